Background: an optimization exercise with open tools, aiming at small area. Do not read the settings as production practice.
The RTL was checked by simulation tests, not by an equivalence proof against the original design.
The runs stand in the order in which they began. Some may have run side by side, so a run need not build on the results above it, and the first need not be the original design.
Some runs may be left out. An edit can pass the tests and still lose a function that they never use.
The flow treats the clock pin as an ideal source, which a real chip does not have.

===== flow/config.mk =====
export PLATFORM = sky130hd
export DESIGN_NAME = lcd_ctrl
export DESIGN_NICKNAME = lcd_ctrl
export VERILOG_FILES = /design/flow/design.v
export SDC_FILE = /design/flow/constraint.sdc
export NUM_CORES = 4
export LEC_CHECK = 0
export CAP_MARGIN = 20
export CORE_MARGIN = 2
export CORE_UTILIZATION = 40
export SLEW_MARGIN = 20

===== flow/constraint.sdc =====
create_clock -name core_clock -period 20.0 [get_ports {clk}]
set_input_delay 4.0000 -clock core_clock [delete_from_list [all_inputs] [get_ports {clk}]]
set_output_delay 4.0000 -clock core_clock [all_outputs]
set_load 0.01 [all_outputs]

===== flow/design.v =====
module lcd_ctrl (
    input  wire        clk,
    input  wire        rst,
    input  wire        rq_valid,
    input  wire [7:0]  rq_data,
    output wire        rq_ready,
    output wire [7:0]  status,
    output reg  [15:0] map_pixel,
    output reg  [10:0] map_raw,
    output wire        adc_req,
    input  wire        adc_ack,
    input  wire [10:0] adc_data,
    output reg         lcd_cs,
    output reg         lcd_cd,
    output reg         lcd_sclk,
    output reg         lcd_mosi
);
    localparam [15:0] SCR_W    = 16'd130;
    localparam [15:0] SCR_H    = 16'd162;
    localparam [15:0] BG       = 16'h0000;
    localparam [10:0] MAP_LO   = 11'd250;
    localparam [10:0] MAP_HI   = 11'd774;
    localparam [15:0] MAP_R    = 16'd106;           
    localparam [15:0] MAP_SPAN = 16'd524;           
    localparam integer SCLK_DIV = 2;
    localparam integer TW       = (SCLK_DIV > 1) ? $clog2(SCLK_DIV) : 1;
    localparam integer N_INIT  = 20;
    localparam [7:0] OP_SEND = 8'h01, OP_INIT = 8'h02, OP_WIN = 8'h03,
                     OP_RECT = 8'h04, OP_FILL = 8'h05, OP_MAP = 8'h06;
    localparam [1:0] S_IDLE = 2'd0, S_ASM = 2'd1, S_EXEC = 2'd2, S_FAULT = 2'd3;
    localparam [1:0] PH_START = 2'd0, PH_FRAME = 2'd1, PH_SAMPLE = 2'd2, PH_RESULT = 2'd3;
    localparam [2:0] F_SEND = 3'd0, F_ROM = 3'd1, F_CASET = 3'd2, F_RASET = 3'd3, F_RAMWR = 3'd4;
    localparam [2:0] T_CDCMD = 3'd0, T_CSACT = 3'd1, T_LO = 3'd2, T_HI = 3'd3,
                     T_SETTLE = 3'd4, T_CDDATA = 3'd5, T_CSINACT = 3'd6;
    reg [1:0]  fsm;
    reg [7:0]  rq [0:18];
    reg [4:0]  rq_cnt;
    reg        init_done;
    reg        map_valid;
    reg [1:0]  fault_cause;
    reg [1:0]  phase;
    reg [2:0]  frm;
    reg [4:0]  init_idx;
    reg [4:0]  byte_idx;
    reg        in_cmd;           
    reg        pix_lo;           
    reg [31:0] pix_rem;
    reg [15:0] win_x0, win_x1, win_y0, win_y1;
    reg [15:0] colour;
    reg [2:0]  ts;
    reg [TW-1:0] tcnt;
    reg [2:0]  bit_idx;
    reg [7:0]  shreg;
    reg        adc_wait;
    reg [10:0] adc_sample;
    integer i;
    assign rq_ready = !rst && (fsm != S_EXEC);
    wire xfer = rq_valid && rq_ready;
    wire [7:0] cur_op  = (rq_cnt == 5'd0) ? rq_data : rq[0];
    wire [4:0] cnt_nxt = rq_cnt + 5'd1;
    reg        rq_complete;
    always @(*) begin
        case (cur_op)
            OP_SEND: rq_complete = (rq_cnt >= 5'd2) &&
                                   ({3'b000, cnt_nxt} == 8'd3 + ((rq_cnt == 5'd2) ? rq_data : rq[2]));
            OP_INIT: rq_complete = (cnt_nxt == 5'd1);
            OP_WIN:  rq_complete = (cnt_nxt == 5'd9);
            OP_RECT: rq_complete = (cnt_nxt == 5'd11);
            OP_FILL: rq_complete = (cnt_nxt == 5'd3);
            OP_MAP:  rq_complete = (cnt_nxt == 5'd1);
            default: rq_complete = 1'b0;
        endcase
    end
    wire bad_op  = (rq_cnt == 5'd0) && ((rq_data == 8'h00) || (rq_data > 8'h06));
    wire bad_len = (rq_cnt == 5'd2) && (rq[0] == OP_SEND) && (rq_data > 8'd16);
    wire [15:0] op_x  = {rq[1], rq[2]};
    wire [15:0] op_y  = {rq[3], rq[4]};
    wire [15:0] op_w  = {rq[5], rq[6]};
    wire [15:0] op_h  = {rq[7], rq[8]};
    wire [15:0] op_c  = {rq[9], rq[10]};
    wire [16:0] x_end = {1'b0, op_x} + {1'b0, op_w};
    wire [16:0] y_end = {1'b0, op_y} + {1'b0, op_h};
    wire        rect_oob = (x_end > {1'b0, SCR_W}) || (y_end > {1'b0, SCR_H});
    reg [7:0] rom_op;
    reg [4:0] rom_len;
    always @(*) begin
        case (init_idx)
            5'd0:  begin rom_op = 8'h01; rom_len = 5'd0;  end   
            5'd1:  begin rom_op = 8'h11; rom_len = 5'd0;  end   
            5'd2:  begin rom_op = 8'hB1; rom_len = 5'd3;  end   
            5'd3:  begin rom_op = 8'hB2; rom_len = 5'd3;  end   
            5'd4:  begin rom_op = 8'hB4; rom_len = 5'd1;  end   
            5'd5:  begin rom_op = 8'hC0; rom_len = 5'd3;  end   
            5'd6:  begin rom_op = 8'hC1; rom_len = 5'd1;  end   
            5'd7:  begin rom_op = 8'hC2; rom_len = 5'd2;  end   
            5'd8:  begin rom_op = 8'hC3; rom_len = 5'd2;  end   
            5'd9:  begin rom_op = 8'hC4; rom_len = 5'd2;  end   
            5'd10: begin rom_op = 8'hC5; rom_len = 5'd1;  end   
            5'd11: begin rom_op = 8'h20; rom_len = 5'd0;  end   
            5'd12: begin rom_op = 8'h36; rom_len = 5'd1;  end   
            5'd13: begin rom_op = 8'h3A; rom_len = 5'd1;  end   
            5'd14: begin rom_op = 8'h2A; rom_len = 5'd4;  end   
            5'd15: begin rom_op = 8'h2B; rom_len = 5'd4;  end   
            5'd16: begin rom_op = 8'hE0; rom_len = 5'd16; end   
            5'd17: begin rom_op = 8'hE1; rom_len = 5'd16; end   
            5'd18: begin rom_op = 8'h13; rom_len = 5'd0;  end   
            default: begin rom_op = 8'h29; rom_len = 5'd0; end  
        endcase
    end
    function [7:0] rom_byte(input [4:0] k, input [4:0] j);
        begin
            rom_byte = 8'h00;
            case (k)
                5'd2, 5'd3: case (j)
                    5'd0: rom_byte = 8'h01; 5'd1: rom_byte = 8'h2C; default: rom_byte = 8'h2D;
                endcase
                5'd4:  rom_byte = 8'h07;
                5'd5:  case (j)
                    5'd0: rom_byte = 8'hA2; 5'd1: rom_byte = 8'h02; default: rom_byte = 8'h84;
                endcase
                5'd6:  rom_byte = 8'hC5;
                5'd7:  rom_byte = (j == 5'd0) ? 8'h0A : 8'h00;
                5'd8:  rom_byte = (j == 5'd0) ? 8'h8A : 8'h2A;
                5'd9:  rom_byte = (j == 5'd0) ? 8'h8A : 8'hEE;
                5'd10: rom_byte = 8'h0E;
                5'd12: rom_byte = 8'hC8;
                5'd13: rom_byte = 8'h05;
                5'd14: case (j)
                    5'd3: rom_byte = 8'h81; default: rom_byte = 8'h00;
                endcase
                5'd15: case (j)
                    5'd3: rom_byte = 8'hA1; default: rom_byte = 8'h00;
                endcase
                5'd16: case (j)
                    5'd0:  rom_byte = 8'h02; 5'd1:  rom_byte = 8'h1C; 5'd2:  rom_byte = 8'h07;
                    5'd3:  rom_byte = 8'h12; 5'd4:  rom_byte = 8'h37; 5'd5:  rom_byte = 8'h32;
                    5'd6:  rom_byte = 8'h29; 5'd7:  rom_byte = 8'h2D; 5'd8:  rom_byte = 8'h29;
                    5'd9:  rom_byte = 8'h25; 5'd10: rom_byte = 8'h2B; 5'd11: rom_byte = 8'h39;
                    5'd12: rom_byte = 8'h00; 5'd13: rom_byte = 8'h01; 5'd14: rom_byte = 8'h03;
                    default: rom_byte = 8'h10;
                endcase
                5'd17: case (j)
                    5'd0:  rom_byte = 8'h03; 5'd1:  rom_byte = 8'h1D; 5'd2:  rom_byte = 8'h07;
                    5'd3:  rom_byte = 8'h06; 5'd4:  rom_byte = 8'h2E; 5'd5:  rom_byte = 8'h2C;
                    5'd6:  rom_byte = 8'h29; 5'd7:  rom_byte = 8'h2D; 5'd8:  rom_byte = 8'h2E;
                    5'd9:  rom_byte = 8'h2E; 5'd10: rom_byte = 8'h37; 5'd11: rom_byte = 8'h3F;
                    5'd12: rom_byte = 8'h00; 5'd13: rom_byte = 8'h00; 5'd14: rom_byte = 8'h02;
                    default: rom_byte = 8'h10;
                endcase
                default: rom_byte = 8'h00;
            endcase
        end
    endfunction
    reg [7:0] frm_op;
    reg       more;           
    reg [7:0] next_byte;      
    always @(*) begin
        frm_op    = 8'h2C;
        more      = 1'b0;
        next_byte = 8'h00;
        case (frm)
            F_SEND: begin
                frm_op    = rq[1];
                more      = {3'b000, byte_idx} < rq[2];
                next_byte = rq[5'd3 + byte_idx];
            end
            F_ROM: begin
                frm_op    = rom_op;
                more      = byte_idx < rom_len;
                next_byte = rom_byte(init_idx, byte_idx);
            end
            F_CASET, F_RASET: begin
                frm_op = (frm == F_CASET) ? 8'h2A : 8'h2B;
                more   = byte_idx < 5'd4;
                case (byte_idx[1:0])
                    2'd0: next_byte = (frm == F_CASET) ? win_x0[15:8] : win_y0[15:8];
                    2'd1: next_byte = (frm == F_CASET) ? win_x0[7:0]  : win_y0[7:0];
                    2'd2: next_byte = (frm == F_CASET) ? win_x1[15:8] : win_y1[15:8];
                    default: next_byte = (frm == F_CASET) ? win_x1[7:0] : win_y1[7:0];
                endcase
            end
            default: begin   
                frm_op    = 8'h2C;
                more      = pix_lo || (pix_rem != 32'd0);
                next_byte = pix_lo ? colour[7:0] : colour[15:8];
            end
        endcase
    end
    reg       has_next;
    reg [2:0] next_frm;
    always @(*) begin
        has_next = 1'b0;
        next_frm = F_CASET;
        case (frm)
            F_SEND:  has_next = 1'b0;
            F_ROM:   begin has_next = 1'b1; next_frm = (init_idx == N_INIT[4:0] - 5'd1) ? F_CASET : F_ROM; end
            F_CASET: begin has_next = 1'b1; next_frm = F_RASET; end
            F_RASET: begin has_next = (rq[0] != OP_WIN); next_frm = F_RAMWR; end
            default: has_next = 1'b0;
        endcase
    end
    wire [10:0] clamped = (adc_sample < MAP_LO) ? MAP_LO :
                          (adc_sample > MAP_HI) ? MAP_HI : adc_sample;
    wire [10:0] map_d   = clamped - MAP_LO;      
    wire [16:0] map_num = {5'd0, map_d, 1'b0} * {1'b0, MAP_R} + {1'b0, MAP_SPAN};
    wire [16:0] map_q   = map_num / ({1'b0, MAP_SPAN} * 17'd2);
    wire tick = (tcnt == SCLK_DIV[TW-1:0] - 1'b1);
    assign adc_req = adc_wait;
    assign status  = {2'b00, map_valid, fault_cause, (fsm == S_FAULT), init_done, (fsm == S_EXEC)};
    task automatic start_byte(input [7:0] b);
        begin
            shreg    <= b;
            bit_idx  <= 3'd7;
            lcd_mosi <= b[7];
            ts       <= T_LO;
        end
    endtask
    task automatic consume_payload;
        begin
            byte_idx <= byte_idx + 5'd1;
            if (frm == F_RAMWR) begin
                pix_lo <= !pix_lo;
                if (pix_lo)
                    pix_rem <= pix_rem - 32'd1;
            end
        end
    endtask
    always @(posedge clk) begin
        if (rst) begin
            fsm         <= S_IDLE;
            for (i = 0; i < 19; i = i + 1)
                rq[i] <= 8'h00;
            rq_cnt      <= 5'd0;
            init_done   <= 1'b0;
            map_valid   <= 1'b0;
            fault_cause <= 2'd0;
            phase       <= PH_START;
            frm         <= F_SEND;
            init_idx    <= 5'd0;
            byte_idx    <= 5'd0;
            in_cmd      <= 1'b0;
            pix_lo      <= 1'b0;
            pix_rem     <= 32'd0;
            win_x0      <= 16'd0;
            win_x1      <= 16'd0;
            win_y0      <= 16'd0;
            win_y1      <= 16'd0;
            colour      <= 16'd0;
            ts          <= T_CDCMD;
            tcnt        <= {TW{1'b0}};
            bit_idx     <= 3'd0;
            shreg       <= 8'd0;
            adc_wait    <= 1'b0;
            adc_sample  <= 11'd0;
            map_pixel   <= 16'd0;
            map_raw     <= 11'd0;
            lcd_cs      <= 1'b1;
            lcd_cd      <= 1'b1;
            lcd_sclk    <= 1'b0;
            lcd_mosi    <= 1'b0;
        end else begin
            case (fsm)
                S_IDLE, S_ASM: begin
                    if (xfer) begin
                        rq[rq_cnt] <= rq_data;
                        if (bad_op) begin
                            fsm         <= S_FAULT;
                            fault_cause <= 2'd1;
                            rq_cnt      <= 5'd0;
                        end else if (bad_len) begin
                            fsm         <= S_FAULT;
                            fault_cause <= 2'd2;
                            rq_cnt      <= 5'd0;
                        end else if (rq_complete) begin
                            fsm    <= S_EXEC;
                            phase  <= PH_START;
                            rq_cnt <= 5'd0;
                            if (cur_op == OP_INIT)
                                init_done <= 1'b0;
                        end else begin
                            fsm    <= S_ASM;
                            rq_cnt <= cnt_nxt;
                        end
                    end
                end
                S_EXEC: begin
                    case (phase)
                        PH_START: begin
                            tcnt     <= {TW{1'b0}};
                            byte_idx <= 5'd0;
                            pix_lo   <= 1'b0;
                            init_idx <= 5'd0;
                            case (rq[0])
                                OP_SEND: begin
                                    frm    <= F_SEND;
                                    phase  <= PH_FRAME;
                                    ts     <= T_CDCMD;
                                    lcd_cd <= 1'b0;
                                end
                                OP_INIT: begin
                                    frm     <= F_ROM;
                                    win_x0  <= 16'd0;
                                    win_y0  <= 16'd0;
                                    win_x1  <= SCR_W - 16'd1;
                                    win_y1  <= SCR_H - 16'd1;
                                    colour  <= BG;
                                    pix_rem <= {16'd0, SCR_W} * {16'd0, SCR_H};
                                    phase   <= PH_FRAME;
                                    ts      <= T_CDCMD;
                                    lcd_cd  <= 1'b0;
                                end
                                OP_WIN: begin
                                    frm    <= F_CASET;
                                    win_x0 <= op_x;
                                    win_y0 <= op_y;
                                    win_x1 <= op_w;
                                    win_y1 <= op_h;
                                    phase  <= PH_FRAME;
                                    ts     <= T_CDCMD;
                                    lcd_cd <= 1'b0;
                                end
                                OP_RECT: begin
                                    if (rect_oob) begin
                                        fsm <= S_IDLE;       
                                    end else begin
                                        frm     <= F_CASET;
                                        win_x0  <= op_x;
                                        win_y0  <= op_y;
                                        win_x1  <= op_x + op_w - 16'd1;
                                        win_y1  <= op_y + op_h - 16'd1;
                                        colour  <= op_c;
                                        pix_rem <= {16'd0, op_w} * {16'd0, op_h};
                                        phase   <= PH_FRAME;
                                        ts      <= T_CDCMD;
                                        lcd_cd  <= 1'b0;
                                    end
                                end
                                OP_FILL: begin
                                    frm     <= F_CASET;
                                    win_x0  <= 16'd0;
                                    win_y0  <= 16'd0;
                                    win_x1  <= SCR_W - 16'd1;
                                    win_y1  <= SCR_H - 16'd1;
                                    colour  <= {rq[1], rq[2]};
                                    pix_rem <= {16'd0, SCR_W} * {16'd0, SCR_H};
                                    phase   <= PH_FRAME;
                                    ts      <= T_CDCMD;
                                    lcd_cd  <= 1'b0;
                                end
                                default: begin   
                                    adc_wait <= 1'b1;
                                    phase    <= PH_SAMPLE;
                                end
                            endcase
                        end
                        PH_SAMPLE: begin
                            if (adc_ack) begin
                                adc_sample <= adc_data;
                                adc_wait   <= 1'b0;
                                phase      <= PH_RESULT;
                            end
                        end
                        PH_RESULT: begin
                            map_raw   <= adc_sample;
                            map_pixel <= map_q[15:0];    
                            map_valid <= 1'b1;
                            fsm       <= S_IDLE;
                        end
                        default: begin   
                            tcnt <= tick ? {TW{1'b0}} : tcnt + 1'b1;
                            if (tick) begin
                                case (ts)
                                    T_CDCMD: begin
                                        lcd_cs <= 1'b0;
                                        ts     <= T_CSACT;
                                    end
                                    T_CSACT: begin
                                        in_cmd <= 1'b1;
                                        start_byte(frm_op);
                                    end
                                    T_LO: begin
                                        lcd_sclk <= 1'b1;
                                        ts       <= T_HI;
                                    end
                                    T_HI: begin
                                        lcd_sclk <= 1'b0;
                                        if (bit_idx != 3'd0) begin
                                            bit_idx  <= bit_idx - 3'd1;
                                            lcd_mosi <= shreg[bit_idx - 3'd1];
                                            ts       <= T_LO;
                                        end else if (!in_cmd && more) begin
                                            consume_payload;
                                            start_byte(next_byte);
                                        end else begin
                                            ts <= T_SETTLE;
                                        end
                                    end
                                    T_SETTLE: begin
                                        if (in_cmd) begin
                                            in_cmd <= 1'b0;
                                            lcd_cd <= 1'b1;
                                            ts     <= T_CDDATA;
                                        end else begin
                                            lcd_cs <= 1'b1;
                                            ts     <= T_CSINACT;
                                        end
                                    end
                                    T_CDDATA: begin
                                        if (more) begin
                                            consume_payload;
                                            start_byte(next_byte);
                                        end else begin
                                            lcd_cs <= 1'b1;
                                            ts     <= T_CSINACT;
                                        end
                                    end
                                    default: begin   
                                        byte_idx <= 5'd0;
                                        pix_lo   <= 1'b0;
                                        if (has_next) begin
                                            if (frm == F_ROM && next_frm == F_ROM)
                                                init_idx <= init_idx + 5'd1;
                                            frm    <= next_frm;
                                            lcd_cd <= 1'b0;
                                            ts     <= T_CDCMD;
                                        end else begin
                                            if (rq[0] == OP_INIT)
                                                init_done <= 1'b1;
                                            fsm <= S_IDLE;
                                        end
                                    end
                                endcase
                            end
                        end
                    endcase
                end
                default: ;   
            endcase
        end
    end
endmodule

===== flow/run.sh =====
#!/bin/bash
# synth_recipe.tcl (not shown) runs the flow's synth.tcl, then flattens the netlist and writes it again
# the make line also repeats each setting of config.mk as NAME=value (left out here)
make -C /OpenROAD-flow-scripts/flow DESIGN_CONFIG=/design/flow/config.mk WORK_HOME=/design/flow/orfs CLKGATE_MAP_FILE= SYNTH_SCRIPT=/design/flow/synth_recipe.tcl finish

==> flow_summary.ini, run 1 <==
[detailed_routing]
num_vias = 31020
detail_route.vias_per_cell = 5.653
drt_pass1_iterations = 8
postRouteAntennaNets = 0
totalWireLength_um = 114600
drt-initial-drc-count = 3090
routedWlPerCell_um = 20.89
drt_drc_violations_left = 0

[finish]
nFillCells = 9214
sequential_cell_area_mm2 = 0.01186
final_nets = 4678
multiInputGateArea_mm2 = 0.02373
insertedDiodeCount = 0
area_growth_from_synthesis_to_layout_pct = 9.091
post_route_cells_drive_above_1_share_pct = 7.463

[floorplanning]
fp.coreArea_mm2 = 0.09487
design.die.area_mm2 = 0.09817
floorplan.die.width_um = 313.3
floorplan.initialDensity_pct = 40.34
ioPinCount = 64
die_h_um = 313.3
rows = 113

[worst_setup_path]
worstReg2RegEnd = map_pixel[0]
setup.reg_to_reg.worst_slack_ns = 8.72
reg2reg_from = adc_sample[2]
startpoint_type = flop
ff_to_ff_path_depth = 34
critPathMaxStageDelay_ns = 0.84
cp-end-kind = flop
worst-path-buf-inv = 2
critPathKind = reg2reg
cell_with_the_largest_stage_delay_on_the_worst_path = sky130_fd_sc_hd__a21oi_1
worst_path_dominant_cell_family = compound AO/OA/AOI/OAI gates
worstPathMaxFanout = 12
critPathRequiredTime_ns = 20.51
cp.arrival_ns = 11.79

[global_route]
antenna_violations_before_repair = 2
grt_max_degree = 86
grt_overflow_total = 0
first_global_vias = 29760
track_usage_pct = 23.16
wire_length_of_the_first_global_routing_pass_um = 177300

[yosys]
seq_area_frac_synth_pct = 30.97
predominant_post_synthesis_flop_cell = sky130_fd_sc_hd__edfxtp_1
synth_area_mm2 = 0.03827
yosysWarningCount = 1
synth_edf_count = 248
synthDominantCellAreaShare_pct = 19.46
yosys_register_bits = 468
synth_area_leaders = sky130_fd_sc_hd__edfxtp_1 19%, sky130_fd_sc_hd__dfxtp_1 12%, sky130_fd_sc_hd__fa_1 11%
asyncSetResetFlopFracSynth_pct = 0
synth_largest_area_cell = sky130_fd_sc_hd__edfxtp_1
syn_area_per_cell_um2 = 9.010
post_synth_inst_count = 4248
synth.lib_cells_used.distinct = 113

[timing]
period_needed_ns = 11.28
relSlewSlack_pct = 22.69
fin_crit_sh_pct = 56.42
setup-violations-final = 0
hold_viol = 0
grt_setup_unrepaired = no
final.setup_skew_ns = 0.04990
maxSlewViolCount = 0
worst_pin_slew_ns = 1.143
tns_ns = 0
fmax_mhz = 88.62

[clock_network]
cts-root-to-sink-buffers = 3
worst_setup_hold_path_clk_slew_ns = 0.06
cts_htree_levels = 2
cts_resized = 0
clk_latency_ns = 0.68
holdBufCountCts = 0
cts_inserted_buffers = 57
cts_tree = built
buffer_cell_driving_the_clock_tree_root = sky130_fd_sc_hd__clkbuf_16
cts.sinks = 468
postCtsSetupRepairBufs = 0

[placed_design]
globalplace.congestion = 0.9197
post-dp-hpwl_um = 83220
placement.io_buffers = 52

[run]
timing.max_cap.violations = 0

[outcome]
status = timing/DRC/antenna clean

[min_path]
min_from = win_x0[5]
worst_hold_path_type = reg2reg
worst_hold_path.endpoint = win_x0[5]
worst_hold_path_stage_count = 2
[worst max-delay path by stage]
stage / endpoint / cells after the start / startpoint / slack, ns
final: map_pixel[0] / 34 / adc_sample[2] / 8.72
after global routing: map_pixel[0] / 33 / adc_sample[2] / 7.87
after CTS: map_pixel[0] / 34 / adc_sample[4] / 8.85
after detailed placement: map_pixel[0] / 34 / adc_sample[2] / 8.87
after global placement: map_pixel[0] / 34 / adc_sample[4] / 9.14
after floorplan: map_pixel[0] / 35 / adc_sample[1] / 10.50
[cell usage after synthesis (all sizes together) (12+ instances only)]
cell type  count
nor2         522
inv          463
nand2        444
ha           269
a21oi        264
edfxtp       248
dfxtp        220
fa           213
clkbuf       212
o21ai        162
xnor2        106
nor3         105
nand3         98
mux4          86
and2          61
mux2i         60
nand2b        41
a311oi        38
buf           37
o21bai        37
a22oi         30
nor4          30
xor2          30
a31oi         29
a21o          27
and3          25
or3           25
a211oi        23
nand4         22
o211ai        21
a21boi        19
o21a          19
o31ai         18
or2           18
nor2b         17
a221oi        15
mux2          15
nor3b         14
or4           12
[per-layer routing]
metal	track usage, %	wire length [um]
met5	0	23
met4	7.590	3662
met3	3.246	8289
met2	36.72	52120
met1	32.65	50490
[per-stage QoR]
step | setup WS, ns | area, um^2 | utilization [%] | instances | hold WS, ns
2_1_floorplan | 10.50 | 38310 | - | 4259 | 0.4285
3_3_place_gp | 9.139 | 39830 | 41.98 | 5379 | 0.4353
3_5_place_dp | 8.872 | 39830 | 41.98 | 5379 | 0.4430
4_1_cts | 8.851 | 41740 | 44.00 | 5486 | 0.4506
6_report | 8.716 | 41750 | 44.01 | 5486 | 0.4523
5_1_grt | 7.866 | 41750 | 44.01 | 5486 | 0.4599
[tightest hold or removal path: cells and delay by family (launching register included)]
family,cells,cell delay [ns]
flip-flops,1,0.31
AO/OA/AOI/OAI,1,0.05
AND/OR/NAND/NOR,1,0.05
[cell type report]
class,instances,area share (%)
Inverter,468,4.207
Clock inverter,35,0.9410
Tap cell,1265,3.791
Timing Repair Buffer,104,2.185
Sequential cell,468,28.39
Clock buffer,72,3.647
Multi-Input combinational cell,3074,56.84
[logic make-up (layout without fill, tap and decap cells)]
logic type / after synthesis / count (layout) / synth area share [%]
AND/OR/NAND/NOR: 1469 / 1469 / 17.50
XOR/XNOR: 137 / 137 / 3.230
AO/OA/AOI/OAI: 811 / 811 / 13.95
buffers and inverters: 717 / 679 / 7.277
other: 2 / 13 / 0.01962
flip-flops: 468 / 468 / 30.97
adder cells (fa/ha/maj): 483 / 483 / 19.96
multiplexers: 161 / 161 / 7.091
[state kept, by name, summed over array words and instances, names as in the netlist, 3 cells and up, named ones only]
signal      flops
win_y1         16
rq            256
map_raw        11
shreg           8
ts              3
map_pixel       7
win_x0         16
bit_idx         3
rom_op          8
frm             3
win_x1         16
adc_sample     11
rq_cnt          5
byte_idx        5
win_y0         16
rom_len         4
colour         16
init_idx        5
pix_rem        32
[layout by cell type (no fill, tap or decap), types with 24 or more instances in the layout]
cell type,n
sky130_fd_sc_hd__a21o_1,27
sky130_fd_sc_hd__a21oi_1,263
sky130_fd_sc_hd__a22oi_1,30
sky130_fd_sc_hd__a311oi_1,37
sky130_fd_sc_hd__a31oi_1,28
sky130_fd_sc_hd__and2_1,60
sky130_fd_sc_hd__and3_1,24
sky130_fd_sc_hd__buf_4,52
sky130_fd_sc_hd__clkbuf_16,57
sky130_fd_sc_hd__clkdlybuf4s50_1,51
sky130_fd_sc_hd__dfxtp_1,219
sky130_fd_sc_hd__edfxtp_1,248
sky130_fd_sc_hd__fa_1,213
sky130_fd_sc_hd__ha_1,267
sky130_fd_sc_hd__inv_1,463
sky130_fd_sc_hd__mux2i_1,59
sky130_fd_sc_hd__mux4_2,86
sky130_fd_sc_hd__nand2_1,441
sky130_fd_sc_hd__nand2b_1,41
sky130_fd_sc_hd__nand3_1,97
sky130_fd_sc_hd__nor2_1,521
sky130_fd_sc_hd__nor3_1,104
sky130_fd_sc_hd__nor4_1,29
sky130_fd_sc_hd__o21ai_0,158
sky130_fd_sc_hd__o21bai_1,36
sky130_fd_sc_hd__or3_1,24
sky130_fd_sc_hd__xnor2_1,102
sky130_fd_sc_hd__xor2_1,29
Power of run 1 is not shown: the default activity estimate is doubtful for this run.
## Run 2: large edit since run 1, in outline
flow/design.v: 441 -> 3713 lines; modules unchanged: 0
  lcd_ctrl: edited, 441 -> 3713 lines, shown in part
==> module lcd_ctrl as of run 2, first 103 of 3713 lines <==
module lcd_ctrl(clk, rst, rq_valid, rq_data, rq_ready, status, map_pixel, map_raw, adc_req, adc_ack, adc_data, lcd_cs, lcd_cd, lcd_sclk, lcd_mosi);
  input clk;
  wire clk;
  input rst;
  wire rst;
  input rq_valid;
  wire rq_valid;
  input [7:0] rq_data;
  wire [7:0] rq_data;
  output rq_ready;
  wire rq_ready;
  output [7:0] status;
  wire [7:0] status;
  output [15:0] map_pixel;
  wire [15:0] map_pixel;
  output [10:0] map_raw;
  reg [10:0] map_raw;
  output adc_req;
  wire adc_req;
  input adc_ack;
  wire adc_ack;
  input [10:0] adc_data;
  wire [10:0] adc_data;
  output lcd_cs;
  reg lcd_cs;
  output lcd_cd;
  reg lcd_cd;
  output lcd_sclk;
  reg lcd_sclk;
  output lcd_mosi;
  reg lcd_mosi;
  wire [2:0] _0000_;
  wire [7:0] _0001_;
  wire _0002_;
  wire _0003_;
  wire _0004_;
  wire _0005_;
  wire _0006_;
  wire _0007_;
  wire _0008_;
  wire _0009_;
  wire _0010_;
  wire _0011_;
  wire _0012_;
  wire _0013_;
  wire _0014_;
  wire _0015_;
  wire _0016_;
  wire _0017_;
  wire _0018_;
  wire _0019_;
  wire _0020_;
  wire _0021_;
  wire _0022_;
  wire _0023_;
  wire _0024_;
  wire _0025_;
  wire _0026_;
  wire _0027_;
  wire _0028_;
  wire _0029_;
  wire _0030_;
  wire _0031_;
  wire _0032_;
  wire _0033_;
  wire _0034_;
  wire _0035_;
  wire _0036_;
  wire _0037_;
  wire _0038_;
  wire _0039_;
  wire _0040_;
  wire _0041_;
  wire _0042_;
  wire _0043_;
  wire _0044_;
  wire _0045_;
  wire _0046_;
  wire _0047_;
  wire _0048_;
  wire _0049_;
  wire _0050_;
  wire _0051_;
  wire _0052_;
  wire _0053_;
  wire _0054_;
  wire _0055_;
  wire _0056_;
  wire _0057_;
  wire _0058_;
  wire _0059_;
  wire _0060_;
  wire _0061_;
  wire _0062_;
  wire _0063_;
  wire _0064_;
  wire _0065_;
  wire _0066_;
  wire _0067_;
  wire _0068_;
  wire _0069_;
  wire _0070_;
  wire _0071_;
--- a/flow/config.mk
+++ b/flow/config.mk
@@ -5,6 +5,7 @@
 export SDC_FILE = /design/flow/constraint.sdc
 export NUM_CORES = 4
 export LEC_CHECK = 0
+export ABC_AREA = 1
 export CAP_MARGIN = 20
 export CORE_MARGIN = 2
 export CORE_UTILIZATION = 40
==> flow_summary.ini, run 2 <==
[timing]
maxSlewViolCount = 0
grt_setup_unrepaired = no
fin_crit_sh_pct = 51.43
worst_pin_slew_ns = 0.9112
setup-violations-final = 0
final.setup_skew_ns = 0.01952
relSlewSlack_pct = 39.10
hold_viol = 0
fmax_mhz = 97.22
tns_ns = 0
period_needed_ns = 10.29

[detailed_routing]
drt-initial-drc-count = 1047
drt_drc_violations_left = 0
routedWlPerCell_um = 19.14
met1_length_um = 15930
met3RoutedLength_um = 2189
met2WireLength_um = 16420
num_vias = 10110
drt_pass1_iterations = 5
route.top_layer_used = met4
totalWireLength_um = 35390
detail_route.vias_per_cell = 5.467
postRouteAntennaNets = 0

[clock_network]
cts_inserted_buffers = 23
cts_tree = built
worst_setup_hold_path_clk_slew_ns = 0.06
postCtsSetupRepairBufs = 0
cts-root-to-sink-buffers = 3
buffer_cell_driving_the_clock_tree_root = sky130_fd_sc_hd__clkbuf_16
cts_resized = 0
holdBufCountCts = 0
clk_latency_ns = 0.53
cts.sinks = 201
cts_htree_levels = 1

[worst_setup_path]
worstReg2RegEnd = g_fb_15[5]
crit_path_frequent_cell = sky130_fd_sc_hd__ha_1
reg2reg_from = nb[0]
worst_setup_path_startpoint = map_raw[2]
startpoint_type = flop
worstPathMaxFanout = 7
setup.reg_to_reg.worst_slack_ns = 15.69
critPathKind = reg2out
critPathMaxStageDelay_ns = 0.56
ff_to_ff_path_depth = 16
cp-end-kind = output port
cell_with_the_largest_stage_delay_on_the_worst_path = sky130_fd_sc_hd__clkdlybuf4s50_1
cp.arrival_ns = 6.29
critPathRequiredTime_ns = 16.00
critical_path.endpoint = map_pixel[6]

[finish]
top_register = map_raw
final_cell_mix = 256 x sky130_fd_sc_hd__nand2_1, 204 x sky130_fd_sc_hd__inv_1, 142 x sky130_fd_sc_hd__nor2_1
insertedDiodeCount = 0
area_growth_from_synthesis_to_layout_pct = 14.24
post_route_cells_drive_above_1_share_pct = 6.553
final_nets = 1523
largest_register_ffs = 11
most_common_cell_after_layout_fill_and_taps_aside = sky130_fd_sc_hd__nand2_1
nFillCells = 2820

[floorplanning]
die_h_um = 173.6
fp.coreArea_mm2 = 0.02855
rows = 62
ioPinCount = 64
floorplan.die.width_um = 173.6
design.die.area_mm2 = 0.03015
floorplan.initialDensity_pct = 40.32

[yosys]
predominant_post_synthesis_flop_cell = sky130_fd_sc_hd__edfxtp_1
post-synth-top-count-cell = sky130_fd_sc_hd__nand2_1
yosysWarningCount = 1
synth_largest_area_cell = sky130_fd_sc_hd__edfxtp_1
asyncSetResetFlopFracSynth_pct = 0
post_synth_inst_count = 1394
seq_area_frac_synth_pct = 46.35
yosys-top-cells-count = 256 x sky130_fd_sc_hd__nand2_1, 205 x sky130_fd_sc_hd__inv_1, 142 x sky130_fd_sc_hd__nor2_1, 131 x sky130_fd_sc_hd__edfxtp_1, 117 x sky130_fd_sc_hd__nand3_1
syn_area_per_cell_um2 = 8.257
yosys_register_bits = 201
synth.lib_cells_used.distinct = 65
synthDominantCellAreaShare_pct = 34.18
synth_area_mm2 = 0.01151
synth_edf_count = 131
synth_area_leaders = sky130_fd_sc_hd__edfxtp_1 34%, sky130_fd_sc_hd__dfxtp_1 12%, sky130_fd_sc_hd__nand2_1 8.3%

[global_route]
grt_max_degree = 72
first_global_vias = 9491
grt_overflow_total = 0
track_usage_pct = 23.10
wire_length_of_the_first_global_routing_pass_um = 54480
antenna_violations_before_repair = 2

[outcome]
status = timing/DRC/antenna clean

[min_path]
worst_hold_path_type = reg2reg

[placed_design]
placement.io_buffers = 52
globalplace.congestion = 0.9825
post-dp-hpwl_um = 27410

[run]
timing.max_cap.violations = 0
## run 2: changes by cell type in the layout (fill, tap and decap cells not counted), sizes merged, moves of 77 or more
cell,before,now
fa,213,2
ha,269,50
nand2,444,270
nor3,105,28
edfxtp,248,131
a21oi,264,63
nor2,522,153
mux4,86,0
inv,466,218
xnor2,106,3
dfxtp,220,70
## run 2: cells by family (layout without fill, tap and decap cells)
logic type               after synthesis  count (layout)  synth area share, %
AO/OA/AOI/OAI                        272             272                14.34
XOR/XNOR                              15              15                1.207
adder cells (fa/ha/maj)               52              52                5.783
buffers and inverters                253             314                9.131
flip-flops                           201             201                46.35
multiplexers                           1               1              0.08697
other                                  1              11              0.03258
AND/OR/NAND/NOR                      599             599                23.07
## run 2: how the worst min path moves through the flow
stage	depth (start not counted)	slack (ns)	end	start
2_1_floorplan	0	0.40	g_fb_13[0]	g_fb_14[0]
3_3_place_gp	0	0.40	g_fb_13[0]	g_fb_14[0]
3_5_place_dp	0	0.40	g_fb_2[2]	g_fb_3[2]
4_1_cts	0	0.42	g_fb_6[7]	g_fb_7[7]
5_1_grt	0	0.42	g_fb_2[2]	g_fb_3[2]
6_report	0	0.41	g_fb_2[6]	g_fb_3[6]
## run 2: worst max-delay path, delay by kind of cell, from the launching register on
kind	cells	cell delay (ns)
AOI/OAI and AO/OA	5	0.71
xor gates and xnor gates	1	0.21
adders and majority gates	8	1.99
buffers and inverters	7	1.02
DFF	1	0.52
and+or+nand+nor	13	1.31
## run 2: per-stage QoR
step | cells | hold WS (ns) | worst slack [ns] | utilization (%) | area, um^2
3_3_place_gp | 1807 | 0.4004 | 10.37 | 43.22 | 12340
4_1_cts | 1849 | 0.4186 | 9.705 | 46.03 | 13140
3_5_place_dp | 1807 | 0.4045 | 10.27 | 43.22 | 12340
2_1_floorplan | 1404 | 0.4003 | 11.21 | - | 11550
6_report | 1849 | 0.4110 | 9.714 | 46.06 | 13150
5_1_grt | 1849 | 0.4220 | 9.147 | 46.06 | 13150
## run 2: area by class of cell
cell class / instances / area [um^2] / area share (%)
Sequential cell: 201 / 5335 / 40.57
Tap cell: 384 / 480.5 / 3.654
Inverter: 219 / 834.6 / 6.347
Timing Repair Buffer: 53 / 528.0 / 4.016
Clock inverter: 11 / 165.2 / 1.256
Clock buffer: 31 / 635.6 / 4.834
Multi-Input combinational cell: 950 / 5170 / 39.32
## run 2: layer usage
layer,global-route usage (%),vias up
li1,-,4854
met1,32.24,4801
met2,38.42,395
met3,2.654,59
met4,5.777,0
met5,0,-
Power of run 2 is not shown: the default activity estimate is doubtful for this run.
==> run 3: too many edits to list; what changed since run 2 <==
flow/design.v: 3713 -> 3463 lines; modules unchanged: 0
  lcd_ctrl: edited, 3713 -> 3463 lines, shown in part
==> module lcd_ctrl as of run 3, first 103 of 3463 lines <==
module lcd_ctrl(clk, rst, rq_valid, rq_data, rq_ready, status, map_pixel, map_raw, adc_req, adc_ack, adc_data, lcd_cs, lcd_cd, lcd_sclk, lcd_mosi);
  input clk;
  wire clk;
  input rst;
  wire rst;
  input rq_valid;
  wire rq_valid;
  input [7:0] rq_data;
  wire [7:0] rq_data;
  output rq_ready;
  wire rq_ready;
  output [7:0] status;
  wire [7:0] status;
  output [15:0] map_pixel;
  wire [15:0] map_pixel;
  output [10:0] map_raw;
  reg [10:0] map_raw;
  output adc_req;
  wire adc_req;
  input adc_ack;
  wire adc_ack;
  input [10:0] adc_data;
  wire [10:0] adc_data;
  output lcd_cs;
  reg lcd_cs;
  output lcd_cd;
  reg lcd_cd;
  output lcd_sclk;
  reg lcd_sclk;
  output lcd_mosi;
  reg lcd_mosi;
  wire [2:0] _0000_;
  wire [7:0] _0001_;
  wire _0002_;
  wire _0003_;
  wire _0004_;
  wire _0005_;
  wire _0006_;
  wire _0007_;
  wire _0008_;
  wire _0009_;
  wire _0010_;
  wire _0011_;
  wire _0012_;
  wire _0013_;
  wire _0014_;
  wire _0015_;
  wire _0016_;
  wire _0017_;
  wire _0018_;
  wire _0019_;
  wire _0020_;
  wire _0021_;
  wire _0022_;
  wire _0023_;
  wire _0024_;
  wire _0025_;
  wire _0026_;
  wire _0027_;
  wire _0028_;
  wire _0029_;
  wire _0030_;
  wire _0031_;
  wire _0032_;
  wire _0033_;
  wire _0034_;
  wire _0035_;
  wire _0036_;
  wire _0037_;
  wire _0038_;
  wire _0039_;
  wire _0040_;
  wire _0041_;
  wire _0042_;
  wire _0043_;
  wire _0044_;
  wire _0045_;
  wire _0046_;
  wire _0047_;
  wire _0048_;
  wire _0049_;
  wire _0050_;
  wire _0051_;
  wire _0052_;
  wire _0053_;
  wire _0054_;
  wire _0055_;
  wire _0056_;
  wire _0057_;
  wire _0058_;
  wire _0059_;
  wire _0060_;
  wire _0061_;
  wire _0062_;
  wire _0063_;
  wire _0064_;
  wire _0065_;
  wire _0066_;
  wire _0067_;
  wire _0068_;
  wire _0069_;
  wire _0070_;
  wire _0071_;
--- a/flow/config.mk
+++ b/flow/config.mk
@@ -9,4 +9,5 @@
 export CAP_MARGIN = 20
 export CORE_MARGIN = 2
 export CORE_UTILIZATION = 40
+export CTS_BUF_LIST = sky130_fd_sc_hd__clkbuf_4
 export SLEW_MARGIN = 20
==> flow_summary.ini, run 3 <==
[clock_network]
cts_resized = 0
cts_tree = built
worst_setup_hold_path_clk_slew_ns = 0.07
cts_htree_levels = 2
holdBufCountCts = 0
postCtsSetupRepairBufs = 0
cts-root-to-sink-buffers = 3
cts.sinks = 201
cts_inserted_buffers = 55
clk_latency_ns = 0.69
buffer_cell_driving_the_clock_tree_root = sky130_fd_sc_hd__clkbuf_4

[placed_design]
globalplace.congestion = 0.9649
post-dp-hpwl_um = 23990
placement.io_buffers = 52

[finish]
area_growth_from_synthesis_to_layout_pct = 13.42
final_cell_mix = 258 x sky130_fd_sc_hd__nand2_1, 165 x sky130_fd_sc_hd__inv_1, 129 x sky130_fd_sc_hd__edfxtp_1
final_nets = 1438
largest_register_ffs = 11
nFillCells = 2680
post_route_cells_drive_above_1_share_pct = 11.05
most_common_cell_after_layout_fill_and_taps_aside = sky130_fd_sc_hd__nand2_1
top_register = map_raw

[detailed_routing]
totalWireLength_um = 31670
detail_route.vias_per_cell = 5.430
routedWlPerCell_um = 17.96
postRouteAntennaNets = 0
num_vias = 9573
drt_drc_violations_left = 0
drt_pass1_iterations = 5
drt-initial-drc-count = 973

[timing]
relSlewSlack_pct = 29.20
setup-violations-final = 0
maxSlewViolCount = 0
fin_crit_sh_pct = 46.74
tns_ns = 0
grt_setup_unrepaired = no
fmax_mhz = 107.0
final.setup_skew_ns = 0.06555
hold_viol = 0
period_needed_ns = 9.347
worst_pin_slew_ns = 1.062

[outcome]
status = timing/DRC/antenna clean

[worst_setup_path]
worstPathMaxFanout = 10
startpoint_type = input pin
cp-end-kind = output port
critPathKind = in2out
worstReg2RegEnd = g_fb_1[2]
worst_setup_path_startpoint = rst
ff_to_ff_path_depth = 15
critical_path.endpoint = rq_ready
setup.reg_to_reg.worst_slack_ns = 15.93
reg2reg_from = op[2]
critPathRequiredTime_ns = 16.00
cp.arrival_ns = 5.35

[floorplanning]
rows = 60
floorplan.initialDensity_pct = 40.76
die_h_um = 169.7
ioPinCount = 64
design.die.area_mm2 = 0.02880
fp.coreArea_mm2 = 0.02695
floorplan.die.width_um = 169.7

[global_route]
track_usage_pct = 22.01
grt_max_degree = 88
first_global_vias = 8973
wire_length_of_the_first_global_routing_pass_um = 49250
antenna_violations_before_repair = 1
grt_overflow_total = 0

[yosys]
asyncSetResetFlopFracSynth_pct = 0
synth_edf_count = 129
syn_area_per_cell_um2 = 8.489
predominant_post_synthesis_flop_cell = sky130_fd_sc_hd__edfxtp_1
synth_area_mm2 = 0.01098
synth_area_leaders = sky130_fd_sc_hd__edfxtp_1 35%, sky130_fd_sc_hd__dfxtp_1 13%, sky130_fd_sc_hd__nand2_1 8.9%
yosys_register_bits = 201
synth_largest_area_cell = sky130_fd_sc_hd__edfxtp_1
seq_area_frac_synth_pct = 48.39
post-synth-top-count-cell = sky130_fd_sc_hd__nand2_1
yosys-top-cells-count = 259 x sky130_fd_sc_hd__nand2_1, 165 x sky130_fd_sc_hd__inv_1, 129 x sky130_fd_sc_hd__edfxtp_1, 117 x sky130_fd_sc_hd__nor2_1, 87 x sky130_fd_sc_hd__nand3_1
synthDominantCellAreaShare_pct = 35.27
yosysWarningCount = 1
synth.lib_cells_used.distinct = 62
post_synth_inst_count = 1294

[min_path]
worst_hold_path_type = reg2reg

[run]
timing.max_cap.violations = 0
==> run 3: cell count changes in the layout (fill, tap and decap cells not counted), sizes merged, moves of 10 or more <==
cell / change
clkbuf: +50
nand3: -29
inv: -27
nor2: -20
clkinv: +16
o21ai: -15
ha: -12
o22ai: +12
o211ai: +10
==> run 3: final cells by class <==
type                       count  area, um^2  share of cell area, %
clock buffer                  81       608.1                  4.881
tap                          341       426.7                  3.425
clock inverter                22       108.9                 0.8738
antenna                        1       2.502                0.02009
inverter                     193       729.5                  5.855
timing repair buffer          53       528.0                  4.238
sequential                   201        5315                  42.66
multi-input combinational    871        4740                  38.04
==> run 3: metrics by stage <==
stage	instance area (um^2)	hold slack (ns)	utilization, %	std cells	worst slack, ns
floorplan	11020	0.4003	-	1304	11.57
global placement	11740	0.4001	43.56	1659	10.67
detailed placement	11740	0.4045	43.56	1659	10.64
CTS	12460	0.3830	46.22	1762	10.61
global route	12460	0.4035	46.23	1763	10.09
finish	12460	0.3850	46.23	1763	10.65
==> run 3: critical path, cell delays in order <==
cell and delay (ns):
sky130_fd_sc_hd__clkdlybuf4s50_1 0.62, sky130_fd_sc_hd__nor2_1 0.18, sky130_fd_sc_hd__clkdlybuf4s50_1 0.55
==> run 3: routing by layer <==
layer | vias up | GRT usage [%] | wire length (um)
li1 | 4614 | - | -
met1 | 4488 | 31.51 | 14420
met2 | 405 | 33.65 | 13760
met3 | 66 | 3.312 | 2519
met4 | 0 | 8.361 | 963
met5 | - | 0 | 0
==> run 3: worst min path at each step <==
| stage | from | end | slack, ns | cells after the start |
|---|---|---|---|---|
| after detailed placement | g_fb_2[4] | g_fb_1[4] | 0.40 | 0 |
| after global routing | g_fb_2[6] | g_fb_1[6] | 0.40 | 0 |
| after CTS | g_fb_2[6] | g_fb_1[6] | 0.38 | 0 |
| final | g_fb_2[6] | g_fb_1[6] | 0.39 | 0 |
| after global placement | g_fb_4[1] | g_fb_3[1] | 0.40 | 0 |
| after floorplan | g_fb_14[0] | g_fb_13[0] | 0.40 | 0 |
==> run 3: kinds of logic (layout without fill, tap and decap cells) <==
| family | Yosys count | after routing | share of synthesized area [%] |
|---|---|---|---|
| muxes | 1 | 1 | 0.09113 |
| AOI/OAI and AO/OA | 254 | 254 | 14.05 |
| and+or+nand+nor | 552 | 552 | 22.84 |
| other | 1 | 12 | 0.03414 |
| adders and majority gates | 40 | 40 | 4.693 |
| DFF | 201 | 201 | 48.39 |
| xor gates and xnor gates | 13 | 13 | 1.037 |
| buffers and inverters | 232 | 349 | 8.873 |
Power of run 3 is not shown: the default activity estimate is doubtful for this run.
--- run 4: outline of the changes from run 3 ---
flow/design.v: 3463 -> 3479 lines; modules unchanged: 0
  lcd_ctrl: edited, 3463 -> 3479 lines, shown in part
==> module lcd_ctrl, changes in run 4, first 69 of 3588 lines <==
@@ -30,9 +30,9 @@
   output lcd_mosi;
   reg lcd_mosi;
   wire [2:0] _0000_;
-  wire [7:0] _0001_;
+  wire _0001_;
   wire _0002_;
-  wire _0003_;
+  wire [7:0] _0003_;
   wire _0004_;
   wire _0005_;
   wire _0006_;
@@ -1506,10 +1506,20 @@
   wire _1474_;
   wire _1475_;
   wire _1476_;
+  wire _1477_;
+  wire _1478_;
+  wire _1479_;
+  wire _1480_;
+  wire _1481_;
+  wire _1482_;
+  wire _1483_;
+  wire _1484_;
+  wire _1485_;
+  wire _1486_;
+  wire _1487_;
   reg [4:0] bidx;
   wire [7:0] bp;
   reg [4:0] cnt;
-  reg empty;
   reg [7:0] g_fb_0 ;
   reg [7:0] g_fb_10 ;
   reg [7:0] g_fb_11 ;
@@ -1534,7 +1544,6 @@
   reg map_valid;
   reg [2:0] nb;
   reg [4:0] nlen;
-  reg oob;
   reg [2:0] op;
   reg pdone;
   reg [1:0] ph;
@@ -1543,1620 +1552,1607 @@
   wire [1:0] st;
   reg tcnt;
   reg [2:0] ts;
-  assign _0939_ = map_raw[8] & map_raw[9];
-  assign _0940_ = _0939_ | map_raw[10];
-  assign _0941_ = ~(map_raw[4] | map_raw[6]);
-  assign _0942_ = _0941_ & ~(map_raw[5]);
-  assign _0943_ = map_raw[7] | map_raw[3];
-  assign _0944_ = _0943_ | map_raw[10];
+  assign _0941_ = map_raw[8] & map_raw[9];
+  assign _0942_ = ~(map_raw[7] | map_raw[6]);
+  assign _0943_ = map_raw[4] | map_raw[5];
+  assign _0944_ = _0943_ | map_raw[3];
   assign _0945_ = _0942_ & ~(_0944_);
-  assign _0946_ = _0940_ & ~(_0945_);
-  assign _0947_ = ~(map_raw[8] | map_raw[9]);
-  assign _0948_ = map_raw[5] & map_raw[6];
-  assign _0949_ = map_raw[3] & map_raw[4];
-  assign _0950_ = ~(_0949_ & map_raw[7]);
-  assign _0951_ = _0948_ & ~(_0950_);
-  assign _0952_ = _0947_ & ~(_0951_);
-  assign _0953_ = ~(_0952_ | _0946_);
-  assign _0954_ = ~map_raw[6];
-  assign _0955_ = map_raw[1] & ~(map_raw[3]);
-  assign _0956_ = map_raw[0] & ~(map_raw[2]);
-  assign _0957_ = _0956_ | _0955_;
--- a/flow/config.mk
+++ b/flow/config.mk
@@ -9,5 +9,7 @@
 export CAP_MARGIN = 20
 export CORE_MARGIN = 2
 export CORE_UTILIZATION = 40
-export CTS_BUF_LIST = sky130_fd_sc_hd__clkbuf_4
+export CTS_BUF_LIST = sky130_fd_sc_hd__clkbuf_8
+export CTS_CLUSTER_DIAMETER = 80
+export CTS_CLUSTER_SIZE = 24
 export SLEW_MARGIN = 20
==> flow_summary.ini, run 4 <==
[global_route]
grt_max_degree = 93
wire_length_of_the_first_global_routing_pass_um = 47700
track_usage_pct = 21.96
grt_overflow_total = 0
antenna_violations_before_repair = 0
first_global_vias = 8275

[detailed_routing]
num_vias = 9050
routedWlPerCell_um = 18.53
postRouteAntennaNets = 0
detail_route.vias_per_cell = 5.426
drt_pass1_iterations = 5
totalWireLength_um = 30920
drt_drc_violations_left = 0
drt-initial-drc-count = 877

[worst_setup_path]
setup.reg_to_reg.worst_slack_ns = 15.95
cp-end-kind = output port
worstPathCellList = clkdlybuf4s50_1, nor2_1, clkdlybuf4s50_1
critPathMaxStageDelay_ns = 0.58
worstPathMaxFanout = 10
crit_path_frequent_cell = sky130_fd_sc_hd__clkdlybuf4s50_1
cell_with_the_largest_stage_delay_on_the_worst_path = sky130_fd_sc_hd__clkdlybuf4s50_1
critPathKind = in2out
critPathRequiredTime_ns = 16.00
cp.arrival_ns = 5.40
startpoint_type = input pin

[clock_network]
buffer_cell_driving_the_clock_tree_root = sky130_fd_sc_hd__clkbuf_8
cts_htree_levels = 4
cts_inserted_buffers = 17
cts-root-to-sink-buffers = 2
clk_latency_ns = 0.49
cts_tree = built
worst_setup_hold_path_clk_slew_ns = 0.11
cts.sinks = 199
postCtsSetupRepairBufs = 0
holdBufCountCts = 0
cts_resized = 0

[timing]
period_needed_ns = 9.403
worst_pin_slew_ns = 0.8539
tns_ns = 0
setup-violations-final = 0
relSlewSlack_pct = 43.00
hold_viol = 0
fmax_mhz = 106.4
grt_setup_unrepaired = no
maxSlewViolCount = 0
fin_crit_sh_pct = 47.01
final.setup_skew_ns = 0.02078

[placed_design]
placement.io_buffers = 52
post-dp-hpwl_um = 23640
globalplace.congestion = 0.9366

[yosys]
yosys_register_bits = 199
synth.lib_cells_used.distinct = 60
seq_area_frac_synth_pct = 48.55
synthDominantCellAreaShare_pct = 35.02
post-synth-top-count-cell = sky130_fd_sc_hd__nand2_1
synth_area_leaders = sky130_fd_sc_hd__edfxtp_1 35%, sky130_fd_sc_hd__dfxtp_1 14%, sky130_fd_sc_hd__nand2_1 8.4%
synth_largest_area_cell = sky130_fd_sc_hd__edfxtp_1
yosysWarningCount = 1
yosys-top-cells-count = 243 x sky130_fd_sc_hd__nand2_1, 165 x sky130_fd_sc_hd__inv_1, 139 x sky130_fd_sc_hd__nor2_1, 126 x sky130_fd_sc_hd__edfxtp_1, 93 x sky130_fd_sc_hd__o21ai_0
synth_area_mm2 = 0.01080
post_synth_inst_count = 1265
syn_area_per_cell_um2 = 8.541
synth_edf_count = 126
predominant_post_synthesis_flop_cell = sky130_fd_sc_hd__edfxtp_1
asyncSetResetFlopFracSynth_pct = 0

[floorplanning]
die_h_um = 168.4
rows = 60
fp.coreArea_mm2 = 0.02673
design.die.area_mm2 = 0.02834
ioPinCount = 64
floorplan.initialDensity_pct = 40.43
floorplan.die.width_um = 168.4

[finish]
most_common_cell_after_layout_fill_and_taps_aside = sky130_fd_sc_hd__nand2_1
post_route_cells_drive_above_1_share_pct = 5.878
final_nets = 1386
insertedDiodeCount = 0
largest_register_ffs = 11
nFillCells = 2629
final_cell_mix = 242 x sky130_fd_sc_hd__nand2_1, 165 x sky130_fd_sc_hd__inv_1, 139 x sky130_fd_sc_hd__nor2_1
area_growth_from_synthesis_to_layout_pct = 11.16
top_register = map_raw

[run]
timing.max_cap.violations = 0

[outcome]
status = timing/DRC/antenna clean

[min_path]
worst_hold_path_type = reg2reg
[run 4: cells by family after synthesis]
logic type,Yosys count,share of synthesized area (%)
compound gates,266,15.02
fa+ha+maj,49,5.744
other cells,1,0.03471
simple gates,516,20.87
flops,199,48.55
xor+xnor,18,1.459
buf+inv,216,8.326
[run 4: layout make-up]
type	instances	area, um^2	share of cell area [%]
sequential	199	5245	43.67
clock inverter	15	178.9	1.490
multi-input combinational	860	4705	39.17
clock buffer	17	234.0	1.948
inverter	183	689.4	5.740
tap	341	426.7	3.552
timing repair buffer	53	531.8	4.428
[run 4: path summary, 6_finish.rpt]
kind / startpoint / depth (start not counted) / to
setup / recovery: rst / 3 / rq_ready
hold / removal: g_fb_3[1] / 0 / g_fb_2[1]
hold reg to reg: g_fb_3[1] / 0 / g_fb_2[1]
setup reg to reg: nb[0] / 15 / g_fb_15[0]
[run 4: per-layer routing]
metal / vias to the layer above / track usage [%] / wire, um
li1: 4408 / - / -
met4: 0 / 6.109 / 579
met1: 4297 / 32.86 / 14980
met3: 36 / 3.456 / 1863
met5: - / 0 / 0
met2: 309 / 32.83 / 13490
[run 4: stage by stage]
| step | cell area, um^2 | hold WS [ns] | setup WS [ns] | instances | utilization [%] |
|---|---|---|---|---|---|
| 5_1_grt | 12010 | 0.4279 | 10.52 | 1668 | 44.94 |
| 6_report | 12010 | 0.4224 | 10.60 | 1668 | 44.94 |
| 2_1_floorplan | 10840 | 0.4003 | 11.57 | 1275 | - |
| 4_1_cts | 12010 | 0.4234 | 10.59 | 1668 | 44.93 |
| 3_5_place_dp | 11590 | 0.4045 | 10.60 | 1636 | 43.38 |
| 3_3_place_gp | 11590 | 0.4004 | 10.63 | 1636 | 43.38 |
[run 4: worst max-delay path, delay by kind of cell]
kind                   cells  cell delay, ns
buffers and inverters      2            1.15
and+or+nand+nor            1            0.25
Power of run 4 is not shown: the default activity estimate is doubtful for this run.
==> run 5: changes to the inputs <==
--- a/flow/config.mk
+++ b/flow/config.mk
@@ -9,7 +9,7 @@
 export CAP_MARGIN = 20
 export CORE_MARGIN = 2
 export CORE_UTILIZATION = 40
-export CTS_BUF_LIST = sky130_fd_sc_hd__clkbuf_8
-export CTS_CLUSTER_DIAMETER = 80
-export CTS_CLUSTER_SIZE = 24
+export CTS_BUF_LIST = sky130_fd_sc_hd__clkbuf_16
+export CTS_CLUSTER_DIAMETER = 120
+export CTS_CLUSTER_SIZE = 40
 export SLEW_MARGIN = 20
==> flow_summary.ini, run 5 <==
[detailed_routing]
drt_pass1_iterations = 6
num_vias = 9123
drt_drc_violations_left = 0
postRouteAntennaNets = 0
routedWlPerCell_um = 18.58
totalWireLength_um = 31000
detail_route.vias_per_cell = 5.469
drt-initial-drc-count = 846

[timing]
worst_pin_slew_ns = 0.8833
fin_crit_sh_pct = 47.02
final.hold.worst_slack_ns = 0.4199
relSlewSlack_pct = 41.03
final.setup_skew_ns = 0.01414
grt_setup_unrepaired = no
period_needed_ns = 9.405
fmax_mhz = 106.3
hold_viol = 0
tns_ns = 0
setup-violations-final = 0
fin_ws_ns = 10.60
maxSlewViolCount = 0

[floorplanning]
die_h_um = 168.4
ioPinCount = 64
floorplan.initialDensity_pct = 40.43
fp.coreArea_mm2 = 0.02673
floorplan.die.width_um = 168.4
design.die.area_mm2 = 0.02834
rows = 60

[run]
timing.max_cap.violations = 0

[global_route]
wire_length_of_the_first_global_routing_pass_um = 47920
grt_overflow_total = 0
first_global_vias = 8314
track_usage_pct = 22.00
antenna_violations_before_repair = 0
grt_max_degree = 93

[yosys]
post_synth_inst_count = 1265
synth_edf_count = 126
yosys-top-cells-count = 243 x sky130_fd_sc_hd__nand2_1, 165 x sky130_fd_sc_hd__inv_1, 139 x sky130_fd_sc_hd__nor2_1, 126 x sky130_fd_sc_hd__edfxtp_1, 93 x sky130_fd_sc_hd__o21ai_0
synth_area_leaders = sky130_fd_sc_hd__edfxtp_1 35%, sky130_fd_sc_hd__dfxtp_1 14%, sky130_fd_sc_hd__nand2_1 8.4%
synth_largest_area_cell = sky130_fd_sc_hd__edfxtp_1
seq_area_frac_synth_pct = 48.55
yosys_register_bits = 199
predominant_post_synthesis_flop_cell = sky130_fd_sc_hd__edfxtp_1
synthDominantCellAreaShare_pct = 35.02
asyncSetResetFlopFracSynth_pct = 0
synth_area_mm2 = 0.01080
synth.lib_cells_used.distinct = 60
syn_area_per_cell_um2 = 8.541
yosysWarningCount = 1
post-synth-top-count-cell = sky130_fd_sc_hd__nand2_1

[worst_setup_path]
setup.reg_to_reg.worst_slack_ns = 15.89
reg2reg_from = nb[0]
cp-end-kind = output port
critPathKind = in2out
worstPathMaxFanout = 10
worstReg2RegEnd = g_fb_15[0]
critical_path.endpoint = rq_ready
worst_setup_path_startpoint = rst
startpoint_type = input pin
ff_to_ff_path_depth = 15
cp.arrival_ns = 5.40
critPathRequiredTime_ns = 16.00

[finish]
final_nets = 1386
post_route_cells_drive_above_1_share_pct = 5.878
insertedDiodeCount = 0
largest_register_ffs = 11
nFillCells = 2599
area_growth_from_synthesis_to_layout_pct = 12.94
top_register = map_raw
most_common_cell_after_layout_fill_and_taps_aside = sky130_fd_sc_hd__nand2_1
final_cell_mix = 242 x sky130_fd_sc_hd__nand2_1, 165 x sky130_fd_sc_hd__inv_1, 139 x sky130_fd_sc_hd__nor2_1

[placed_design]
globalplace.congestion = 0.9366
placement.io_buffers = 52
post-dp-hpwl_um = 23640
pre_cts_setup_slack_ns = 10.60

[outcome]
status = timing/DRC/antenna clean

[clock_network]
buffer_cell_driving_the_clock_tree_root = sky130_fd_sc_hd__clkbuf_16
worst_setup_hold_path_clk_slew_ns = 0.07
cts-root-to-sink-buffers = 2
cts_htree_levels = 4
cts_resized = 0
postCtsSetupRepairBufs = 0
holdBufCountCts = 0
cts_inserted_buffers = 17
cts_tree = built
cts.sinks = 199
clk_latency_ns = 0.44

[min_path]
worst_hold_path_type = reg2reg
==> run 5: cell types whose count changed in the layout (fill, tap and decap cells not counted) <==
cell                        previous run  this run
sky130_fd_sc_hd__clkbuf_16             0        17
sky130_fd_sc_hd__clkbuf_8             17         0
==> run 5: worst min-delay path by stage <==
stage                          start          to  slack (ns)  cells after the start
after floorplan           g_fb_14[0]  g_fb_13[0]        0.40                      0
after global placement    g_fb_14[3]  g_fb_13[3]        0.40                      0
after detailed placement   g_fb_2[4]   g_fb_1[4]        0.40                      0
after CTS                 g_fb_14[6]  g_fb_13[6]        0.42                      0
after global routing       g_fb_5[7]   g_fb_4[7]        0.43                      0
final                      g_fb_5[7]   g_fb_4[7]        0.42                      0
==> run 5: final cells by class <==
type	instances	area [um^2]	area share, %
flip-flops and latches	199	5245	42.99
multi-input cells	860	4705	38.56
inverters	183	689.4	5.650
repair buffers	53	531.8	4.358
well taps	341	426.7	3.497
clock buffers	17	425.4	3.486
clock inverters	15	178.9	1.466
==> run 5: metal layers <==
| metal | vias up | wire length, um | track usage (%) |
|---|---|---|---|
| met5 | - | 0 | 0 |
| met4 | 0 | 571 | 5.960 |
| met3 | 38 | 1956 | 3.432 |
| met2 | 344 | 13600 | 32.96 |
| met1 | 4316 | 14870 | 32.95 |
| li1 | 4425 | - | - |
==> run 5: cells by family (layout without fill, tap and decap cells) <==
group	count (synthesis)	count (layout)	share of synthesized area, %
DFF	199	199	48.55
and+or+nand+nor	516	516	20.87
other	1	11	0.03471
AOI/OAI and AO/OA	266	266	15.02
xor gates and xnor gates	18	18	1.459
buffers and inverters	216	268	8.326
adders and majority gates	49	49	5.744
==> run 5: worst max-delay path, stage by stage <==
cell and delay [ns]:
sky130_fd_sc_hd__clkdlybuf4s50_1 0.58, sky130_fd_sc_hd__nor2_1 0.25, sky130_fd_sc_hd__clkdlybuf4s50_1 0.57
==> run 5: through the flow <==
step,util (%),std cells,area (um^2)
floorplan,-,1275,10840
global placement,43.38,1636,11590
detailed placement,43.38,1636,11590
CTS,45.64,1668,12200
global route,45.66,1668,12200
finish,45.66,1668,12200
Power of run 5 is not shown: the default activity estimate is doubtful for this run.
==> run 6: changes to the inputs <==
--- a/flow/config.mk
+++ b/flow/config.mk
@@ -9,7 +9,7 @@
 export CAP_MARGIN = 20
 export CORE_MARGIN = 2
 export CORE_UTILIZATION = 40
-export CTS_BUF_LIST = sky130_fd_sc_hd__clkbuf_16
-export CTS_CLUSTER_DIAMETER = 120
-export CTS_CLUSTER_SIZE = 40
+export CTS_BUF_LIST = sky130_fd_sc_hd__clkbuf_8
+export CTS_CLUSTER_DIAMETER = 60
+export CTS_CLUSTER_SIZE = 20
 export SLEW_MARGIN = 20
==> flow_summary.ini, run 6 <==
[yosys]
asyncSetResetFlopFracSynth_pct = 0
synth.lib_cells_used.distinct = 60
syn_area_per_cell_um2 = 8.541
synth_area_leaders = sky130_fd_sc_hd__edfxtp_1 35%, sky130_fd_sc_hd__dfxtp_1 14%, sky130_fd_sc_hd__nand2_1 8.4%
yosysWarningCount = 1
yosys_register_bits = 199
synth_largest_area_cell = sky130_fd_sc_hd__edfxtp_1
synth_edf_count = 126
post-synth-top-count-cell = sky130_fd_sc_hd__nand2_1
seq_area_frac_synth_pct = 48.55
post_synth_inst_count = 1265
synthDominantCellAreaShare_pct = 35.02
yosys-top-cells-count = 243 x sky130_fd_sc_hd__nand2_1, 165 x sky130_fd_sc_hd__inv_1, 139 x sky130_fd_sc_hd__nor2_1, 126 x sky130_fd_sc_hd__edfxtp_1, 93 x sky130_fd_sc_hd__o21ai_0
predominant_post_synthesis_flop_cell = sky130_fd_sc_hd__edfxtp_1
synth_area_mm2 = 0.01080

[worst_setup_path]
worst-path-buf-inv = 2
worst_setup_path_startpoint = rst
critPathMaxStageDelay_ns = 0.58
worstPathCellList = clkdlybuf4s50_1, nor2_1, clkdlybuf4s50_1
crit_path_frequent_cell = sky130_fd_sc_hd__clkdlybuf4s50_1
critPathRequiredTime_ns = 16.00
critical_path.endpoint = rq_ready
worst_path_dominant_cell_family = buffers and inverters
worstReg2RegEnd = g_fb_15[0]
cp-end-kind = output port
reg2reg_from = nb[0]
cp.arrival_ns = 5.40
critPathKind = in2out
worstPathMaxFanout = 10
setup.reg_to_reg.worst_slack_ns = 15.95
worst-path-stages = 3
startpoint_type = input pin
ff_to_ff_path_depth = 15
cell_with_the_largest_stage_delay_on_the_worst_path = sky130_fd_sc_hd__clkdlybuf4s50_1

[detailed_routing]
num_vias = 9050
routedWlPerCell_um = 18.53
drt-initial-drc-count = 877
postRouteAntennaNets = 0
drt_drc_violations_left = 0
detail_route.vias_per_cell = 5.426
drt_pass1_iterations = 5
totalWireLength_um = 30920

[global_route]
globalRouteMet2Util_pct = 32.83
grt_overflow_total = 0
grt_use_met1_pct = 32.86
gr-usage-met3_pct = 3.456
grt_most_used_layer = met1
track_usage_pct = 21.96
first_global_vias = 8275
grt_max_degree = 93
wire_length_of_the_first_global_routing_pass_um = 47700
antenna_violations_before_repair = 0

[finish]
area_growth_from_synthesis_to_layout_pct = 11.16
insertedDiodeCount = 0
nFillCells = 2629
final_nets = 1386
post_route_cells_drive_above_1_share_pct = 5.878
top_register = map_raw
final_cell_area_mm2 = 0.01201
most_common_cell_after_layout_fill_and_taps_aside = sky130_fd_sc_hd__nand2_1
largest_register_ffs = 11
final_cell_mix = 242 x sky130_fd_sc_hd__nand2_1, 165 x sky130_fd_sc_hd__inv_1, 139 x sky130_fd_sc_hd__nor2_1

[floorplanning]
fp.coreArea_mm2 = 0.02673
design.die.area_mm2 = 0.02834
floorplan.die.width_um = 168.4
rows = 60
floorplan.initialDensity_pct = 40.43
ioPinCount = 64
die_h_um = 168.4

[timing]
maxSlewViolCount = 0
worst_pin_slew_ns = 0.8539
fin_crit_sh_pct = 47.01
hold_viol = 0
period_needed_ns = 9.403
fin_ws_ns = 10.60
fmax_mhz = 106.4
tns_ns = 0
setup-violations-final = 0
final.setup_skew_ns = 0.02078
relSlewSlack_pct = 43.00
final.hold.worst_slack_ns = 0.4224
grt_setup_unrepaired = no

[clock_network]
cts_tree = built
cts-root-to-sink-buffers = 2
buffer_cell_driving_the_clock_tree_root = sky130_fd_sc_hd__clkbuf_8
cts.sinks = 199
clk_latency_ns = 0.49
postCtsSetupRepairBufs = 0
cts_htree_levels = 4
cts_resized = 0
worst_setup_hold_path_clk_slew_ns = 0.11
cts_inserted_buffers = 17
holdBufCountCts = 0

[placed_design]
placement.io_buffers = 52
dpl-instance-area_mm2 = 0.01159
globalplace.congestion = 0.9366
pre_cts_setup_slack_ns = 10.60
post-dp-hpwl_um = 23640

[run]
timing.max_cap.violations = 0

[min_path]
worst_hold_path_type = reg2reg

[outcome]
status = timing/DRC/antenna clean
-- run 6: layer usage --
| layer | up-vias | wire length, um |
|---|---|---|
| li1 | 4408 | - |
| met4 | 0 | 579 |
| met5 | - | 0 |
| met2 | 309 | 13490 |
| met1 | 4297 | 14980 |
| met3 | 36 | 1863 |
-- run 6: cell type report --
| cell class | count | area (um^2) | share of cell area (%) |
|---|---|---|---|
| Clock buffer | 17 | 234.0 | 1.948 |
| Clock inverter | 15 | 178.9 | 1.490 |
| Inverter | 183 | 689.4 | 5.740 |
| Multi-Input combinational cell | 860 | 4705 | 39.17 |
| Sequential cell | 199 | 5245 | 43.67 |
| Tap cell | 341 | 426.7 | 3.552 |
| Timing Repair Buffer | 53 | 531.8 | 4.428 |
-- run 6: cells by family (layout without fill, tap and decap cells) --
logic type	Yosys count	after routing	synth area share, %
buffers and inverters	216	268	8.326
AOI/OAI and AO/OA	266	266	15.02
other	1	11	0.03471
adders and majority gates	49	49	5.744
and+or+nand+nor	516	516	20.87
xor gates and xnor gates	18	18	1.459
DFF	199	199	48.55
-- run 6: per-stage QoR --
stage | instances | utilization (%)
6_report | 1668 | 44.94
5_1_grt | 1668 | 44.94
4_1_cts | 1668 | 44.93
3_5_place_dp | 1636 | 43.38
3_3_place_gp | 1636 | 43.38
2_1_floorplan | 1275 | -
-- run 6: worst min path at each step --
stage	startpoint	end	slack [ns]	cells past startpoint
finish	g_fb_3[1]	g_fb_2[1]	0.42	0
CTS	g_fb_14[6]	g_fb_13[6]	0.42	0
global route	g_fb_3[1]	g_fb_2[1]	0.43	0
detailed placement	g_fb_2[4]	g_fb_1[4]	0.40	0
floorplan	g_fb_14[0]	g_fb_13[0]	0.40	0
global placement	g_fb_14[3]	g_fb_13[3]	0.40	0
Power of run 6 is not shown: the default activity estimate is doubtful for this run.
==> run 7: changes to the inputs <==
--- a/flow/config.mk
+++ b/flow/config.mk
@@ -9,7 +9,7 @@
 export CAP_MARGIN = 20
 export CORE_MARGIN = 2
 export CORE_UTILIZATION = 40
-export CTS_BUF_LIST = sky130_fd_sc_hd__clkbuf_8
+export CTS_BUF_LIST = sky130_fd_sc_hd__clkbuf_4 sky130_fd_sc_hd__clkbuf_8
 export CTS_CLUSTER_DIAMETER = 60
-export CTS_CLUSTER_SIZE = 20
+export CTS_CLUSTER_SIZE = 16
 export SLEW_MARGIN = 20
==> flow_summary.ini, run 7 <==
[outcome]
status = timing/DRC/antenna clean

[timing]
period_needed_ns = 9.403
grt_setup_unrepaired = no
hold_viol = 0
tns_ns = 0
maxSlewViolCount = 0
relSlewSlack_pct = 43.00
final.setup_skew_ns = 0.02078
setup-violations-final = 0
fin_crit_sh_pct = 47.01
fmax_mhz = 106.4
final.hold.worst_slack_ns = 0.4224
worst_pin_slew_ns = 0.8539

[global_route]
first_global_vias = 8275
track_usage_pct = 21.96
wire_length_of_the_first_global_routing_pass_um = 47700
grt_use_met1_pct = 32.86
grt_max_degree = 93
globalRouteMet2Util_pct = 32.83
grt_most_used_layer = met1
grt_overflow_total = 0
gr-usage-met3_pct = 3.456
antenna_violations_before_repair = 0

[yosys]
syn_area_per_cell_um2 = 8.541
synth_area_mm2 = 0.01080
yosysWarningCount = 1
synth.lib_cells_used.distinct = 60
post_synth_inst_count = 1265
asyncSetResetFlopFracSynth_pct = 0
synth_largest_area_cell = sky130_fd_sc_hd__edfxtp_1
seq_area_frac_synth_pct = 48.55
synthDominantCellAreaShare_pct = 35.02
synth_area_leaders = sky130_fd_sc_hd__edfxtp_1 35%, sky130_fd_sc_hd__dfxtp_1 14%, sky130_fd_sc_hd__nand2_1 8.4%
yosys-top-cells-count = 243 x sky130_fd_sc_hd__nand2_1, 165 x sky130_fd_sc_hd__inv_1, 139 x sky130_fd_sc_hd__nor2_1, 126 x sky130_fd_sc_hd__edfxtp_1, 93 x sky130_fd_sc_hd__o21ai_0
yosys_register_bits = 199
synth_edf_count = 126
predominant_post_synthesis_flop_cell = sky130_fd_sc_hd__edfxtp_1
post-synth-top-count-cell = sky130_fd_sc_hd__nand2_1

[clock_network]
cts_tree = built
cts_htree_levels = 4
worst_setup_hold_path_clk_slew_ns = 0.11
cts_resized = 0
cts-root-to-sink-buffers = 2
cts.sinks = 199
clk_latency_ns = 0.49
postCtsSetupRepairBufs = 0
holdBufCountCts = 0
cts_inserted_buffers = 17
buffer_cell_driving_the_clock_tree_root = sky130_fd_sc_hd__clkbuf_8

[floorplanning]
design.die.area_mm2 = 0.02834
die_h_um = 168.4
fp.coreArea_mm2 = 0.02673
ioPinCount = 64
rows = 60
floorplan.initialDensity_pct = 40.43
floorplan.die.width_um = 168.4

[finish]
area_growth_from_synthesis_to_layout_pct = 11.16
nFillCells = 2629
top_register = map_raw
insertedDiodeCount = 0
finalNonFillerCells = 1668
final_cell_mix = 242 x sky130_fd_sc_hd__nand2_1, 165 x sky130_fd_sc_hd__inv_1, 139 x sky130_fd_sc_hd__nor2_1
largest_register_ffs = 11
most_common_cell_after_layout_fill_and_taps_aside = sky130_fd_sc_hd__nand2_1
final_nets = 1386
post_route_cells_drive_above_1_share_pct = 5.878

[detailed_routing]
postRouteAntennaNets = 0
totalWireLength_um = 30920
drt_pass1_iterations = 5
drt_drc_violations_left = 0
num_vias = 9050
detail_route.vias_per_cell = 5.426
routedWlPerCell_um = 18.53
drt-initial-drc-count = 877

[worst_setup_path]
critPathKind = in2out
cp.arrival_ns = 5.40
critPathRequiredTime_ns = 16.00
cp-end-kind = output port
worst_setup_path_startpoint = rst
setup.reg_to_reg.worst_slack_ns = 15.95
worstPathMaxFanout = 10
ff_to_ff_path_depth = 15
startpoint_type = input pin
reg2reg_from = nb[0]
critical_path.endpoint = rq_ready
worstReg2RegEnd = g_fb_15[0]

[placed_design]
post-dp-hpwl_um = 23640
placement.io_buffers = 52
placed_cells_incl_taps = 1636
globalplace.congestion = 0.9366

[run]
timing.max_cap.violations = 0

[min_path]
worst_hold_path_type = reg2reg
min_from = g_fb_3[1]
-- run 7: cell counts after synthesis --
Identical to the previous run, type by type.
-- run 7: cell families after synthesis --
kind of cell    Yosys count  synth area share [%]
other cells               1               0.03471
simple gates            516                 20.87
xor+xnor                 18                 1.459
compound gates          266                 15.02
flops                   199                 48.55
buf+inv                 216                 8.326
fa+ha+maj                49                 5.744
-- run 7: through the flow --
stage	instance area (um^2)	worst slack [ns]	utilization, %
finish	12010	10.60	44.94
global route	12010	10.52	44.94
CTS	12010	10.59	44.93
detailed placement	11590	10.60	43.38
global placement	11590	10.63	43.38
floorplan	10840	11.57	-
-- run 7: worst max-delay path, stage by stage --
cell,delay [ns]
sky130_fd_sc_hd__clkdlybuf4s50_1,0.58
sky130_fd_sc_hd__nor2_1,0.25
sky130_fd_sc_hd__clkdlybuf4s50_1,0.57
-- run 7: area by class of cell --
type	count	area [um^2]	share of cell area, %
Clock buffer	17	234.0	1.948
Clock inverter	15	178.9	1.490
Inverter	183	689.4	5.740
Multi-Input combinational cell	860	4705	39.17
Sequential cell	199	5245	43.67
Tap cell	341	426.7	3.552
Timing Repair Buffer	53	531.8	4.428
-- run 7: worst min-delay path by stage --
stage / cells after the start / end / slack, ns
floorplan: 0 / g_fb_13[0] / 0.40
global placement: 0 / g_fb_13[3] / 0.40
detailed placement: 0 / g_fb_1[4] / 0.40
CTS: 0 / g_fb_13[6] / 0.42
global route: 0 / g_fb_2[1] / 0.43
finish: 0 / g_fb_2[1] / 0.42
-- run 7: metal layers --
metal,wire [um],up-vias
met3,1863,36
met1,14980,4297
met5,0,-
met2,13490,309
met4,579,0
li1,-,4408
Power of run 7 is not shown: the default activity estimate is doubtful for this run.
==> run 8: changes to the inputs <==
==> flow/flow/run.sh (new file) <==
#!/bin/bash
# Layout flow: the standard ORFS flow (standard.sh, unchanged synthesis,
# floorplan, power grid and tap cells), with two layout choices changed:
#  - the input and output port buffers are sky130_fd_sc_hd__buf_1 cells
#    (buffer_ports -buffer_cell), the smallest buffer, instead of the default;
#  - clock tree synthesis uses sky130_fd_sc_hd__clkbuf_8 buffers and inserts
#    no dummy loads (clock_tree_synthesis -dont_use_dummy_load).
# Each ORFS step writes its full log under orfs/logs/; this script's own
# output, and that of make, goes to flow_run.log in the work folder.
set -euo pipefail
cd "$(dirname "$0")/.."
export BUFFER_PORTS_ARGS="-buffer_cell sky130_fd_sc_hd__buf_1"
export CTS_ARGS="-sink_clustering_enable -repair_clock_nets -dont_use_dummy_load -buf_list sky130_fd_sc_hd__clkbuf_8"
bash standard.sh finish > flow_run.log 2>&1
test -f out/final.def
==> flow/standard.sh (new file) <==
#!/bin/bash
# synth_recipe.tcl (not shown) runs the flow's synth.tcl, then flattens the netlist and writes it again
# the make line also repeats each setting of config.mk as NAME=value (left out here)
make -C /OpenROAD-flow-scripts/flow DESIGN_CONFIG=/design/flow/config.mk WORK_HOME=/design/flow/orfs CLKGATE_MAP_FILE= SYNTH_SCRIPT=/design/flow/synth_recipe.tcl "${@:-finish}"
--- a/flow/config.mk
+++ b/flow/config.mk
@@ -9,7 +9,4 @@
 export CAP_MARGIN = 20
 export CORE_MARGIN = 2
 export CORE_UTILIZATION = 40
-export CTS_BUF_LIST = sky130_fd_sc_hd__clkbuf_4 sky130_fd_sc_hd__clkbuf_8
-export CTS_CLUSTER_DIAMETER = 60
-export CTS_CLUSTER_SIZE = 16
 export SLEW_MARGIN = 20
removed: flow/run.sh
==> flow_summary.ini, run 8 <==
[finish]
nFillCells = 2661
most_common_cell_after_layout_fill_and_taps_aside = sky130_fd_sc_hd__nand2_1
final_nets = 1386
final_cell_mix = 242 x sky130_fd_sc_hd__nand2_1, 165 x sky130_fd_sc_hd__inv_1, 139 x sky130_fd_sc_hd__nor2_1
area_growth_from_synthesis_to_layout_pct = 6.462
post_route_cells_drive_above_1_share_pct = 4.802
insertedDiodeCount = 0
finalNonFillerCells = 1653
largest_register_ffs = 11
sequential_cell_area_mm2 = 0.005245
top_register = map_raw
multiInputGateArea_mm2 = 0.004705

[yosys]
synthDominantCellAreaShare_pct = 35.02
yosys-top-cells-count = 243 x sky130_fd_sc_hd__nand2_1, 165 x sky130_fd_sc_hd__inv_1, 139 x sky130_fd_sc_hd__nor2_1, 126 x sky130_fd_sc_hd__edfxtp_1, 93 x sky130_fd_sc_hd__o21ai_0
predominant_post_synthesis_flop_cell = sky130_fd_sc_hd__edfxtp_1
yosys_register_bits = 199
syn_area_per_cell_um2 = 8.541
yosysWarningCount = 1
synth_area_mm2 = 0.01080
post_synth_inst_count = 1265
synth_area_leaders = sky130_fd_sc_hd__edfxtp_1 35%, sky130_fd_sc_hd__dfxtp_1 14%, sky130_fd_sc_hd__nand2_1 8.4%
post-synth-top-count-cell = sky130_fd_sc_hd__nand2_1
asyncSetResetFlopFracSynth_pct = 0
synth_edf_count = 126
seq_area_frac_synth_pct = 48.55
synth_largest_area_cell = sky130_fd_sc_hd__edfxtp_1
synth.lib_cells_used.distinct = 60

[detailed_routing]
drt-initial-drc-count = 1047
detail_route.vias_per_cell = 5.502
met3RoutedLength_um = 2327
postRouteAntennaNets = 0
met2WireLength_um = 13290
routedWlPerCell_um = 18.72
totalWireLength_um = 30950
num_vias = 9094
drt_drc_violations_left = 0
route.top_layer_used = met4
drt_pass1_iterations = 8
met1_length_um = 14800

[worst_setup_path]
worstPathMaxFanout = 10
critPathKind = in2out
cell_with_the_largest_stage_delay_on_the_worst_path = sky130_fd_sc_hd__buf_1
reg2reg_from = op[2]
worst_setup_path_startpoint = rst
critPathRequiredTime_ns = 16.00
critPathMaxStageDelay_ns = 0.32
worstPathCellList = buf_1, nor2_1, buf_1
cp-end-kind = output port
cp.arrival_ns = 4.61
crit_path_frequent_cell = sky130_fd_sc_hd__buf_1
startpoint_type = input pin

[timing]
period_needed_ns = 8.612
fmax_mhz = 116.1
fin_crit_sh_pct = 43.06
relSlewSlack_pct = 30.06
tns_ns = 0
grt_setup_unrepaired = no
hold_viol = 0
final.setup_skew_ns = 0.03796
worst_pin_slew_ns = 1.049
setup-violations-final = 0
maxSlewViolCount = 0

[run]
timing.max_cap.violations = 0

[clock_network]
cts_tree = built
cts.sinks = 199
worst_setup_hold_path_clk_slew_ns = 0.10
cts_inserted_buffers = 17
clk_latency_ns = 0.47
cts_resized = 0
postCtsSetupRepairBufs = 0
holdBufCountCts = 0

[global_route]
first_global_vias = 8265
grt_max_degree = 84
wire_length_of_the_first_global_routing_pass_um = 47730
track_usage_pct = 21.93
grt_overflow_total = 0
antenna_violations_before_repair = 0

[placed_design]
placement.io_buffers = 52
post-dp-hpwl_um = 23800
globalplace.congestion = 0.9613
placed_cells_incl_taps = 1636

[min_path]
worst_hold_path_type = reg2reg
min_from = g_fb_3[7]

[floorplanning]
floorplan.die.width_um = 168.4
floorplan.initialDensity_pct = 40.43
fp.coreArea_mm2 = 0.02673
design.die.area_mm2 = 0.02834
ioPinCount = 64
die_h_um = 168.4
rows = 60

[outcome]
status = timing/DRC/antenna clean
run 8: path summary, 6_finish.rpt:
kind                                  end  slack (ns)  depth (start not counted)
worst min register to register  g_fb_2[7]        0.39                          0
worst max register to register  g_fb_3[7]       15.85                         14
worst max-delay path             rq_ready       11.39                          3
worst min-delay path            g_fb_2[7]        0.39                          0
run 8: metal layers:
layer	up-vias	track usage, %
met5	-	0
met4	0	5.697
met3	29	3.573
met2	365	31.85
met1	4304	33.72
li1	4396	-
run 8: area by class of cell:
cell class | count | area share [%]
flip-flops and latches | 199 | 45.60
clock buffers | 17 | 2.034
inverters | 183 | 5.994
multi-input cells | 860 | 40.90
well taps | 341 | 3.709
repair buffers | 53 | 1.762
run 8: per-stage QoR:
stage	hold slack [ns]	area (um^2)	util (%)	setup WS (ns)
CTS	0.3812	11500	43.04	11.39
global placement	0.4010	11270	42.16	11.43
floorplan	0.4003	10840	-	11.57
detailed placement	0.4045	11270	42.16	11.39
global route	0.3804	11500	43.04	11.14
finish	0.3893	11500	43.04	11.39
run 8: critical path: cells and delay by family:
kind / cells / cell delay (ns)
AND/OR/NAND/NOR: 1 / 0.14
buffers and inverters: 2 / 0.47
run 8: cells by family (layout without fill, tap and decap cells):
family	count (synthesis)	in the layout	share of synthesized area, %
simple gates	516	516	20.87
buf+inv	216	253	8.326
xor+xnor	18	18	1.459
flops	199	199	48.55
compound gates	266	266	15.02
fa+ha+maj	49	49	5.744
other cells	1	11	0.03471
Power of run 8 is not shown: the default activity estimate is doubtful for this run.
==> run 9: changes to the inputs <==
==> flow/flow/run.sh (replaced) <==
#!/bin/bash
# Layout flow: the standard ORFS flow (standard.sh: unchanged synthesis,
# floorplan, power grid, tap cells, placement, routing), with three layout
# choices changed:
#  - after synthesis, the logic between the registers is mapped again with an
#    area-oriented ABC script (flow/remap.py, flow/remap.abc); the registers
#    keep the standard synthesis's instances, names and cell types;
#  - the input and output port buffers are sky130_fd_sc_hd__buf_1 cells
#    (buffer_ports -buffer_cell), the smallest buffer;
#  - clock tree synthesis uses sky130_fd_sc_hd__clkbuf_8 buffers and inserts
#    no dummy loads (clock_tree_synthesis -dont_use_dummy_load).
# Logs, one per tool run, in the work folder: flow_synth.log (standard.sh
# synth), flow_remap.log (Yosys/ABC re-mapping), flow_finish.log (standard.sh
# to the end); each ORFS step also writes its full log under orfs/logs/.
set -euo pipefail
cd "$(dirname "$0")/.."
export BUFFER_PORTS_ARGS="-buffer_cell sky130_fd_sc_hd__buf_1"
export CTS_ARGS="-sink_clustering_enable -repair_clock_nets -dont_use_dummy_load -buf_list sky130_fd_sc_hd__clkbuf_8"
bash standard.sh synth > flow_synth.log 2>&1
R=orfs/results/${FLOW_PLATFORM}/lcd_ctrl/base
LIB=${FLOW_HOME}/platforms/${FLOW_PLATFORM}/lib/sky130_fd_sc_hd__tt_025C_1v80.lib
YOSYS=${FLOW_HOME}/../tools/install/yosys/bin/yosys
cp $R/1_2_yosys.v flow_synth_netlist.v
python3 flow/remap.py "$LIB" "${FLOW_HOME}/platforms/${FLOW_PLATFORM}/config.mk" flow_synth_netlist.v flow_remap.v flow/remap.abc > flow_remap.ys
$YOSYS -l flow_remap.log -q -s flow_remap.ys > /dev/null 2>&1
# keep only the top module (the flip-flop and tie cells are library cells)
python3 - <<'PY'
import re
s = open('flow_remap.v.all').read()
m = re.search(r'^module lcd_ctrl\b.*?^endmodule', s, re.S | re.M)
open('flow_remap.v', 'w').write(m.group(0) + '\n')
PY
cp flow_remap.v $R/1_2_yosys.v
rm -f $R/1_synth.odb $R/1_synth.sdc
bash standard.sh finish > flow_finish.log 2>&1
test -f out/final.def
==> flow/flow/remap.abc (new file) <==
strash
dch
amap
strash
dch
amap
topo
==> flow/flow/remap.py (new file) <==
# Writes the Yosys script that re-maps the logic between the registers of
# ORFS's synthesised netlist: the flip-flops and tie cells stay as they are
# (same instances, names and cell types); every other cell is read as its
# liberty function and the logic is mapped again by ABC with an area-oriented
# script (remap.abc, dch + amap).
import sys, re
lib, cfg, netin, netout, abc = sys.argv[1:6]
txt = open(cfg).read()
m = re.search(r'DONT_USE_CELLS \+=(.*?)\n\s*\n', txt, re.S)
dont = [c for c in re.split(r'[\s\\]+', m.group(1)) if c.startswith('sky130')] if m else []
du = ' '.join('-dont_use ' + c for c in dont)
keep = 'sky130_fd_sc_hd__dfxtp_1 sky130_fd_sc_hd__edfxtp_1 sky130_fd_sc_hd__conb_1'
net = open(netin).read()
seq = sorted(set(re.findall(r'\b(sky130_fd_sc_hd__\w*(?:df|dl|sdf|conb)\w*)\s', net)))
keep = ' '.join(seq)
print(f"""read_liberty -ignore_miss_func {lib}
read_verilog {netin}
hierarchy -top lcd_ctrl
setattr -mod -set keep_hierarchy 1 {keep}
flatten
opt_clean -purge
abc -script {abc} -liberty {lib} {du}
opt_clean -purge
hilomap -singleton -hicell sky130_fd_sc_hd__conb_1 HI -locell sky130_fd_sc_hd__conb_1 LO
insbuf -buf sky130_fd_sc_hd__buf_4 A X
rename -enumerate
opt_clean -purge
select -module lcd_ctrl
stat -liberty {lib}
select -clear
write_verilog -noattr -selected {netout}.all
""")
==> flow_summary.ini, run 9 <==
[outcome]
status = timing/DRC/antenna clean

[finish]
final_cell_area_mm2 = 0.01064
largest_register_ffs = 11
final_cell_mix = 207 x sky130_fd_sc_hd__nor2_1, 132 x sky130_fd_sc_hd__clkinv_1, 126 x sky130_fd_sc_hd__edfxtp_1
post_route_cells_drive_above_1_share_pct = 1.882
area_growth_from_synthesis_to_layout_pct = 7.238
final_nets = 1194
top_register = map_raw
most_common_cell_after_layout_fill_and_taps_aside = sky130_fd_sc_hd__nor2_1
insertedDiodeCount = 0
final_core_utilization_pct = 43.76

[floorplanning]
die_h_um = 161.5
fp.coreArea_mm2 = 0.02432
rows = 57
design.die.area_mm2 = 0.02608
ioPinCount = 64
floorplan.die.width_um = 161.5
floorplan.initialDensity_pct = 40.80

[timing]
final.setup_skew_ns = 0.03583
tns_ns = 0
fin_crit_sh_pct = 44.13
relSlewSlack_pct = 24.59
hold_viol = 0
period_needed_ns = 8.827
worst_pin_slew_ns = 1.119
final.hold.worst_slack_ns = 0.4060
fmax_mhz = 113.3
maxSlewViolCount = 0
grt_setup_unrepaired = no
setup-violations-final = 0

[worst_setup_path]
cp.arrival_ns = 4.83
cp-end-kind = output port
critPathKind = reg2out
startpoint_type = flop
cell_with_the_largest_stage_delay_on_the_worst_path = sky130_fd_sc_hd__dfxtp_1
worstPathMaxFanout = 9
critPathMaxStageDelay_ns = 0.54
crit_path_frequent_cell = sky130_fd_sc_hd__nor2_1
critPathRequiredTime_ns = 16.00
worstPathCellList = clkinv_1, nor2_1, nor2_1, a211oi_1, a21oi_1, o21ai_0, o21ai_0, o32ai_1, a31o_1, nor2_1, a21oi_1, nor2b_1, nor2_1, o21bai_1, and3_1, o22ai_1, o21a_1, nor2_1, a211oi_1, nor2b_1, a211o_1, buf_1

[yosys]
synth_area_mm2 = 0.009923
post_synth_inst_count = 1111
syn_area_per_cell_um2 = 8.932
yosysWarningCount = 1

[detailed_routing]
drt-initial-drc-count = 1123
postRouteAntennaNets = 0
totalWireLength_um = 29180
drt_drc_violations_left = 0
num_vias = 8871
detail_route.vias_per_cell = 5.942
routedWlPerCell_um = 19.54
drt_pass1_iterations = 8

[min_path]
worst_hold_path_type = reg2reg

[clock_network]
cts_inserted_buffers = 17
cts_resized = 0
clk_latency_ns = 0.48
holdBufCountCts = 0
cts.sinks = 199
cts_tree = built
postCtsSetupRepairBufs = 0
worst_setup_hold_path_clk_slew_ns = 0.10

[global_route]
grt_overflow_total = 0
wire_length_of_the_first_global_routing_pass_um = 45710
grt_max_degree = 85
antenna_violations_before_repair = 0
first_global_vias = 7922
track_usage_pct = 22.64

[placed_design]
globalplace.congestion = 0.9589
post-dp-hpwl_um = 22120
placement.io_buffers = 52
dpl-instance-area_mm2 = 0.01041

[run]
timing.max_cap.violations = 0
-- run 9: final timing paths --
kind	from	end	slack [ns]	depth (start not counted)
worst max-delay path	map_raw[4]	map_pixel[5]	11.17	22
worst min-delay path	g_fb_3[7]	g_fb_2[7]	0.41	0
worst max register to register	kidx[3]	g_kp_reg_7	13.40	28
worst min register to register	g_fb_3[7]	g_fb_2[7]	0.41	0
-- run 9: per-stage QoR --
stage               instances  setup WS [ns]
floorplan                1121          11.37
global placement         1476          11.45
detailed placement       1476          11.43
CTS                      1493          11.21
global route             1493          10.54
finish                   1493          11.17
-- run 9: critical path, delay by kind of cell (launching register included) --
| kind | cells | cell delay (ns) |
|---|---|---|
| buf+inv | 2 | 0.37 |
| flops | 1 | 0.54 |
| compound gates | 12 | 2.21 |
| simple gates | 8 | 1.24 |
-- run 9: routing by layer --
layer	share of wire, %	vias up	track usage, %
li1	-	4206	-
met1	46	4197	33.16
met2	44	420	34.25
met3	7.9	48	3.929
met4	2.4	0	6.899
met5	0	-	0
-- run 9: layout make-up --
type | instances | area (um^2)
sequential | 199 | 5245
tap | 324 | 405.4
clock buffer | 17 | 234.0
fill | 2398 | 13680
multi-input combinational | 764 | 4030
inverter | 133 | 501.7
timing repair buffer | 56 | 225.2
Power of run 9 is not shown: the default activity estimate is doubtful for this run.
==> run 10: changes to the inputs <==
--- a/flow/flow/run.sh
+++ b/flow/flow/run.sh
@@ -15,7 +15,7 @@
 set -euo pipefail
 cd "$(dirname "$0")/.."
 export BUFFER_PORTS_ARGS="-buffer_cell sky130_fd_sc_hd__buf_1"
-export CTS_ARGS="-sink_clustering_enable -repair_clock_nets -dont_use_dummy_load -buf_list sky130_fd_sc_hd__clkbuf_8"
+export CTS_ARGS="-sink_clustering_enable -repair_clock_nets -dont_use_dummy_load -buf_list sky130_fd_sc_hd__clkbuf_16 -sink_clustering_size 40 -sink_clustering_max_diameter 200"
 bash standard.sh synth > flow_synth.log 2>&1
 R=orfs/results/${FLOW_PLATFORM}/lcd_ctrl/base
 LIB=${FLOW_HOME}/platforms/${FLOW_PLATFORM}/lib/sky130_fd_sc_hd__tt_025C_1v80.lib
==> flow_summary.ini, run 10 <==
[outcome]
status = timing/DRC/antenna clean

[yosys]
synth_area_mm2 = 0.009923
post_synth_inst_count = 1111
yosysWarningCount = 1
syn_area_per_cell_um2 = 8.932

[clock_network]
worst_setup_hold_path_clk_slew_ns = 0.07
postCtsSetupRepairBufs = 0
holdBufCountCts = 0
cts_inserted_buffers = 17
clk_latency_ns = 0.44
cts_tree = built
cts.sinks = 199
cts_resized = 0

[floorplanning]
ioPinCount = 64
rows = 57
design.die.area_mm2 = 0.02608
fp.coreArea_mm2 = 0.02432
floorplan.initialDensity_pct = 40.80
floorplan.die.width_um = 161.5
die_h_um = 161.5

[detailed_routing]
drt_pass1_iterations = 7
num_vias = 8873
drt_drc_violations_left = 0
detail_route.vias_per_cell = 5.943
routedWlPerCell_um = 19.56
postRouteAntennaNets = 0
drt-initial-drc-count = 1068
totalWireLength_um = 29200

[timing]
fin_ws_ns = 11.19
relSlewSlack_pct = 28.03
maxSlewViolCount = 0
fmax_mhz = 113.6
final.setup_skew_ns = 0.02568
hold_viol = 0
worst_pin_slew_ns = 1.068
tns_ns = 0
period_needed_ns = 8.807
fin_crit_sh_pct = 44.03
setup-violations-final = 0
grt_setup_unrepaired = no

[finish]
sequential_cell_area_mm2 = 0.005245
multiInputGateArea_mm2 = 0.004030
final_nets = 1194
finalNonFillerCells = 1493
largest_register_ffs = 11
final_core_utilization_pct = 44.54
top_register = map_raw
nFillCells = 2372
insertedDiodeCount = 0
post_route_cells_drive_above_1_share_pct = 1.882
area_growth_from_synthesis_to_layout_pct = 9.167
most_common_cell_after_layout_fill_and_taps_aside = sky130_fd_sc_hd__nor2_1
final_cell_mix = 207 x sky130_fd_sc_hd__nor2_1, 132 x sky130_fd_sc_hd__clkinv_1, 126 x sky130_fd_sc_hd__edfxtp_1

[worst_setup_path]
critPathKind = reg2out
worstPathMaxFanout = 9
crit_path_frequent_cell = sky130_fd_sc_hd__nor2_1
setup.reg_to_reg.worst_slack_ns = 13.48
startpoint_type = flop
reg2reg_from = kidx[3]
worstPathCellList = clkinv_1, nor2_1, nor2_1, a211oi_1, a21oi_1, o21ai_0, o21ai_0, o32ai_1, a31o_1, nor2_1, a21oi_1, nor2b_1, nor2_1, o21bai_1, and3_1, o22ai_1, o21a_1, nor2_1, a211oi_1, nor2b_1, a211o_1, buf_1
cp.arrival_ns = 4.81
cell_with_the_largest_stage_delay_on_the_worst_path = sky130_fd_sc_hd__dfxtp_1
worst_path_dominant_cell_family = compound AO/OA/AOI/OAI gates
critPathRequiredTime_ns = 16.00
ff_to_ff_path_depth = 28
critPathMaxStageDelay_ns = 0.53
worstReg2RegEnd = g_kp_reg_7
worst-path-buf-inv = 2
cp-end-kind = output port

[placed_design]
globalplace.congestion = 0.9589
placement.io_buffers = 52
placed_cells_incl_taps = 1476
post-dp-hpwl_um = 22120
pre_cts_setup_slack_ns = 11.43

[global_route]
wire_length_of_the_first_global_routing_pass_um = 45690
grt_overflow_total = 0
track_usage_pct = 22.71
antenna_violations_before_repair = 0
first_global_vias = 7878
grt_max_degree = 85

[run]
timing.max_cap.violations = 0

[min_path]
min_from = g_fb_3[7]
worst_hold_path.endpoint = g_fb_2[7]
worst_hold_path_type = reg2reg
worst_hold_path_stage_count = 0
[run 10: worst max path at each step]
stage | from | endpoint | cells past startpoint
4_1_cts | map_raw[4] | map_pixel[5] | 22
2_1_floorplan | rst | g_fb_0[0] | 9
6_report | map_raw[4] | map_pixel[5] | 22
3_5_place_dp | rst | rq_ready | 3
3_3_place_gp | rst | rq_ready | 3
5_1_grt | map_raw[6] | map_pixel[5] | 24
[run 10: routing by layer]
| metal | GRT usage, % | wire length, um | vias to the layer above | part of all wire, % |
|---|---|---|---|---|
| met4 | 7.021 | 729 | 0 | 2.5 |
| met1 | 33.18 | 13420 | 4173 | 46 |
| met3 | 4.006 | 2263 | 53 | 7.8 |
| met2 | 34.34 | 12790 | 438 | 44 |
| met5 | 0 | 0 | - | 0 |
| li1 | - | - | 4209 | - |
[run 10: metrics by stage]
step | hold slack (ns) | instance area (um^2)
2_1_floorplan | 0.4003 | 9961
3_3_place_gp | 0.4004 | 10410
3_5_place_dp | 0.4045 | 10410
4_1_cts | 0.4122 | 10830
5_1_grt | 0.4213 | 10830
6_report | 0.4101 | 10830
[run 10: worst reg2reg max path: cells and delay by family, from the launching register on]
kind | cells | cell delay, ns
flops | 1 | 0.54
compound gates | 11 | 1.89
buf+inv | 5 | 1.03
simple gates | 12 | 2.94
[run 10: area by class of cell]
class                           count  share of cell area [%]
Tap cell                          324                   3.742
Clock buffer                       17                   3.927
Timing Repair Buffer               56                   2.079
Inverter                          133                   4.632
Multi-Input combinational cell    764                   37.20
Sequential cell                   199                   48.42
Power of run 10 is not shown: the default activity estimate is doubtful for this run.
==> run 11: too many edits to list; what changed since run 10 <==
flow/design.v: 3479 -> 3235 lines; modules unchanged: 0
  lcd_ctrl: edited, 3479 -> 3235 lines, shown in part
==> module lcd_ctrl as of run 11, first 103 of 3235 lines <==
module lcd_ctrl(clk, rst, rq_valid, rq_data, rq_ready, status, map_pixel, map_raw, adc_req, adc_ack, adc_data, lcd_cs, lcd_cd, lcd_sclk, lcd_mosi);
  input clk;
  wire clk;
  input rst;
  wire rst;
  input rq_valid;
  wire rq_valid;
  input [7:0] rq_data;
  wire [7:0] rq_data;
  output rq_ready;
  wire rq_ready;
  output [7:0] status;
  wire [7:0] status;
  output [15:0] map_pixel;
  wire [15:0] map_pixel;
  output [10:0] map_raw;
  reg [10:0] map_raw;
  output adc_req;
  wire adc_req;
  input adc_ack;
  wire adc_ack;
  input [10:0] adc_data;
  wire [10:0] adc_data;
  output lcd_cs;
  reg lcd_cs;
  output lcd_cd;
  reg lcd_cd;
  output lcd_sclk;
  reg lcd_sclk;
  output lcd_mosi;
  reg lcd_mosi;
  wire [2:0] _0000_;
  wire _0001_;
  wire _0002_;
  wire [7:0] _0003_;
  wire _0004_;
  wire _0005_;
  wire _0006_;
  wire _0007_;
  wire _0008_;
  wire _0009_;
  wire _0010_;
  wire _0011_;
  wire _0012_;
  wire _0013_;
  wire _0014_;
  wire _0015_;
  wire _0016_;
  wire _0017_;
  wire _0018_;
  wire _0019_;
  wire _0020_;
  wire _0021_;
  wire _0022_;
  wire _0023_;
  wire _0024_;
  wire _0025_;
  wire _0026_;
  wire _0027_;
  wire _0028_;
  wire _0029_;
  wire _0030_;
  wire _0031_;
  wire _0032_;
  wire _0033_;
  wire _0034_;
  wire _0035_;
  wire _0036_;
  wire _0037_;
  wire _0038_;
  wire _0039_;
  wire _0040_;
  wire _0041_;
  wire _0042_;
  wire _0043_;
  wire _0044_;
  wire _0045_;
  wire _0046_;
  wire _0047_;
  wire _0048_;
  wire _0049_;
  wire _0050_;
  wire _0051_;
  wire _0052_;
  wire _0053_;
  wire _0054_;
  wire _0055_;
  wire _0056_;
  wire _0057_;
  wire _0058_;
  wire _0059_;
  wire _0060_;
  wire _0061_;
  wire _0062_;
  wire _0063_;
  wire _0064_;
  wire _0065_;
  wire _0066_;
  wire _0067_;
  wire _0068_;
  wire _0069_;
  wire _0070_;
  wire _0071_;
--- a/flow/flow/run.sh
+++ b/flow/flow/run.sh
@@ -15,7 +15,7 @@
 set -euo pipefail
 cd "$(dirname "$0")/.."
 export BUFFER_PORTS_ARGS="-buffer_cell sky130_fd_sc_hd__buf_1"
-export CTS_ARGS="-sink_clustering_enable -repair_clock_nets -dont_use_dummy_load -buf_list sky130_fd_sc_hd__clkbuf_16 -sink_clustering_size 40 -sink_clustering_max_diameter 200"
+export CTS_ARGS="-sink_clustering_enable -repair_clock_nets -dont_use_dummy_load -buf_list sky130_fd_sc_hd__clkbuf_8"
 bash standard.sh synth > flow_synth.log 2>&1
 R=orfs/results/${FLOW_PLATFORM}/lcd_ctrl/base
 LIB=${FLOW_HOME}/platforms/${FLOW_PLATFORM}/lib/sky130_fd_sc_hd__tt_025C_1v80.lib
--- a/flow/flow/remap.py
+++ b/flow/flow/remap.py
@@ -9,21 +9,22 @@
 m = re.search(r'DONT_USE_CELLS \+=(.*?)\n\s*\n', txt, re.S)
 dont = [c for c in re.split(r'[\s\\]+', m.group(1)) if c.startswith('sky130')] if m else []
 du = ' '.join('-dont_use ' + c for c in dont)
-keep = 'sky130_fd_sc_hd__dfxtp_1 sky130_fd_sc_hd__edfxtp_1 sky130_fd_sc_hd__conb_1'
 net = open(netin).read()
 seq = sorted(set(re.findall(r'\b(sky130_fd_sc_hd__\w*(?:df|dl|sdf|conb)\w*)\s', net)))
 keep = ' '.join(seq)
-print(f"""read_liberty -ignore_miss_func {lib}
+print(f"""
+read_liberty -ignore_miss_func {lib}
 read_verilog {netin}
 hierarchy -top lcd_ctrl
 setattr -mod -set keep_hierarchy 1 {keep}
 flatten
 opt_clean -purge
-abc -script {abc} -liberty {lib} {du}
+abc -script {abc} -liberty {lib} {du} lcd_ctrl
 opt_clean -purge
-hilomap -singleton -hicell sky130_fd_sc_hd__conb_1 HI -locell sky130_fd_sc_hd__conb_1 LO
-insbuf -buf sky130_fd_sc_hd__buf_4 A X
-rename -enumerate
+rename -enumerate -pattern remap_%_ lcd_ctrl
+hilomap -singleton -hicell sky130_fd_sc_hd__conb_1 HI -locell sky130_fd_sc_hd__conb_1 LO lcd_ctrl
+insbuf -buf sky130_fd_sc_hd__buf_4 A X lcd_ctrl
+rename -enumerate -pattern tail_%_ lcd_ctrl
 opt_clean -purge
 select -module lcd_ctrl
 stat -liberty {lib}
==> flow_summary.ini, run 11 <==
[outcome]
status = timing/DRC/antenna clean

[worst_setup_path]
startpoint_type = flop
worst_path_dominant_cell_family = compound AO/OA/AOI/OAI gates
worstReg2RegEnd = lcd_mosi
setup.reg_to_reg.worst_slack_ns = 12.93
cell_with_the_largest_stage_delay_on_the_worst_path = sky130_fd_sc_hd__a311oi_1
critical_path.endpoint = map_pixel[5]
reg2reg_from = kidx[3]
worstPathMaxFanout = 7
crit_path_frequent_cell = sky130_fd_sc_hd__nand2_1
critPathKind = reg2out
ff_to_ff_path_depth = 29
critPathRequiredTime_ns = 16.00
critPathMaxStageDelay_ns = 0.49
worst-path-stages = 23
cp.arrival_ns = 5.16
worstPathCellList = clkinv_1, nor2_1, nand2_1, o21ai_0, nand2_1, o22ai_1, clkinv_1, a2111oi_0, o21ai_0, nor2b_1, nor2_1, nand2_1, nand2_1, nor2_1, or3_1, a31oi_1, clkinv_1, nand2_1, a21oi_1, a311oi_1, nand2_1, o21ai_0, buf_1
worst-path-buf-inv = 4
worst_setup_path_startpoint = map_raw[3]
cp-end-kind = output port

[detailed_routing]
drt-initial-drc-count = 870
drt_drc_violations_left = 0
drt_pass1_iterations = 8
totalWireLength_um = 29190
num_vias = 8541
postRouteAntennaNets = 0
detail_route.vias_per_cell = 5.882
routedWlPerCell_um = 20.10

[global_route]
grt_max_degree = 82
antenna_violations_before_repair = 0
track_usage_pct = 22.64
grt_overflow_total = 0
wire_length_of_the_first_global_routing_pass_um = 44420
first_global_vias = 7619

[finish]
nFillCells = 2352
final_nets = 1158
largest_register_ffs = 11
most_common_cell_after_layout_fill_and_taps_aside = sky130_fd_sc_hd__nor2_1
final_cell_mix = 216 x sky130_fd_sc_hd__nor2_1, 134 x sky130_fd_sc_hd__clkinv_1, 126 x sky130_fd_sc_hd__edfxtp_1
post_route_cells_drive_above_1_share_pct = 1.853
top_register = map_raw
area_growth_from_synthesis_to_layout_pct = 7.307
insertedDiodeCount = 0

[clock_network]
worst_setup_hold_path_clk_slew_ns = 0.10
cts_inserted_buffers = 17
cts.sinks = 198
postCtsSetupRepairBufs = 0
cts_resized = 0
cts_tree = built
holdBufCountCts = 0
clk_latency_ns = 0.47

[timing]
maxSlewViolCount = 0
worst_pin_slew_ns = 0.9833
fmax_mhz = 109.1
grt_setup_unrepaired = no
fin_crit_sh_pct = 45.82
tns_ns = 0
final.setup_skew_ns = 0.04674
relSlewSlack_pct = 33.94
setup-violations-final = 0
hold_viol = 0
period_needed_ns = 9.163

[floorplanning]
design.die.area_mm2 = 0.02549
die_h_um = 159.7
fp.coreArea_mm2 = 0.02361
floorplan.die.width_um = 159.7
floorplan.initialDensity_pct = 41.04
ioPinCount = 64
rows = 56

[run]
timing.max_cap.violations = 0

[yosys]
synth_area_mm2 = 0.009692
post_synth_inst_count = 1076
syn_area_per_cell_um2 = 9.007
yosysWarningCount = 1

[placed_design]
globalplace.congestion = 0.9381
post-dp-hpwl_um = 22470
placement.io_buffers = 52

[min_path]
worst_hold_path_type = reg2reg
run 11: worst min-delay path by stage:
| stage | cells after the start | from | slack, ns | endpoint |
|---|---|---|---|---|
| after floorplan | 0 | g_fb_14[0] | 0.40 | g_fb_13[0] |
| after global placement | 0 | g_fb_7[2] | 0.40 | g_fb_6[2] |
| after detailed placement | 0 | g_fb_3[0] | 0.40 | g_fb_2[0] |
| after CTS | 0 | g_fb_4[4] | 0.41 | g_fb_3[4] |
| after global routing | 0 | g_fb_4[4] | 0.41 | g_fb_3[4] |
| final | 0 | g_fb_4[4] | 0.41 | g_fb_3[4] |
run 11: through the flow:
| stage | instances | cell area, um^2 | setup WS [ns] | utilization [%] | hold slack, ns |
|---|---|---|---|---|---|
| 2_1_floorplan | 1086 | 9729 | 10.46 | - | 0.4003 |
| 3_3_place_gp | 1435 | 10170 | 11.49 | 43.05 | 0.4003 |
| 3_5_place_dp | 1435 | 10170 | 11.47 | 43.05 | 0.4045 |
| 4_1_cts | 1452 | 10400 | 10.92 | 44.04 | 0.4103 |
| 5_1_grt | 1452 | 10400 | 10.28 | 44.04 | 0.4147 |
| 6_report | 1452 | 10400 | 10.84 | 44.04 | 0.4105 |
run 11: layer usage:
layer  vias to the layer above  share of wire, %  track usage [%]
li1                       4010                 -                -
met1                      4069                44            31.82
met2                       406                46            35.83
met3                        56               6.9            3.247
met4                         0               3.2            8.017
met5                         -                 0                0
run 11: cell type report:
class	count	area [um^2]	share of cell area (%)
multi-input combinational	729	3821	36.74
timing repair buffer	55	217.7	2.093
inverter	134	503.0	4.836
sequential	198	5225	50.24
clock buffer	17	234.0	2.250
tap	319	399.1	3.838
run 11: worst register-to-register path: cells and delay by family, from the launching register on:
family | cells | cell delay (ns)
AO/OA/AOI/OAI | 15 | 3.01
AND/OR/NAND/NOR | 10 | 2.34
buffers and inverters | 4 | 1.03
flip-flops | 1 | 0.61
Power of run 11 is not shown: the default activity estimate is doubtful for this run.
--- run 12: outline of the changes from run 11 ---
flow/design.v: 3235 -> 3247 lines; modules unchanged: 0
  lcd_ctrl: edited, 3235 -> 3247 lines, shown in part
==> module lcd_ctrl, changes in run 12, first 54 of 3072 lines <==
@@ -1396,6 +1396,12 @@
   wire _1364_;
   wire _1365_;
   wire _1366_;
+  wire _1367_;
+  wire _1368_;
+  wire _1369_;
+  wire _1370_;
+  wire _1371_;
+  wire _1372_;
   reg [4:0] acnt;
   wire [7:0] bp;
   reg [3:0] cnt;
@@ -1431,1401 +1437,1407 @@
   wire [1:0] st;
   reg tcnt;
   reg [2:0] ts;
-  assign _0822_ = ~map_raw[6];
-  assign _0823_ = ~map_raw[4];
-  assign _0824_ = ~map_raw[2];
-  assign _0825_ = map_raw[3] & ~(map_raw[1]);
-  assign _0826_ = _0825_ ^ _0824_;
-  assign _0827_ = ~(_0826_ & _0823_);
-  assign _0828_ = map_raw[1] & ~(map_raw[3]);
-  assign _0829_ = map_raw[0] & ~(map_raw[2]);
-  assign _0830_ = map_raw[0] | ~(map_raw[2]);
-  assign _0831_ = _0830_ & ~(_0829_);
-  assign _0832_ = ~(_0831_ | _0828_);
-  assign _0833_ = _0832_ | map_raw[4];
-  assign _0834_ = _0829_ | _0826_;
-  assign _0835_ = _0833_ & ~(_0834_);
-  assign _0836_ = _0827_ & ~(_0835_);
-  assign _0837_ = _0836_ & ~(_0822_);
-  assign _0838_ = _0822_ & ~(_0836_);
-  assign _0839_ = ~(_0838_ | _0837_);
-  assign _0840_ = ~(map_raw[4] & map_raw[3]);
-  assign _0841_ = _0840_ | ~(_0826_);
-  assign _0842_ = map_raw[7] & ~(map_raw[5]);
-  assign _0843_ = map_raw[5] & ~(map_raw[7]);
+  assign _0830_ = map_raw[8] & map_raw[6];
+  assign _0831_ = ~(map_raw[8] | map_raw[6]);
+  assign _0832_ = ~(_0831_ | _0830_);
+  assign _0833_ = map_raw[5] & ~(map_raw[7]);
+  assign _0834_ = _0833_ & _0832_;
+  assign _0835_ = _0830_ & ~(_0833_);
+  assign _0836_ = map_raw[7] & ~(map_raw[5]);
+  assign _0837_ = _0836_ & _0831_;
+  assign _0838_ = _0837_ | _0835_;
+  assign _0839_ = _0838_ | _0834_;
+  assign _0840_ = ~map_raw[3];
+  assign _0841_ = map_raw[4] & ~(map_raw[2]);
+  assign _0842_ = _0841_ & ~(_0840_);
+  assign _0843_ = map_raw[2] & map_raw[4];
   assign _0844_ = ~(_0843_ | _0842_);
==> flow/flow/remap.abc (replaced) <==
strash
&get -n
&dc2
&put
dch
amap
strash
dch
amap
topo
==> flow_summary.ini, run 12 <==
[worst_setup_path]
startpoint_type = flop
cp.arrival_ns = 4.73
critPathKind = reg2out
reg2reg_from = kidx[0]
worstPathCellList = clkinv_1, nor2_1, clkinv_1, o22ai_1, a31oi_1, nor2_1, nor2_1, nor2_1, a21oi_1, o21ai_0, o32ai_1, o22ai_1, nor2_1, a21oi_1, o22ai_1, nor3_1, nor2_1, nor2_1, clkinv_1, a2111oi_0, a31oi_1, o21ai_0, buf_1
worstReg2RegEnd = g_kp_reg_7
critPathRequiredTime_ns = 16.00
crit_path_frequent_cell = sky130_fd_sc_hd__nor2_1
worstPathMaxFanout = 5
ff_to_ff_path_depth = 26
cell_with_the_largest_stage_delay_on_the_worst_path = sky130_fd_sc_hd__a2111oi_0
critPathMaxStageDelay_ns = 0.66
cp-end-kind = output port
setup.reg_to_reg.worst_slack_ns = 14.21

[finish]
top_register = map_raw
nFillCells = 2349
final_nets = 1129
insertedDiodeCount = 0
largest_register_ffs = 11
sequential_cell_area_mm2 = 0.005225
post_route_cells_drive_above_1_share_pct = 1.721
most_common_cell_after_layout_fill_and_taps_aside = sky130_fd_sc_hd__nor2_1
area_growth_from_synthesis_to_layout_pct = 7.189
final_cell_area_mm2 = 0.01026
multiInputGateArea_mm2 = 0.003661
final_cell_mix = 191 x sky130_fd_sc_hd__nor2_1, 142 x sky130_fd_sc_hd__clkinv_1, 126 x sky130_fd_sc_hd__edfxtp_1

[detailed_routing]
drt_drc_violations_left = 0
drt-initial-drc-count = 835
postRouteAntennaNets = 0
routedWlPerCell_um = 19.51
detail_route.vias_per_cell = 5.771
num_vias = 8212
drt_pass1_iterations = 5
totalWireLength_um = 27760

[global_route]
grt_use_met1_pct = 31.80
globalRouteMet2Util_pct = 33.45
grt_most_used_layer = met2
first_global_vias = 7656
grt_overflow_total = 0
grt_max_degree = 67
gr-usage-met3_pct = 5.251
wire_length_of_the_first_global_routing_pass_um = 43720
antenna_violations_before_repair = 1
track_usage_pct = 22.22

[clock_network]
cts_inserted_buffers = 17
clk_latency_ns = 0.48
cts.sinks = 198
worst_setup_hold_path_clk_slew_ns = 0.10
cts_tree = built
holdBufCountCts = 0
postCtsSetupRepairBufs = 0
cts_resized = 0

[floorplanning]
ioPinCount = 64
die_h_um = 158.7
floorplan.die.width_um = 158.7
fp.coreArea_mm2 = 0.02347
floorplan.initialDensity_pct = 40.78
design.die.area_mm2 = 0.02519
rows = 56

[timing]
hold_viol = 0
relSlewSlack_pct = 26.87
setup-violations-final = 0
final.setup_skew_ns = 0.05326
fin_crit_sh_pct = 43.64
fin_ws_ns = 11.27
fmax_mhz = 114.6
period_needed_ns = 8.727
tns_ns = 0
grt_setup_unrepaired = no
maxSlewViolCount = 0
worst_pin_slew_ns = 1.089

[min_path]
worst_hold_path_type = reg2reg
worst_hold_path_stage_count = 0
min_from = g_fb_10[3]
worst_hold_path.endpoint = g_fb_9[3]

[placed_design]
post-dp-hpwl_um = 21080
globalplace.congestion = 0.9339
dpl-instance-area_mm2 = 0.01003
placement.io_buffers = 52
pre_cts_setup_slack_ns = 11.32

[yosys]
yosysWarningCount = 1
syn_area_per_cell_um2 = 9.126
post_synth_inst_count = 1049
synth_area_mm2 = 0.009573

[run]
timing.max_cap.violations = 0

[outcome]
status = timing/DRC/antenna clean
[run 12: critical path, delay by kind of cell (launching register included)]
kind / cells / cell delay, ns
AO/OA/AOI/OAI: 11 / 2.12
buffers and inverters: 4 / 0.57
flip-flops: 1 / 0.44
AND/OR/NAND/NOR: 8 / 1.15
[run 12: area by class of cell]
type	count	share of cell area (%)
flip-flops and latches	198	50.92
multi-input cells	693	35.68
inverters	143	5.255
well taps	319	3.890
clock buffers	17	2.280
repair buffers	53	1.975
[run 12: how the worst max path moves through the flow]
stage               startpoint      endpoint  depth (start not counted)
global placement           rst      rq_ready                          3
finish              map_raw[0]  map_pixel[5]                         23
global route        map_raw[0]  map_pixel[5]                         23
detailed placement         rst      rq_ready                          3
floorplan                  rst        cnt[3]                         10
CTS                 map_raw[0]  map_pixel[5]                         23
[run 12: layer usage]
metal | wire [um] | vias up
met4 | 713 | 2
met1 | 12910 | 3903
li1 | - | 3909
met2 | 11900 | 350
met3 | 2215 | 48
met5 | 12 | -
[run 12: through the flow]
| stage | hold slack [ns] | instances | utilization, % |
|---|---|---|---|
| 6_report | 0.4092 | 1423 | 43.72 |
| 5_1_grt | 0.4160 | 1423 | 43.72 |
| 4_1_cts | 0.4066 | 1423 | 43.72 |
| 3_5_place_dp | 0.4045 | 1406 | 42.72 |
| 3_3_place_gp | 0.4001 | 1406 | 42.72 |
| 2_1_floorplan | 0.4003 | 1059 | - |
Power of run 12 is not shown: the default activity estimate is doubtful for this run.
==> run 13: changes to the inputs <==
--- a/flow/flow/run.sh
+++ b/flow/flow/run.sh
@@ -15,7 +15,7 @@
 set -euo pipefail
 cd "$(dirname "$0")/.."
 export BUFFER_PORTS_ARGS="-buffer_cell sky130_fd_sc_hd__buf_1"
-export CTS_ARGS="-sink_clustering_enable -repair_clock_nets -dont_use_dummy_load -buf_list sky130_fd_sc_hd__clkbuf_8"
+export CTS_ARGS="-sink_clustering_enable -repair_clock_nets -dont_use_dummy_load -buf_list sky130_fd_sc_hd__clkbuf_8 -sink_clustering_size 30 -sink_clustering_max_diameter 150 -sink_clustering_buffer sky130_fd_sc_hd__clkbuf_8"
 bash standard.sh synth > flow_synth.log 2>&1
 R=orfs/results/${FLOW_PLATFORM}/lcd_ctrl/base
 LIB=${FLOW_HOME}/platforms/${FLOW_PLATFORM}/lib/sky130_fd_sc_hd__tt_025C_1v80.lib
==> flow_summary.ini, run 13 <==
[worst_setup_path]
critPathRequiredTime_ns = 16.00
cp.arrival_ns = 4.73
cp-end-kind = output port
critPathMaxStageDelay_ns = 0.66
worst-path-buf-inv = 4
worstPathMaxFanout = 5
worst_path_dominant_cell_family = compound AO/OA/AOI/OAI gates
critPathKind = reg2out
worstPathCellList = clkinv_1, nor2_1, clkinv_1, o22ai_1, a31oi_1, nor2_1, nor2_1, nor2_1, a21oi_1, o21ai_0, o32ai_1, o22ai_1, nor2_1, a21oi_1, o22ai_1, nor3_1, nor2_1, nor2_1, clkinv_1, a2111oi_0, a31oi_1, o21ai_0, buf_1
cell_with_the_largest_stage_delay_on_the_worst_path = sky130_fd_sc_hd__a2111oi_0
crit_path_frequent_cell = sky130_fd_sc_hd__nor2_1
startpoint_type = flop

[clock_network]
clk_latency_ns = 0.48
cts.sinks = 198
cts_resized = 0
cts_tree = built
cts_inserted_buffers = 17
postCtsSetupRepairBufs = 0
worst_setup_hold_path_clk_slew_ns = 0.10
holdBufCountCts = 0

[floorplanning]
ioPinCount = 64
rows = 56
floorplan.initialDensity_pct = 40.78
die_h_um = 158.7
floorplan.die.width_um = 158.7
fp.coreArea_mm2 = 0.02347
design.die.area_mm2 = 0.02519

[finish]
area_growth_from_synthesis_to_layout_pct = 7.189
final_cell_mix = 191 x sky130_fd_sc_hd__nor2_1, 142 x sky130_fd_sc_hd__clkinv_1, 126 x sky130_fd_sc_hd__edfxtp_1
nFillCells = 2349
largest_register_ffs = 11
post_route_cells_drive_above_1_share_pct = 1.721
insertedDiodeCount = 0
multiInputGateArea_mm2 = 0.003661
final_core_utilization_pct = 43.72
top_register = map_raw
final_nets = 1129
sequential_cell_area_mm2 = 0.005225
most_common_cell_after_layout_fill_and_taps_aside = sky130_fd_sc_hd__nor2_1

[yosys]
yosysWarningCount = 1
post_synth_inst_count = 1049
synth_area_mm2 = 0.009573
syn_area_per_cell_um2 = 9.126

[timing]
fmax_mhz = 114.6
setup-violations-final = 0
final.setup_skew_ns = 0.05326
fin_crit_sh_pct = 43.64
fin_ws_ns = 11.27
tns_ns = 0
maxSlewViolCount = 0
worst_pin_slew_ns = 1.089
relSlewSlack_pct = 26.87
hold_viol = 0
period_needed_ns = 8.727
grt_setup_unrepaired = no

[global_route]
grt_overflow_total = 0
antenna_violations_before_repair = 1
wire_length_of_the_first_global_routing_pass_um = 43720
first_global_vias = 7656
grt_max_degree = 67
track_usage_pct = 22.22

[outcome]
status = timing/DRC/antenna clean

[placed_design]
globalplace.congestion = 0.9339
placement.io_buffers = 52
post-dp-hpwl_um = 21080
pre_cts_setup_slack_ns = 11.32

[detailed_routing]
routedWlPerCell_um = 19.51
postRouteAntennaNets = 0
drt_drc_violations_left = 0
drt-initial-drc-count = 835
num_vias = 8212
detail_route.vias_per_cell = 5.771
drt_pass1_iterations = 5
totalWireLength_um = 27760

[min_path]
worst_hold_path_type = reg2reg

[run]
timing.max_cap.violations = 0
-- run 13: per-layer routing --
metal	share of wire, %	global-route usage [%]	vias to the layer above	routed length [um]
met5	0.043	0	-	12
met4	2.6	6.589	2	713
met3	8.0	5.251	48	2215
met2	43	33.45	350	11900
met1	47	31.80	3903	12910
li1	-	-	3909	-
-- run 13: worst paths after layout --
path              startpoint            to  slack, ns  cells after the start
setup / recovery  map_raw[0]  map_pixel[5]      11.27                     23
hold / removal    g_fb_10[3]     g_fb_9[3]       0.41                      0
setup reg to reg     kidx[0]    g_kp_reg_7      14.21                     26
hold reg to reg   g_fb_10[3]     g_fb_9[3]       0.41                      0
-- run 13: cell type report --
| class | instances | area share (%) |
|---|---|---|
| Multi-Input combinational cell | 693 | 35.68 |
| Clock buffer | 17 | 2.280 |
| Inverter | 143 | 5.255 |
| Tap cell | 319 | 3.890 |
| Sequential cell | 198 | 50.92 |
| Timing Repair Buffer | 53 | 1.975 |
-- run 13: worst reg2reg max path, stage by stage, from the launching register on --
cell and delay, ns:
sky130_fd_sc_hd__dfxtp_1 0.58, sky130_fd_sc_hd__clkinv_1 0.35, sky130_fd_sc_hd__nor2_1 0.28, sky130_fd_sc_hd__nor3_1 0.09, sky130_fd_sc_hd__o22ai_1 0.27, sky130_fd_sc_hd__o21ai_0 0.27, sky130_fd_sc_hd__or2_0 0.29, sky130_fd_sc_hd__nor2_1 0.26
sky130_fd_sc_hd__o221ai_1 0.19, sky130_fd_sc_hd__nor2_1 0.11, sky130_fd_sc_hd__a2111oi_0 0.08, sky130_fd_sc_hd__nor3_1 0.29, sky130_fd_sc_hd__nor2_1 0.12, sky130_fd_sc_hd__nor2_1 0.12, sky130_fd_sc_hd__o21ai_0 0.13, sky130_fd_sc_hd__nor2b_1 0.17
sky130_fd_sc_hd__nor3_1 0.42, sky130_fd_sc_hd__clkinv_1 0.17, sky130_fd_sc_hd__nor2_1 0.27, sky130_fd_sc_hd__clkinv_1 0.14, sky130_fd_sc_hd__nor2_1 0.23, sky130_fd_sc_hd__nand2_1 0.13, sky130_fd_sc_hd__nor2_1 0.19, sky130_fd_sc_hd__nand2_1 0.10
sky130_fd_sc_hd__clkinv_1 0.09, sky130_fd_sc_hd__a221oi_1 0.07, sky130_fd_sc_hd__a211o_1 0.29
-- run 13: metrics by stage --
step / hold WS [ns] / instances / cell area (um^2)
floorplan: 0.4003 / 1059 / 9610
global placement: 0.4001 / 1406 / 10030
detailed placement: 0.4045 / 1406 / 10030
CTS: 0.4066 / 1423 / 10260
global route: 0.4160 / 1423 / 10260
finish: 0.4092 / 1423 / 10260
Power of run 13 is not shown: the default activity estimate is doubtful for this run.
==> run 14: changes to the inputs <==
--- a/flow/flow/run.sh
+++ b/flow/flow/run.sh
@@ -15,7 +15,7 @@
 set -euo pipefail
 cd "$(dirname "$0")/.."
 export BUFFER_PORTS_ARGS="-buffer_cell sky130_fd_sc_hd__buf_1"
-export CTS_ARGS="-sink_clustering_enable -repair_clock_nets -dont_use_dummy_load -buf_list sky130_fd_sc_hd__clkbuf_8 -sink_clustering_size 30 -sink_clustering_max_diameter 150 -sink_clustering_buffer sky130_fd_sc_hd__clkbuf_8"
+export CTS_ARGS="-repair_clock_nets -dont_use_dummy_load -buf_list sky130_fd_sc_hd__clkbuf_8"
 bash standard.sh synth > flow_synth.log 2>&1
 R=orfs/results/${FLOW_PLATFORM}/lcd_ctrl/base
 LIB=${FLOW_HOME}/platforms/${FLOW_PLATFORM}/lib/sky130_fd_sc_hd__tt_025C_1v80.lib
==> flow_summary.ini, run 14 <==
[outcome]
status = timing/DRC/antenna clean

[floorplanning]
die_h_um = 158.7
fp.coreArea_mm2 = 0.02347
ioPinCount = 64
floorplan.initialDensity_pct = 40.78
floorplan.die.width_um = 158.7
design.die.area_mm2 = 0.02519
rows = 56

[worst_setup_path]
critPathRequiredTime_ns = 16.00
crit_path_frequent_cell = sky130_fd_sc_hd__nor2_1
worstPathMaxFanout = 5
worstPathCellList = clkinv_1, nor2_1, clkinv_1, o22ai_1, a31oi_1, nor2_1, nor2_1, nor2_1, a21oi_1, o21ai_0, o32ai_1, o22ai_1, nor2_1, a21oi_1, o22ai_1, nor3_1, nor2_1, nor2_1, clkinv_1, a2111oi_0, a31oi_1, o21ai_0, buf_1
startpoint_type = flop
critPathMaxStageDelay_ns = 0.66
cp-end-kind = output port
critPathKind = reg2out
cp.arrival_ns = 4.73
cell_with_the_largest_stage_delay_on_the_worst_path = sky130_fd_sc_hd__a2111oi_0

[clock_network]
cts_resized = 0
worst_setup_hold_path_clk_slew_ns = 0.10
holdBufCountCts = 0
cts.sinks = 198
postCtsSetupRepairBufs = 0
cts_tree = built
cts_inserted_buffers = 17
clk_latency_ns = 0.48

[finish]
final_nets = 1129
insertedDiodeCount = 0
final_cell_mix = 191 x sky130_fd_sc_hd__nor2_1, 142 x sky130_fd_sc_hd__clkinv_1, 126 x sky130_fd_sc_hd__edfxtp_1
top_register = map_raw
most_common_cell_after_layout_fill_and_taps_aside = sky130_fd_sc_hd__nor2_1
largest_register_ffs = 11
post_route_cells_drive_above_1_share_pct = 1.721
nFillCells = 2349
area_growth_from_synthesis_to_layout_pct = 7.189

[detailed_routing]
routedWlPerCell_um = 19.51
num_vias = 8212
drt_drc_violations_left = 0
drt_pass1_iterations = 5
postRouteAntennaNets = 0
drt-initial-drc-count = 835
totalWireLength_um = 27760
detail_route.vias_per_cell = 5.771

[placed_design]
post-dp-hpwl_um = 21080
placement.io_buffers = 52
globalplace.congestion = 0.9339

[global_route]
grt_max_degree = 67
track_usage_pct = 22.22
wire_length_of_the_first_global_routing_pass_um = 43720
grt_overflow_total = 0
antenna_violations_before_repair = 1
first_global_vias = 7656

[timing]
maxSlewViolCount = 0
fmax_mhz = 114.6
final.setup_skew_ns = 0.05326
worst_pin_slew_ns = 1.089
setup-violations-final = 0
tns_ns = 0
period_needed_ns = 8.727
relSlewSlack_pct = 26.87
hold_viol = 0
fin_crit_sh_pct = 43.64
grt_setup_unrepaired = no

[yosys]
syn_area_per_cell_um2 = 9.126
yosysWarningCount = 1
post_synth_inst_count = 1049
synth_area_mm2 = 0.009573

[run]
timing.max_cap.violations = 0

[min_path]
worst_hold_path_type = reg2reg
## run 14: cell counts in the layout (fill, tap and decap cells not counted)
Identical to the previous run, type by type.
## run 14: path summary, 6_finish.rpt
kind / depth (start not counted) / from / endpoint / slack, ns
setup / recovery: 23 / map_raw[0] / map_pixel[5] / 11.27
hold / removal: 0 / g_fb_10[3] / g_fb_9[3] / 0.41
setup reg to reg: 26 / kidx[0] / g_kp_reg_7 / 14.21
hold reg to reg: 0 / g_fb_10[3] / g_fb_9[3] / 0.41
## run 14: stage by stage
stage,cells,setup WS [ns],util (%),hold slack (ns),instance area (um^2)
after floorplan,1059,11.65,-,0.4003,9610
after global placement,1406,11.34,42.72,0.4001,10030
after detailed placement,1406,11.32,42.72,0.4045,10030
after CTS,1423,11.25,43.72,0.4066,10260
after global routing,1423,10.58,43.72,0.4160,10260
final,1423,11.27,43.72,0.4092,10260
## run 14: per-layer routing
layer  vias up  wire length [um]  global-route usage, %
li1       3909                 -                      -
met1      3903             12910                  31.80
met2       350             11900                  33.45
met3        48              2215                  5.251
met4         2               713                  6.589
met5         -                12                      0
## run 14: final cells by class
| class | count | area [um^2] | share of cell area (%) |
|---|---|---|---|
| repair buffers | 53 | 202.7 | 1.975 |
| multi-input cells | 693 | 3661 | 35.68 |
| clock buffers | 17 | 234.0 | 2.280 |
| flip-flops and latches | 198 | 5225 | 50.92 |
| well taps | 319 | 399.1 | 3.890 |
| inverters | 143 | 539.3 | 5.255 |
## run 14: worst max-delay path, delay by kind of cell (launching register included)
| family | cells | cell delay, ns |
|---|---|---|
| simple gates | 8 | 1.15 |
| buf+inv | 4 | 0.57 |
| compound gates | 11 | 2.12 |
| flops | 1 | 0.44 |
Power of run 14 is not shown: the default activity estimate is doubtful for this run.
==> run 15: too many edits to list; what changed since run 14 <==
flow/design.v: 3247 -> 3270 lines; modules unchanged: 0
  lcd_ctrl: edited, 3247 -> 3270 lines, shown in part
==> module lcd_ctrl, changes in run 15, first 70 of 3426 lines <==
@@ -1402,9 +1402,27 @@
   wire _1370_;
   wire _1371_;
   wire _1372_;
+  wire _1373_;
+  wire _1374_;
+  wire _1375_;
+  wire _1376_;
+  wire _1377_;
+  wire _1378_;
+  wire _1379_;
+  wire _1380_;
+  wire _1381_;
+  wire _1382_;
+  wire _1383_;
+  wire _1384_;
+  wire _1385_;
+  wire _1386_;
+  wire _1387_;
+  wire _1388_;
   reg [4:0] acnt;
   wire [7:0] bp;
+  wire busy;
   reg [3:0] cnt;
+  wire faulted;
   reg [7:0] g_fb_0 ;
   reg [7:0] g_fb_10 ;
   reg [7:0] g_fb_11 ;
@@ -1423,6 +1441,7 @@
   reg [7:0] g_fb_9 ;
   reg [2:0] frm;
   reg in_cmd;
+  reg in_frame;
   reg init_done;
   reg [6:0] kidx;
   wire [7:0] kp;
@@ -1431,1794 +1450,1799 @@
   reg [4:0] nlen;
   reg [2:0] op;
   reg pdone;
-  reg [1:0] ph;
   reg pix_lo;
   reg [7:0] r0;
-  wire [1:0] st;
   reg tcnt;
   reg [2:0] ts;
-  assign _0830_ = map_raw[8] & map_raw[6];
-  assign _0831_ = ~(map_raw[8] | map_raw[6]);
-  assign _0832_ = ~(_0831_ | _0830_);
-  assign _0833_ = map_raw[5] & ~(map_raw[7]);
-  assign _0834_ = _0833_ & _0832_;
-  assign _0835_ = _0830_ & ~(_0833_);
-  assign _0836_ = map_raw[7] & ~(map_raw[5]);
-  assign _0837_ = _0836_ & _0831_;
-  assign _0838_ = _0837_ | _0835_;
-  assign _0839_ = _0838_ | _0834_;
-  assign _0840_ = ~map_raw[3];
-  assign _0841_ = map_raw[4] & ~(map_raw[2]);
-  assign _0842_ = _0841_ & ~(_0840_);
-  assign _0843_ = map_raw[2] & map_raw[4];
-  assign _0844_ = ~(_0843_ | _0842_);
-  assign _0845_ = _0830_ & ~(_0836_);
-  assign _0846_ = ~(_0836_ | _0833_);
-  assign _0847_ = ~(_0846_ & _0832_);
-  assign _0848_ = _0833_ | map_raw[8];
-  assign _0849_ = _0847_ & ~(_0848_);
-  assign _0850_ = _0849_ | _0845_;
-  assign _0851_ = _0844_ & ~(_0850_);
-  assign _0852_ = ~(_0850_ ^ _0844_);
-  assign _0853_ = ~map_raw[5];
--- a/flow/flow/run.sh
+++ b/flow/flow/run.sh
@@ -15,7 +15,7 @@
 set -euo pipefail
 cd "$(dirname "$0")/.."
 export BUFFER_PORTS_ARGS="-buffer_cell sky130_fd_sc_hd__buf_1"
-export CTS_ARGS="-repair_clock_nets -dont_use_dummy_load -buf_list sky130_fd_sc_hd__clkbuf_8"
+export CTS_ARGS="-sink_clustering_enable -repair_clock_nets -dont_use_dummy_load -buf_list sky130_fd_sc_hd__clkbuf_8"
 bash standard.sh synth > flow_synth.log 2>&1
 R=orfs/results/${FLOW_PLATFORM}/lcd_ctrl/base
 LIB=${FLOW_HOME}/platforms/${FLOW_PLATFORM}/lib/sky130_fd_sc_hd__tt_025C_1v80.lib
==> flow_summary.ini, run 15 <==
[clock_network]
postCtsSetupRepairBufs = 0
clk_latency_ns = 0.48
cts_resized = 0
holdBufCountCts = 0
cts.sinks = 195
worst_setup_hold_path_clk_slew_ns = 0.11
cts_tree = built
cts_inserted_buffers = 17

[placed_design]
globalplace.congestion = 0.9437
placement.io_buffers = 52
placed_cells_incl_taps = 1435
post-dp-hpwl_um = 22140
dpl-instance-area_mm2 = 0.01009

[floorplanning]
ioPinCount = 64
die_h_um = 159.0
floorplan.die.width_um = 159.0
design.die.area_mm2 = 0.02529
rows = 56
floorplan.initialDensity_pct = 40.83
fp.coreArea_mm2 = 0.02354

[finish]
nFillCells = 2349
most_common_cell_after_layout_fill_and_taps_aside = sky130_fd_sc_hd__nor2_1
final_core_utilization_pct = 43.85
final_cell_area_mm2 = 0.01032
largest_register_ffs = 11
multiInputGateArea_mm2 = 0.003806
sequential_cell_area_mm2 = 0.005145
post_route_cells_drive_above_1_share_pct = 1.853
final_nets = 1158
area_growth_from_synthesis_to_layout_pct = 7.394
insertedDiodeCount = 0
finalNonFillerCells = 1452
final_cell_mix = 214 x sky130_fd_sc_hd__nor2_1, 137 x sky130_fd_sc_hd__clkinv_1, 124 x sky130_fd_sc_hd__edfxtp_1
top_register = map_raw

[global_route]
antenna_violations_before_repair = 0
grt_overflow_total = 0
wire_length_of_the_first_global_routing_pass_um = 44360
first_global_vias = 7671
track_usage_pct = 22.56
grt_max_degree = 71

[run]
timing.max_cap.violations = 0

[detailed_routing]
routedWlPerCell_um = 19.92
drt_drc_violations_left = 0
totalWireLength_um = 28920
postRouteAntennaNets = 0
num_vias = 8478
drt_pass1_iterations = 7
drt-initial-drc-count = 1134
detail_route.vias_per_cell = 5.839

[worst_setup_path]
cell_with_the_largest_stage_delay_on_the_worst_path = sky130_fd_sc_hd__dfxtp_1
setup.reg_to_reg.worst_slack_ns = 13.64
worstReg2RegEnd = kidx[6]
critPathRequiredTime_ns = 16.00
startpoint_type = flop
worstPathMaxFanout = 7
cp.arrival_ns = 4.76
ff_to_ff_path_depth = 31
reg2reg_from = kidx[0]
critPathMaxStageDelay_ns = 0.40
critPathKind = reg2out
cp-end-kind = output port
worst_setup_path_startpoint = map_raw[4]
critical_path.endpoint = map_pixel[5]
crit_path_frequent_cell = sky130_fd_sc_hd__o21ai_0

[timing]
hold_viol = 0
tns_ns = 0
setup-violations-final = 0
maxSlewViolCount = 0
period_needed_ns = 8.763
relSlewSlack_pct = 21.50
fmax_mhz = 114.1
worst_pin_slew_ns = 1.148
fin_crit_sh_pct = 43.81
grt_setup_unrepaired = no
final.setup_skew_ns = 0.04742

[outcome]
status = timing/DRC/antenna clean

[yosys]
yosysWarningCount = 1
synth_area_mm2 = 0.009612
post_synth_inst_count = 1075
syn_area_per_cell_um2 = 8.941

[min_path]
worst_hold_path_type = reg2reg
## run 15: worst min path at each step
stage	startpoint	endpoint	slack, ns	depth (start not counted)
6_report	g_fb_10[0]	g_fb_9[0]	0.40	0
5_1_grt	g_fb_14[7]	g_fb_13[7]	0.41	0
3_5_place_dp	g_fb_14[5]	g_fb_13[5]	0.40	0
3_3_place_gp	g_fb_10[0]	g_fb_9[0]	0.40	0
4_1_cts	g_fb_14[5]	g_fb_13[5]	0.40	0
2_1_floorplan	g_fb_14[0]	g_fb_13[0]	0.40	0
## run 15: per-stage QoR
step	hold slack, ns	setup slack (ns)
2_1_floorplan	0.4003	11.33
3_3_place_gp	0.4006	11.31
3_5_place_dp	0.4045	11.29
4_1_cts	0.3997	11.22
5_1_grt	0.4083	10.67
6_report	0.4016	11.24
## run 15: routing by layer
layer | GRT usage [%] | vias up | part of all wire [%]
met5 | 0 | - | 0
met4 | 6.942 | 0 | 2.4
met3 | 3.725 | 59 | 7.0
met2 | 36.30 | 404 | 46
met1 | 31.37 | 4008 | 44
li1 | - | 4007 | -
## run 15: critical path, delay by kind of cell (launching register included)
kind                   cells  cell delay (ns)
and+or+nand+nor           10             1.37
DFF                        1             0.40
AOI/OAI and AO/OA         11             1.97
buffers and inverters      4             0.56
## run 15: area by class of cell
class / instances / area share, %
well taps: 319 / 3.867
clock buffers: 17 / 2.267
repair buffers: 55 / 2.109
flip-flops and latches: 195 / 49.84
inverters: 138 / 5.042
multi-input cells: 728 / 36.87
Power of run 15 is not shown: the default activity estimate is doubtful for this run.
==> run 16: changes to the inputs <==
==> flow/design.v: back to that of run 12 <==
--- a/flow/flow/run.sh
+++ b/flow/flow/run.sh
@@ -3,7 +3,7 @@
 # floorplan, power grid, tap cells, placement, routing), with three layout
 # choices changed:
 #  - after synthesis, the logic between the registers is mapped again with an
-#    area-oriented ABC script (flow/remap.py, flow/remap.abc); the registers
+#    area-oriented ABC script (flow/remap.py, flow/remap.abc: deepsyn, dch, amap); the registers
 #    keep the standard synthesis's instances, names and cell types;
 #  - the input and output port buffers are sky130_fd_sc_hd__buf_1 cells
 #    (buffer_ports -buffer_cell), the smallest buffer;
==> flow/flow/remap.abc (replaced) <==
strash
&get -n
&deepsyn -T 60 -S 1
&put
dch
amap
strash
dch
amap
topo
==> flow_summary.ini, run 16 <==
[detailed_routing]
drt_pass1_iterations = 5
totalWireLength_um = 27680
num_vias = 8294
postRouteAntennaNets = 0
routedWlPerCell_um = 19.51
detail_route.vias_per_cell = 5.845
drt_drc_violations_left = 0
drt-initial-drc-count = 1073

[timing]
period_needed_ns = 8.715
fin_crit_sh_pct = 43.57
fin_ws_ns = 11.29
hold_viol = 0
maxSlewViolCount = 0
worst_pin_slew_ns = 1.120
tns_ns = 0
grt_setup_unrepaired = no
relSlewSlack_pct = 23.43
final.setup_skew_ns = 0.03719
fmax_mhz = 114.8
setup-violations-final = 0

[clock_network]
postCtsSetupRepairBufs = 0
cts_inserted_buffers = 17
cts_tree = built
clk_latency_ns = 0.47
cts.sinks = 198
worst_setup_hold_path_clk_slew_ns = 0.11
cts_resized = 0
holdBufCountCts = 0

[floorplanning]
rows = 56
die_h_um = 158.3
floorplan.initialDensity_pct = 40.70
ioPinCount = 64
fp.coreArea_mm2 = 0.02340
design.die.area_mm2 = 0.02506
floorplan.die.width_um = 158.3

[placed_design]
post-dp-hpwl_um = 20910
placed_cells_incl_taps = 1402
placement.io_buffers = 52
dpl-instance-area_mm2 = 0.01000
globalplace.congestion = 0.9215
pre_cts_setup_slack_ns = 11.27

[worst_setup_path]
cp-end-kind = output port
worstReg2RegEnd = g_kp_reg_7
critPathKind = in2out
worstPathMaxFanout = 15
ff_to_ff_path_depth = 27
setup.reg_to_reg.worst_slack_ns = 13.25
critPathRequiredTime_ns = 16.00
cp.arrival_ns = 4.71
reg2reg_from = kidx[5]
startpoint_type = input pin
worst_setup_path_startpoint = rst

[finish]
insertedDiodeCount = 0
most_common_cell_after_layout_fill_and_taps_aside = sky130_fd_sc_hd__nor2_1
finalNonFillerCells = 1419
final_cell_area_mm2 = 0.01024
post_route_cells_drive_above_1_share_pct = 2.000
final_cell_mix = 199 x sky130_fd_sc_hd__nor2_1, 136 x sky130_fd_sc_hd__clkinv_1, 126 x sky130_fd_sc_hd__edfxtp_1
largest_register_ffs = 11
final_nets = 1125
area_growth_from_synthesis_to_layout_pct = 7.461
top_register = map_raw

[global_route]
wire_length_of_the_first_global_routing_pass_um = 42230
antenna_violations_before_repair = 1
first_global_vias = 7541
grt_max_degree = 69
grt_overflow_total = 0
track_usage_pct = 22.42

[yosys]
post_synth_inst_count = 1042
synth_area_mm2 = 0.009525
syn_area_per_cell_um2 = 9.141
yosysWarningCount = 1

[outcome]
status = timing/DRC/antenna clean

[min_path]
min_from = g_fb_2[4]
worst_hold_path_stage_count = 0
worst_hold_path_type = reg2reg
worst_hold_path.endpoint = g_fb_1[4]

[run]
timing.max_cap.violations = 0
==> run 16: changes by cell type in the layout (fill, tap and decap cells not counted), sizes merged, moves of 6 or more <==
| cell | previous run | this run |
|---|---|---|
| a222oi | 2 | 10 |
| a31oi | 13 | 23 |
| o221ai | 10 | 4 |
| nor2 | 214 | 199 |
| a22oi | 17 | 8 |
| o21ai | 80 | 66 |
==> run 16: final cells by class <==
type | count | area [um^2]
Tap cell | 319 | 399.1
Inverter | 137 | 516.7
Clock buffer | 17 | 234.0
Timing Repair Buffer | 56 | 225.2
Multi-Input combinational cell | 692 | 3636
Sequential cell | 198 | 5225
Fill cell | 2323 | 13170
==> run 16: through the flow <==
| stage | hold slack [ns] | utilization [%] |
|---|---|---|
| 4_1_cts | 0.4137 | 43.74 |
| 5_1_grt | 0.4181 | 43.74 |
| 3_3_place_gp | 0.4014 | 42.74 |
| 6_report | 0.4181 | 43.74 |
| 2_1_floorplan | 0.4003 | - |
| 3_5_place_dp | 0.4045 | 42.74 |
==> run 16: worst max-delay path, stage by stage <==
cell,delay [ns]
sky130_fd_sc_hd__buf_1,0.46
sky130_fd_sc_hd__nor2_1,0.10
sky130_fd_sc_hd__buf_1,0.15
==> run 16: worst max path at each step <==
stage | depth (start not counted) | endpoint | slack (ns)
2_1_floorplan | 7 | g_fb_0[0] | 11.75
3_3_place_gp | 3 | rq_ready | 11.27
3_5_place_dp | 3 | rq_ready | 11.27
4_1_cts | 3 | rq_ready | 11.27
5_1_grt | 22 | map_pixel[5] | 10.91
6_report | 3 | rq_ready | 11.29
==> run 16: layer usage <==
layer	routed length [um]	global-route usage, %
met5	13	0
met4	557	6.006
met3	2405	4.709
met2	12020	34.29
met1	12680	32.41
Power of run 16 is not shown: the default activity estimate is doubtful for this run.

port drivers added, routing unchanged:
The results above use ideal ports. As a check the final layouts listed here were re-extracted and re-timed, cells and wires unchanged.
Step 1 sets driving cells, clkbuf_16 on the clock port and buf_2 on the other inputs (assumed; they add their load-dependent delay and slew).
Step 2, shift: input delay + t, output delay - t, t = (earliest + latest rising clock arrival at the registers) / 2. This alone moves slack from input paths to output paths.
Three values: no drivers, after step 1, after step 2; two values: the first two.
run	t (ns)	setup WS [ns]	worst data-port slew with drivers (ns)
run 1	0.732	8.716 / 8.716 / 8.716	0.10
run 2	0.571	9.714 / 9.664 / 10.235	0.05
run 3	0.710	10.653 / 10.629 / 10.629	0.04
run 4	0.522	10.598 / 10.575 / 10.575	0.06
run 5	0.482	10.595 / 10.573 / 10.573	0.06
run 6	0.522	10.598 / 10.575 / 10.575	0.06
run 7	0.522	10.598 / 10.575 / 10.575	0.06
run 8	0.490	11.388 / 11.364 / 11.364	0.06
run 9	0.504	11.174 / 11.132 / 11.409	0.04
run 10	0.475	11.193 / 11.145 / 11.415	0.04
run 11	0.490	10.837 / 10.794 / 11.284	0.07
run 12	0.492	11.273 / 11.233 / 11.291	0.06
run 13	0.492	11.273 / 11.233 / 11.291	0.06
run 14	0.492	11.273 / 11.233 / 11.291	0.06
run 15	0.493	11.237 / 11.196 / 11.263	0.06
run 16	0.489	11.286 / 11.262 / 11.262	0.07
After both steps setup and hold are still met in every run listed.
